Source: an optimization exercise on an open RTL-to-GDS flow (aim: small area, a short achievable clock period and few clock cycles). Production flows keep margins and buffers that such runs may drop. At most, simulation tests tie the RTL to the original design; equivalence was not proved. The runs stand in the order in which they began. Some may have run side by side, so a run need not build on the results above it, and the first need not be the original design. Some runs may be left out. An edit can pass the tests and still lose a function that they never use. For runs 3 to 5, only the layout was checked, not whether the RTL still works.

File: flow/constraint.sdc
create_clock -name core_clock -period 14.0 [get_ports {clk}]
set_input_delay 2.8000 -clock core_clock [delete_from_list [all_inputs] [get_ports {clk}]]
set_output_delay 2.8000 -clock core_clock [all_outputs]
set_load 0.01 [all_outputs]
File: flow/run.sh
#!/bin/bash
# synth_recipe.tcl (not shown) runs the flow's synth.tcl, then flattens the netlist and writes it again
# the make line also repeats each setting of config.mk as NAME=value (left out here)
make -C /OpenROAD-flow-scripts/flow DESIGN_CONFIG=/design/flow/config.mk WORK_HOME=/design/flow/orfs CLKGATE_MAP_FILE= SYNTH_SCRIPT=/design/flow/synth_recipe.tcl finish
File: flow/design.v
module sloth_modmul #(
    parameter W = 128
) (
    input  wire         clk,
    input  wire         rst,
    input  wire         start,
    input  wire [W-1:0] a,
    input  wire [W-1:0] b,
    input  wire [W-1:0] p,
    output reg          done,
    output wire [W-1:0] r
);
    localparam CW = $clog2(W + 1);
    reg  [W-1:0]  acc;
    reg  [W-1:0]  a_sh;
    reg  [CW-1:0] cnt;
    reg           busy;
    wire [W:0] dbl     = {acc, 1'b0};
    wire [W:0] dbl_sub = dbl - {1'b0, p};
    wire [W:0] dbl_red = (dbl >= {1'b0, p}) ? dbl_sub : dbl;
    wire [W:0] add     = dbl_red + (a_sh[W-1] ? {1'b0, b} : {(W+1){1'b0}});
    wire [W:0] add_sub = add - {1'b0, p};
    wire [W:0] add_red = (add >= {1'b0, p}) ? add_sub : add;
    assign r = acc;
    always @(posedge clk) begin
        if (rst) begin
            busy <= 1'b0;
            done <= 1'b0;
            cnt  <= {CW{1'b0}};
        end else begin
            done <= 1'b0;
            if (start) begin
                busy <= 1'b1;
                acc  <= {W{1'b0}};
                a_sh <= a;
                cnt  <= W[CW-1:0];
            end else if (busy) begin
                acc  <= add_red[W-1:0];
                a_sh <= {a_sh[W-2:0], 1'b0};
                cnt  <= cnt - 1'b1;
                if (cnt == 1) begin
                    busy <= 1'b0;
                    done <= 1'b1;
                end
            end
        end
    end
endmodule
module sloth_round_engine #(
    parameter W = 128
) (
    input  wire         clk,
    input  wire         rst,
    input  wire         start,
    input  wire         mode,
    input  wire [31:0]  rounds,
    input  wire [W-1:0] p,
    input  wire [W-1:0] x,
    output wire         ready,
    output reg          done,
    output wire [W-1:0] y,
    output reg          xr
);
    localparam CW = $clog2(W + 1);
    localparam S_IDLE    = 4'd0;
    localparam S_ROUND   = 4'd1;   
    localparam S_E_RED   = 4'd2;   
    localparam S_E_BIT   = 4'd3;   
    localparam S_E_SQR   = 4'd4;   
    localparam S_E_MUL   = 4'd5;   
    localparam S_D_RED   = 4'd6;   
    localparam S_D_SQR   = 4'd7;   
    localparam S_D_MSK   = 4'd8;   
    localparam S_NEXT    = 4'd9;   
    localparam S_FINISH  = 4'd10;
    reg [3:0]    state;
    reg          mode_r;
    reg [W-1:0]  p_r;
    reg [W-1:0]  m_r;
    reg [W-1:0]  e_r;       
    reg [W-1:0]  acc;       
    reg [W-1:0]  base;      
    reg [W-1:0]  res;       
    reg [31:0]   rc;        
    reg [CW-1:0] bit_i;     
    reg          mm_start;
    reg [W-1:0]  mm_a;
    reg [W-1:0]  mm_b;
    wire         mm_done;
    wire [W-1:0] mm_r;
    sloth_modmul #(.W(W)) u_mm (
        .clk   (clk),
        .rst   (rst),
        .start (mm_start),
        .a     (mm_a),
        .b     (mm_b),
        .p     (p_r),
        .done  (mm_done),
        .r     (mm_r)
    );
    function [W-1:0] mask_of;
        input [W-1:0] v;
        integer k;
        reg [CW-1:0] bl;
        begin
            bl = {CW{1'b0}};
            for (k = 0; k < W; k = k + 1)
                if (v[k]) bl = k + 1;
            mask_of = {W{1'b0}};
            for (k = 0; k < W; k = k + 1)
                if (k < (bl >> 1)) mask_of[k] = 1'b1;
        end
    endfunction
    wire [W:0] p_plus1 = {1'b0, p} + 1'b1;
    assign ready = (state == S_IDLE);
    assign y     = acc;
    always @(posedge clk) begin
        if (rst) begin
            state    <= S_IDLE;
            done     <= 1'b0;
            mm_start <= 1'b0;
        end else begin
            done     <= 1'b0;
            mm_start <= 1'b0;
            case (state)
            S_IDLE: begin
                if (start) begin
                    mode_r <= mode;
                    p_r    <= p;
                    m_r    <= mask_of(p);
                    e_r    <= p_plus1[W:2];
                    acc    <= x;
                    rc     <= rounds;
                    xr     <= (x >= p);
                    state  <= (rounds == 32'd0) ? S_FINISH : S_ROUND;
                end
            end
            S_ROUND: begin
                mm_start <= 1'b1;
                mm_b     <= {{(W-1){1'b0}}, 1'b1};
                if (mode_r == 1'b0) begin
                    mm_a  <= acc ^ m_r;
                    state <= S_E_RED;
                end else begin
                    mm_a  <= acc;
                    state <= S_D_RED;
                end
            end
            S_E_RED: begin
                if (mm_done) begin
                    base  <= mm_r;
                    res   <= {{(W-1){1'b0}}, 1'b1};
                    bit_i <= W[CW-1:0];
                    state <= S_E_BIT;
                end
            end
            S_E_BIT: begin
                if (bit_i == 0) begin
                    acc   <= res;
                    state <= S_NEXT;
                end else begin
                    bit_i    <= bit_i - 1'b1;
                    mm_start <= 1'b1;
                    mm_a     <= res;
                    mm_b     <= res;
                    state    <= S_E_SQR;
                end
            end
            S_E_SQR: begin
                if (mm_done) begin
                    res <= mm_r;
                    if (e_r[bit_i]) begin
                        mm_start <= 1'b1;
                        mm_a     <= mm_r;
                        mm_b     <= base;
                        state    <= S_E_MUL;
                    end else begin
                        state <= S_E_BIT;
                    end
                end
            end
            S_E_MUL: begin
                if (mm_done) begin
                    res   <= mm_r;
                    state <= S_E_BIT;
                end
            end
            S_D_RED: begin
                if (mm_done) begin
                    mm_start <= 1'b1;
                    mm_a     <= acc;
                    mm_b     <= mm_r;
                    state    <= S_D_SQR;
                end
            end
            S_D_SQR: begin
                if (mm_done) begin
                    mm_start <= 1'b1;
                    mm_a     <= mm_r ^ m_r;
                    mm_b     <= {{(W-1){1'b0}}, 1'b1};
                    state    <= S_D_MSK;
                end
            end
            S_D_MSK: begin
                if (mm_done) begin
                    acc   <= mm_r;
                    state <= S_NEXT;
                end
            end
            S_NEXT: begin
                rc    <= rc - 1'b1;
                state <= (rc == 32'd1) ? S_FINISH : S_ROUND;
            end
            S_FINISH: begin
                done  <= 1'b1;
                state <= S_IDLE;
            end
            default: state <= S_IDLE;
            endcase
        end
    end
endmodule
File: flow/config.mk
export PLATFORM = sky130hd
export DESIGN_NAME = sloth_round_engine
export DESIGN_NICKNAME = sloth_round_engine
export VERILOG_FILES = /design/flow/design.v
export SDC_FILE = /design/flow/constraint.sdc
export NUM_CORES = 4
export LEC_CHECK = 0
export CAP_MARGIN = 20
export CORE_MARGIN = 2
export CORE_UTILIZATION = 40
export SLEW_MARGIN = 20
==> results.py, run 1 <==
metrics = {
    "critical_path": {
        "arrival_ns": 13.97,
        "critPathLaunchType": "flop",
        "critPathBufInv": 9,
        "critical_path.max_stage_delay_ns": 0.68,
        "cpMaxStageDelayCell": "or4_1",
        "critical-path-top-delay-family": "simple AND/OR/NAND/NOR gates",
        "end_kind": "flop",
        "crit_fanout": 33,
        "critPathKind": "reg2reg",
        "critPathRequiredTime_ns": 14.58,
        "cpMostUsedCell": "buf_4",
        "rrSetupSlack_ns": 0.60,
    },
    "layout": {
        "final_layout_size_suffix_gt1_frac": 0.0883,
        "layout_commonest_cell": "edfxtp_1",
        "final_cell_mix": "edfxtp_1 (1292), nand2_1 (762), a21oi_1 (665)",
        "fill_cells": 20389,
        "areaGrowthSynthToFinish_pct": 16.6,
        "nets": 10117,
    },
    "global_route": {
        "grt_pass1_vias": 72470,
        "grt_max_degree": 157,
        "grt_overflow": 0,
        "grt_pass1_wl_um": 538000,
        "antenna_found_initial": 29,
        "track_usage": 0.333,
    },
    "yosys": {
        "ys_seq_area_frac": 0.446,
        "yosysWarnings": 2,
        "synth_top_area_share": 0.443,
        "syn_area_per_cell_um2": 10.0,
        "syn_area_mm2": 0.0876,
        "synthArstFlopShare": 0,
        "synth_seq_cells": 1308,
        "synth_top_area_cell": "edfxtp_1",
        "ys.flop_type": "edfxtp_1",
        "netlist_instances": 8765,
        "yosys.cell_types.count": 93,
        "synth_top_cells_by_area": "edfxtp_1 (44%), ha_1 (7.4%), xnor2_1 (5.9%), a21oi_1 (3.8%), o21ai_0 (3.5%)",
        "synth_edf_count": 1292,
    },
    "clocking": {
        "post_cts_buffers": 0,
        "clockBufferDepth": 3,
        "clk_pin_slew_worst_paths_ns": 0.07,
        "numCtsBuffers": 153,
        "post_cts_resized": 0,
        "htree_levels": 4,
        "root_buffer": "clkbuf_16",
        "cts_tree": "built",
        "hold_buffers": 0,
        "clk_latency_ns": 0.86,
        "clock_sinks": 1308,
    },
    "floorplanning": {
        "die_w_um": 472,
        "dieHeight_um": 472,
        "pin_count": 423,
        "fp.coreArea_mm2": 0.217,
        "die_area_mm2": 0.223,
        "initial_core_util": 0.403,
        "rows": 171,
    },
    "sta": {
        "timing.final.hold_violations": 0,
        "final.setup_skew_ns": 0.0363,
        "finalCriticalPeriod_ns": 13.40,
        "worst_pin_slew_ns": 1.28,
        "fmax_mhz": 74.6,
        "post-route-period-util": 0.957,
        "tns_ns": 0,
        "rsz0062_at_grt": "false",
        "maxSlewHeadroom": 0.150,
        "slew_violations": 0,
        "final-setup-viol-count": 0,
    },
    "detailed_routing": {
        "wire_per_inst_um": 31.1,
        "ant_nets": 0,
        "first_iter_violations": 9642,
        "vias_per_cell": 6.20,
        "routed_wl_um": 382000,
        "drc": 0,
        "dr.pass1.iters": 10,
        "via_count": 76230,
    },
    "hold_path": {
        "hp-class": "reg2reg",
    },
    "status": {
        "status": "no timing/DRC/antenna violations",
    },
    "place": {
        "port_buffers": 422,
        "place_hpwl_um": 287000,
        "gp_congestion": 1.01,
    },
    "job": {
        "cap_violations": 0,
    },
}
-- sequential cells by signal, summed over array words and instances (netlist names), 8 cells and up --
register   count
acc          128
base         128
mm_a         128
mm_b         128
res          128
u_mm.a_sh    128
u_mm.acc     128
e_r          127
p_r          127
m_r          100
rc            32
bit_i          8
u_mm.cnt       8
-- worst reg2reg max path: cells and delay by family, from the launching register on --
kind,cells,cell delay [ns]
fa+ha+maj,3,1.24
flops,1,0.60
mux,1,0.30
simple gates,20,5.90
buf+inv,9,1.77
compound gates,14,3.33
-- synth_stat cells, types with 18 or more instances --
cell type  count
or4_1         19
a21o_1       233
a211oi_1      82
nor2_1       595
buf_1         25
a221oi_1     107
mux2i_1      123
xnor2_1      587
nor2b_1       67
a21boi_0      29
and3_1        41
and4_1        18
edfxtp_1    1292
a21oi_1      667
nor3_1       120
mux4_2        28
nand2_1      762
a222oi_1      49
a221o_1      191
o31ai_1       38
xor2_1       173
or2_2         27
nand3_1      160
ha_1         517
o21bai_1     104
and2_1       385
nand2b_1      69
inv_1        414
mux2_2       130
a31oi_1       60
a22oi_1       40
clkbuf_1     392
nand4_1      175
o211ai_1      38
o21ai_0      607
nor4_1        76
or3_1         34
o21a_1        53
-- logic make-up after synthesis --
family                   after synthesis  synth area share
AO/OA/AOI/OAI                       2442             0.183
XOR/XNOR                             761            0.0762
adder cells (fa/ha/maj)              520            0.0745
buffers and inverters                859            0.0379
flip-flops                          1308             0.446
multiplexers                         281            0.0380
other                                  1         0.0000428
AND/OR/NAND/NOR                     2593             0.144
-- per-layer routing --
| layer | global-route usage | vias up | share of wire |
|---|---|---|---|
| li1 | - | 33768 | - |
| met1 | 0.459 | 37708 | 0.42 |
| met2 | 0.510 | 4077 | 0.44 |
| met3 | 0.0632 | 657 | 0.091 |
| met4 | 0.145 | 20 | 0.049 |
| met5 | 0 | - | 0.00036 |
-- through the flow --
stage | utilization | hold WS, ns | cell area (µm²) | setup WS [ns] | std cells
2_1_floorplan | - | 0.453 | 87800 | 0.559 | 8800
3_3_place_gp | 0.446 | 0.473 | 97000 | 0.257 | 12003
3_5_place_dp | 0.446 | 0.479 | 97000 | 0.155 | 12003
4_1_cts | 0.470 | 0.489 | 102000 | 0.144 | 12279
5_1_grt | 0.470 | 0.503 | 102000 | 0.00541 | 12283
6_report | 0.470 | 0.491 | 102000 | 0.604 | 12292
-- worst paths after layout --
| check | startpoint | cells past startpoint | to |
|---|---|---|---|
| max | u_mm.acc[65] | 47 | u_mm.acc[107] |
| min | u_mm.cnt[2] | 2 | u_mm.cnt[2] |
| max reg2reg | u_mm.acc[65] | 47 | u_mm.acc[107] |
| min reg2reg | u_mm.cnt[2] | 2 | u_mm.cnt[2] |
-- cell type report --
type,instances,area (µm²),share of cell area
clock buffers,180,3930,0.0385
diodes,12,30.0,0.000294
inverters,417,1580,0.0154
multi-input cells,6633,45500,0.446
flip-flops and latches,1308,39100,0.383
well taps,2854,3570,0.0349
repair buffers,792,7260,0.0710
clock inverters,96,1180,0.0115
Testbench counts, summed over its fixed seeds: cycles 572,922.
Power of run 1 is not shown: default switching activity piles up to over one toggle a cycle in this logic, so the estimate is an artifact.
==> run 2: changes to the inputs <==
==> flow/design.v (replaced) <==
module sloth_modmul #(
    parameter W = 128,
    parameter K = 3
) (
    input  wire [W+1:0] ss,
    input  wire [W+1:0] sc,
    input  wire [K-1:0] a,
    input  wire [W:0]   b,
    input  wire [W-1:0] p,
    output wire [W+1:0] ss_o,
    output wire [W+1:0] sc_o
);
    wire [W+1:0] s_s [0:K];
    wire [W+1:0] s_c [0:K];
    assign s_s[0] = ss;
    assign s_c[0] = sc;
    genvar j;
    generate
        for (j = 0; j < K; j = j + 1) begin : g_step
            wire [W+2:0] x1 = {1'b0, s_s[j]};
            wire [W+2:0] x2 = {1'b0, s_c[j]};
            wire [W+2:0] x3 = a[j] ? {2'b0, b} : {(W+3){1'b0}};
            wire [W+2:0] u  = x1 ^ x2 ^ x3;
            wire [W+2:0] v  = {(x1 & x2) | (x1 & x3) | (x2 & x3), 1'b0};
            wire         q  = u[0];
            wire [W+2:0] y3 = q ? {3'b0, p} : {(W+3){1'b0}};
            wire [W+2:0] s2 = u ^ v ^ y3;
            wire [W+2:0] c2 = (u & v) | (u & y3) | (v & y3);
            assign s_s[j+1] = s2[W+2:1];
            assign s_c[j+1] = c2[W+1:0];
        end
    endgenerate
    assign ss_o = s_s[K];
    assign sc_o = s_c[K];
endmodule
module sloth_round_engine #(
    parameter W = 128
) (
    input  wire         clk,
    input  wire         rst,
    input  wire         start,
    input  wire         mode,
    input  wire [31:0]  rounds,
    input  wire [W-1:0] p,
    input  wire [W-1:0] x,
    output wire         ready,
    output reg          done,
    output wire [W-1:0] y,
    output reg          xr
);
    localparam K   = 3;
    localparam NIT = (W + K - 1) / K;    
    localparam NR  = NIT * K;
    localparam S_IDLE  = 4'd0;
    localparam S_INIT  = 4'd1;    
    localparam S_INIT2 = 4'd2;    
    localparam S_ROUND = 4'd3;    
    localparam S_DBL   = 4'd4;    
    localparam S_EXP   = 4'd5;    
    localparam S_MM    = 4'd6;    
    localparam S_CONV  = 4'd7;    
    localparam S_XLD   = 4'd8;    
    localparam S_DMX   = 4'd9;    
    localparam OP_SQ  = 3'd0;
    localparam OP_MUL = 3'd1;
    localparam OP_OUT = 3'd2;
    localparam OP_RED = 3'd3;
    localparam OP_DSQ = 3'd4;
    reg [3:0]    state;
    reg          rdy;
    reg          mode_r;
    reg [31:0]   rc;
    reg [W-1:0]  P;
    reg [W-1:0]  X;
    reg [W:0]    A;
    reg [W:0]    B;
    reg [W+1:0]  Ss, Sc;
    reg [7:0]    bl_r;        
    reg [6:0]    t_r;         
    reg [7:0]    n_r;         
    reg [7:0]    it_cnt;      
    reg [8:0]    dbl_cnt;
    reg [6:0]    i_r;         
    reg [2:0]    op;
    reg          ph;          
    assign ready = rdy;
    assign y     = X;
    function [7:0] bitlen;
        input [W-1:0] v;
        integer k;
        begin
            bitlen = 8'd0;
            for (k = 0; k < W; k = k + 1)
                if (v[k]) bitlen = k + 1;
        end
    endfunction
    function [6:0] tones;
        input [W-3:0] v;
        integer k;
        reg f;
        begin
            tones = 7'd0;
            f = 1'b1;
            for (k = 0; k < W - 2; k = k + 1) begin
                f = f & v[k];
                if (f) tones = k + 1;
            end
        end
    endfunction
    wire [7:0] bl_p2 = bl_r + 8'd2;
    wire [7:0] n_calc = ((bl_p2 + K - 1) / K) * K;
    wire [W-1:0] m_th;    
    wire [W-1:0] hi_th;   
    genvar g;
    generate
        for (g = 0; g < W; g = g + 1) begin : g_th
            assign m_th[g]  = (g < bl_r[7:1]);
            assign hi_th[g] = (g >= bl_r);
        end
    endgenerate
    wire big = |(X & hi_th);
    wire [W-2:0] pk = {1'b0, P[W-1:2]};
    wire e_bit = (i_r > t_r) ? pk[i_r] : (i_r == t_r);
    wire [W+1:0] ss_n, sc_n;
    sloth_modmul #(.W(W), .K(K)) u_mm (
        .ss   (Ss),
        .sc   (Sc),
        .a    (A[K-1:0]),
        .b    (B),
        .p    (P),
        .ss_o (ss_n),
        .sc_o (sc_n)
    );
    wire [W+1:0] cpa_full = Ss + Sc;
    wire [W:0]   cpa = cpa_full[W:0];
    localparam U_X = 2'd0, U_DBL = 2'd1, U_MX = 2'd2, U_B = 2'd3;
    reg  [1:0]   usel;
    reg  [W:0]   u;
    always @(*) begin
        case (usel)
        U_X:     u = {1'b0, X};
        U_DBL:   u = {X, 1'b0};
        U_MX:    u = {1'b0, X ^ m_th};
        default: u = B;
        endcase
    end
    wire [W+1:0] dsub = {1'b0, u} - {2'b0, P};
    wire         ge   = ~dsub[W+1];
    wire [W-1:0] red  = ge ? dsub[W-1:0] : u[W-1:0];
    always @(*) begin
        case (state)
        S_ROUND: usel = mode_r ? U_X : U_MX;
        S_DBL:   usel = U_DBL;
        S_XLD:   usel = U_B;
        S_DMX:   usel = U_MX;
        default: usel = U_X;
        endcase
    end
    wire [W:0] one = {{W{1'b0}}, 1'b1};
    always @(posedge clk) begin
        if (rst) begin
            state <= S_IDLE;
            rdy   <= 1'b1;
            done  <= 1'b0;
        end else begin
            done <= 1'b0;
            case (state)
            S_IDLE: begin
                if (start) begin
                    rdy    <= 1'b0;
                    mode_r <= mode;
                    P      <= p;
                    X      <= x;
                    rc     <= rounds;
                    state  <= S_INIT;
                end
            end
            S_INIT: begin
                bl_r <= bitlen(P);
                t_r  <= tones(P[W-1:2]);
                xr   <= ge;
                if (rc == 32'd0) begin
                    done  <= 1'b1;
                    rdy   <= 1'b1;
                    state <= S_IDLE;
                end else begin
                    state <= S_INIT2;
                end
            end
            S_INIT2: begin
                n_r   <= n_calc;
                state <= S_ROUND;
            end
            S_ROUND: begin
                ph <= 1'b0;
                if (big) begin
                    A       <= {1'b0, mode_r ? X : (X ^ m_th)};
                    B       <= one;
                    Ss      <= {(W+2){1'b0}};
                    Sc      <= {(W+2){1'b0}};
                    it_cnt  <= W;
                    op      <= OP_RED;
                    dbl_cnt <= mode_r ? NR : NR + n_r;
                    state   <= S_MM;
                end else begin
                    X       <= red;
                    dbl_cnt <= mode_r ? 9'd0 : {1'b0, n_r};
                    state   <= S_DBL;
                end
            end
            S_DBL: begin
                if (dbl_cnt != 9'd0) begin
                    X       <= red;
                    dbl_cnt <= dbl_cnt - 1'b1;
                end else if (!mode_r) begin
                    i_r   <= bl_r[6:0] - 7'd2;
                    state <= S_EXP;
                end else if (!ph) begin
                    A       <= {1'b0, X};
                    ph      <= 1'b1;
                    dbl_cnt <= {1'b0, n_r};
                end else begin
                    B      <= {1'b0, X};
                    Ss     <= {(W+2){1'b0}};
                    Sc     <= {(W+2){1'b0}};
                    it_cnt <= bl_p2;
                    op     <= OP_DSQ;
                    state  <= S_MM;
                end
            end
            S_EXP: begin
                if (e_bit) begin
                    A      <= {1'b0, X};
                    Ss     <= {(W+2){1'b0}};
                    Sc     <= {(W+2){1'b0}};
                    it_cnt <= bl_p2;
                    state  <= S_MM;
                    if (i_r == 7'd0) begin
                        B  <= one;
                        op <= OP_OUT;
                    end else begin
                        B   <= {1'b0, X};
                        op  <= OP_SQ;
                        i_r <= i_r - 1'b1;
                    end
                end else begin
                    i_r <= i_r - 1'b1;
                end
            end
            S_MM: begin
                Ss     <= ss_n;
                Sc     <= sc_n;
                A      <= A >> K;
                it_cnt <= it_cnt - K;
                if (it_cnt <= K)
                    state <= S_CONV;
            end
            S_CONV: begin
                Ss     <= {(W+2){1'b0}};
                Sc     <= {(W+2){1'b0}};
                it_cnt <= bl_p2;
                A      <= cpa;
                state  <= S_MM;
                case (op)
                OP_SQ: begin
                    if (e_bit) begin
                        B  <= {1'b0, X};
                        op <= OP_MUL;
                    end else if (i_r == 7'd0) begin
                        B  <= one;
                        op <= OP_OUT;
                    end else begin
                        B   <= cpa;
                        i_r <= i_r - 1'b1;
                    end
                end
                OP_MUL: begin
                    if (i_r == 7'd0) begin
                        B  <= one;
                        op <= OP_OUT;
                    end else begin
                        B   <= cpa;
                        op  <= OP_SQ;
                        i_r <= i_r - 1'b1;
                    end
                end
                default: begin
                    B     <= cpa;
                    state <= S_XLD;
                end
                endcase
            end
            S_XLD: begin
                X <= red;
                if (op == OP_RED) begin
                    state <= S_DBL;
                end else if (op == OP_DSQ) begin
                    state <= S_DMX;
                end else begin
                    rc <= rc - 1'b1;
                    if (rc == 32'd1) begin
                        done  <= 1'b1;
                        rdy   <= 1'b1;
                        state <= S_IDLE;
                    end else begin
                        state <= S_ROUND;
                    end
                end
            end
            S_DMX: begin
                X  <= red;
                rc <= rc - 1'b1;
                if (rc == 32'd1) begin
                    done  <= 1'b1;
                    rdy   <= 1'b1;
                    state <= S_IDLE;
                end else begin
                    state <= S_ROUND;
                end
            end
            default: state <= S_IDLE;
            endcase
        end
    end
endmodule
==> run 2 against run 1 <==
Against the previous run: critical path depth shrank 23; cell count up 4.6%; via count is 8.1% higher; final area down 4.0%; fmax increased by 36%; register-to-register slack better by 3.5 ns; synthesized cell count increased by 12%; critical path type unchanged; critical endpoint is now X[7]; highest routed layer unchanged.
==> results.py, run 2 <==
metrics = {
    "status": {
        "status": "no timing/DRC/antenna violations",
    },
    "clocking": {
        "hold_buffers": 0,
        "post_cts_resized": 0,
        "post_cts_buffers": 0,
        "clk_pin_slew_worst_paths_ns": 0.06,
        "clk_latency_ns": 0.82,
        "clockBufferDepth": 3,
        "root_buffer": "clkbuf_16",
        "cts_tree": "built",
        "numCtsBuffers": 115,
        "htree_levels": 3,
        "clock_sinks": 865,
    },
    "layout": {
        "reg.largest.list": "Sc x130, Ss x130",
        "final_cell_mix": "nand2_1 (1176), edfxtp_1 (859), o21ai_0 (820)",
        "areaGrowthSynthToFinish_pct": 12.4,
        "layout_commonest_cell": "nand2_1",
        "post-route-util": 0.452,
        "final_layout_size_suffix_gt1_frac": 0.0479,
        "fill_cells": 21287,
        "multi_input_area_mm2": 0.0563,
        "seqCellArea_mm2": 0.0259,
        "nets": 11252,
    },
    "global_route": {
        "grt_pass1_wl_um": 595000,
        "grt_overflow": 0,
        "grt_pass1_vias": 79314,
        "gr-usage-met1": 0.499,
        "grt_max_degree": 130,
        "track_usage": 0.369,
        "top_usage_layer": "met2",
        "use_met3": 0.0892,
        "antenna_found_initial": 34,
        "use_met2": 0.548,
    },
    "sta": {
        "slew_violations": 0,
        "final-setup-viol-count": 0,
        "rsz0062_at_grt": "false",
        "fmax_mhz": 101,
        "post-route-period-util": 0.705,
        "finalCriticalPeriod_ns": 9.87,
        "final.setup_skew_ns": 0.0363,
        "timing.final.hold_violations": 0,
        "maxSlewHeadroom": 0.148,
        "tns_ns": 0,
        "worst_pin_slew_ns": 1.27,
    },
    "yosys": {
        "yosys.cell_types.count": 107,
        "synthArstFlopShare": 0,
        "syn_area_per_cell_um2": 8.87,
        "synth_top_area_share": 0.296,
        "synth_top_cells_by_area": "edfxtp_1 (30%), fa_1 (18%), nand2_1 (5.1%), o21ai_0 (4.7%), ha_1 (4.2%)",
        "synth_edf_count": 859,
        "synthTopCellsByCount": "nand2_1 (1183), edfxtp_1 (859), o21ai_0 (823), nor2_1 (812), fa_1 (773)",
        "synth_top_area_cell": "edfxtp_1",
        "yosysWarnings": 2,
        "ys_seq_area_frac": 0.297,
        "netlist_instances": 9839,
        "syn_area_mm2": 0.0873,
        "synth_seq_cells": 865,
        "yosysMostFrequentCell": "nand2_1",
        "ys.flop_type": "edfxtp_1",
    },
    "detailed_routing": {
        "drc": 0,
        "dr.pass1.iters": 8,
        "wire_per_inst_um": 32.7,
        "vias_per_cell": 6.41,
        "first_iter_violations": 10841,
        "via_count": 82398,
        "routed_wl_um": 420000,
        "ant_nets": 0,
    },
    "hold_path": {
        "min-delay-start": "A[72]",
        "hp-class": "reg2reg",
        "hold_end": "A[69]",
        "hold_path_depth": 2,
    },
    "critical_path": {
        "critPathRequiredTime_ns": 14.52,
        "rrSetupSlack_ns": 4.13,
        "r2r-start": "state[1]",
        "crit_fanout": 106,
        "critPathKind": "reg2reg",
        "reg2reg_depth": 24,
        "end_kind": "flop",
        "r2r-end": "X[7]",
        "arrival_ns": 10.39,
        "critPathLaunchType": "flop",
    },
    "place": {
        "gp_congestion": 1.06,
        "place_hpwl_um": 326000,
        "port_buffers": 422,
    },
    "floorplanning": {
        "initial_core_util": 0.402,
        "die_w_um": 471,
        "rows": 171,
        "pin_count": 423,
        "die_area_mm2": 0.222,
        "fp.coreArea_mm2": 0.217,
        "dieHeight_um": 471,
    },
    "job": {
        "cap_violations": 0,
    },
}
==> run 2: cell types whose count changed after synthesis, moves of 261 or more <==
| cell | before | now |
|---|---|---|
| nand2_1 | 762 | 1183 |
| xnor2_1 | 587 | 232 |
| fa_1 | 3 | 773 |
| and3_1 | 41 | 302 |
| inv_1 | 414 | 769 |
| edfxtp_1 | 1292 | 859 |
==> run 2: final cells by class <==
| cell class | count | area share |
|---|---|---|
| multi-input cells | 7557 | 0.574 |
| well taps | 2854 | 0.0364 |
| clock buffers | 135 | 0.0305 |
| clock inverters | 80 | 0.00892 |
| flip-flops and latches | 865 | 0.264 |
| repair buffers | 577 | 0.0559 |
| diodes | 12 | 0.000306 |
| inverters | 779 | 0.0299 |
==> run 2: routing by layer <==
| layer | wire length, µm | share of wire |
|---|---|---|
| met1 | 169000 | 0.40 |
| met2 | 179000 | 0.43 |
| met3 | 45200 | 0.11 |
| met4 | 26400 | 0.063 |
| met5 | 205 | 0.00049 |
==> run 2: worst max path at each step <==
stage                   from  endpoint  slack (ns)  cells past startpoint
floorplan              start      X[0]        3.00                      5
global placement    state[3]      X[0]        4.79                     25
detailed placement  state[3]      X[7]        4.64                     24
CTS                 state[3]     X[39]        4.58                     24
global route        state[3]      X[7]        3.85                     24
finish              state[1]      X[7]        4.13                     24
==> run 2: through the flow <==
step / setup slack, ns / instance area [µm²] / instances / hold WS (ns)
floorplan: 3.00 / 87300 / 9839 / 0.471
global placement: 4.79 / 94100 / 12631 / 0.521
detailed placement: 4.64 / 94100 / 12631 / 0.527
CTS: 4.58 / 98000 / 12846 / 0.538
global route: 3.85 / 98100 / 12853 / 0.559
finish: 4.13 / 98100 / 12859 / 0.546
==> run 2: worst max-delay path: stages (launching register included) <==
cell      delay (ns)
dfxtp_1         0.67
nor2_1          0.22
and2_1          0.40
nor2_4          0.73
buf_4           0.60
or3_1           0.19
a21oi_1         0.06
a21oi_1         0.22
o21ai_0         0.17
ha_1            0.48
and3_1          0.29
nand4_1         0.34
or2_1           0.37
a211o_1         0.23
a211oi_1        0.70
o211ai_1        0.51
a211oi_1        0.91
o31ai_1         0.24
o21ai_1         0.25
nand2_1         0.11
and2_4          0.26
inv_6           0.44
buf_12          0.40
mux2i_1         0.28
a21oi_1         0.09
==> run 2: cells by family (layout without fill, tap and decap cells) <==
kind of cell               after synthesis  in the layout  share of synthesized area
buffers and inverters                 1417           1571                     0.0622
other                                    0             12                          0
adders and majority gates             1065           1065                      0.219
and+or+nand+nor                       3340           3340                      0.180
muxes                                   63             63                     0.0104
xor gates and xnor gates               368            368                     0.0372
DFF                                    865            865                      0.297
AOI/OAI and AO/OA                     2721           2721                      0.195
Testbench counts for the RTL of run 2, summed over its fixed seeds: cycles 87,529.
Power of run 2 is not shown: the default activity estimate is doubtful for this run.
==> run 3: changes to the inputs <==
==> flow/design.v (replaced) <==
module sloth_modmul #(
    parameter W = 128,
    parameter K = 3
) (
    input  wire [W+1:0] ss,
    input  wire [W+1:0] sc,
    input  wire [K-1:0] a,
    input  wire [W:0]   b,
    input  wire [W-1:0] p,
    output wire [W+1:0] ss_o,
    output wire [W+1:0] sc_o
);
    function [K-1:0] qbits;
        input [K-1:0] s0, c0, b0, p0, av;
        integer jj;
        reg [K-1:0] t;
        begin
            t = s0 + c0;
            for (jj = 0; jj < K; jj = jj + 1) begin
                t = t + (av[jj] ? b0 : {K{1'b0}});
                qbits[jj] = t[0];
                t = (t + (t[0] ? p0 : {K{1'b0}})) >> 1;
            end
        end
    endfunction
    wire [K-1:0] q = qbits(ss[K-1:0], sc[K-1:0], b[K-1:0], p[K-1:0], a);
    wire [W+1:0] s_s [0:K];
    wire [W+1:0] s_c [0:K];
    assign s_s[0] = ss;
    assign s_c[0] = sc;
    genvar j;
    generate
        for (j = 0; j < K; j = j + 1) begin : g_step
            wire [W+2:0] x1 = {1'b0, s_s[j]};
            wire [W+2:0] x2 = {1'b0, s_c[j]};
            wire [W+2:0] x3 = {2'b0, b & {(W+1){a[j]}}};
            wire [W+2:0] u  = x1 ^ x2 ^ x3;
            wire [W+2:0] v  = {(x1 & x2) | (x1 & x3) | (x2 & x3), 1'b0};
            wire [W+2:0] y3 = {3'b0, p & {W{q[j]}}};
            wire [W+2:0] s2 = u ^ v ^ y3;
            wire [W+2:0] c2 = (u & v) | (u & y3) | (v & y3);
            assign s_s[j+1] = s2[W+2:1];
            assign s_c[j+1] = c2[W+1:0];
        end
    endgenerate
    assign ss_o = s_s[K];
    assign sc_o = s_c[K];
endmodule
module sloth_round_engine #(
    parameter W = 128
) (
    input  wire         clk,
    input  wire         rst,
    input  wire         start,
    input  wire         mode,
    input  wire [31:0]  rounds,
    input  wire [W-1:0] p,
    input  wire [W-1:0] x,
    output wire         ready,
    output reg          done,
    output wire [W-1:0] y,
    output reg          xr
);
    localparam K   = 3;
    localparam NIT = (W + K - 1) / K;    
    localparam NR  = NIT * K;
    localparam S_IDLE  = 4'd0;
    localparam S_INIT  = 4'd1;    
    localparam S_INIT2 = 4'd2;    
    localparam S_ROUND = 4'd3;    
    localparam S_R2    = 4'd4;    
    localparam S_DBL   = 4'd5;    
    localparam S_EXP   = 4'd6;    
    localparam S_MM    = 4'd7;    
    localparam S_CONV  = 4'd8;    
    localparam S_XLD   = 4'd9;    
    localparam S_DMX1  = 4'd10;   
    localparam S_DMX2  = 4'd11;   
    localparam OP_SQ  = 3'd0;
    localparam OP_MUL = 3'd1;
    localparam OP_OUT = 3'd2;
    localparam OP_RED = 3'd3;
    localparam OP_DSQ = 3'd4;
    reg [3:0]    state, nst;
    reg          rdy;
    reg          mode_r;
    reg [31:0]   rc;
    reg [W-1:0]  P;
    reg [W-1:0]  X;
    reg [W:0]    A;
    reg [W:0]    B;
    reg [W+1:0]  Ss, Sc;
    reg [7:0]    bl_r;        
    reg [6:0]    t_r;         
    reg [7:0]    n_r;         
    reg [6:0]    nit_r;       
    reg [6:0]    mm_cnt;      
    reg [8:0]    dbl_cnt;
    reg [6:0]    i_r;         
    reg [2:0]    op;
    reg          ph;          
    reg          big_r;       
    reg          e_r;         
    reg          f_mm, f_ux, f_u2x, f_ub, f_sub;
    assign ready = rdy;
    assign y     = X;
    function [7:0] bitlen;
        input [W-1:0] v;
        integer k;
        begin
            bitlen = 8'd0;
            for (k = 0; k < W; k = k + 1)
                if (v[k]) bitlen = k + 1;
        end
    endfunction
    function [6:0] tones;
        input [W-3:0] v;
        integer k;
        reg f;
        begin
            tones = 7'd0;
            f = 1'b1;
            for (k = 0; k < W - 2; k = k + 1) begin
                f = f & v[k];
                if (f) tones = k + 1;
            end
        end
    endfunction
    wire [7:0] nit_calc = (bl_r + 8'd2 + K - 1) / K;
    wire [7:0] n_calc   = nit_calc * K;
    wire [W-1:0] m_th;    
    wire [W-1:0] hi_th;   
    genvar g;
    generate
        for (g = 0; g < W; g = g + 1) begin : g_th
            assign m_th[g]  = (g < bl_r[7:1]);
            assign hi_th[g] = (g >= bl_r);
        end
    endgenerate
    wire [W-2:0] pk = {1'b0, P[W-1:2]};
    wire e_bit = (i_r > t_r) ? pk[i_r] : (i_r == t_r);
    wire [W+1:0] ss_n, sc_n;
    sloth_modmul #(.W(W), .K(K)) u_mm (
        .ss   (Ss),
        .sc   (Sc),
        .a    (A[K-1:0]),
        .b    (B),
        .p    (P),
        .ss_o (ss_n),
        .sc_o (sc_n)
    );
    wire [W:0]   u   = ({(W+1){f_ux}}  & {1'b0, X})
                     | ({(W+1){f_u2x}} & {X, 1'b0})
                     | ({(W+1){f_ub}}  & B);
    wire [W+1:0] np  = {(W+2){f_sub}} & ~{2'b00, P};
    wire [W+1:0] op1 = Ss | {1'b0, u};
    wire [W+1:0] op2 = Sc | np;
    wire [W+2:0] sum = {1'b0, op1} + {1'b0, op2} + {{(W+2){1'b0}}, f_sub};
    wire         ge  = sum[W+2];
    wire [W-1:0] red = ge ? sum[W-1:0] : u[W-1:0];
    wire [W:0] one = {{W{1'b0}}, 1'b1};
    always @(*) begin
        nst = state;
        case (state)
        S_IDLE:  if (start) nst = S_INIT;
        S_INIT:  nst = (rc == 32'd0) ? S_IDLE : S_INIT2;
        S_INIT2: nst = S_ROUND;
        S_ROUND: nst = S_R2;
        S_R2:    nst = big_r ? S_MM : S_DBL;
        S_DBL:   if (dbl_cnt == 9'd0) begin
                     if (!mode_r) nst = S_EXP;
                     else if (ph) nst = S_MM;
                 end
        S_EXP:   if (e_bit) nst = S_MM;
        S_MM:    if (mm_cnt == 7'd1) nst = S_CONV;
        S_CONV:  nst = (op == OP_SQ || op == OP_MUL) ? S_MM : S_XLD;
        S_XLD:   nst = (op == OP_RED) ? S_DBL :
                       (op == OP_DSQ) ? S_DMX1 :
                       (rc == 32'd1) ? S_IDLE : S_ROUND;
        S_DMX1:  nst = S_DMX2;
        S_DMX2:  nst = (rc == 32'd1) ? S_IDLE : S_ROUND;
        default: nst = S_IDLE;
        endcase
        if (rst) nst = S_IDLE;
    end
    always @(posedge clk) begin
        state <= nst;
        f_mm  <= (nst == S_MM);
        f_ux  <= (nst == S_INIT) || (nst == S_R2) || (nst == S_DMX2);
        f_u2x <= (nst == S_DBL);
        f_ub  <= (nst == S_XLD);
        f_sub <= (nst == S_INIT) || (nst == S_R2) || (nst == S_DMX2) ||
                 (nst == S_DBL) || (nst == S_XLD);
        e_r   <= e_bit;
        Ss    <= f_mm ? ss_n : {(W+2){1'b0}};
        Sc    <= f_mm ? sc_n : {(W+2){1'b0}};
        if (state != S_MM)
            mm_cnt <= (state == S_R2 && big_r) ? NIT[6:0] : nit_r;
        else
            mm_cnt <= mm_cnt - 1'b1;
        if (rst) begin
            rdy  <= 1'b1;
            done <= 1'b0;
        end else begin
            done <= 1'b0;
            case (state)
            S_IDLE: begin
                if (start) begin
                    rdy    <= 1'b0;
                    mode_r <= mode;
                    P      <= p;
                    X      <= x;
                    rc     <= rounds;
                end
            end
            S_INIT: begin
                bl_r <= bitlen(P);
                t_r  <= tones(P[W-1:2]);
                xr   <= ge;
                if (rc == 32'd0) begin
                    done <= 1'b1;
                    rdy  <= 1'b1;
                end
            end
            S_INIT2: begin
                nit_r <= nit_calc[6:0];
                n_r   <= n_calc;
                big_r <= |(X & hi_th);
            end
            S_ROUND: begin
                if (!mode_r)
                    X <= X ^ m_th;
            end
            S_R2: begin
                ph <= 1'b0;
                if (big_r) begin
                    A       <= {1'b0, X};
                    B       <= one;
                    op      <= OP_RED;
                    dbl_cnt <= mode_r ? NR : NR + n_r;
                end else begin
                    X       <= red;
                    dbl_cnt <= mode_r ? 9'd0 : {1'b0, n_r};
                end
            end
            S_DBL: begin
                if (dbl_cnt != 9'd0) begin
                    X       <= red;
                    dbl_cnt <= dbl_cnt - 1'b1;
                end else if (!mode_r) begin
                    i_r <= bl_r[6:0] - 7'd2;
                end else if (!ph) begin
                    A       <= {1'b0, X};
                    ph      <= 1'b1;
                    dbl_cnt <= {1'b0, n_r};
                end else begin
                    B  <= {1'b0, X};
                    op <= OP_DSQ;
                end
            end
            S_EXP: begin
                if (e_bit) begin
                    A <= {1'b0, X};
                    if (i_r == 7'd0) begin
                        B  <= one;
                        op <= OP_OUT;
                    end else begin
                        B   <= {1'b0, X};
                        op  <= OP_SQ;
                        i_r <= i_r - 1'b1;
                    end
                end else begin
                    i_r <= i_r - 1'b1;
                end
            end
            S_MM: begin
                A <= A >> K;
            end
            S_CONV: begin
                A <= sum[W:0];
                case (op)
                OP_SQ: begin
                    if (e_r) begin
                        B  <= {1'b0, X};
                        op <= OP_MUL;
                    end else if (i_r == 7'd0) begin
                        B  <= one;
                        op <= OP_OUT;
                    end else begin
                        B   <= sum[W:0];
                        i_r <= i_r - 1'b1;
                    end
                end
                OP_MUL: begin
                    if (i_r == 7'd0) begin
                        B  <= one;
                        op <= OP_OUT;
                    end else begin
                        B   <= sum[W:0];
                        op  <= OP_SQ;
                        i_r <= i_r - 1'b1;
                    end
                end
                default: begin
                    B <= sum[W:0];
                end
                endcase
            end
            S_XLD: begin
                X <= red;
                if (op != OP_RED && op != OP_DSQ) begin
                    rc    <= rc - 1'b1;
                    big_r <= 1'b0;
                    if (rc == 32'd1) begin
                        done <= 1'b1;
                        rdy  <= 1'b1;
                    end
                end
            end
            S_DMX1: begin
                X <= X ^ m_th;
            end
            S_DMX2: begin
                X     <= red;
                rc    <= rc - 1'b1;
                big_r <= 1'b0;
                if (rc == 32'd1) begin
                    done <= 1'b1;
                    rdy  <= 1'b1;
                end
            end
            default: ;
            endcase
        end
    end
endmodule
==> run 3 against run 2 <==
Against the previous run: critical endpoint is now X[14]; routed wire length down 17%; still clean on timing, DRC and antenna; synthesized cell count down 17%; hold slack worse by 0.067 ns; worst setup slack better by 0.71 ns; sequential cell count up 12; critical path type unchanged; critical path depth down 1; die area down 12%.
==> results.py, run 3 <==
metrics = {
    "layout": {
        "areaGrowthSynthToFinish_pct": 13.8,
        "nets": 9558,
        "final_layout_size_suffix_gt1_frac": 0.0657,
        "final_cell_mix": "nand2_1 (979), fa_1 (773), inv_1 (755)",
        "post-route-util": 0.460,
        "fill_cells": 18286,
        "layout_commonest_cell": "nand2_1",
        "reg.largest.list": "Sc x130, Ss x130",
    },
    "critical_path": {
        "critPathLaunchType": "flop",
        "reg2reg_depth": 23,
        "rrSetupSlack_ns": 4.84,
        "arrival_ns": 9.73,
        "r2r-end": "X[14]",
        "crit_fanout": 54,
        "critPathKind": "reg2reg",
        "r2r-start": "f_u2x",
        "end_kind": "flop",
        "critPathRequiredTime_ns": 14.57,
    },
    "sta": {
        "fmax_mhz": 109,
        "timing.final.hold_violations": 0,
        "post-route-period-util": 0.654,
        "slew_violations": 0,
        "worst_pin_slew_ns": 1.40,
        "final.setup_skew_ns": 0.0543,
        "finalCriticalPeriod_ns": 9.16,
        "final-setup-viol-count": 0,
        "maxSlewHeadroom": 0.0589,
        "worst_slack_ns": 4.84,
        "holdWs_ns": 0.478,
        "tns_ns": 0,
        "rsz0062_at_grt": "false",
    },
    "yosys": {
        "synth_top_area_cell": "edfxtp_1",
        "synth_edf_count": 598,
        "synth_seq_cells": 877,
        "syn_area_mm2": 0.0769,
        "synthAdderAreaFrac": 0.229,
        "synthTopCellsByCount": "nand2_1 (980), fa_1 (774), inv_1 (755), and2_1 (668), edfxtp_1 (598)",
        "syn_area_per_cell_um2": 9.40,
        "synth_mux_area_frac": 0.0235,
        "yosysMostFrequentCell": "nand2_1",
        "synth_xor_area_frac": 0.0359,
        "synth_top_area_share": 0.233,
        "yosys.cell_types.count": 98,
        "netlist_instances": 8184,
        "ys_seq_area_frac": 0.306,
        "yosysWarnings": 2,
        "synth_top_cells_by_area": "edfxtp_1 (23%), fa_1 (20%), dfxtp_1 (7.3%), and2_1 (5.4%), nand2_1 (4.8%)",
        "ys.flop_type": "edfxtp_1",
        "synthArstFlopShare": 0,
        "synth_compound_area_frac": 0.166,
        "synthSimpleGateAreaFrac": 0.175,
        "synth_comb_area_leader": "adder cells",
    },
    "detailed_routing": {
        "first_iter_violations": 9398,
        "wire_per_inst_um": 31.7,
        "drc": 0,
        "dr.pass1.iters": 9,
        "met3_length_um": 34500,
        "routed_wl_um": 347000,
        "via_count": 67701,
        "met1Wirelength_um": 130000,
        "top_layer": "met5",
        "wl_met2_um": 147000,
        "vias_per_cell": 6.18,
        "ant_nets": 0,
    },
    "clocking": {
        "cts_tree": "built",
        "clk_latency_ns": 0.83,
        "clk_pin_slew_worst_paths_ns": 0.07,
        "numCtsBuffers": 111,
        "htree_levels": 3,
        "root_buffer": "clkbuf_16",
        "post_cts_resized": 0,
        "clockBufferDepth": 3,
        "hold_buffers": 0,
        "post_cts_buffers": 0,
        "clock_sinks": 877,
    },
    "place": {
        "pre_cts_slack_ns": 5.25,
        "place_hpwl_um": 264000,
        "port_buffers": 422,
        "gp_congestion": 1.14,
    },
    "hold_path": {
        "hp-class": "reg2reg",
        "hold_path_depth": 1,
        "hold_end": "mm_cnt[0]",
        "min-delay-start": "mm_cnt[0]",
    },
    "floorplanning": {
        "dieHeight_um": 443,
        "initial_core_util": 0.404,
        "pin_count": 423,
        "fp.coreArea_mm2": 0.191,
        "rows": 160,
        "die_area_mm2": 0.196,
        "die_w_um": 443,
    },
    "global_route": {
        "track_usage": 0.348,
        "grt_pass1_vias": 67159,
        "antenna_found_initial": 23,
        "grt_overflow": 0,
        "grt_pass1_wl_um": 494000,
        "grt_max_degree": 130,
    },
    "job": {
        "cap_violations": 0,
    },
    "status": {
        "status": "no timing/DRC/antenna violations",
    },
}
## run 3: logic make-up (layout without fill, tap and decap cells)
family          after synthesis  count (layout)
fa+ha+maj                   946             946
compound gates             1917            1917
flops                       877             877
simple gates               2719            2719
mux                         121             121
xor+xnor                    313             313
other cells                   0              16
buf+inv                    1291            1526
## run 3: metal layers
| metal | GRT usage | vias up |
|---|---|---|
| li1 | - | 28522 |
| met1 | 0.431 | 34039 |
| met5 | 0 | - |
| met3 | 0.0867 | 1054 |
| met2 | 0.511 | 4074 |
| met4 | 0.288 | 12 |
## run 3: worst max-delay path: stages (launching register included)
cell and delay (ns):
dfxtp_4 0.87, buf_4 0.60, nand2_1 0.10, nand2_1 0.09, or2_2 0.11, ha_1 0.28
a21o_1 0.20, a21o_1 0.23, a2111oi_0 0.87, o31ai_1 0.25, nand2_1 0.12, a31oi_1 0.10
a221o_1 0.32, a311oi_1 0.93, nor3_1 0.12, a21oi_1 0.18, buf_4 0.19, o41ai_1 0.13
o21ai_4 0.16, buf_4 0.68, clkinv_2 0.86, buf_4 0.60, mux2i_1 0.24, a221o_1 0.33
## run 3: per-stage QoR
step | cell area, µm² | instances
after global routing | 87600 | 10937
after global placement | 83500 | 10717
after detailed placement | 83500 | 10717
after CTS | 87500 | 10929
after floorplan | 76900 | 8184
final | 87600 | 10946
## run 3: worst max-delay path by stage
stage / from / to / slack (ns) / cells after the start
finish: f_u2x / X[14] / 4.84 / 23
global route: bl_r[3] / n_r[7] / 4.45 / 32
CTS: bl_r[2] / n_r[7] / 5.20 / 31
detailed placement: bl_r[2] / n_r[7] / 5.25 / 31
global placement: bl_r[2] / n_r[7] / 5.23 / 31
floorplan: rst / A[0] / 0.39 / 2
## run 3: layout make-up
type,instances,area [µm²],share of cell area
Multi-Input combinational cell,6016,48800,0.557
Sequential cell,877,23600,0.269
Timing Repair Buffer,554,5270,0.0601
Tap cell,2511,3140,0.0359
Clock buffer,142,3010,0.0343
Inverter,760,2850,0.0326
Clock inverter,70,968,0.0111
Antenna cell,16,40.0,0.000457
Power of run 3 is not shown: the default activity estimate is doubtful for this run.
==> run 4: changes to the inputs <==
--- a/flow/design.v
+++ b/flow/design.v
@@ -61,7 +61,7 @@
     output wire [W-1:0] y,
     output reg          xr
 );
-    localparam K   = 3;
+    localparam K   = 4;
     localparam NIT = (W + K - 1) / K;    
     localparam NR  = NIT * K;
     localparam S_IDLE  = 4'd0;
==> run 4 against run 3 <==
Against the previous run: core utilization down 0.62 points; sequential cell count down 7; worst setup slack better by 0.19 ns; area after synthesis up 5.5%; still clean; via count down 0.96%; critical endpoint is now Ss[4]; sequential share of layout area down 1.4 points; final area up 4.5%; clock skew up 0.0088 ns; die area up 5.4%; critical path depth down 4; synthesized cell count up 2.1%.
==> results.py, run 4 <==
metrics = {
    "status": {
        "status": "no timing/DRC/antenna violations",
    },
    "yosys": {
        "synth_top_cells_by_area": "fa_1 (25%), edfxtp_1 (22%), dfxtp_1 (6.9%), nand2_1 (5.5%), and2_1 (5.2%)",
        "synthArstFlopShare": 0,
        "syn_area_per_cell_um2": 9.71,
        "synth_top_area_share": 0.255,
        "ys.flop_type": "edfxtp_1",
        "yosysMostFrequentCell": "nand2_1",
        "ys_seq_area_frac": 0.287,
        "yosys.cell_types.count": 94,
        "syn_area_mm2": 0.0812,
        "synthTopCellsByCount": "nand2_1 (1196), fa_1 (1033), inv_1 (741), and2_1 (671), edfxtp_1 (591)",
        "netlist_instances": 8359,
        "synth_seq_cells": 870,
        "yosysWarnings": 2,
        "synth_top_area_cell": "fa_1",
        "synth_edf_count": 591,
    },
    "critical_path": {
        "critPathRequiredTime_ns": 14.65,
        "r2r-end": "Ss[4]",
        "critPathKind": "reg2reg",
        "r2r-start": "A[0]",
        "worstSetupEndpoint": "Ss[4]",
        "worstSetupStartpoint": "A[0]",
        "end_kind": "flop",
        "rrSetupSlack_ns": 5.03,
        "reg2reg_depth": 19,
        "arrival_ns": 9.62,
        "crit_fanout": 68,
        "critPathLaunchType": "flop",
    },
    "detailed_routing": {
        "vias_per_cell": 5.96,
        "routed_wl_um": 336000,
        "first_iter_violations": 7966,
        "ant_nets": 0,
        "via_count": 67052,
        "dr.pass1.iters": 8,
        "drc": 0,
        "wire_per_inst_um": 29.9,
    },
    "hold_path": {
        "hp-class": "reg2reg",
        "min-delay-start": "nit_r[6]",
    },
    "floorplanning": {
        "die_w_um": 455,
        "fp.coreArea_mm2": 0.202,
        "rows": 165,
        "dieHeight_um": 455,
        "pin_count": 423,
        "initial_core_util": 0.402,
        "die_area_mm2": 0.207,
    },
    "sta": {
        "fmax_mhz": 111,
        "tns_ns": 0,
        "slew_violations": 0,
        "post-route-period-util": 0.641,
        "timing.final.hold_violations": 0,
        "maxSlewHeadroom": 0.120,
        "final.setup_skew_ns": 0.0631,
        "worst_pin_slew_ns": 1.31,
        "finalCriticalPeriod_ns": 8.97,
        "final-setup-viol-count": 0,
        "rsz0062_at_grt": "false",
    },
    "clocking": {
        "htree_levels": 3,
        "clockBufferDepth": 3,
        "clock_sinks": 870,
        "clk_latency_ns": 0.81,
        "hold_buffers": 0,
        "post_cts_resized": 0,
        "cts_tree": "built",
        "post_cts_buffers": 0,
        "numCtsBuffers": 112,
        "root_buffer": "clkbuf_16",
        "clk_pin_slew_worst_paths_ns": 0.06,
    },
    "layout": {
        "reg.largest.list": "Sc x130, Ss x130",
        "final_cell_mix": "nand2_1 (1193), fa_1 (1032), inv_1 (740)",
        "seqCellArea_mm2": 0.0234,
        "fill_cells": 19398,
        "nets": 9951,
        "final_layout_size_suffix_gt1_frac": 0.0576,
        "multi_input_area_mm2": 0.0532,
        "layout_commonest_cell": "nand2_1",
        "areaGrowthSynthToFinish_pct": 12.8,
    },
    "global_route": {
        "grt_max_degree": 126,
        "gr-usage-met1": 0.424,
        "use_met2": 0.495,
        "track_usage": 0.325,
        "antenna_found_initial": 11,
        "grt_pass1_wl_um": 488000,
        "top_usage_layer": "met2",
        "grt_pass1_vias": 67947,
        "use_met3": 0.0519,
        "grt_overflow": 0,
    },
    "place": {
        "gp_congestion": 1.03,
        "port_buffers": 422,
        "place_hpwl_um": 262000,
    },
    "job": {
        "cap_violations": 0,
    },
}
==> run 4: changes by cell type in the layout (fill, tap and decap cells not counted), sizes merged, moves of 17 or more <==
cell	previous run	this run
nand3	223	85
a31oi	54	34
o21a	50	24
fa	774	1033
nand4	65	82
xnor2	220	189
xor2	93	119
or2	75	56
a21oi	309	250
nand2	980	1196
mux2i	17	40
nor2	313	278
o21ai	521	582
==> run 4: routing by layer <==
| metal | routed length (µm) | up-vias |
|---|---|---|
| met5 | 61 | - |
| met4 | 28800 | 10 |
| met3 | 26300 | 763 |
| met2 | 149000 | 3350 |
| met1 | 132000 | 34242 |
| li1 | - | 28687 |
==> run 4: worst min-delay path by stage <==
stage,cells after the start,slack (ns),end
after global placement,2,0.46,mm_cnt[6]
final,2,0.49,mm_cnt[6]
after floorplan,2,0.42,mm_cnt[6]
after CTS,2,0.48,mm_cnt[6]
after global routing,2,0.50,mm_cnt[6]
after detailed placement,2,0.46,mm_cnt[6]
==> run 4: cell type report <==
cell class / instances / share of cell area
Tap cell: 2672 / 0.0365
Inverter: 744 / 0.0306
Clock buffer: 158 / 0.0355
Multi-Input combinational cell: 6197 / 0.581
Sequential cell: 870 / 0.255
Clock inverter: 54 / 0.00552
Timing Repair Buffer: 539 / 0.0561
Antenna cell: 7 / 0.000191
==> run 4: kinds of logic (layout without fill, tap and decap cells) <==
kind of cell | after synthesis | in the layout | synth area share
compound gates | 1831 | 1831 | 0.150
buf+inv | 1292 | 1495 | 0.0604
flops | 870 | 870 | 0.287
simple gates | 2706 | 2706 | 0.162
other cells | 0 | 7 | 0
fa+ha+maj | 1195 | 1195 | 0.280
mux | 156 | 156 | 0.0267
xor+xnor | 309 | 309 | 0.0335
==> run 4: critical path, cell delays in order (launching register included) <==
cell	delay, ns
edfxtp_1	0.35
buf_4	0.27
and2_1	0.26
fa_4	0.82
buf_4	0.59
and2_1	0.34
fa_1	0.46
ha_4	0.84
nand2_1	0.23
fa_1	0.57
inv_1	0.06
ha_4	0.61
o21ai_0	0.23
xnor2_1	0.19
xnor2_1	0.14
xnor3_4	0.91
buf_4	0.66
and2_1	0.25
fa_1	0.42
and2_1	0.17
==> run 4: stage by stage <==
stage	cell area (µm²)	instances	hold slack [ns]	utilization	setup WS [ns]
after detailed placement	87700	11021	0.461	0.435	4.83
after CTS	91500	11233	0.484	0.453	4.81
after global routing	91500	11234	0.504	0.453	4.56
final	91600	11241	0.489	0.453	5.03
after floorplan	81200	8359	0.418	-	0.504
after global placement	87700	11021	0.459	0.434	5.04
Power of run 4 is not shown: the default activity estimate is doubtful for this run.
==> run 5: changes to the inputs <==
--- a/flow/design.v
+++ b/flow/design.v
@@ -61,7 +61,7 @@
     output wire [W-1:0] y,
     output reg          xr
 );
-    localparam K   = 4;
+    localparam K   = 3;
     localparam NIT = (W + K - 1) / K;    
     localparam NR  = NIT * K;
     localparam S_IDLE  = 4'd0;
@@ -69,18 +69,19 @@
     localparam S_INIT2 = 4'd2;    
     localparam S_ROUND = 4'd3;    
     localparam S_R2    = 4'd4;    
-    localparam S_DBL   = 4'd5;    
-    localparam S_EXP   = 4'd6;    
+    localparam S_R3    = 4'd5;    
+    localparam S_DBL   = 4'd6;    
     localparam S_MM    = 4'd7;    
     localparam S_CONV  = 4'd8;    
     localparam S_XLD   = 4'd9;    
     localparam S_DMX1  = 4'd10;   
     localparam S_DMX2  = 4'd11;   
-    localparam OP_SQ  = 3'd0;
-    localparam OP_MUL = 3'd1;
-    localparam OP_OUT = 3'd2;
-    localparam OP_RED = 3'd3;
-    localparam OP_DSQ = 3'd4;
+    localparam OP_SQ   = 3'd0;
+    localparam OP_MUL  = 3'd1;
+    localparam OP_FMUL = 3'd2;
+    localparam OP_OUT  = 3'd3;
+    localparam OP_RED  = 3'd4;
+    localparam OP_DSQ  = 3'd5;
     reg [3:0]    state, nst;
     reg          rdy;
     reg          mode_r;
@@ -91,7 +92,6 @@
     reg [W:0]    B;
     reg [W+1:0]  Ss, Sc;
     reg [7:0]    bl_r;        
-    reg [6:0]    t_r;         
     reg [7:0]    n_r;         
     reg [6:0]    nit_r;       
     reg [6:0]    mm_cnt;      
@@ -101,7 +101,7 @@
     reg          ph;          
     reg          big_r;       
     reg          e_r;         
-    reg          f_mm, f_ux, f_u2x, f_ub, f_sub;
+    reg          f_mm, f_ux, f_uh, f_u2x, f_ub, f_sub;
     assign ready = rdy;
     assign y     = X;
     function [7:0] bitlen;
@@ -113,32 +113,17 @@
                 if (v[k]) bitlen = k + 1;
         end
     endfunction
-    function [6:0] tones;
-        input [W-3:0] v;
-        integer k;
-        reg f;
-        begin
-            tones = 7'd0;
-            f = 1'b1;
-            for (k = 0; k < W - 2; k = k + 1) begin
-                f = f & v[k];
-                if (f) tones = k + 1;
-            end
-        end
-    endfunction
     wire [7:0] nit_calc = (bl_r + 8'd2 + K - 1) / K;
     wire [7:0] n_calc   = nit_calc * K;
     wire [W-1:0] m_th;    
-    wire [W-1:0] hi_th;   
     genvar g;
     generate
         for (g = 0; g < W; g = g + 1) begin : g_th
-            assign m_th[g]  = (g < bl_r[7:1]);
-            assign hi_th[g] = (g >= bl_r);
+            assign m_th[g] = (g < bl_r[7:1]);
         end
     endgenerate
-    wire [W-2:0] pk = {1'b0, P[W-1:2]};
-    wire e_bit = (i_r > t_r) ? pk[i_r] : (i_r == t_r);
+    wire [W-3:0] pk = P[W-1:2];
+    wire e_bit = pk[i_r];
     wire [W+1:0] ss_n, sc_n;
     sloth_modmul #(.W(W), .K(K)) u_mm (
         .ss   (Ss),
@@ -150,6 +135,7 @@
         .sc_o (sc_n)
     );
     wire [W:0]   u   = ({(W+1){f_ux}}  & {1'b0, X})
+                     | ({(W+1){f_uh}}  & {2'b0, X[W-1:1]})
                      | ({(W+1){f_u2x}} & {X, 1'b0})
                      | ({(W+1){f_ub}}  & B);
     wire [W+1:0] np  = {(W+2){f_sub}} & ~{2'b00, P};
@@ -166,14 +152,11 @@
         S_INIT:  nst = (rc == 32'd0) ? S_IDLE : S_INIT2;
         S_INIT2: nst = S_ROUND;
         S_ROUND: nst = S_R2;
-        S_R2:    nst = big_r ? S_MM : S_DBL;
-        S_DBL:   if (dbl_cnt == 9'd0) begin
-                     if (!mode_r) nst = S_EXP;
-                     else if (ph) nst = S_MM;
-                 end
-        S_EXP:   if (e_bit) nst = S_MM;
+        S_R2:    nst = S_R3;
+        S_R3:    nst = big_r ? S_MM : S_DBL;
+        S_DBL:   if (dbl_cnt == 9'd0 && (!mode_r || ph)) nst = S_MM;
         S_MM:    if (mm_cnt == 7'd1) nst = S_CONV;
-        S_CONV:  nst = (op == OP_SQ || op == OP_MUL) ? S_MM : S_XLD;
+        S_CONV:  nst = (op == OP_SQ || op == OP_MUL || op == OP_FMUL) ? S_MM : S_XLD;
         S_XLD:   nst = (op == OP_RED) ? S_DBL :
                        (op == OP_DSQ) ? S_DMX1 :
                        (rc == 32'd1) ? S_IDLE : S_ROUND;
@@ -186,18 +169,25 @@
     always @(posedge clk) begin
         state <= nst;
         f_mm  <= (nst == S_MM);
-        f_ux  <= (nst == S_INIT) || (nst == S_R2) || (nst == S_DMX2);
+        f_ux  <= (nst == S_INIT) || (nst == S_R3) || (nst == S_DMX2);
+        f_uh  <= (nst == S_R2);
         f_u2x <= (nst == S_DBL);
         f_ub  <= (nst == S_XLD);
-        f_sub <= (nst == S_INIT) || (nst == S_R2) || (nst == S_DMX2) ||
-                 (nst == S_DBL) || (nst == S_XLD);
+        f_sub <= (nst == S_INIT) || (nst == S_R2) || (nst == S_R3) ||
+                 (nst == S_DMX2) || (nst == S_DBL) || (nst == S_XLD);
         e_r   <= e_bit;
         Ss    <= f_mm ? ss_n : {(W+2){1'b0}};
         Sc    <= f_mm ? sc_n : {(W+2){1'b0}};
         if (state != S_MM)
-            mm_cnt <= (state == S_R2 && big_r) ? NIT[6:0] : nit_r;
+            mm_cnt <= (state == S_R3 && big_r) ? NIT[6:0] : nit_r;
         else
             mm_cnt <= mm_cnt - 1'b1;
+        if (state == S_MM)
+            A <= A >> K;
+        else if (state == S_CONV)
+            A <= sum[W:0];
+        else
+            A <= {1'b0, X};
         if (rst) begin
             rdy  <= 1'b1;
             done <= 1'b0;
@@ -215,7 +205,6 @@
             end
             S_INIT: begin
                 bl_r <= bitlen(P);
-                t_r  <= tones(P[W-1:2]);
                 xr   <= ge;
                 if (rc == 32'd0) begin
                     done <= 1'b1;
@@ -225,16 +214,17 @@
             S_INIT2: begin
                 nit_r <= nit_calc[6:0];
                 n_r   <= n_calc;
-                big_r <= |(X & hi_th);
             end
             S_ROUND: begin
                 if (!mode_r)
                     X <= X ^ m_th;
             end
             S_R2: begin
+                big_r <= ge;
+            end
+            S_R3: begin
                 ph <= 1'b0;
                 if (big_r) begin
-                    A       <= {1'b0, X};
                     B       <= one;
                     op      <= OP_RED;
                     dbl_cnt <= mode_r ? NR : NR + n_r;
@@ -248,44 +238,36 @@
                     X       <= red;
                     dbl_cnt <= dbl_cnt - 1'b1;
                 end else if (!mode_r) begin
-                    i_r <= bl_r[6:0] - 7'd2;
-                end else if (!ph) begin
-                    A       <= {1'b0, X};
-                    ph      <= 1'b1;
-                    dbl_cnt <= {1'b0, n_r};
-                end else begin
-                    B  <= {1'b0, X};
-                    op <= OP_DSQ;
-                end
-            end
-            S_EXP: begin
-                if (e_bit) begin
-                    A <= {1'b0, X};
-                    if (i_r == 7'd0) begin
-                        B  <= one;
-                        op <= OP_OUT;
+                    if (bl_r[7:2] == 6'd0) begin
+                        if (bl_r[0]) begin
+                            B  <= {1'b0, X};
+                            op <= OP_FMUL;
+                        end else begin
+                            B  <= one;
+                            op <= OP_OUT;
+                        end
                     end else begin
                         B   <= {1'b0, X};
                         op  <= OP_SQ;
-                        i_r <= i_r - 1'b1;
+                        i_r <= bl_r[6:0] - 7'd4;
                     end
+                end else if (!ph) begin
+                    B       <= {1'b0, X};
+                    ph      <= 1'b1;
+                    dbl_cnt <= {1'b0, n_r};
                 end else begin
-                    i_r <= i_r - 1'b1;
+                    op <= OP_DSQ;
                 end
             end
-            S_MM: begin
-                A <= A >> K;
-            end
             S_CONV: begin
-                A <= sum[W:0];
                 case (op)
                 OP_SQ: begin
                     if (e_r) begin
                         B  <= {1'b0, X};
                         op <= OP_MUL;
                     end else if (i_r == 7'd0) begin
-                        B  <= one;
-                        op <= OP_OUT;
+                        B  <= {1'b0, X};
+                        op <= OP_FMUL;
                     end else begin
                         B   <= sum[W:0];
                         i_r <= i_r - 1'b1;
@@ -293,14 +275,18 @@
                 end
                 OP_MUL: begin
                     if (i_r == 7'd0) begin
-                        B  <= one;
-                        op <= OP_OUT;
+                        B  <= {1'b0, X};
+                        op <= OP_FMUL;
                     end else begin
                         B   <= sum[W:0];
                         op  <= OP_SQ;
                         i_r <= i_r - 1'b1;
                     end
                 end
+                OP_FMUL: begin
+                    B  <= one;
+                    op <= OP_OUT;
+                end
                 default: begin
                     B <= sum[W:0];
                 end
@@ -309,8 +295,7 @@
             S_XLD: begin
                 X <= red;
                 if (op != OP_RED && op != OP_DSQ) begin
-                    rc    <= rc - 1'b1;
-                    big_r <= 1'b0;
+                    rc <= rc - 1'b1;
                     if (rc == 32'd1) begin
                         done <= 1'b1;
                         rdy  <= 1'b1;
@@ -321,9 +306,8 @@
                 X <= X ^ m_th;
             end
             S_DMX2: begin
-                X     <= red;
-                rc    <= rc - 1'b1;
-                big_r <= 1'b0;
+                X  <= red;
+                rc <= rc - 1'b1;
                 if (rc == 32'd1) begin
                     done <= 1'b1;
                     rdy  <= 1'b1;
==> flow/flow/run.sh (new file) <==
#!/bin/bash
# Standard layout, with the resizer asked for more setup slack than the
# period needs (same clock and constraints).
set -euo pipefail
export SETUP_SLACK_MARGIN=9
bash standard.sh > standard_flow.log 2>&1
==> flow/standard.sh (new file) <==
#!/bin/bash
# synth_recipe.tcl (not shown) runs the flow's synth.tcl, then flattens the netlist and writes it again
# the make line also repeats each setting of config.mk as NAME=value (left out here)
make -C /OpenROAD-flow-scripts/flow DESIGN_CONFIG=/design/flow/config.mk WORK_HOME=/design/flow/orfs CLKGATE_MAP_FILE= SYNTH_SCRIPT=/design/flow/synth_recipe.tcl "${@:-finish}"
removed: flow/run.sh
==> run 5 against run 4 <==
Against the previous run: now fails the layout checks on max-capacitance violations, max-slew violations; critical path depth up 10; worst setup slack gained 3.1 ns; synthesized cell count shrank 4.8%; routed wire length up 2.7%; core utilization rose by 7.4 points; critical endpoint is now n_r[7]; largest cell class unchanged.
==> results.py, run 5 <==
metrics = {
    "status": {
        "status": "failed layout checks",
        "so_faults": "max-capacitance violations, max-slew violations",
    },
    "layout": {
        "final_cell_mix": "nand2_1 (856), inv_1 (662), fa_1 (577)",
        "layout_commonest_cell": "nand2_1",
        "reg.largest.list": "Sc x130, Ss x130",
        "nets": 9796,
        "final_layout_size_suffix_gt1_frac": 0.236,
        "finalNonFillerCells": 11148,
        "areaGrowthSynthToFinish_pct": 31.1,
    },
    "detailed_routing": {
        "vias_per_cell": 6.19,
        "wire_per_inst_um": 31.0,
        "via_count": 68969,
        "first_iter_violations": 10028,
        "dr.pass1.iters": 10,
        "ant_nets": 0,
        "drc": 0,
        "routed_wl_um": 346000,
    },
    "yosys": {
        "synth_seq_cells": 871,
        "synth_top_area_cell": "fa_1",
        "yosysWarnings": 2,
        "synthTopCellsByCount": "nand2_1 (994), fa_1 (774), inv_1 (726), and2_1 (670), edfxtp_1 (462)",
        "ys_seq_area_frac": 0.300,
        "netlist_instances": 7959,
        "syn_area_per_cell_um2": 9.25,
        "yosysMostFrequentCell": "nand2_1",
        "synth_edf_count": 462,
        "synth_top_cells_by_area": "fa_1 (21%), edfxtp_1 (19%), dfxtp_1 (11%), and2_1 (5.7%), nand2_1 (5.1%)",
        "syn_area_mm2": 0.0736,
        "yosys.cell_types.count": 91,
        "synth_top_area_share": 0.210,
        "ys.flop_type": "edfxtp_1",
        "synthArstFlopShare": 0,
    },
    "floorplanning": {
        "die_w_um": 433,
        "rows": 157,
        "fp.coreArea_mm2": 0.183,
        "dieHeight_um": 433,
        "pin_count": 423,
        "die_area_mm2": 0.188,
        "initial_core_util": 0.402,
    },
    "sta": {
        "slew_violations": 158,
        "tns_ns": 0,
        "worst_pin_slew_ns": 1.59,
        "timing.final.hold_violations": 0,
        "final.setup_skew_ns": 0.0574,
        "finalCriticalPeriod_ns": 5.84,
        "rsz0062_at_grt": "true",
        "maxSlewHeadroom": -0.0611,
        "post-route-period-util": 0.417,
        "fmax_mhz": 171,
        "final-setup-viol-count": 0,
    },
    "global_route": {
        "gr-usage-met1": 0.431,
        "grt_max_degree": 132,
        "grt_overflow": 0,
        "use_met2": 0.511,
        "antenna_found_initial": 22,
        "grt_pass1_wl_um": 473000,
        "grt_pass1_vias": 66267,
        "top_usage_layer": "met2",
        "track_usage": 0.348,
        "use_met3": 0.101,
    },
    "critical_path": {
        "critPathKind": "reg2reg",
        "critPathRequiredTime_ns": 14.54,
        "arrival_ns": 6.37,
        "crit_fanout": 6,
        "critical-path-top-delay-family": "compound AO/OA/AOI/OAI gates",
        "critPathLaunchType": "flop",
        "critPathBufInv": 4,
        "critical_path.max_stage_delay_ns": 0.48,
        "end_kind": "flop",
        "cpMaxStageDelayCell": "edfxtp_1",
    },
    "clocking": {
        "clk_pin_slew_worst_paths_ns": 0.07,
        "htree_levels": 3,
        "cts_tree": "built",
        "clk_latency_ns": 0.83,
        "root_buffer": "clkbuf_16",
        "clock_sinks": 871,
        "numCtsBuffers": 111,
        "clockBufferDepth": 3,
    },
    "job": {
        "cap_violations": 1,
    },
    "place": {
        "port_buffers": 422,
        "gp_congestion": 1.01,
        "dp.cells": 10436,
        "place_hpwl_um": 222000,
    },
    "hold_path": {
        "hp-class": "reg2reg",
    },
}
## run 5: cell types whose count changed after synthesis, moves of 74 or more
| cell | before | now |
|---|---|---|
| or2_2 | 56 | 130 |
| fa_1 | 1033 | 774 |
| a222oi_1 | 89 | 4 |
| nand3_1 | 85 | 346 |
| nor2_1 | 278 | 390 |
| dfxtp_1 | 279 | 409 |
| nand2_1 | 1196 | 994 |
| edfxtp_1 | 591 | 462 |
| a31oi_1 | 34 | 159 |
| o21ai_0 | 551 | 297 |
## run 5: repair_timing
action | 4_1_cts | 5_1_grt
pin swaps | 338 | 466
endpoints found under the setup margin | 762 | 501
gates cloned | 48 | 32
setup buffers | 259 | 147
gates resized for setup | 642 | 1050
hold buffers | 0 | 0
## run 5: path summary, 6_finish.rpt
kind	from	to	slack, ns	cells after the start
worst max-delay path	bl_r[3]	n_r[7]	8.16	29
worst min-delay path	A[4]	A[1]	0.43	2
worst max register to register	bl_r[3]	n_r[7]	8.16	29
worst min register to register	A[4]	A[1]	0.43	2
## run 5: layout make-up
cell class | instances | area, µm²
Antenna cell | 14 | 35.0
Clock buffer | 157 | 3210
Clock inverter | 55 | 703
Fill cell | 16275 | 86500
Inverter | 727 | 2760
Multi-Input combinational cell | 5876 | 52900
Sequential cell | 871 | 22100
Tap cell | 2464 | 3080
Timing Repair Buffer | 981 | 11700
Timing Repair inverter | 3 | 51.3
## run 5: logic make-up (layout without fill, tap and decap cells)
group | after synthesis | in the layout | synth area share
AOI/OAI and AO/OA | 1700 | 1700 | 0.157
xor gates and xnor gates | 314 | 314 | 0.0373
adders and majority gates | 935 | 935 | 0.238
buffers and inverters | 1213 | 1923 | 0.0623
DFF | 871 | 871 | 0.300
muxes | 60 | 60 | 0.0151
other | 0 | 14 | 0
and+or+nand+nor | 2866 | 2867 | 0.191
## run 5: stage by stage
step / utilization / setup slack, ns / hold WS, ns / instance area (µm²)
6_report: 0.527 / 8.16 / 0.428 / 96500
4_1_cts: 0.493 / 8.32 / 0.427 / 90300
5_1_grt: 0.527 / 8.04 / 0.451 / 96500
3_3_place_gp: 0.437 / 6.33 / 0.409 / 80000
3_5_place_dp: 0.437 / 6.21 / 0.412 / 80000
2_1_floorplan: - / 8.48 / 0.401 / 73900
## run 5: layer usage
layer | vias up | wire (µm)
met5 | - | 116
met4 | 12 | 35400
met3 | 1355 | 43200
met2 | 4918 | 146000
met1 | 34229 | 121000
li1 | 28455 | -
## run 5: tightest hold or removal path, delay by kind of cell (launching register included)
| family | cells | cell delay, ns |
|---|---|---|
| AND/OR/NAND/NOR | 1 | 0.04 |
| AO/OA/AOI/OAI | 1 | 0.05 |
| flip-flops | 1 | 0.30 |
Power of run 5 is not shown: the default activity estimate is doubtful for this run.
==> run 6: changes to the inputs <==
--- a/flow/design.v
+++ b/flow/design.v
@@ -1,50 +1,62 @@
+module sloth_csa #(
+    parameter N = 8
+) (
+    input  wire [N-1:0] x,
+    input  wire [N-1:0] y,
+    input  wire [N-1:0] z,
+    input  wire         cin,     
+    output wire [N-1:0] s,
+    output wire [N-1:0] c
+);
+    wire [N-1:0] mj = (x & y) | (x & z) | (y & z);
+    assign s = x ^ y ^ z;
+    assign c = {mj[N-2:0], cin};
+endmodule
 module sloth_modmul #(
     parameter W = 128,
-    parameter K = 3
+    parameter K = 4
 ) (
     input  wire [W+1:0] ss,
     input  wire [W+1:0] sc,
+    input  wire         sk,
     input  wire [K-1:0] a,
     input  wire [W:0]   b,
     input  wire [W-1:0] p,
+    input  wire [K-1:0] mp,
     output wire [W+1:0] ss_o,
-    output wire [W+1:0] sc_o
+    output wire [W+1:0] sc_o,
+    output wire         sk_o
 );
-    function [K-1:0] qbits;
-        input [K-1:0] s0, c0, b0, p0, av;
-        integer jj;
-        reg [K-1:0] t;
-        begin
-            t = s0 + c0;
-            for (jj = 0; jj < K; jj = jj + 1) begin
-                t = t + (av[jj] ? b0 : {K{1'b0}});
-                qbits[jj] = t[0];
-                t = (t + (t[0] ? p0 : {K{1'b0}})) >> 1;
-            end
-        end
-    endfunction
-    wire [K-1:0] q = qbits(ss[K-1:0], sc[K-1:0], b[K-1:0], p[K-1:0], a);
-    wire [W+1:0] s_s [0:K];
-    wire [W+1:0] s_c [0:K];
-    assign s_s[0] = ss;
-    assign s_c[0] = sc;
-    genvar j;
-    generate
-        for (j = 0; j < K; j = j + 1) begin : g_step
-            wire [W+2:0] x1 = {1'b0, s_s[j]};
-            wire [W+2:0] x2 = {1'b0, s_c[j]};
-            wire [W+2:0] x3 = {2'b0, b & {(W+1){a[j]}}};
-            wire [W+2:0] u  = x1 ^ x2 ^ x3;
-            wire [W+2:0] v  = {(x1 & x2) | (x1 & x3) | (x2 & x3), 1'b0};
-            wire [W+2:0] y3 = {3'b0, p & {W{q[j]}}};
-            wire [W+2:0] s2 = u ^ v ^ y3;
-            wire [W+2:0] c2 = (u & v) | (u & y3) | (v & y3);
-            assign s_s[j+1] = s2[W+2:1];
-            assign s_c[j+1] = c2[W+1:0];
-        end
-    endgenerate
-    assign ss_o = s_s[K];
-    assign sc_o = s_c[K];
+    localparam N = W + 7;    
+    wire [3:0] y4 = ss[3:0] + sc[3:0] + {3'b000, sk}
+                  + (a[0] ? b[3:0] : 4'd0)
+                  + (a[1] ? {b[2:0], 1'b0} : 4'd0)
+                  + (a[2] ? {b[1:0], 2'b0} : 4'd0)
+                  + (a[3] ? {b[0], 3'b0} : 4'd0);
+    wire [7:0] qm = y4 * mp;
+    wire [3:0] q  = qm[3:0];
+    wire [N-1:0] es  = {{(N-W-2){1'b0}}, ss};
+    wire [N-1:0] ec  = {{(N-W-2){1'b0}}, sc};
+    wire [N-1:0] ab0 = {{(N-W-1){1'b0}}, b & {(W+1){a[0]}}};
+    wire [N-1:0] ab1 = {{(N-W-2){1'b0}}, b & {(W+1){a[1]}}, 1'b0};
+    wire [N-1:0] ab2 = {{(N-W-3){1'b0}}, b & {(W+1){a[2]}}, 2'b0};
+    wire [N-1:0] ab3 = {{(N-W-4){1'b0}}, b & {(W+1){a[3]}}, 3'b0};
+    wire [N-1:0] qp0 = {{(N-W){1'b0}},   p & {W{q[0]}}};
+    wire [N-1:0] qp1 = {{(N-W-1){1'b0}}, p & {W{q[1]}}, 1'b0};
+    wire [N-1:0] qp2 = {{(N-W-2){1'b0}}, p & {W{q[2]}}, 2'b0};
+    wire [N-1:0] qp3 = {{(N-W-3){1'b0}}, p & {W{q[3]}}, 3'b0};
+    wire [N-1:0] a1, a2, a3, a4, b1, b2, c1, c2, d1, d2, e1, e2, f1, f2, x1, x2;
+    sloth_csa #(.N(N)) u_l1a (.x(es),  .y(ec),  .z(ab0), .cin(sk),   .s(a1), .c(a2));
+    sloth_csa #(.N(N)) u_l1b (.x(ab1), .y(ab2), .z(ab3), .cin(1'b0), .s(a3), .c(a4));
+    sloth_csa #(.N(N)) u_l2  (.x(a1),  .y(a2),  .z(a3),  .cin(1'b0), .s(b1), .c(b2));
+    sloth_csa #(.N(N)) u_l3  (.x(b1),  .y(b2),  .z(a4),  .cin(1'b0), .s(c1), .c(c2));
+    sloth_csa #(.N(N)) u_l4  (.x(c1),  .y(c2),  .z(qp0), .cin(1'b0), .s(d1), .c(d2));
+    sloth_csa #(.N(N)) u_l5  (.x(d1),  .y(d2),  .z(qp1), .cin(1'b0), .s(e1), .c(e2));
+    sloth_csa #(.N(N)) u_l6  (.x(e1),  .y(e2),  .z(qp2), .cin(1'b0), .s(f1), .c(f2));
+    sloth_csa #(.N(N)) u_l7  (.x(f1),  .y(f2),  .z(qp3), .cin(1'b0), .s(x1), .c(x2));
+    assign ss_o = x1[W+5:4];
+    assign sc_o = x2[W+5:4];
+    assign sk_o = |x1[3:0];
 endmodule
 module sloth_round_engine #(
     parameter W = 128
@@ -61,7 +73,7 @@
     output wire [W-1:0] y,
     output reg          xr
 );
-    localparam K   = 3;
+    localparam K   = 4;
     localparam NIT = (W + K - 1) / K;    
     localparam NR  = NIT * K;
     localparam S_IDLE  = 4'd0;
@@ -91,6 +103,8 @@
     reg [W:0]    A;
     reg [W:0]    B;
     reg [W+1:0]  Ss, Sc;
+    reg          Sk;
+    reg [K-1:0]  mp_r;        
     reg [7:0]    bl_r;        
     reg [7:0]    n_r;         
     reg [6:0]    nit_r;       
@@ -113,7 +127,16 @@
                 if (v[k]) bitlen = k + 1;
         end
     endfunction
-    wire [7:0] nit_calc = (bl_r + 8'd2 + K - 1) / K;
+    function [6:0] nit_of;
+        input [7:0] b;
+        integer k;
+        begin
+            nit_of = 7'd0;
+            for (k = 0; k <= W; k = k + 1)
+                if (b == k) nit_of = (k + 2 + K - 1) / K;
+        end
+    endfunction
+    wire [6:0] nit_calc = nit_of(bl_r);
     wire [7:0] n_calc   = nit_calc * K;
     wire [W-1:0] m_th;    
     genvar g;
@@ -125,15 +148,31 @@
     wire [W-3:0] pk = P[W-1:2];
     wire e_bit = pk[i_r];
     wire [W+1:0] ss_n, sc_n;
+    wire         sk_n;
     sloth_modmul #(.W(W), .K(K)) u_mm (
         .ss   (Ss),
         .sc   (Sc),
+        .sk   (Sk),
         .a    (A[K-1:0]),
         .b    (B),
         .p    (P),
+        .mp   (mp_r),
         .ss_o (ss_n),
-        .sc_o (sc_n)
+        .sc_o (sc_n),
+        .sk_o (sk_n)
     );
+    function [K-1:0] mprime;
+        input [K-1:0] v;
+        integer k;
+        reg [2*K-1:0] t;
+        begin
+            mprime = {K{1'b0}};
+            for (k = 0; k < (1 << K); k = k + 1) begin
+                t = v * k + 1;
+                if (t[K-1:0] == {K{1'b0}}) mprime = k;
+            end
+        end
+    endfunction
     wire [W:0]   u   = ({(W+1){f_ux}}  & {1'b0, X})
                      | ({(W+1){f_uh}}  & {2'b0, X[W-1:1]})
                      | ({(W+1){f_u2x}} & {X, 1'b0})
@@ -141,7 +180,7 @@
     wire [W+1:0] np  = {(W+2){f_sub}} & ~{2'b00, P};
     wire [W+1:0] op1 = Ss | {1'b0, u};
     wire [W+1:0] op2 = Sc | np;
-    wire [W+2:0] sum = {1'b0, op1} + {1'b0, op2} + {{(W+2){1'b0}}, f_sub};
+    wire [W+2:0] sum = {1'b0, op1} + {1'b0, op2} + {{(W+2){1'b0}}, f_sub | Sk};
     wire         ge  = sum[W+2];
     wire [W-1:0] red = ge ? sum[W-1:0] : u[W-1:0];
     wire [W:0] one = {{W{1'b0}}, 1'b1};
@@ -178,6 +217,7 @@
         e_r   <= e_bit;
         Ss    <= f_mm ? ss_n : {(W+2){1'b0}};
         Sc    <= f_mm ? sc_n : {(W+2){1'b0}};
+        Sk    <= f_mm & sk_n;
         if (state != S_MM)
             mm_cnt <= (state == S_R3 && big_r) ? NIT[6:0] : nit_r;
         else
@@ -205,6 +245,7 @@
             end
             S_INIT: begin
                 bl_r <= bitlen(P);
+                mp_r <= mprime(P[K-1:0]);
                 xr   <= ge;
                 if (rc == 32'd0) begin
                     done <= 1'b1;
@@ -212,7 +253,7 @@
                 end
             end
             S_INIT2: begin
-                nit_r <= nit_calc[6:0];
+                nit_r <= nit_calc;
                 n_r   <= n_calc;
             end
             S_ROUND: begin
--- a/flow/config.mk
+++ b/flow/config.mk
@@ -5,7 +5,7 @@
 export SDC_FILE = /design/flow/constraint.sdc
 export NUM_CORES = 4
 export LEC_CHECK = 0
-export CAP_MARGIN = 20
+export CAP_MARGIN = 40
 export CORE_MARGIN = 2
 export CORE_UTILIZATION = 40
-export SLEW_MARGIN = 20
+export SLEW_MARGIN = 40
==> run 6 against run 5 <==
Against the previous run: now clean on timing, DRC and antenna; final area grew 7.8%; area after synthesis grew 12%; core utilization shrank 2.0 points; via count grew 10%; cell count grew 10%; clock skew grew 0.0053 ns; clock-buffer cell count shrank 11; register-to-register slack gained 0.11 ns; critical path type unchanged.
==> results.py, run 6 <==
metrics = {
    "sta": {
        "post-route-period-util": 0.409,
        "fmax_mhz": 175,
        "tns_ns": 0,
        "final.setup_skew_ns": 0.0627,
        "slew_violations": 0,
        "worst_pin_slew_ns": 1.06,
        "final-setup-viol-count": 0,
        "maxSlewHeadroom": 0.290,
        "rsz0062_at_grt": "true",
        "timing.final.hold_violations": 0,
        "finalCriticalPeriod_ns": 5.72,
    },
    "detailed_routing": {
        "via_count": 75874,
        "wire_per_inst_um": 33.3,
        "dr.pass1.iters": 8,
        "ant_nets": 0,
        "vias_per_cell": 6.16,
        "first_iter_violations": 11058,
        "drc": 0,
        "routed_wl_um": 410000,
    },
    "layout": {
        "fill_cells": 18744,
        "final_layout_size_suffix_gt1_frac": 0.156,
        "post-route-util": 0.508,
        "areaGrowthSynthToFinish_pct": 25.8,
        "layout_commonest_cell": "and2_1",
        "postLayoutCellArea_mm2": 0.104,
        "nets": 10978,
        "final_cell_mix": "and2_1 (1010), inv_1 (1007), fa_1 (996)",
        "finalNonFillerCells": 12311,
        "reg.largest.list": "Sc x130, Ss x130",
    },
    "critical_path": {
        "critPathKind": "reg2reg",
        "end_kind": "flop",
        "crit_fanout": 7,
        "cpMostUsedCell": "buf_6",
        "critPathLaunchType": "flop",
        "arrival_ns": 6.29,
        "critical_path.max_stage_delay_ns": 0.43,
        "critPathRequiredTime_ns": 14.56,
        "cpMaxStageDelayCell": "dfxtp_4",
    },
    "global_route": {
        "top_usage_layer": "met2",
        "gr-usage-met1": 0.445,
        "grt_max_degree": 130,
        "grt_pass1_wl_um": 544000,
        "grt_overflow": 0,
        "antenna_found_initial": 47,
        "grt_pass1_vias": 73593,
        "use_met3": 0.0966,
        "track_usage": 0.360,
        "use_met2": 0.540,
    },
    "yosys": {
        "synth_edf_count": 458,
        "synth_top_area_cell": "fa_1",
        "ys_seq_area_frac": 0.266,
        "synthArstFlopShare": 0,
        "synthTopCellsByCount": "and2_1 (1058), fa_1 (1035), inv_1 (1013), nand2_1 (909), clkbuf_1 (498)",
        "synth_seq_cells": 868,
        "synth_top_cells_by_area": "fa_1 (25%), edfxtp_1 (17%), dfxtp_1 (9.9%), and2_1 (8.0%), inv_1 (4.6%)",
        "yosysWarnings": 1,
        "ys.flop_type": "edfxtp_1",
        "synth_top_area_share": 0.250,
        "syn_area_per_cell_um2": 9.33,
        "yosys.cell_types.count": 84,
        "netlist_instances": 8865,
        "yosysMostFrequentCell": "and2_1",
        "syn_area_mm2": 0.0827,
    },
    "floorplanning": {
        "pin_count": 423,
        "die_w_um": 459,
        "initial_core_util": 0.403,
        "rows": 166,
        "fp.coreArea_mm2": 0.205,
        "dieHeight_um": 459,
        "die_area_mm2": 0.210,
    },
    "clocking": {
        "clk_latency_ns": 0.86,
        "htree_levels": 3,
        "root_buffer": "clkbuf_16",
        "clock_sinks": 868,
        "clk_pin_slew_worst_paths_ns": 0.07,
        "cts_tree": "built",
        "clockBufferDepth": 3,
        "numCtsBuffers": 114,
    },
    "place": {
        "place_area_mm2": 0.0895,
        "gp_congestion": 1.01,
        "place_hpwl_um": 259000,
        "dp.cells": 11532,
        "port_buffers": 422,
    },
    "status": {
        "status": "no timing/DRC/antenna violations",
    },
    "job": {
        "cap_violations": 0,
    },
    "hold_path": {
        "hp-class": "reg2reg",
    },
}
-- run 6: changes by cell type in the layout (fill, tap and decap cells not counted), sizes merged, moves of 85 or more --
| cell | delta |
|---|---|
| inv | +288 |
| o221ai | +122 |
| nand2 | -85 |
| mux2i | +131 |
| nand3 | -148 |
| and2 | +389 |
| fa | +261 |
-- run 6: path summary, 6_finish.rpt --
check                            from  endpoint  slack [ns]  cells past startpoint
worst max-delay path            f_u2x     X[66]        8.28                     44
worst min-delay path            A[66]     A[62]        0.44                      1
worst max register to register  f_u2x     X[66]        8.28                     44
worst min register to register  A[66]     A[62]        0.44                      1
-- run 6: what timing repair did --
item	in CTS	in global routing
hold buffers	0	0
setup buffers	280	125
pin swaps	73	405
gates resized for setup	465	457
setup endpoints to repair	631	506
gates cloned	53	48
-- run 6: cells by family (layout without fill, tap and decap cells) --
logic type | Yosys count | after routing | share of synthesized area
compound gates | 1740 | 1740 | 0.143
xor+xnor | 294 | 294 | 0.0311
fa+ha+maj | 1214 | 1214 | 0.278
buf+inv | 1568 | 2276 | 0.0726
flops | 868 | 868 | 0.266
mux | 173 | 173 | 0.0251
other cells | 0 | 49 | 0
simple gates | 3008 | 3009 | 0.185
-- run 6: layer usage --
metal  up-vias  wire (µm)
li1      30816          -
met1     38011     145000
met2      5452     173000
met3      1573      49400
met4        22      42300
met5         -        227
-- run 6: metrics by stage --
stage / hold WS, ns / setup WS, ns
floorplan: 0.401 / 8.75
global placement: 0.418 / 6.25
detailed placement: 0.416 / 6.20
CTS: 0.427 / 8.46
global route: 0.451 / 8.28
finish: 0.438 / 8.28
-- run 6: layout make-up --
type / instances / area (µm²) / area share
diodes: 49 / 123 / 0.00118
clock buffers: 146 / 3180 / 0.0306
clock inverters: 72 / 895 / 0.00860
inverters: 1014 / 3830 / 0.0368
multi-input cells: 6430 / 58000 / 0.557
flip-flops and latches: 868 / 22000 / 0.211
well taps: 2688 / 3360 / 0.0323
repair buffers: 1043 / 12700 / 0.122
repair inverters: 1 / 20.0 / 0.000192
-- run 6: worst max-delay path, delay by kind of cell (launching register included) --
family / cells / cell delay, ns
buf+inv: 40 / 4.32
flops: 1 / 0.43
compound gates: 2 / 0.37
mux: 1 / 0.18
simple gates: 1 / 0.11
Testbench counts for the RTL of run 6, summed over its fixed seeds: cycles 68,602.
Power of run 6 is not shown: the default activity estimate is doubtful for this run.
==> run 7: changes to the inputs <==
==> flow/run.sh (new file) <==
#!/bin/bash
# synth_recipe.tcl (not shown) runs the flow's synth.tcl, then flattens the netlist and writes it again
# the make line also repeats each setting of config.mk as NAME=value (left out here)
make -C /OpenROAD-flow-scripts/flow DESIGN_CONFIG=/design/flow/config.mk WORK_HOME=/design/flow/orfs CLKGATE_MAP_FILE= SYNTH_SCRIPT=/design/flow/synth_recipe.tcl finish
--- a/flow/config.mk
+++ b/flow/config.mk
@@ -5,7 +5,7 @@
 export SDC_FILE = /design/flow/constraint.sdc
 export NUM_CORES = 4
 export LEC_CHECK = 0
-export CAP_MARGIN = 40
+export CAP_MARGIN = 20
 export CORE_MARGIN = 2
 export CORE_UTILIZATION = 40
-export SLEW_MARGIN = 40
+export SLEW_MARGIN = 20
removed: flow/flow/run.sh
removed: flow/standard.sh
==> run 7 against run 6 <==
Against the previous run: routed wire length is 16% lower; fmax down 29%; critical path type unchanged; first-iteration DRC count fell by 33%; non-clock buffer count fell by 502; clock-buffer cell count rose by 7; via count down 8.6%; worst setup slack got worse by 2.3 ns; global-route usage down 3.5 points; cell count down 4.4%; sequential cell count unchanged.
==> results.py, run 7 <==
metrics = {
    "status": {
        "status": "no timing/DRC/antenna violations",
    },
    "yosys": {
        "synth_top_cells_by_area": "fa_1 (25%), edfxtp_1 (17%), dfxtp_1 (9.9%), and2_1 (8.0%), inv_1 (4.6%)",
        "synth_comb_area_leader": "adder cells",
        "synth_xor_area_frac": 0.0311,
        "synth_top_area_cell": "fa_1",
        "yosysMostFrequentCell": "and2_1",
        "syn_area_mm2": 0.0827,
        "synthArstFlopShare": 0,
        "synthAdderAreaFrac": 0.278,
        "synth_compound_area_frac": 0.143,
        "synth_edf_count": 458,
        "netlist_instances": 8865,
        "synth_mux_area_frac": 0.0251,
        "synthTopCellsByCount": "and2_1 (1058), fa_1 (1035), inv_1 (1013), nand2_1 (909), clkbuf_1 (498)",
        "synthSimpleGateAreaFrac": 0.185,
        "syn_area_per_cell_um2": 9.33,
        "synth_top_area_share": 0.250,
        "ys.flop_type": "edfxtp_1",
        "synth_seq_cells": 868,
        "yosysWarnings": 1,
        "yosys.cell_types.count": 84,
        "ys_seq_area_frac": 0.266,
    },
    "sta": {
        "final-setup-viol-count": 0,
        "final.setup_skew_ns": 0.0468,
        "tns_ns": 0,
        "rsz0062_at_grt": "false",
        "worst_pin_slew_ns": 1.26,
        "timing.final.hold_violations": 0,
        "slew_violations": 0,
        "finalCriticalPeriod_ns": 8.05,
        "maxSlewHeadroom": 0.154,
        "fmax_mhz": 124,
        "post-route-period-util": 0.575,
    },
    "floorplanning": {
        "initial_core_util": 0.403,
        "die_w_um": 459,
        "die_area_mm2": 0.210,
        "rows": 166,
        "pin_count": 423,
        "dieHeight_um": 459,
        "fp.coreArea_mm2": 0.205,
    },
    "clocking": {
        "htree_levels": 3,
        "root_buffer": "clkbuf_16",
        "hold_buffers": 0,
        "numCtsBuffers": 115,
        "post_cts_resized": 0,
        "cts_tree": "built",
        "clock_sinks": 868,
        "clk_latency_ns": 0.82,
        "clockBufferDepth": 3,
        "clk_pin_slew_worst_paths_ns": 0.07,
        "post_cts_buffers": 0,
    },
    "global_route": {
        "grt_overflow": 0,
        "grt_pass1_wl_um": 499000,
        "track_usage": 0.325,
        "antenna_found_initial": 12,
        "grt_pass1_vias": 70403,
        "grt_max_degree": 110,
    },
    "layout": {
        "layout_commonest_cell": "and2_1",
        "seqCellArea_mm2": 0.0220,
        "nets": 10475,
        "final_cell_mix": "and2_1 (1057), fa_1 (1035), inv_1 (1013)",
        "final_layout_size_suffix_gt1_frac": 0.0588,
        "fill_cells": 19694,
        "areaGrowthSynthToFinish_pct": 12.9,
        "multi_input_area_mm2": 0.0550,
        "reg.largest.list": "Sc x130, Ss x130",
    },
    "critical_path": {
        "critPathRequiredTime_ns": 14.53,
        "end_kind": "flop",
        "crit_fanout": 42,
        "critPathKind": "reg2reg",
        "critPathLaunchType": "flop",
        "arrival_ns": 8.58,
    },
    "job": {
        "cap_violations": 0,
    },
    "place": {
        "gp_congestion": 1.00,
        "port_buffers": 422,
        "place_hpwl_um": 262000,
    },
    "detailed_routing": {
        "routed_wl_um": 345000,
        "vias_per_cell": 5.89,
        "dr.pass1.iters": 7,
        "first_iter_violations": 7422,
        "wire_per_inst_um": 29.3,
        "ant_nets": 0,
        "drc": 0,
        "via_count": 69344,
    },
    "hold_path": {
        "hp-class": "reg2reg",
    },
}
[run 7: cell counts after synthesis]
Identical to the previous run, type by type.
[run 7: area by class of cell]
| class | count | area share |
|---|---|---|
| tap | 2688 | 0.0360 |
| antenna | 12 | 0.000321 |
| inverter | 1014 | 0.0407 |
| clock inverter | 67 | 0.00841 |
| timing repair buffer | 541 | 0.0555 |
| clock buffer | 153 | 0.0349 |
| multi-input combinational | 6429 | 0.589 |
| sequential | 868 | 0.235 |
[run 7: worst max-delay path: stages (launching register included)]
cell	delay, ns
dfxtp_4	0.57
buf_4	0.68
buf_4	0.66
a22oi_1	0.14
nand2_1	0.13
or2_2	0.11
ha_1	0.27
a21o_1	0.18
a21oi_1	0.19
o21ai_0	0.20
or3b_2	0.54
o21a_1	0.26
o21ai_1	0.17
buf_4	0.21
a211oi_1	0.22
o211a_1	0.38
or2_1	0.27
a311oi_4	0.29
buf_4	0.67
buf_4	0.79
mux2i_1	0.35
o221ai_1	0.15
[run 7: per-layer routing]
layer	global-route usage	wire length, µm	up-vias
met5	0	26	-
met4	0.212	26900	4
met3	0.0693	31600	775
met2	0.504	154000	3686
met1	0.410	133000	35128
li1	-	-	29751
[run 7: metrics by stage]
stage	cells	setup slack, ns	hold slack [ns]	util	cell area [µm²]
floorplan	8865	5.00	0.401	-	82700
global placement	11536	6.38	0.413	0.435	89200
detailed placement	11536	6.20	0.410	0.435	89200
CTS	11756	6.17	0.436	0.455	93300
global route	11761	5.85	0.451	0.456	93400
finish	11772	5.95	0.432	0.456	93400
[run 7: worst paths after layout]
| kind | from | endpoint | slack [ns] | cells after the start |
|---|---|---|---|---|
| hold reg to reg | A[28] | A[24] | 0.43 | 2 |
| hold / removal | A[28] | A[24] | 0.43 | 2 |
| setup reg to reg | f_ub | X[116] | 5.95 | 21 |
| setup / recovery | f_ub | X[116] | 5.95 | 21 |
[run 7: kinds of logic after synthesis]
group / after synthesis
AO/OA/AOI/OAI: 1740
XOR/XNOR: 294
adder cells (fa/ha/maj): 1214
buffers and inverters: 1568
flip-flops: 868
multiplexers: 173
AND/OR/NAND/NOR: 3008
Power of run 7 is not shown: the default activity estimate is doubtful for this run.
==> run 8: changes to the inputs <==
--- a/flow/design.v
+++ b/flow/design.v
@@ -88,6 +88,7 @@
     localparam S_XLD   = 4'd9;    
     localparam S_DMX1  = 4'd10;   
     localparam S_DMX2  = 4'd11;   
+    localparam S_FIN   = 4'd12;   
     localparam OP_SQ   = 3'd0;
     localparam OP_MUL  = 3'd1;
     localparam OP_FMUL = 3'd2;
@@ -100,6 +101,7 @@
     reg [31:0]   rc;
     reg [W-1:0]  P;
     reg [W-1:0]  X;
+    reg [W-1:0]  Y;           
     reg [W:0]    A;
     reg [W:0]    B;
     reg [W+1:0]  Ss, Sc;
@@ -112,12 +114,11 @@
     reg [8:0]    dbl_cnt;
     reg [6:0]    i_r;         
     reg [2:0]    op;
-    reg          ph;          
     reg          big_r;       
     reg          e_r;         
     reg          f_mm, f_ux, f_uh, f_u2x, f_ub, f_sub;
     assign ready = rdy;
-    assign y     = X;
+    assign y     = Y;
     function [7:0] bitlen;
         input [W-1:0] v;
         integer k;
@@ -193,20 +194,22 @@
         S_ROUND: nst = S_R2;
         S_R2:    nst = S_R3;
         S_R3:    nst = big_r ? S_MM : S_DBL;
-        S_DBL:   if (dbl_cnt == 9'd0 && (!mode_r || ph)) nst = S_MM;
+        S_DBL:   if (dbl_cnt == 9'd0) nst = S_MM;
         S_MM:    if (mm_cnt == 7'd1) nst = S_CONV;
         S_CONV:  nst = (op == OP_SQ || op == OP_MUL || op == OP_FMUL) ? S_MM : S_XLD;
         S_XLD:   nst = (op == OP_RED) ? S_DBL :
                        (op == OP_DSQ) ? S_DMX1 :
-                       (rc == 32'd1) ? S_IDLE : S_ROUND;
+                       (rc == 32'd1) ? S_FIN : S_ROUND;
         S_DMX1:  nst = S_DMX2;
-        S_DMX2:  nst = (rc == 32'd1) ? S_IDLE : S_ROUND;
+        S_DMX2:  nst = (rc == 32'd1) ? S_FIN : S_ROUND;
+        S_FIN:   nst = S_IDLE;
         default: nst = S_IDLE;
         endcase
         if (rst) nst = S_IDLE;
     end
     always @(posedge clk) begin
         state <= nst;
+        Y     <= X;
         f_mm  <= (nst == S_MM);
         f_ux  <= (nst == S_INIT) || (nst == S_R3) || (nst == S_DMX2);
         f_uh  <= (nst == S_R2);
@@ -264,14 +267,13 @@
                 big_r <= ge;
             end
             S_R3: begin
-                ph <= 1'b0;
                 if (big_r) begin
                     B       <= one;
                     op      <= OP_RED;
-                    dbl_cnt <= mode_r ? NR : NR + n_r;
+                    dbl_cnt <= mode_r ? NR + n_r[7:1] : NR + n_r;
                 end else begin
                     X       <= red;
-                    dbl_cnt <= mode_r ? 9'd0 : {1'b0, n_r};
+                    dbl_cnt <= mode_r ? {2'b0, n_r[7:1]} : {1'b0, n_r};
                 end
             end
             S_DBL: begin
@@ -292,11 +294,8 @@
                         op  <= OP_SQ;
                         i_r <= bl_r[6:0] - 7'd4;
                     end
-                end else if (!ph) begin
-                    B       <= {1'b0, X};
-                    ph      <= 1'b1;
-                    dbl_cnt <= {1'b0, n_r};
                 end else begin
+                    B  <= {1'b0, X};
                     op <= OP_DSQ;
                 end
             end
@@ -335,13 +334,8 @@
             end
             S_XLD: begin
                 X <= red;
-                if (op != OP_RED && op != OP_DSQ) begin
+                if (op != OP_RED && op != OP_DSQ)
                     rc <= rc - 1'b1;
-                    if (rc == 32'd1) begin
-                        done <= 1'b1;
-                        rdy  <= 1'b1;
-                    end
-                end
             end
             S_DMX1: begin
                 X <= X ^ m_th;
@@ -349,10 +343,10 @@
             S_DMX2: begin
                 X  <= red;
                 rc <= rc - 1'b1;
-                if (rc == 32'd1) begin
-                    done <= 1'b1;
-                    rdy  <= 1'b1;
-                end
+            end
+            S_FIN: begin
+                done <= 1'b1;
+                rdy  <= 1'b1;
             end
             default: ;
             endcase
==> flow/flow/run.sh (new file) <==
#!/bin/bash
# Standard layout, with the resizer asked for more setup slack than the
# period needs (same clock and constraints), without its rebuffering move.
set -euo pipefail
export SETUP_SLACK_MARGIN=9
export SETUP_MOVE_SEQUENCE="unbuffer,sizeup,swap,clone,split"
bash standard.sh > standard_flow.log 2>&1
==> flow/standard.sh (new file) <==
#!/bin/bash
# synth_recipe.tcl (not shown) runs the flow's synth.tcl, then flattens the netlist and writes it again
# the make line also repeats each setting of config.mk as NAME=value (left out here)
make -C /OpenROAD-flow-scripts/flow DESIGN_CONFIG=/design/flow/config.mk WORK_HOME=/design/flow/orfs CLKGATE_MAP_FILE= SYNTH_SCRIPT=/design/flow/synth_recipe.tcl "${@:-finish}"
--- a/flow/config.mk
+++ b/flow/config.mk
@@ -5,7 +5,7 @@
 export SDC_FILE = /design/flow/constraint.sdc
 export NUM_CORES = 4
 export LEC_CHECK = 0
-export CAP_MARGIN = 20
+export CAP_MARGIN = 40
 export CORE_MARGIN = 2
 export CORE_UTILIZATION = 40
-export SLEW_MARGIN = 20
+export SLEW_MARGIN = 40
removed: flow/run.sh
==> run 8 against run 7 <==
Against the previous run: sequential cell count is 127 higher; global-route usage up 0.86 points; sequential share of layout area grew 0.67 points; register-to-register slack improved by 2.4 ns; die area rose by 2.5%; critical path depth decreased by 1; critical endpoint is now X[76].
==> results.py, run 8 <==
metrics = {
    "detailed_routing": {
        "via_count": 72533,
        "drc": 0,
        "dr.pass1.iters": 6,
        "ant_nets": 0,
        "first_iter_violations": 9559,
        "routed_wl_um": 377000,
        "vias_per_cell": 5.99,
        "wire_per_inst_um": 31.1,
    },
    "clocking": {
        "cts_tree": "built",
        "clock_sinks": 995,
        "hold_buffers": 0,
        "htree_levels": 3,
        "clk_pin_slew_worst_paths_ns": 0.07,
        "clk_latency_ns": 0.85,
        "clockBufferDepth": 3,
        "numCtsBuffers": 121,
        "root_buffer": "clkbuf_16",
    },
    "global_route": {
        "antenna_found_initial": 44,
        "grt_overflow": 0,
        "grt_max_degree": 110,
        "grt_pass1_vias": 71475,
        "grt_pass1_wl_um": 521000,
        "track_usage": 0.334,
    },
    "place": {
        "pre_cts_slack_ns": 6.69,
        "port_buffers": 422,
        "place_area_mm2": 0.0916,
        "place_hpwl_um": 251000,
        "gp_congestion": 0.997,
    },
    "hold_path": {
        "hold_end": "A[94]",
        "min-delay-start": "A[98]",
        "hold_path_depth": 2,
        "hp-class": "reg2reg",
    },
    "sta": {
        "worst_slack_ns": 8.34,
        "fmax_mhz": 177,
        "rsz0062_at_grt": "true",
        "finalCriticalPeriod_ns": 5.66,
        "worst_pin_slew_ns": 1.00,
        "post-route-period-util": 0.404,
        "tns_ns": 0,
        "final-setup-viol-count": 0,
        "maxSlewHeadroom": 0.313,
        "slew_violations": 0,
        "timing.final.hold_violations": 0,
        "final.setup_skew_ns": 0.0536,
    },
    "floorplanning": {
        "fp.coreArea_mm2": 0.211,
        "die_w_um": 465,
        "die_area_mm2": 0.216,
        "initial_core_util": 0.401,
        "pin_count": 423,
        "rows": 169,
        "dieHeight_um": 465,
    },
    "layout": {
        "fill_cells": 19842,
        "multi_input_area_mm2": 0.0575,
        "postLayoutCellArea_mm2": 0.101,
        "reg.largest.list": "Sc x130, Ss x130",
        "layout_commonest_cell": "and2_1",
        "seqCellArea_mm2": 0.0245,
        "nets": 10671,
        "areaGrowthSynthToFinish_pct": 19.4,
        "final_cell_mix": "and2_1 (997), fa_1 (980), inv_1 (961)",
        "final_layout_size_suffix_gt1_frac": 0.121,
    },
    "critical_path": {
        "critPathRequiredTime_ns": 14.67,
        "reg2reg_depth": 20,
        "critical-path-top-delay-family": "compound AO/OA/AOI/OAI gates",
        "r2r-start": "f_uh",
        "crit_fanout": 8,
        "end_kind": "flop",
        "critPathKind": "reg2reg",
        "cpMaxStageDelayCell": "o41a_1",
        "critPathBufInv": 4,
        "critical_path.max_stage_delay_ns": 0.51,
        "r2r-end": "X[76]",
        "rrSetupSlack_ns": 8.34,
        "critPathLaunchType": "flop",
        "path_cells": "buf_12 -> buf_16 -> a222oi_1 -> nor2b_2 -> fa_2 -> fa_2 -> nor2b_2 -> o31a_1 -> o41a_1 -> nor2_1 -> o22a_2 -> a21oi_4 -> o21bai_4 -> a21oi_4 -> o221ai_4 -> a21o_4 -> inv_16 -> buf_16 -> or3_4 -> o311ai_4",
        "arrival_ns": 6.32,
    },
    "yosys": {
        "ys_seq_area_frac": 0.289,
        "yosysWarnings": 1,
        "synth_edf_count": 457,
        "yosysMostFrequentCell": "and2_1",
        "synth_seq_cells": 995,
        "synth_top_cells_by_area": "fa_1 (24%), edfxtp_1 (16%), dfxtp_1 (13%), and2_1 (7.8%), inv_1 (4.3%)",
        "synth_top_area_share": 0.244,
        "synthArstFlopShare": 0,
        "synthTopCellsByCount": "and2_1 (1058), fa_1 (1035), inv_1 (983), nand2_1 (864), dfxtp_1 (538)",
        "syn_area_per_cell_um2": 9.46,
        "netlist_instances": 8966,
        "yosys.cell_types.count": 105,
        "synth_top_area_cell": "fa_1",
        "syn_area_mm2": 0.0848,
        "ys.flop_type": "dfxtp_1",
    },
    "status": {
        "status": "no timing/DRC/antenna violations",
    },
    "job": {
        "cap_violations": 0,
    },
}
## run 8: cell count changes after synthesis, sizes merged, moves of 28 or more
cell / previous run / this run
nand3: 198 / 327
nand2: 909 / 864
mux2i: 141 / 25
buf: 55 / 83
clkbuf: 499 / 466
a22oi: 246 / 300
inv: 1014 / 984
o221ai: 127 / 18
dfxtp: 410 / 538
xnor2: 158 / 190
## run 8: per-stage QoR
stage	std cells	util	hold slack, ns
after detailed placement	11750	0.433	0.416
after CTS	12068	0.469	0.432
after global routing	12101	0.479	0.448
final	12118	0.479	0.431
after floorplan	8966	-	0.346
after global placement	11741	0.432	0.415
## run 8: logic make-up (layout without fill, tap and decap cells)
kind of cell | Yosys count | in the layout | synth area share
muxes | 78 | 78 | 0.0153
xor gates and xnor gates | 305 | 305 | 0.0315
DFF | 995 | 995 | 0.289
and+or+nand+nor | 3144 | 3148 | 0.190
buffers and inverters | 1534 | 1835 | 0.0690
AOI/OAI and AO/OA | 1696 | 1699 | 0.135
other | 0 | 23 | 0
adders and majority gates | 1214 | 1214 | 0.271
## run 8: worst max path at each step
| stage | start | endpoint | slack [ns] | cells after the start |
|---|---|---|---|---|
| floorplan | rst | X[0] | 7.36 | 4 |
| global placement | f_uh | X[84] | 6.63 | 20 |
| detailed placement | f_uh | X[118] | 6.69 | 20 |
| CTS | f_uh | X[111] | 8.56 | 19 |
| global route | B[1] | Sk | 8.28 | 19 |
| finish | f_uh | X[76] | 8.34 | 20 |
## run 8: final cells by class
type / instances / share of cell area
Timing Repair inverter: 4 / 0.000519
Multi-Input combinational cell: 6444 / 0.567
Clock inverter: 81 / 0.00870
Clock buffer: 151 / 0.0333
Timing Repair Buffer: 615 / 0.0758
Antenna cell: 23 / 0.000568
Tap cell: 2821 / 0.0348
Sequential cell: 995 / 0.242
Inverter: 984 / 0.0366
## run 8: repair_timing
| action | 4_1_cts | 5_1_grt |
|---|---|---|
| gates cloned | 47 | 24 |
| pin swaps | 112 | 260 |
| setup endpoints to repair | 594 | 561 |
| setup buffers | 39 | 2 |
| resized for setup | 338 | 363 |
## run 8: layer usage
metal | vias to the layer above | global-route usage | wire (µm)
li1 | 30306 | - | -
met1 | 36484 | 0.437 | 143000
met2 | 4623 | 0.477 | 156000
met3 | 1094 | 0.0837 | 42900
met4 | 26 | 0.243 | 34800
met5 | - | 0 | 211
## run 8: worst reg2reg max path: cells and delay by family (launching register included)
kind                     cells  cell delay (ns)
AO/OA/AOI/OAI               10             3.08
adder cells (fa/ha/maj)      2             0.47
buffers and inverters        4             0.71
flip-flops                   1             0.40
AND/OR/NAND/NOR              4             0.80
Testbench counts for the RTL of run 8, summed over its fixed seeds: cycles 67,612.
Power of run 8 is not shown: the default activity estimate is doubtful for this run.
==> run 9: changes to the inputs <==
--- a/flow/design.v
+++ b/flow/design.v
@@ -88,22 +88,25 @@
     localparam S_XLD   = 4'd9;    
     localparam S_DMX1  = 4'd10;   
     localparam S_DMX2  = 4'd11;   
-    localparam S_FIN   = 4'd12;   
-    localparam OP_SQ   = 3'd0;
-    localparam OP_MUL  = 3'd1;
-    localparam OP_FMUL = 3'd2;
-    localparam OP_OUT  = 3'd3;
-    localparam OP_RED  = 3'd4;
-    localparam OP_DSQ  = 3'd5;
+    localparam OP_SQ   = 4'd0;    
+    localparam OP_SQ2  = 4'd1;    
+    localparam OP_MUL1 = 4'd2;    
+    localparam OP_MUL3 = 4'd3;    
+    localparam OP_FMUL = 4'd4;    
+    localparam OP_OUT  = 4'd5;    
+    localparam OP_RED  = 4'd6;    
+    localparam OP_DSQ  = 4'd7;    
+    localparam OP_PRE2 = 4'd8;    
+    localparam OP_PRE3 = 4'd9;    
     reg [3:0]    state, nst;
     reg          rdy;
     reg          mode_r;
     reg [31:0]   rc;
     reg [W-1:0]  P;
     reg [W-1:0]  X;
-    reg [W-1:0]  Y;           
     reg [W:0]    A;
     reg [W:0]    B;
+    reg [W:0]    T3;          
     reg [W+1:0]  Ss, Sc;
     reg          Sk;
     reg [K-1:0]  mp_r;        
@@ -112,13 +115,13 @@
     reg [6:0]    nit_r;       
     reg [6:0]    mm_cnt;      
     reg [8:0]    dbl_cnt;
-    reg [6:0]    i_r;         
-    reg [2:0]    op;
+    reg [7:0]    i_r;         
+    reg [3:0]    op;
     reg          big_r;       
-    reg          e_r;         
+    reg          e0_r, e1_r;  
     reg          f_mm, f_ux, f_uh, f_u2x, f_ub, f_sub;
     assign ready = rdy;
-    assign y     = Y;
+    assign y     = X;
     function [7:0] bitlen;
         input [W-1:0] v;
         integer k;
@@ -137,6 +140,18 @@
                 if (b == k) nit_of = (k + 2 + K - 1) / K;
         end
     endfunction
+    function [K-1:0] mprime;
+        input [K-1:0] v;
+        integer k;
+        reg [2*K-1:0] t;
+        begin
+            mprime = {K{1'b0}};
+            for (k = 0; k < (1 << K); k = k + 1) begin
+                t = v * k + 1;
+                if (t[K-1:0] == {K{1'b0}}) mprime = k;
+            end
+        end
+    endfunction
     wire [6:0] nit_calc = nit_of(bl_r);
     wire [7:0] n_calc   = nit_calc * K;
     wire [W-1:0] m_th;    
@@ -147,7 +162,12 @@
         end
     endgenerate
     wire [W-3:0] pk = P[W-1:2];
-    wire e_bit = pk[i_r];
+    wire [7:0] i_m1 = i_r - 8'd1;
+    wire e0 = ~i_r[7] & pk[i_r[6:0]];
+    wire e1 = ~i_m1[7] & pk[i_m1[6:0]];
+    wire i_pos = ~i_r[7];                  
+    wire i_ge1 = ~i_r[7] & (i_r != 8'd0);  
+    wire i_ge2 = ~i_m1[7] & (i_m1 != 8'd0);
     wire [W+1:0] ss_n, sc_n;
     wire         sk_n;
     sloth_modmul #(.W(W), .K(K)) u_mm (
@@ -162,18 +182,6 @@
         .sc_o (sc_n),
         .sk_o (sk_n)
     );
-    function [K-1:0] mprime;
-        input [K-1:0] v;
-        integer k;
-        reg [2*K-1:0] t;
-        begin
-            mprime = {K{1'b0}};
-            for (k = 0; k < (1 << K); k = k + 1) begin
-                t = v * k + 1;
-                if (t[K-1:0] == {K{1'b0}}) mprime = k;
-            end
-        end
-    endfunction
     wire [W:0]   u   = ({(W+1){f_ux}}  & {1'b0, X})
                      | ({(W+1){f_uh}}  & {2'b0, X[W-1:1]})
                      | ({(W+1){f_u2x}} & {X, 1'b0})
@@ -184,7 +192,6 @@
     wire [W+2:0] sum = {1'b0, op1} + {1'b0, op2} + {{(W+2){1'b0}}, f_sub | Sk};
     wire         ge  = sum[W+2];
     wire [W-1:0] red = ge ? sum[W-1:0] : u[W-1:0];
-    wire [W:0] one = {{W{1'b0}}, 1'b1};
     always @(*) begin
         nst = state;
         case (state)
@@ -196,20 +203,53 @@
         S_R3:    nst = big_r ? S_MM : S_DBL;
         S_DBL:   if (dbl_cnt == 9'd0) nst = S_MM;
         S_MM:    if (mm_cnt == 7'd1) nst = S_CONV;
-        S_CONV:  nst = (op == OP_SQ || op == OP_MUL || op == OP_FMUL) ? S_MM : S_XLD;
+        S_CONV:  nst = (op == OP_OUT || op == OP_RED || op == OP_DSQ) ? S_XLD : S_MM;
         S_XLD:   nst = (op == OP_RED) ? S_DBL :
                        (op == OP_DSQ) ? S_DMX1 :
-                       (rc == 32'd1) ? S_FIN : S_ROUND;
+                       (rc == 32'd1) ? S_IDLE : S_ROUND;
         S_DMX1:  nst = S_DMX2;
-        S_DMX2:  nst = (rc == 32'd1) ? S_FIN : S_ROUND;
-        S_FIN:   nst = S_IDLE;
+        S_DMX2:  nst = (rc == 32'd1) ? S_IDLE : S_ROUND;
         default: nst = S_IDLE;
         endcase
         if (rst) nst = S_IDLE;
     end
+    wire st_conv = (state == S_CONV);
+    wire dbl_end = (state == S_DBL) && (dbl_cnt == 9'd0);
+    wire small_e = (bl_r[7:2] == 6'd0);    
+    wire x_in  = (state == S_IDLE) && start;
+    wire x_xm  = ((state == S_ROUND) && !mode_r) || (state == S_DMX1);
+    wire x_red = ((state == S_R3) && !big_r) || ((state == S_DBL) && (dbl_cnt != 9'd0)) ||
+                 (state == S_XLD) || (state == S_DMX2);
+    wire a_sum = st_conv && !(op == OP_PRE3 && !e1_r);
+    reg b_ld, b_sum, b_x, b_t3, b_one;
+    always @(*) begin
+        b_ld = 1'b0; b_sum = 1'b0; b_x = 1'b0; b_t3 = 1'b0; b_one = 1'b0;
+        if (state == S_R3 && big_r) begin
+            b_ld = 1'b1; b_one = 1'b1;
+        end else if (dbl_end) begin
+            b_ld = 1'b1;
+            if (!mode_r && small_e && !bl_r[0]) b_one = 1'b1;
+            else                                b_x   = 1'b1;
+        end else if (st_conv) begin
+            b_ld = 1'b1;
+            case (op)
+            OP_PRE2:          b_x = 1'b1;
+            OP_PRE3:          if (e1_r && i_ge2) b_sum = 1'b1; else b_x = 1'b1;
+            OP_SQ:            if ((!e0_r && i_ge1) || (e0_r && e1_r)) b_sum = 1'b1;
+                              else b_x = 1'b1;
+            OP_SQ2:           b_t3 = 1'b1;
+            OP_MUL1, OP_MUL3: if (i_pos) b_sum = 1'b1; else b_x = 1'b1;
+            OP_FMUL:          b_one = 1'b1;
+            default:          b_sum = 1'b1;
+            endcase
+        end
+    end
+    wire [W:0] b_next = ({(W+1){b_sum}} & sum[W:0])
+                      | ({(W+1){b_x}}   & {1'b0, X})
+                      | ({(W+1){b_t3}}  & T3)
+                      | {{W{1'b0}}, b_one};
     always @(posedge clk) begin
         state <= nst;
-        Y     <= X;
         f_mm  <= (nst == S_MM);
         f_ux  <= (nst == S_INIT) || (nst == S_R3) || (nst == S_DMX2);
         f_uh  <= (nst == S_R2);
@@ -217,7 +257,8 @@
         f_ub  <= (nst == S_XLD);
         f_sub <= (nst == S_INIT) || (nst == S_R2) || (nst == S_R3) ||
                  (nst == S_DMX2) || (nst == S_DBL) || (nst == S_XLD);
-        e_r   <= e_bit;
+        e0_r  <= e0;
+        e1_r  <= e1;
         Ss    <= f_mm ? ss_n : {(W+2){1'b0}};
         Sc    <= f_mm ? sc_n : {(W+2){1'b0}};
         Sk    <= f_mm & sk_n;
@@ -227,10 +268,20 @@
             mm_cnt <= mm_cnt - 1'b1;
         if (state == S_MM)
             A <= A >> K;
-        else if (state == S_CONV)
+        else if (a_sum)
             A <= sum[W:0];
         else
             A <= {1'b0, X};
+        if (b_ld)
+            B <= b_next;
+        if (st_conv && op == OP_PRE3)
+            T3 <= sum[W:0];
+        if (x_in)
+            X <= x;
+        else if (x_xm)
+            X <= X ^ m_th;
+        else if (x_red)
+            X <= red;
         if (rst) begin
             rdy  <= 1'b1;
             done <= 1'b0;
@@ -242,7 +293,6 @@
                     rdy    <= 1'b0;
                     mode_r <= mode;
                     P      <= p;
-                    X      <= x;
                     rc     <= rounds;
                 end
             end
@@ -259,94 +309,74 @@
                 nit_r <= nit_calc;
                 n_r   <= n_calc;
             end
-            S_ROUND: begin
-                if (!mode_r)
-                    X <= X ^ m_th;
-            end
             S_R2: begin
                 big_r <= ge;
             end
             S_R3: begin
                 if (big_r) begin
-                    B       <= one;
                     op      <= OP_RED;
                     dbl_cnt <= mode_r ? NR + n_r[7:1] : NR + n_r;
                 end else begin
-                    X       <= red;
                     dbl_cnt <= mode_r ? {2'b0, n_r[7:1]} : {1'b0, n_r};
                 end
             end
             S_DBL: begin
                 if (dbl_cnt != 9'd0) begin
-                    X       <= red;
                     dbl_cnt <= dbl_cnt - 1'b1;
-                end else if (!mode_r) begin
-                    if (bl_r[7:2] == 6'd0) begin
-                        if (bl_r[0]) begin
-                            B  <= {1'b0, X};
-                            op <= OP_FMUL;
-                        end else begin
-                            B  <= one;
-                            op <= OP_OUT;
-                        end
-                    end else begin
-                        B   <= {1'b0, X};
-                        op  <= OP_SQ;
-                        i_r <= bl_r[6:0] - 7'd4;
-                    end
-                end else begin
-                    B  <= {1'b0, X};
+                end else if (mode_r) begin
                     op <= OP_DSQ;
+                end else if (small_e) begin
+                    op <= bl_r[0] ? OP_FMUL : OP_OUT;
+                end else begin
+                    op  <= OP_PRE2;
+                    i_r <= bl_r - 8'd3;
                 end
             end
             S_CONV: begin
                 case (op)
-                OP_SQ: begin
-                    if (e_r) begin
-                        B  <= {1'b0, X};
-                        op <= OP_MUL;
-                    end else if (i_r == 7'd0) begin
-                        B  <= {1'b0, X};
-                        op <= OP_FMUL;
+                OP_PRE2: op <= OP_PRE3;
+                OP_PRE3: begin
+                    if (e1_r) begin
+                        op  <= i_ge2 ? OP_SQ : OP_FMUL;
+                        i_r <= i_r - 8'd2;
                     end else begin
-                        B   <= sum[W:0];
-                        i_r <= i_r - 1'b1;
+                        op  <= i_ge1 ? OP_SQ : OP_FMUL;
+                        i_r <= i_r - 8'd1;
                     end
                 end
-                OP_MUL: begin
-                    if (i_r == 7'd0) begin
-                        B  <= {1'b0, X};
-                        op <= OP_FMUL;
+                OP_SQ: begin
+                    if (!e0_r) begin
+                        op  <= i_ge1 ? OP_SQ : OP_FMUL;
+                        i_r <= i_r - 8'd1;
+                    end else if (e1_r) begin
+                        op  <= OP_SQ2;
+                        i_r <= i_r - 8'd2;
                     end else begin
-                        B   <= sum[W:0];
-                        op  <= OP_SQ;
-                        i_r <= i_r - 1'b1;
+                        op  <= OP_MUL1;
+                        i_r <= i_r - 8'd1;
                     end
                 end
-                OP_FMUL: begin
-                    B  <= one;
-                    op <= OP_OUT;
-                end
-                default: begin
-                    B <= sum[W:0];
-                end
+                OP_SQ2:           op <= OP_MUL3;
+                OP_MUL1, OP_MUL3: op <= i_pos ? OP_SQ : OP_FMUL;
+                OP_FMUL:          op <= OP_OUT;
+                default: ;
                 endcase
             end
             S_XLD: begin
-                X <= red;
-                if (op != OP_RED && op != OP_DSQ)
+                if (op != OP_RED && op != OP_DSQ) begin
                     rc <= rc - 1'b1;
-            end
-            S_DMX1: begin
-                X <= X ^ m_th;
+                    if (rc == 32'd1) begin
+                        done <= 1'b1;
+                        rdy  <= 1'b1;
+                    end
+                end
             end
             S_DMX2: begin
-                X  <= red;
                 rc <= rc - 1'b1;
-            end
-            S_FIN: begin
-                done <= 1'b1;
-                rdy  <= 1'b1;
+                if (rc == 32'd1) begin
+                    done <= 1'b1;
+                    rdy  <= 1'b1;
+                end
             end
             default: ;
             endcase
==> run 9 against run 8 <==
Against the previous run: die area is 3.1% higher; final area is 3.7% higher; hold slack worse by 0.0064 ns; cell count is 1.7% higher; core utilization is 0.43 points higher; clock skew is 0.012 ns lower; routed wire length is 7.9% higher; first-iteration DRC count is 21% higher; critical path depth is 2 lower; critical path type unchanged; largest cell class unchanged.
==> results.py, run 9 <==
metrics = {
    "clocking": {
        "numCtsBuffers": 132,
        "htree_levels": 4,
        "clk_pin_slew_worst_paths_ns": 0.06,
        "cts_tree": "built",
        "clock_sinks": 999,
        "clk_latency_ns": 0.83,
        "hold_buffers": 0,
        "clockBufferDepth": 3,
        "root_buffer": "clkbuf_16",
    },
    "critical_path": {
        "critPathRequiredTime_ns": 14.56,
        "crit_fanout": 41,
        "rrSetupSlack_ns": 8.17,
        "critPathLaunchType": "flop",
        "arrival_ns": 6.39,
        "r2r-start": "X[1]",
        "critPathKind": "reg2reg",
        "worstSetupStartpoint": "X[1]",
        "end_kind": "flop",
    },
    "yosys": {
        "syn_area_mm2": 0.0875,
        "ys_seq_area_frac": 0.296,
        "netlist_instances": 9056,
        "yosysMostFrequentCell": "inv_1",
        "yosysWarnings": 1,
        "synth_edf_count": 588,
        "synth_top_area_cell": "fa_1",
        "synth_top_area_share": 0.237,
        "synthTopCellsByCount": "inv_1 (1098), and2_1 (1051), fa_1 (1034), nand2_1 (800), edfxtp_1 (588)",
        "synth_top_cells_by_area": "fa_1 (24%), edfxtp_1 (20%), dfxtp_1 (9.4%), and2_1 (7.5%), inv_1 (4.7%)",
        "syn_area_per_cell_um2": 9.66,
        "synthArstFlopShare": 0,
        "yosys.cell_types.count": 99,
        "ys.flop_type": "edfxtp_1",
        "synth_seq_cells": 999,
    },
    "place": {
        "port_buffers": 422,
        "place_hpwl_um": 253000,
        "gp_congestion": 0.982,
    },
    "floorplanning": {
        "dieHeight_um": 472,
        "initial_core_util": 0.402,
        "die_area_mm2": 0.222,
        "fp.coreArea_mm2": 0.217,
        "pin_count": 423,
        "die_w_um": 472,
        "rows": 171,
    },
    "detailed_routing": {
        "ant_nets": 0,
        "dr.pass1.iters": 9,
        "via_count": 76256,
        "vias_per_cell": 6.19,
        "first_iter_violations": 11563,
        "drc": 0,
        "routed_wl_um": 407000,
        "wire_per_inst_um": 33.0,
    },
    "global_route": {
        "gr-usage-met1": 0.443,
        "use_met3": 0.0888,
        "use_met2": 0.493,
        "track_usage": 0.338,
        "grt_pass1_vias": 74753,
        "antenna_found_initial": 41,
        "grt_max_degree": 173,
        "top_usage_layer": "met2",
        "grt_overflow": 0,
        "grt_pass1_wl_um": 542000,
    },
    "sta": {
        "maxSlewHeadroom": 0.315,
        "fmax_mhz": 171,
        "slew_violations": 0,
        "rsz0062_at_grt": "true",
        "final-setup-viol-count": 0,
        "timing.final.hold_violations": 0,
        "finalCriticalPeriod_ns": 5.83,
        "tns_ns": 0,
        "post-route-period-util": 0.417,
        "final.setup_skew_ns": 0.0418,
        "worst_pin_slew_ns": 1.02,
    },
    "status": {
        "status": "no timing/DRC/antenna violations",
    },
    "layout": {
        "final_layout_size_suffix_gt1_frac": 0.122,
        "nets": 10820,
        "layout_commonest_cell": "inv_1",
        "reg.largest.list": "Sc x130, Ss x130",
        "final_cell_mix": "inv_1 (1073), fa_1 (947), and2_1 (921)",
        "areaGrowthSynthToFinish_pct": 20.1,
        "fill_cells": 20187,
    },
    "hold_path": {
        "min-delay-start": "A[91]",
        "hp-class": "reg2reg",
    },
    "job": {
        "cap_violations": 0,
    },
}
[run 9: cell count changes after synthesis, moves of 31 or more]
cell,previous run,this run
nand3_1,327,83
a31oi_1,143,94
nand2_1,864,800
a222oi_1,2,69
or2_2,121,51
nand2b_1,51,119
inv_1,983,1098
mux4_2,40,71
o21ai_1,18,110
a22o_1,121,85
dfxtp_1,538,411
a221oi_1,28,86
o21ai_0,293,419
edfxtp_1,457,588
[run 9: layer usage]
layer,share of wire,routed length (µm),up-vias
met2,0.41,169000,5601
li1,-,-,31016
met4,0.088,36000,27
met5,0.00059,239,-
met3,0.14,55100,1397
met1,0.36,147000,38215
[run 9: kinds of logic after synthesis]
group | count (synthesis) | synth area share
AOI/OAI and AO/OA | 1959 | 0.150
and+or+nand+nor | 2767 | 0.163
muxes | 107 | 0.0225
DFF | 999 | 0.296
buffers and inverters | 1681 | 0.0732
xor gates and xnor gates | 327 | 0.0329
adders and majority gates | 1216 | 0.263
[run 9: layout make-up]
cell class	instances	area [µm²]	share of cell area
Antenna cell	48	120	0.00114
Clock inverter	64	742	0.00706
Timing Repair Buffer	691	9050	0.0861
Sequential cell	999	25900	0.247
Inverter	1102	4150	0.0395
Clock buffer	180	3720	0.0354
Multi-Input combinational cell	6386	57800	0.550
Tap cell	2854	3570	0.0340
[run 9: worst paths after layout]
kind                               to  depth (start not counted)
worst min-delay path            A[87]                          2
worst max register to register  X[72]                         18
worst max-delay path            X[72]                         18
worst min register to register  A[87]                          2
[run 9: per-stage QoR]
step                std cells  hold WS [ns]  worst slack [ns]   util  area, µm²
floorplan                9056         0.401              8.44      -      87500
CTS                     12207         0.429              8.20  0.470     102000
finish                  12324         0.425              8.17  0.483     105000
detailed placement      11876         0.415              6.74  0.435      94500
global placement        11867         0.416              6.69  0.433      94200
global route            12293         0.459              8.09  0.483     105000
[run 9: worst max-delay path, stage by stage (launching register included)]
cell and delay (ns):
edfxtp_1 0.51, a222oi_1 0.48, nand2b_1 0.14, fa_2 0.39, fa_2 0.43, a211o_1 0.34, a2111oi_4 0.43, o311ai_2 0.18
o2111a_2 0.37, o2111ai_4 0.34, a21oi_4 0.18, o211ai_1 0.33, and3_4 0.29, o31a_4 0.31, buf_16 0.23, buf_16 0.32
nand2_1 0.09, o21ai_0 0.09, o21ai_1 0.08
[run 9: what timing repair did]
action | CTS | global route
gates resized for setup | 258 | 455
cloned | 46 | 56
endpoints found under the setup margin | 856 | 769
pin swaps | 65 | 427
hold endpoints to repair | 0 | 0
setup buffers | 41 | 9
Testbench counts for the RTL of run 9, summed over its fixed seeds: cycles 60,604.
Power of run 9 is not shown: the default activity estimate is doubtful for this run.
==> run 10: changes to the inputs <==
--- a/flow/design.v
+++ b/flow/design.v
@@ -189,7 +189,9 @@
     wire [W+1:0] np  = {(W+2){f_sub}} & ~{2'b00, P};
     wire [W+1:0] op1 = Ss | {1'b0, u};
     wire [W+1:0] op2 = Sc | np;
-    wire [W+2:0] sum = {1'b0, op1} + {1'b0, op2} + {{(W+2){1'b0}}, f_sub | Sk};
+    wire         cin = f_sub | Sk;
+    wire [W+3:0] sx  = {1'b0, op1, cin} + {1'b0, op2, cin};
+    wire [W+2:0] sum = sx[W+3:1];
     wire         ge  = sum[W+2];
     wire [W-1:0] red = ge ? sum[W-1:0] : u[W-1:0];
     always @(*) begin
@@ -216,7 +218,7 @@
     wire st_conv = (state == S_CONV);
     wire dbl_end = (state == S_DBL) && (dbl_cnt == 9'd0);
     wire small_e = (bl_r[7:2] == 6'd0);    
-    wire x_in  = (state == S_IDLE) && start;
+    wire x_in  = (state == S_IDLE);
     wire x_xm  = ((state == S_ROUND) && !mode_r) || (state == S_DMX1);
     wire x_red = ((state == S_R3) && !big_r) || ((state == S_DBL) && (dbl_cnt != 9'd0)) ||
                  (state == S_XLD) || (state == S_DMX2);
@@ -289,12 +291,11 @@
             done <= 1'b0;
             case (state)
             S_IDLE: begin
-                if (start) begin
-                    rdy    <= 1'b0;
-                    mode_r <= mode;
-                    P      <= p;
-                    rc     <= rounds;
-                end
+                mode_r <= mode;
+                P      <= p;
+                rc     <= rounds;
+                if (start)
+                    rdy <= 1'b0;
             end
             S_INIT: begin
                 bl_r <= bitlen(P);
--- a/flow/config.mk
+++ b/flow/config.mk
@@ -7,5 +7,5 @@
 export LEC_CHECK = 0
 export CAP_MARGIN = 40
 export CORE_MARGIN = 2
-export CORE_UTILIZATION = 40
+export CORE_UTILIZATION = 55
 export SLEW_MARGIN = 40
==> run 10 against run 9 <==
Against the previous run: synthesized cell count up 0.19%; highest routed layer unchanged; critical path depth did not move; still clean on timing, DRC and antenna; die area shrank 27%; final area decreased by 2.3%.
==> results.py, run 10 <==
metrics = {
    "status": {
        "status": "no timing/DRC/antenna violations",
    },
    "floorplanning": {
        "die_area_mm2": 0.162,
        "dieHeight_um": 403,
        "pin_count": 423,
        "die_w_um": 403,
        "fp.coreArea_mm2": 0.158,
        "initial_core_util": 0.554,
        "rows": 146,
    },
    "detailed_routing": {
        "drc": 0,
        "ant_nets": 0,
        "dr.pass1.iters": 9,
        "wire_per_inst_um": 32.2,
        "routed_wl_um": 370000,
        "via_count": 75256,
        "first_iter_violations": 10863,
        "vias_per_cell": 6.55,
    },
    "layout": {
        "final_layout_size_suffix_gt1_frac": 0.121,
        "nets": 10779,
        "final_cell_mix": "inv_1 (1067), and2_1 (967), fa_1 (955)",
        "reg.largest.list": "Sc x130, Ss x130",
        "fill_cells": 12926,
        "layout_commonest_cell": "inv_1",
        "areaGrowthSynthToFinish_pct": 17.1,
    },
    "yosys": {
        "netlist_instances": 9073,
        "ys_seq_area_frac": 0.296,
        "yosysMostFrequentCell": "inv_1",
        "synth_top_area_share": 0.236,
        "syn_area_mm2": 0.0876,
        "synthArstFlopShare": 0,
        "yosys.cell_types.count": 94,
        "synth_top_cells_by_area": "fa_1 (24%), edfxtp_1 (20%), dfxtp_1 (9.4%), and2_1 (7.5%), inv_1 (4.8%)",
        "synth_edf_count": 588,
        "ys.flop_type": "edfxtp_1",
        "yosysWarnings": 1,
        "synth_seq_cells": 999,
        "synth_top_area_cell": "fa_1",
        "synthTopCellsByCount": "inv_1 (1122), and2_1 (1052), fa_1 (1034), nand2_1 (869), edfxtp_1 (588)",
        "syn_area_per_cell_um2": 9.65,
    },
    "sta": {
        "rsz0062_at_grt": "true",
        "maxSlewHeadroom": 0.300,
        "finalCriticalPeriod_ns": 5.59,
        "slew_violations": 0,
        "worst_pin_slew_ns": 1.04,
        "timing.final.hold_violations": 0,
        "tns_ns": 0,
        "final-setup-viol-count": 0,
        "final.setup_skew_ns": 0.0442,
        "fmax_mhz": 179,
        "post-route-period-util": 0.399,
    },
    "critical_path": {
        "critPathRequiredTime_ns": 14.54,
        "crit_fanout": 8,
        "arrival_ns": 6.12,
        "end_kind": "flop",
        "critPathLaunchType": "flop",
        "critPathKind": "reg2reg",
    },
    "place": {
        "port_buffers": 422,
        "place_hpwl_um": 244000,
        "gp_congestion": 1.04,
    },
    "global_route": {
        "grt_max_degree": 82,
        "grt_overflow": 0,
        "antenna_found_initial": 43,
        "track_usage": 0.429,
        "grt_pass1_wl_um": 506000,
        "grt_pass1_vias": 72822,
    },
    "clocking": {
        "htree_levels": 3,
        "root_buffer": "clkbuf_16",
        "numCtsBuffers": 117,
        "clockBufferDepth": 3,
        "cts_tree": "built",
        "hold_buffers": 0,
        "clock_sinks": 999,
        "clk_pin_slew_worst_paths_ns": 0.07,
        "clk_latency_ns": 0.81,
    },
    "job": {
        "cap_violations": 0,
    },
    "hold_path": {
        "hp-class": "reg2reg",
    },
}
-- run 10: changes by cell type after synthesis, moves of 29 or more --
| cell | previous run | this run |
|---|---|---|
| a22oi_1 | 270 | 384 |
| nand2_1 | 800 | 869 |
| a221oi_1 | 86 | 21 |
| nor2_1 | 382 | 344 |
| mux2i_1 | 32 | 108 |
| a22o_1 | 85 | 16 |
| or2_2 | 51 | 138 |
| nand2b_1 | 119 | 47 |
| nand3_1 | 83 | 54 |
| o21ai_0 | 419 | 341 |
-- run 10: metal layers --
layer	vias to the layer above	track usage	wire, µm
li1	30779	-	-
met1	37410	0.560	132000
met2	5655	0.631	156000
met3	1392	0.119	50300
met4	20	0.272	32000
met5	-	0	132
-- run 10: cells by family after synthesis --
group | share of synthesized area
AO/OA/AOI/OAI | 0.143
XOR/XNOR | 0.0330
adder cells (fa/ha/maj) | 0.262
buffers and inverters | 0.0727
flip-flops | 0.296
multiplexers | 0.0302
AND/OR/NAND/NOR | 0.163
-- run 10: per-stage QoR --
stage | cell area [µm²] | setup WS [ns] | utilization | std cells | hold WS [ns]
after floorplan | 87600 | 8.75 | - | 9073 | 0.401
after global placement | 93300 | 6.49 | 0.590 | 11106 | 0.411
after detailed placement | 93500 | 6.76 | 0.591 | 11111 | 0.413
after CTS | 100000 | 8.65 | 0.633 | 11398 | 0.427
after global routing | 103000 | 8.34 | 0.648 | 11453 | 0.452
final | 103000 | 8.41 | 0.649 | 11498 | 0.423
-- run 10: repair_timing --
action | 4_1_cts | 5_1_grt
resized for setup | 305 | 404
endpoints found under the setup margin | 636 | 478
setup buffers | 36 | 10
gates cloned | 27 | 38
pin swaps | 101 | 461
-- run 10: final cells by class --
| type | count | area [µm²] | share of cell area |
|---|---|---|---|
| Multi-Input combinational cell | 6391 | 57800 | 0.563 |
| Sequential cell | 999 | 25900 | 0.253 |
| Timing Repair Buffer | 640 | 8100 | 0.0789 |
| Antenna cell | 50 | 125 | 0.00122 |
| Tap cell | 2072 | 2590 | 0.0253 |
| Clock buffer | 178 | 3550 | 0.0346 |
| Inverter | 1122 | 4220 | 0.0411 |
| Clock inverter | 46 | 337 | 0.00328 |
-- run 10: path summary, 6_finish.rpt --
check                           cells after the start  slack [ns]  start  endpoint
worst max register to register                     18        8.41   X[1]    X[125]
worst min register to register                      2        0.42  A[76]     A[72]
worst min-delay path                                2        0.42  A[76]     A[72]
worst max-delay path                               18        8.41   X[1]    X[125]
-- run 10: worst max-delay path: stages, from the launching register on --
cell and delay (ns):
edfxtp_1 0.54, a222oi_1 0.60, nand2b_1 0.20, ha_1 0.32
o211ai_1 0.12, a21o_1 0.22, a221oi_4 0.35, a311o_2 0.38
a21o_4 0.26, o2111ai_4 0.14, nand3_4 0.19, a21oi_4 0.12
o31a_1 0.31, a21oi_4 0.48, buf_12 0.29, buf_16 0.24
nor3_2 0.07, a221o_1 0.28, a31o_1 0.18
Testbench counts for the RTL of run 10, summed over its fixed seeds: cycles 60,604.
Power of run 10 is not shown: the default activity estimate is doubtful for this run.
==> run 11: changes to the inputs <==
--- a/flow/design.v
+++ b/flow/design.v
@@ -88,16 +88,12 @@
     localparam S_XLD   = 4'd9;    
     localparam S_DMX1  = 4'd10;   
     localparam S_DMX2  = 4'd11;   
-    localparam OP_SQ   = 4'd0;    
-    localparam OP_SQ2  = 4'd1;    
-    localparam OP_MUL1 = 4'd2;    
-    localparam OP_MUL3 = 4'd3;    
-    localparam OP_FMUL = 4'd4;    
-    localparam OP_OUT  = 4'd5;    
-    localparam OP_RED  = 4'd6;    
-    localparam OP_DSQ  = 4'd7;    
-    localparam OP_PRE2 = 4'd8;    
-    localparam OP_PRE3 = 4'd9;    
+    localparam OP_SQ   = 3'd0;    
+    localparam OP_MUL  = 3'd1;    
+    localparam OP_FMUL = 3'd2;    
+    localparam OP_OUT  = 3'd3;    
+    localparam OP_RED  = 3'd4;    
+    localparam OP_DSQ  = 3'd5;    
     reg [3:0]    state, nst;
     reg          rdy;
     reg          mode_r;
@@ -106,7 +102,6 @@
     reg [W-1:0]  X;
     reg [W:0]    A;
     reg [W:0]    B;
-    reg [W:0]    T3;          
     reg [W+1:0]  Ss, Sc;
     reg          Sk;
     reg [K-1:0]  mp_r;        
@@ -115,10 +110,10 @@
     reg [6:0]    nit_r;       
     reg [6:0]    mm_cnt;      
     reg [8:0]    dbl_cnt;
-    reg [7:0]    i_r;         
-    reg [3:0]    op;
+    reg [6:0]    i_r;         
+    reg [2:0]    op;
     reg          big_r;       
-    reg          e0_r, e1_r;  
+    reg          e0_r;        
     reg          f_mm, f_ux, f_uh, f_u2x, f_ub, f_sub;
     assign ready = rdy;
     assign y     = X;
@@ -162,12 +157,8 @@
         end
     endgenerate
     wire [W-3:0] pk = P[W-1:2];
-    wire [7:0] i_m1 = i_r - 8'd1;
-    wire e0 = ~i_r[7] & pk[i_r[6:0]];
-    wire e1 = ~i_m1[7] & pk[i_m1[6:0]];
-    wire i_pos = ~i_r[7];                  
-    wire i_ge1 = ~i_r[7] & (i_r != 8'd0);  
-    wire i_ge2 = ~i_m1[7] & (i_m1 != 8'd0);
+    wire e0    = pk[i_r];
+    wire i_ge1 = (i_r != 7'd0);
     wire [W+1:0] ss_n, sc_n;
     wire         sk_n;
     sloth_modmul #(.W(W), .K(K)) u_mm (
@@ -222,10 +213,10 @@
     wire x_xm  = ((state == S_ROUND) && !mode_r) || (state == S_DMX1);
     wire x_red = ((state == S_R3) && !big_r) || ((state == S_DBL) && (dbl_cnt != 9'd0)) ||
                  (state == S_XLD) || (state == S_DMX2);
-    wire a_sum = st_conv && !(op == OP_PRE3 && !e1_r);
-    reg b_ld, b_sum, b_x, b_t3, b_one;
+    wire a_sum = st_conv;
+    reg b_ld, b_sum, b_x, b_one;
     always @(*) begin
-        b_ld = 1'b0; b_sum = 1'b0; b_x = 1'b0; b_t3 = 1'b0; b_one = 1'b0;
+        b_ld = 1'b0; b_sum = 1'b0; b_x = 1'b0; b_one = 1'b0;
         if (state == S_R3 && big_r) begin
             b_ld = 1'b1; b_one = 1'b1;
         end else if (dbl_end) begin
@@ -235,20 +226,15 @@
         end else if (st_conv) begin
             b_ld = 1'b1;
             case (op)
-            OP_PRE2:          b_x = 1'b1;
-            OP_PRE3:          if (e1_r && i_ge2) b_sum = 1'b1; else b_x = 1'b1;
-            OP_SQ:            if ((!e0_r && i_ge1) || (e0_r && e1_r)) b_sum = 1'b1;
-                              else b_x = 1'b1;
-            OP_SQ2:           b_t3 = 1'b1;
-            OP_MUL1, OP_MUL3: if (i_pos) b_sum = 1'b1; else b_x = 1'b1;
-            OP_FMUL:          b_one = 1'b1;
-            default:          b_sum = 1'b1;
+            OP_SQ:   if (!e0_r && i_ge1) b_sum = 1'b1; else b_x = 1'b1;
+            OP_MUL:  if (i_ge1) b_sum = 1'b1; else b_x = 1'b1;
+            OP_FMUL: b_one = 1'b1;
+            default: b_sum = 1'b1;
             endcase
         end
     end
     wire [W:0] b_next = ({(W+1){b_sum}} & sum[W:0])
                       | ({(W+1){b_x}}   & {1'b0, X})
-                      | ({(W+1){b_t3}}  & T3)
                       | {{W{1'b0}}, b_one};
     always @(posedge clk) begin
         state <= nst;
@@ -260,7 +246,6 @@
         f_sub <= (nst == S_INIT) || (nst == S_R2) || (nst == S_R3) ||
                  (nst == S_DMX2) || (nst == S_DBL) || (nst == S_XLD);
         e0_r  <= e0;
-        e1_r  <= e1;
         Ss    <= f_mm ? ss_n : {(W+2){1'b0}};
         Sc    <= f_mm ? sc_n : {(W+2){1'b0}};
         Sk    <= f_mm & sk_n;
@@ -276,8 +261,6 @@
             A <= {1'b0, X};
         if (b_ld)
             B <= b_next;
-        if (st_conv && op == OP_PRE3)
-            T3 <= sum[W:0];
         if (x_in)
             X <= x;
         else if (x_xm)
@@ -329,37 +312,25 @@
                 end else if (small_e) begin
                     op <= bl_r[0] ? OP_FMUL : OP_OUT;
                 end else begin
-                    op  <= OP_PRE2;
-                    i_r <= bl_r - 8'd3;
+                    op  <= OP_SQ;
+                    i_r <= bl_r[6:0] - 7'd4;
                 end
             end
             S_CONV: begin
                 case (op)
-                OP_PRE2: op <= OP_PRE3;
-                OP_PRE3: begin
-                    if (e1_r) begin
-                        op  <= i_ge2 ? OP_SQ : OP_FMUL;
-                        i_r <= i_r - 8'd2;
+                OP_SQ: begin
+                    if (e0_r) begin
+                        op <= OP_MUL;
                     end else begin
                         op  <= i_ge1 ? OP_SQ : OP_FMUL;
-                        i_r <= i_r - 8'd1;
+                        i_r <= i_r - 1'b1;
                     end
                 end
-                OP_SQ: begin
-                    if (!e0_r) begin
-                        op  <= i_ge1 ? OP_SQ : OP_FMUL;
-                        i_r <= i_r - 8'd1;
-                    end else if (e1_r) begin
-                        op  <= OP_SQ2;
-                        i_r <= i_r - 8'd2;
-                    end else begin
-                        op  <= OP_MUL1;
-                        i_r <= i_r - 8'd1;
-                    end
+                OP_MUL: begin
+                    op  <= i_ge1 ? OP_SQ : OP_FMUL;
+                    i_r <= i_r - 1'b1;
                 end
-                OP_SQ2:           op <= OP_MUL3;
-                OP_MUL1, OP_MUL3: op <= i_pos ? OP_SQ : OP_FMUL;
-                OP_FMUL:          op <= OP_OUT;
+                OP_FMUL: op <= OP_OUT;
                 default: ;
                 endcase
             end
==> run 11 against run 10 <==
Against the previous run: clock skew down 0.015 ns; non-clock buffer count up 30; critical path depth up 4; fmax down 6.1%.
==> results.py, run 11 <==
metrics = {
    "yosys": {
        "yosysMostFrequentCell": "and2_1",
        "synth_top_cells_by_area": "fa_1 (25%), edfxtp_1 (17%), dfxtp_1 (10%), and2_1 (8.2%), inv_1 (4.5%)",
        "ys_seq_area_frac": 0.270,
        "yosysWarnings": 1,
        "synthTopCellsByCount": "and2_1 (1060), fa_1 (1034), inv_1 (972), nand2_1 (873), edfxtp_1 (457)",
        "yosys.cell_types.count": 88,
        "syn_area_mm2": 0.0813,
        "synth_seq_cells": 867,
        "synthArstFlopShare": 0,
        "ys.flop_type": "edfxtp_1",
        "netlist_instances": 8588,
        "synth_edf_count": 457,
        "synth_top_area_cell": "fa_1",
        "syn_area_per_cell_um2": 9.46,
        "synth_top_area_share": 0.255,
    },
    "critical_path": {
        "arrival_ns": 6.46,
        "worstSetupEndpoint": "X[76]",
        "path_cells": "buf_12 -> buf_16 -> a22oi_1 -> nand2_1 -> or2_2 -> ha_4 -> a21o_1 -> a21oi_4 -> nand3_2 -> a211o_1 -> o2111ai_4 -> and3_4 -> or3b_4 -> o31a_1 -> o31ai_4 -> a31oi_4 -> clkbuf_16 -> buf_16 -> inv_12 -> nor2_2 -> a211oi_2 -> a221o_1",
        "reg2reg_depth": 22,
        "rrSetupSlack_ns": 8.05,
        "worstSetupStartpoint": "f_ub",
        "cpMaxStageDelayCell": "dfxtp_4",
        "critPathRequiredTime_ns": 14.51,
        "critPathLaunchType": "flop",
        "r2r-end": "X[76]",
        "end_kind": "flop",
        "cpMostUsedCell": "buf_16",
        "r2r-start": "f_ub",
        "critPathKind": "reg2reg",
        "crit_fanout": 12,
        "critical_path.max_stage_delay_ns": 0.46,
    },
    "sta": {
        "worst_slack_ns": 8.05,
        "maxSlewHeadroom": 0.309,
        "worst_pin_slew_ns": 1.03,
        "post-route-period-util": 0.425,
        "tns_ns": 0,
        "fmax_mhz": 168,
        "timing.final.hold_violations": 0,
        "final-setup-viol-count": 0,
        "rsz0062_at_grt": "true",
        "finalCriticalPeriod_ns": 5.95,
        "holdWs_ns": 0.436,
        "final.setup_skew_ns": 0.0296,
        "slew_violations": 0,
    },
    "clocking": {
        "root_buffer": "clkbuf_16",
        "htree_levels": 3,
        "cts_tree": "built",
        "clock_sinks": 867,
        "clockBufferDepth": 3,
        "clk_latency_ns": 0.78,
        "clk_pin_slew_worst_paths_ns": 0.06,
        "hold_buffers": 0,
        "numCtsBuffers": 106,
    },
    "detailed_routing": {
        "routed_wl_um": 362000,
        "first_iter_violations": 9584,
        "drc": 0,
        "via_count": 71715,
        "vias_per_cell": 6.58,
        "dr.pass1.iters": 7,
        "wire_per_inst_um": 33.2,
        "ant_nets": 0,
    },
    "global_route": {
        "grt_max_degree": 185,
        "grt_overflow": 0,
        "track_usage": 0.442,
        "antenna_found_initial": 36,
        "grt_pass1_vias": 70585,
        "grt_pass1_wl_um": 486000,
    },
    "layout": {
        "reg.largest.list": "Sc x130, Ss x130",
        "areaGrowthSynthToFinish_pct": 20.1,
        "post-route-util": 0.663,
        "final_layout_size_suffix_gt1_frac": 0.145,
        "fill_cells": 11786,
        "layout_commonest_cell": "inv_1",
        "nets": 10355,
        "final_cell_mix": "inv_1 (959), fa_1 (894), nand2_1 (839)",
    },
    "status": {
        "status": "no timing/DRC/antenna violations",
    },
    "job": {
        "cap_violations": 0,
    },
    "floorplanning": {
        "dieHeight_um": 388,
        "initial_core_util": 0.552,
        "rows": 141,
        "die_w_um": 388,
        "pin_count": 423,
        "die_area_mm2": 0.151,
        "fp.coreArea_mm2": 0.147,
    },
    "place": {
        "pre_cts_slack_ns": 6.39,
        "gp_congestion": 1.01,
        "port_buffers": 422,
        "place_hpwl_um": 227000,
    },
    "hold_path": {
        "hp-class": "reg2reg",
    },
}
run 11: cell types whose count changed in the layout (fill, tap and decap cells not counted), sizes merged, moves of 26 or more:
cell / before / now
edfxtp: 588 / 457
a21oi: 318 / 292
mux4: 68 / 41
a22o: 16 / 123
a222oi: 81 / 7
nand3: 54 / 88
nor2: 345 / 375
o21ai: 470 / 343
a22oi: 384 / 337
inv: 1127 / 977
run 11: worst max-delay path, delay by kind of cell, from the launching register on:
kind                     cells  cell delay [ns]
AO/OA/AOI/OAI               10             2.57
adder cells (fa/ha/maj)      1             0.24
buffers and inverters        5             1.09
flip-flops                   1             0.46
AND/OR/NAND/NOR              6             1.24
run 11: worst min-delay path by stage:
stage	start	end	slack (ns)	depth (start not counted)
finish	A[33]	A[29]	0.44	2
global placement	A[5]	A[1]	0.41	2
global route	A[33]	A[29]	0.46	2
detailed placement	A[33]	A[29]	0.42	2
floorplan	A[115]	A[111]	0.40	2
CTS	A[38]	A[34]	0.42	2
run 11: logic make-up after synthesis:
group | Yosys count | share of synthesized area
AND/OR/NAND/NOR | 2860 | 0.181
multiplexers | 144 | 0.0241
AO/OA/AOI/OAI | 1692 | 0.139
flip-flops | 867 | 0.270
XOR/XNOR | 312 | 0.0336
buffers and inverters | 1498 | 0.0701
adder cells (fa/ha/maj) | 1215 | 0.283
run 11: stage by stage:
step | instance area [µm²] | std cells
after CTS | 94600 | 10799
final | 97600 | 10897
after floorplan | 81300 | 8588
after detailed placement | 87000 | 10512
after global routing | 97500 | 10874
after global placement | 86800 | 10507
run 11: what timing repair did:
action / CTS / global route
gates cloned: 52 / 54
resized for setup: 546 / 430
setup endpoints to repair: 565 / 453
endpoints found under the hold margin: 0 / 0
pin swaps: 87 / 263
setup buffers: 33 / 14
run 11: area by class of cell:
cell class | instances | area [µm²] | share of cell area
antenna | 25 | 62.6 | 0.000641
clock buffer | 156 | 3120 | 0.0319
clock inverter | 46 | 420 | 0.00431
inverter | 975 | 3690 | 0.0378
multi-input combinational | 6226 | 57000 | 0.584
sequential | 867 | 22000 | 0.225
tap | 1930 | 2410 | 0.0247
timing repair buffer | 670 | 8900 | 0.0912
timing repair inverter | 2 | 32.5 | 0.000333
run 11: layer usage:
| metal | wire [µm] | track usage | vias to the layer above |
|---|---|---|---|
| met5 | 202 | 0 | - |
| met4 | 36700 | 0.309 | 32 |
| met3 | 49100 | 0.113 | 1595 |
| met2 | 152000 | 0.664 | 5398 |
| met1 | 124000 | 0.561 | 35597 |
| li1 | - | - | 29093 |
Testbench counts for the RTL of run 11, summed over its fixed seeds: cycles 67,580.
Power of run 11 is not shown: the default activity estimate is doubtful for this run.
==> run 12: changes to the inputs <==
==> flow/design.v: back to that of run 10 <==
--- a/flow/config.mk
+++ b/flow/config.mk
@@ -7,5 +7,5 @@
 export LEC_CHECK = 0
 export CAP_MARGIN = 40
 export CORE_MARGIN = 2
-export CORE_UTILIZATION = 55
+export CORE_UTILIZATION = 60
 export SLEW_MARGIN = 40
==> run 12 against run 11 <==
Against the previous run: hold slack got worse by 0.0049 ns; first-iteration DRC count rose by 21%; global-route usage up 2.4 points; routed wire length up 1.8%; worst setup slack improved by 0.32 ns; core utilization up 4.6 points; sequential cell count up 132; critical path type unchanged; critical endpoint is now X[63].
==> results.py, run 12 <==
metrics = {
    "clocking": {
        "htree_levels": 3,
        "hold_buffers": 0,
        "cts_tree": "built",
        "clock_sinks": 999,
        "numCtsBuffers": 117,
        "clk_pin_slew_worst_paths_ns": 0.06,
        "clockBufferDepth": 3,
        "root_buffer": "clkbuf_16",
        "clk_latency_ns": 0.79,
    },
    "yosys": {
        "synth_top_cells_by_area": "fa_1 (24%), edfxtp_1 (20%), dfxtp_1 (9.4%), and2_1 (7.5%), inv_1 (4.8%)",
        "synth_seq_cells": 999,
        "synth_edf_count": 588,
        "synth_top_area_share": 0.236,
        "synth_xor_area_frac": 0.0330,
        "synthAdderAreaFrac": 0.262,
        "ys_seq_area_frac": 0.296,
        "synth_mux_area_frac": 0.0302,
        "syn_area_per_cell_um2": 9.65,
        "synthArstFlopShare": 0,
        "netlist_instances": 9073,
        "yosysWarnings": 1,
        "synthSimpleGateAreaFrac": 0.163,
        "synthTopCellsByCount": "inv_1 (1122), and2_1 (1052), fa_1 (1034), nand2_1 (869), edfxtp_1 (588)",
        "synth_top_area_cell": "fa_1",
        "yosys.cell_types.count": 94,
        "synth_comb_area_leader": "adder cells",
        "yosysMostFrequentCell": "inv_1",
        "ys.flop_type": "edfxtp_1",
        "synth_compound_area_frac": 0.143,
        "syn_area_mm2": 0.0876,
    },
    "floorplanning": {
        "fp.coreArea_mm2": 0.145,
        "die_w_um": 386,
        "pin_count": 423,
        "rows": 140,
        "die_area_mm2": 0.149,
        "dieHeight_um": 386,
        "initial_core_util": 0.603,
    },
    "sta": {
        "post-route-period-util": 0.402,
        "worst_pin_slew_ns": 0.984,
        "slew_violations": 0,
        "final.setup_skew_ns": 0.0390,
        "tns_ns": 0,
        "timing.final.hold_violations": 0,
        "maxSlewHeadroom": 0.341,
        "final-setup-viol-count": 0,
        "worst_slack_ns": 8.38,
        "fmax_mhz": 178,
        "rsz0062_at_grt": "true",
        "finalCriticalPeriod_ns": 5.62,
    },
    "layout": {
        "reg.largest.list": "Sc x130, Ss x130",
        "final_layout_size_suffix_gt1_frac": 0.132,
        "multi_input_area_mm2": 0.0582,
        "final_cell_mix": "inv_1 (1096), and2_1 (921), fa_1 (914)",
        "nets": 10783,
        "layout_commonest_cell": "inv_1",
        "fill_cells": 10856,
        "areaGrowthSynthToFinish_pct": 17.5,
        "finalNonFillerCells": 11339,
        "seqCellArea_mm2": 0.0259,
    },
    "job": {
        "cap_violations": 0,
    },
    "status": {
        "status": "no timing/DRC/antenna violations",
    },
    "detailed_routing": {
        "routed_wl_um": 368000,
        "dr.pass1.iters": 12,
        "first_iter_violations": 11619,
        "vias_per_cell": 6.75,
        "wire_per_inst_um": 32.5,
        "drc": 0,
        "ant_nets": 0,
        "via_count": 76528,
    },
    "global_route": {
        "grt_pass1_wl_um": 504000,
        "grt_max_degree": 94,
        "antenna_found_initial": 41,
        "grt_pass1_vias": 74163,
        "grt_overflow": 0,
        "track_usage": 0.466,
    },
    "critical_path": {
        "critPathRequiredTime_ns": 14.53,
        "crit_fanout": 52,
        "critical_path.max_stage_delay_ns": 0.59,
        "critical-path-top-delay-family": "compound AO/OA/AOI/OAI gates",
        "critPathBufInv": 4,
        "cpMaxStageDelayCell": "a21oi_4",
        "path_cells": "buf_16 -> bufbuf_16 -> a21o_1 -> ha_1 -> nand4_1 -> or2_2 -> nor4b_4 -> o2111ai_4 -> nand3_4 -> a21oi_4 -> o31a_4 -> a21oi_4 -> buf_12 -> buf_16 -> mux2i_2 -> a21oi_1 -> a21o_1",
        "end_kind": "flop",
        "arrival_ns": 6.15,
        "critPathLaunchType": "flop",
        "critPathKind": "reg2reg",
    },
    "place": {
        "place_hpwl_um": 239000,
        "dp.cells": 10951,
        "pre_cts_slack_ns": 6.99,
        "gp_congestion": 1.05,
        "port_buffers": 422,
    },
    "hold_path": {
        "hp-class": "reg2reg",
    },
}
## run 12: cell type report
class | instances | share of cell area
Inverter | 1122 | 0.0410
Antenna cell | 43 | 0.00105
Sequential cell | 999 | 0.252
Tap cell | 1917 | 0.0233
Clock buffer | 175 | 0.0339
Timing Repair Buffer | 641 | 0.0783
Clock inverter | 48 | 0.00511
Multi-Input combinational cell | 6394 | 0.565
## run 12: through the flow
step | cell area [µm²] | util | hold slack, ns
after global placement | 93000 | 0.641 | 0.418
final | 103000 | 0.709 | 0.431
after CTS | 99800 | 0.687 | 0.431
after floorplan | 87600 | - | 0.401
after global routing | 103000 | 0.708 | 0.450
after detailed placement | 93300 | 0.642 | 0.417
## run 12: worst paths after layout
kind / startpoint / endpoint / slack [ns] / cells after the start
min: A[72] / A[68] / 0.43 / 2
max: f_sub / X[63] / 8.38 / 17
max reg2reg: f_sub / X[63] / 8.38 / 17
min reg2reg: A[72] / A[68] / 0.43 / 2
## run 12: timing repair
item,4_1_cts,5_1_grt
cloned,28,44
gates resized for setup,227,580
pin swaps,48,379
endpoints found under the hold margin,0,0
endpoints found under the setup margin,691,516
setup buffers,38,8
## run 12: cell families after synthesis
family / Yosys count
AOI/OAI and AO/OA: 1878
xor gates and xnor gates: 330
adders and majority gates: 1216
buffers and inverters: 1686
DFF: 999
muxes: 179
and+or+nand+nor: 2785
## run 12: worst reg2reg max path, cell delays in order (launching register included)
cell,delay [ns]
dfxtp_4,0.44
buf_16,0.22
bufbuf_16,0.57
a21o_1,0.21
ha_1,0.43
nand4_1,0.19
or2_2,0.38
nor4b_4,0.48
o2111ai_4,0.20
nand3_4,0.25
a21oi_4,0.14
o31a_4,0.37
a21oi_4,0.59
buf_12,0.26
buf_16,0.18
mux2i_2,0.22
a21oi_1,0.09
a21o_1,0.17
## run 12: per-layer routing
| layer | vias to the layer above | GRT usage | wire, µm | part of all wire |
|---|---|---|---|---|
| li1 | 30785 | - | - | - |
| met1 | 37572 | 0.587 | 123000 | 0.33 |
| met2 | 6399 | 0.679 | 153000 | 0.41 |
| met3 | 1746 | 0.164 | 55900 | 0.15 |
| met4 | 26 | 0.308 | 36200 | 0.098 |
| met5 | - | 0 | 172 | 0.00047 |
Testbench counts for the RTL of run 12, summed over its fixed seeds: cycles 60,604.
Power of run 12 is not shown: the default activity estimate is doubtful for this run.
==> run 13: changes to the inputs <==
==> flow/flow/run.sh (replaced) <==
#!/bin/bash
# Standard layout, with the resizer asked for more setup slack than the
# period needs (same clock and constraints), without its rebuffering move.
set -euo pipefail
export SETUP_SLACK_MARGIN=9.5
export SETUP_MOVE_SEQUENCE="unbuffer,sizeup,swap,clone,split"
bash standard.sh > standard_flow.log 2>&1
--- a/flow/config.mk
+++ b/flow/config.mk
@@ -7,5 +7,5 @@
 export LEC_CHECK = 0
 export CAP_MARGIN = 40
 export CORE_MARGIN = 2
-export CORE_UTILIZATION = 60
+export CORE_UTILIZATION = 55
 export SLEW_MARGIN = 40
==> run 13 against run 12 <==
Against the previous run: sequential cell count stayed put; register-to-register slack worse by 0.03 ns; global-route usage is 1.4 points lower; critical endpoint is now X[27]; cell count is 1.5% higher; hold slack worse by 0.00095 ns; via count is 1.3% lower; critical path depth is 2 higher; fmax is 0.49% lower; routed wire length is 2.2% higher.
==> results.py, run 13 <==
metrics = {
    "sta": {
        "final-setup-viol-count": 0,
        "finalCriticalPeriod_ns": 5.65,
        "maxSlewHeadroom": 0.330,
        "post-route-period-util": 0.404,
        "worst_pin_slew_ns": 1.01,
        "tns_ns": 0,
        "slew_violations": 0,
        "timing.final.hold_violations": 0,
        "worst_slack_ns": 8.35,
        "final.setup_skew_ns": 0.0413,
        "fmax_mhz": 177,
        "rsz0062_at_grt": "true",
    },
    "global_route": {
        "grt_overflow": 0,
        "use_met2": 0.658,
        "gr-usage-met1": 0.579,
        "top_usage_layer": "met2",
        "antenna_found_initial": 20,
        "track_usage": 0.452,
        "use_met3": 0.140,
        "grt_max_degree": 130,
        "grt_pass1_vias": 74215,
        "grt_pass1_wl_um": 528000,
    },
    "floorplanning": {
        "fp.coreArea_mm2": 0.158,
        "die_area_mm2": 0.162,
        "dieHeight_um": 403,
        "die_w_um": 403,
        "initial_core_util": 0.554,
        "pin_count": 423,
        "rows": 146,
    },
    "detailed_routing": {
        "dr.pass1.iters": 14,
        "wire_per_inst_um": 32.7,
        "vias_per_cell": 6.56,
        "first_iter_violations": 11845,
        "routed_wl_um": 376000,
        "drc": 0,
        "via_count": 75510,
        "ant_nets": 0,
    },
    "job": {
        "cap_violations": 0,
    },
    "layout": {
        "multi_input_area_mm2": 0.0603,
        "layout_commonest_cell": "inv_1",
        "fill_cells": 12527,
        "areaGrowthSynthToFinish_pct": 20.5,
        "final_layout_size_suffix_gt1_frac": 0.165,
        "seqCellArea_mm2": 0.0259,
        "nets": 10809,
        "finalNonFillerCells": 11508,
        "final_cell_mix": "inv_1 (1109), fa_1 (985), and2_1 (851)",
        "reg.largest.list": "Sc x130, Ss x130",
    },
    "yosys": {
        "yosysMostFrequentCell": "inv_1",
        "netlist_instances": 9073,
        "synth_top_area_cell": "fa_1",
        "synth_xor_area_frac": 0.0330,
        "synth_compound_area_frac": 0.143,
        "syn_area_mm2": 0.0876,
        "syn_area_per_cell_um2": 9.65,
        "synth_mux_area_frac": 0.0302,
        "yosysWarnings": 1,
        "synth_edf_count": 588,
        "synth_seq_cells": 999,
        "yosys.cell_types.count": 94,
        "synth_comb_area_leader": "adder cells",
        "ys_seq_area_frac": 0.296,
        "synth_top_cells_by_area": "fa_1 (24%), edfxtp_1 (20%), dfxtp_1 (9.4%), and2_1 (7.5%), inv_1 (4.8%)",
        "synthTopCellsByCount": "inv_1 (1122), and2_1 (1052), fa_1 (1034), nand2_1 (869), edfxtp_1 (588)",
        "synth_top_area_share": 0.236,
        "synthSimpleGateAreaFrac": 0.163,
        "synthAdderAreaFrac": 0.262,
        "ys.flop_type": "edfxtp_1",
        "synthArstFlopShare": 0,
    },
    "critical_path": {
        "end_kind": "flop",
        "arrival_ns": 6.16,
        "critPathRequiredTime_ns": 14.51,
        "critPathLaunchType": "flop",
        "critPathKind": "reg2reg",
        "crit_fanout": 27,
    },
    "clocking": {
        "clock_sinks": 999,
        "clockBufferDepth": 3,
        "htree_levels": 3,
        "root_buffer": "clkbuf_16",
        "cts_tree": "built",
        "hold_buffers": 0,
        "clk_pin_slew_worst_paths_ns": 0.07,
        "clk_latency_ns": 0.81,
        "numCtsBuffers": 119,
    },
    "place": {
        "dp.cells": 11109,
        "port_buffers": 422,
        "pre_cts_slack_ns": 6.74,
        "gp_congestion": 0.968,
        "place_hpwl_um": 240000,
    },
    "hold_path": {
        "hp-class": "reg2reg",
    },
    "status": {
        "status": "no timing/DRC/antenna violations",
    },
}
-- run 13: cell counts after synthesis --
No cell type changed its count.
-- run 13: through the flow --
stage / hold WS, ns / utilization / cell area (µm²)
floorplan: 0.401 / - / 88700
global placement: 0.414 / 0.593 / 93800
detailed placement: 0.416 / 0.594 / 94000
CTS: 0.427 / 0.654 / 103000
global route: 0.431 / 0.667 / 105000
finish: 0.430 / 0.667 / 106000
-- run 13: layout make-up --
| cell class | instances | share of cell area |
|---|---|---|
| Multi-Input combinational cell | 6395 | 0.572 |
| Sequential cell | 999 | 0.246 |
| Timing Repair Buffer | 664 | 0.0794 |
| Inverter | 1122 | 0.0400 |
| Clock buffer | 163 | 0.0318 |
| Tap cell | 2072 | 0.0246 |
| Clock inverter | 64 | 0.00622 |
| Antenna cell | 29 | 0.000688 |
-- run 13: cells by family (layout without fill, tap and decap cells) --
family | after synthesis | count (layout)
AND/OR/NAND/NOR | 2785 | 2788
adder cells (fa/ha/maj) | 1216 | 1216
AO/OA/AOI/OAI | 1878 | 1882
XOR/XNOR | 330 | 330
buffers and inverters | 1686 | 2013
flip-flops | 999 | 999
other | 0 | 29
multiplexers | 179 | 179
-- run 13: critical path, stage by stage, from the launching register on --
cell,delay [ns]
dfxtp_4,0.48
buf_16,0.24
a22oi_1,0.18
nand2_1,0.12
or2_2,0.29
ha_2,0.41
nand4_1,0.39
nor2_2,0.29
nor4b_4,0.28
buf_6,0.19
o2111ai_2,0.14
nand3_2,0.11
buf_12,0.16
a21oi_4,0.10
o31a_4,0.38
a21oi_4,0.66
buf_16,0.28
buf_16,0.22
mux2i_1,0.23
o21ai_0,0.09
-- run 13: path summary, 6_finish.rpt --
| check | from | to | slack [ns] | cells after the start |
|---|---|---|---|---|
| min | A[92] | A[88] | 0.43 | 2 |
| min reg2reg | A[92] | A[88] | 0.43 | 2 |
| max | f_ub | X[27] | 8.35 | 19 |
| max reg2reg | f_ub | X[27] | 8.35 | 19 |
-- run 13: layer usage --
layer  vias up  wire (µm)  share of wire
li1      30805          -              -
met1     37624     133000           0.35
met2      5691     158000           0.42
met3      1376      52100           0.14
met4        14      32900          0.087
met5         -        230        0.00061
-- run 13: what timing repair did --
action | 4_1_cts | 5_1_grt
pin swaps | 210 | 201
cloned | 71 | 15
setup endpoints to repair | 874 | 669
setup buffers | 45 | 5
resized for setup | 1030 | 389
Power of run 13 is not shown: the default activity estimate is doubtful for this run.
==> run 14: changes to the inputs <==
--- a/flow/design.v
+++ b/flow/design.v
@@ -80,7 +80,6 @@
     localparam S_INIT  = 4'd1;    
     localparam S_INIT2 = 4'd2;    
     localparam S_ROUND = 4'd3;    
-    localparam S_R2    = 4'd4;    
     localparam S_R3    = 4'd5;    
     localparam S_DBL   = 4'd6;    
     localparam S_MM    = 4'd7;    
@@ -119,7 +118,7 @@
     reg [3:0]    op;
     reg          big_r;       
     reg          e0_r, e1_r;  
-    reg          f_mm, f_ux, f_uh, f_u2x, f_ub, f_sub;
+    reg          f_mm, f_ux, f_u2x, f_ub, f_sub;
     assign ready = rdy;
     assign y     = X;
     function [7:0] bitlen;
@@ -155,10 +154,12 @@
     wire [6:0] nit_calc = nit_of(bl_r);
     wire [7:0] n_calc   = nit_calc * K;
     wire [W-1:0] m_th;    
+    wire [W-1:0] hi_th;   
     genvar g;
     generate
         for (g = 0; g < W; g = g + 1) begin : g_th
-            assign m_th[g] = (g < bl_r[7:1]);
+            assign m_th[g]  = (g < bl_r[7:1]);
+            assign hi_th[g] = (g >= bl_r);
         end
     endgenerate
     wire [W-3:0] pk = P[W-1:2];
@@ -183,7 +184,6 @@
         .sk_o (sk_n)
     );
     wire [W:0]   u   = ({(W+1){f_ux}}  & {1'b0, X})
-                     | ({(W+1){f_uh}}  & {2'b0, X[W-1:1]})
                      | ({(W+1){f_u2x}} & {X, 1'b0})
                      | ({(W+1){f_ub}}  & B);
     wire [W+1:0] np  = {(W+2){f_sub}} & ~{2'b00, P};
@@ -200,8 +200,7 @@
         S_IDLE:  if (start) nst = S_INIT;
         S_INIT:  nst = (rc == 32'd0) ? S_IDLE : S_INIT2;
         S_INIT2: nst = S_ROUND;
-        S_ROUND: nst = S_R2;
-        S_R2:    nst = S_R3;
+        S_ROUND: nst = S_R3;
         S_R3:    nst = big_r ? S_MM : S_DBL;
         S_DBL:   if (dbl_cnt == 9'd0) nst = S_MM;
         S_MM:    if (mm_cnt == 7'd1) nst = S_CONV;
@@ -254,10 +253,9 @@
         state <= nst;
         f_mm  <= (nst == S_MM);
         f_ux  <= (nst == S_INIT) || (nst == S_R3) || (nst == S_DMX2);
-        f_uh  <= (nst == S_R2);
         f_u2x <= (nst == S_DBL);
         f_ub  <= (nst == S_XLD);
-        f_sub <= (nst == S_INIT) || (nst == S_R2) || (nst == S_R3) ||
+        f_sub <= (nst == S_INIT) || (nst == S_R3) ||
                  (nst == S_DMX2) || (nst == S_DBL) || (nst == S_XLD);
         e0_r  <= e0;
         e1_r  <= e1;
@@ -310,8 +308,8 @@
                 nit_r <= nit_calc;
                 n_r   <= n_calc;
             end
-            S_R2: begin
-                big_r <= ge;
+            S_ROUND: begin
+                big_r <= |(X & hi_th);
             end
             S_R3: begin
                 if (big_r) begin
==> flow/flow/run.sh (replaced) <==
#!/bin/bash
# Standard layout, with the resizer asked for more setup slack than the
# period needs (same clock and constraints), without its rebuffering move.
set -euo pipefail
export SETUP_SLACK_MARGIN=9
export SETUP_MOVE_SEQUENCE="unbuffer,sizeup,swap,clone,split"
bash standard.sh > standard_flow.log 2>&1
==> run 14 against run 13 <==
Against the previous run: non-clock buffer count fell by 14; still clean; area after synthesis rose by 1.7%; critical path depth fell by 3; global-route usage rose by 2.9 points; first-iteration DRC count rose by 11%; worst setup slack got worse by 0.49 ns; clock skew rose by 0.0067 ns; synthesized cell count rose by 3.4%; core utilization fell by 1.4 points; routed wire length rose by 8.1%; fmax fell by 8.0%.
==> results.py, run 14 <==
metrics = {
    "layout": {
        "postLayoutCellArea_mm2": 0.105,
        "final_cell_mix": "inv_1 (1035), and2_1 (932), nand2_1 (838)",
        "nets": 11055,
        "reg.largest.list": "Sc x130, Ss x130",
        "areaGrowthSynthToFinish_pct": 17.9,
        "post-route-util": 0.653,
        "final_layout_size_suffix_gt1_frac": 0.147,
        "layout_commonest_cell": "inv_1",
    },
    "sta": {
        "final.setup_skew_ns": 0.0480,
        "tns_ns": 0,
        "rsz0062_at_grt": "true",
        "timing.final.hold_violations": 0,
        "worst_pin_slew_ns": 1.04,
        "maxSlewHeadroom": 0.305,
        "slew_violations": 0,
        "finalCriticalPeriod_ns": 6.14,
        "post-route-period-util": 0.439,
        "fmax_mhz": 163,
        "final-setup-viol-count": 0,
    },
    "critical_path": {
        "critPathLaunchType": "flop",
        "r2r-start": "X[90]",
        "end_kind": "flop",
        "cpMaxStageDelayCell": "edfxtp_1",
        "critical_path.max_stage_delay_ns": 0.79,
        "critPathKind": "reg2reg",
        "path_cells": "a22oi_1 -> nand2_1 -> or2_2 -> ha_2 -> nand2_1 -> or3_4 -> or4_4 -> a2111oi_4 -> o2111ai_4 -> a211oi_4 -> o211ai_4 -> buf_12 -> and2_4 -> buf_16 -> mux2i_1 -> a221o_1",
        "cpMostUsedCell": "nand2_1",
        "crit_fanout": 8,
        "critPathRequiredTime_ns": 14.55,
        "worstSetupStartpoint": "X[90]",
        "arrival_ns": 6.69,
    },
    "global_route": {
        "grt_overflow": 0,
        "grt_max_degree": 129,
        "gr-usage-met1": 0.606,
        "grt_pass1_wl_um": 563000,
        "track_usage": 0.481,
        "antenna_found_initial": 63,
        "use_met2": 0.681,
        "top_usage_layer": "met2",
        "grt_pass1_vias": 77590,
        "use_met3": 0.194,
    },
    "detailed_routing": {
        "via_count": 79820,
        "ant_nets": 0,
        "first_iter_violations": 13159,
        "dr.pass1.iters": 12,
        "drc": 0,
        "wire_per_inst_um": 34.3,
        "vias_per_cell": 6.73,
        "routed_wl_um": 407000,
    },
    "yosys": {
        "synthArstFlopShare": 0,
        "yosys.cell_types.count": 96,
        "synth_top_cells_by_area": "fa_1 (23%), edfxtp_1 (20%), dfxtp_1 (9.2%), and2_1 (7.4%), inv_1 (4.7%)",
        "synth_edf_count": 588,
        "yosysMostFrequentCell": "inv_1",
        "ys_seq_area_frac": 0.290,
        "synth_top_area_cell": "fa_1",
        "syn_area_per_cell_um2": 9.49,
        "netlist_instances": 9386,
        "synthTopCellsByCount": "inv_1 (1122), and2_1 (1050), fa_1 (1034), nand2_1 (953), edfxtp_1 (588)",
        "syn_area_mm2": 0.0891,
        "synth_top_area_share": 0.232,
        "ys.flop_type": "edfxtp_1",
        "synth_seq_cells": 998,
        "yosysWarnings": 1,
    },
    "clocking": {
        "root_buffer": "clkbuf_16",
        "cts_tree": "built",
        "clockBufferDepth": 3,
        "htree_levels": 3,
        "clk_pin_slew_worst_paths_ns": 0.07,
        "clock_sinks": 998,
        "numCtsBuffers": 116,
        "hold_buffers": 0,
        "clk_latency_ns": 0.83,
    },
    "hold_path": {
        "min-delay-start": "A[58]",
        "hp-class": "reg2reg",
    },
    "status": {
        "status": "no timing/DRC/antenna violations",
    },
    "floorplanning": {
        "dieHeight_um": 406,
        "fp.coreArea_mm2": 0.161,
        "die_w_um": 406,
        "initial_core_util": 0.554,
        "die_area_mm2": 0.165,
        "rows": 147,
        "pin_count": 423,
    },
    "place": {
        "place_area_mm2": 0.0950,
        "place_hpwl_um": 272000,
        "port_buffers": 422,
        "gp_congestion": 1.06,
    },
    "job": {
        "cap_violations": 0,
    },
}
run 14: layout make-up:
cell class	count	area, µm²
Multi-Input combinational cell	6655	60000
Fill cell	12570	55700
Sequential cell	998	25900
Timing Repair Buffer	650	7980
Inverter	1126	4240
Clock buffer	165	3500
Tap cell	2160	2700
Clock inverter	56	607
Antenna cell	52	130
run 14: routing by layer:
metal	share of wire	vias up
met5	0.00092	-
met4	0.077	48
met3	0.15	1552
met2	0.41	6750
met1	0.35	39645
li1	-	31825
run 14: kinds of logic after synthesis:
group,synth area share
adders and majority gates,0.258
xor gates and xnor gates,0.0328
and+or+nand+nor,0.169
DFF,0.290
muxes,0.0303
AOI/OAI and AO/OA,0.144
buffers and inverters,0.0745
run 14: final timing paths:
| kind | endpoint | slack [ns] | depth (start not counted) |
|---|---|---|---|
| min reg2reg | A[54] | 0.44 | 2 |
| max reg2reg | X[18] | 7.86 | 16 |
| min | A[54] | 0.44 | 2 |
| max | X[18] | 7.86 | 16 |
run 14: critical path: cells and delay by family, from the launching register on:
family / cells / cell delay, ns
adder cells (fa/ha/maj): 1 / 0.44
AND/OR/NAND/NOR: 6 / 1.96
flip-flops: 1 / 0.79
buffers and inverters: 2 / 0.48
multiplexers: 1 / 0.13
AO/OA/AOI/OAI: 6 / 2.04
run 14: per-stage QoR:
step / hold slack [ns] / setup slack (ns) / std cells
finish: 0.436 / 7.86 / 11862
global route: 0.449 / 7.88 / 11816
detailed placement: 0.415 / 6.23 / 11477
floorplan: 0.401 / 8.74 / 9386
CTS: 0.431 / 8.12 / 11794
global placement: 0.410 / 6.03 / 11473
run 14: repair_timing:
action,4_1_cts,5_1_grt
setup buffers,42,0
gates cloned,54,13
pin swaps,259,327
resized for setup,470,620
endpoints found under the setup margin,731,602
Testbench counts for the RTL of run 14, summed over its fixed seeds: cycles 60,552.
Power of run 14 is not shown: the default activity estimate is doubtful for this run.

-- static timing again, ports no longer ideal --
In the flow no input, the clock included, has a driving cell. The finished layouts below were timed again as built, in two steps. Step 1, drivers: a clkbuf_16 drives clk and a buf_2 each remaining input, both assumed. Step 2, shift: input delay + t, output delay - t, t = (earliest + latest rising clock arrival at the registers) / 2. This alone moves slack from input paths to output paths. a / b / c = ideal / step 1 / step 2; a / b = the first two.
run	t (ns)	setup WS [ns]	worst setup path after step 2	clock arrival spread, ns	worst register clock-pin slew, ns
run 1	0.946	0.604 / 0.604 / 0.604	register to register	0.036 / 0.037	0.08 / 0.08
run 2	0.900	4.126 / 4.126 / 4.126	register to register	0.036 / 0.036	0.07 / 0.07
run 3	0.902	4.838 / 4.838 / 4.838	register to register	0.054 / 0.054	0.07 / 0.07
run 4	0.877	5.031 / 5.031 / 5.031	register to register	0.064 / 0.063	0.07 / 0.07
run 5	0.893	8.165 / 8.165 / 8.165	register to register	0.057 / 0.058	0.07 / 0.07
run 6	0.932	8.277 / 8.277 / 8.207	input to register	0.063 / 0.063	0.08 / 0.08
run 7	0.889	5.951 / 5.951 / 5.951	register to register	0.047 / 0.047	0.07 / 0.07
run 8	0.920	8.343 / 8.343 / 8.011	input to register	0.055 / 0.054	0.07 / 0.07
run 9	0.910	8.169 / 8.169 / 7.803	input to register	0.042 / 0.042	0.07 / 0.07
run 10	0.879	8.414 / 8.414 / 8.414	register to register	0.044 / 0.044	0.07 / 0.07
run 11	0.854	8.054 / 8.054 / 8.054	register to register	0.030 / 0.030	0.07 / 0.07
run 12	0.863	8.378 / 8.378 / 8.378	register to register	0.039 / 0.039	0.07 / 0.07
run 13	0.885	8.350 / 8.350 / 8.350	register to register	0.041 / 0.041	0.07 / 0.07
run 14	0.896	7.857 / 7.857 / 7.857	register to register	0.048 / 0.048	0.08 / 0.08
For run 9, which loses most, drivers alone change the setup slack by 0.000 ns; drivers and shift together by -0.366 ns.
